Source: an optimization exercise on an open RTL-to-GDS flow (aim: small area and a short achievable clock period). Production flows keep margins and buffers that such runs may drop.
The RTL was checked by simulation tests, not by an equivalence proof against the original design.
Order is by start time. A run may have started before the one above it ended, and the first run may already hold edits.
Not every run is shown, and edits may drop behaviour that the tests do not exercise.

File: run.sh
#!/bin/bash
# synth_recipe.tcl (not shown) runs the flow's synth.tcl, then flattens the netlist and writes it again
# the make line also repeats each setting of config.mk as NAME=value (left out here)
make -C /OpenROAD-flow-scripts/flow DESIGN_CONFIG=/design/flow/config.mk WORK_HOME=/design/flow/orfs CLKGATE_MAP_FILE= SYNTH_SCRIPT=/design/flow/synth_recipe.tcl finish
File: config.mk
export PLATFORM = sky130hd
export DESIGN_NAME = zsab
export DESIGN_NICKNAME = zsab
export VERILOG_FILES = /design/flow/design.v
export SDC_FILE = /design/flow/constraint.sdc
export NUM_CORES = 4
export LEC_CHECK = 0
export CAP_MARGIN = 20
export CORE_MARGIN = 2
export CORE_UTILIZATION = 40
export SLEW_MARGIN = 20
File: constraint.sdc
create_clock -name core_clock -period 200.0 [get_ports {clk}]
set_input_delay 40.0000 -clock core_clock [delete_from_list [all_inputs] [get_ports {clk}]]
set_output_delay 40.0000 -clock core_clock [all_outputs]
set_load 0.01 [all_outputs]
File: design.v
module zsab #(
    parameter [31:0] PREHEAT_NOMINAL      = 32'd400,
    parameter [15:0] PWM_RANGE            = 16'd5000,
    parameter [7:0]  KIND_SUPPORTED       = 8'h01,
    parameter [15:0] RST_UART_DIV         = 16'd16,
    parameter [31:0] RST_FRAME_TIMEOUT_MS = 32'd20,
    parameter [31:0] RST_CONV_SETTLE_MS   = 32'd2,
    parameter [31:0] RST_PWM_BUDGET_MS    = 32'd100,
    parameter [15:0] RST_SCK_HALF         = 16'd4
) (
    input             clk,
    input             rst,
    input      [31:0] ms_now,
    input      [5:0]  bus_addr,
    input             bus_we,
    input             bus_re,
    input      [31:0] bus_wdata,
    output reg [31:0] bus_rdata,
    output reg        uart_tx,
    input             uart_rx,
    output reg        sbr_sck,
    output reg        sbr_cs_n,
    input             sbr_so,
    input             pwm_in,
    output reg        tmr_suspend,
    output reg        evt_done
);
    localparam [3:0] S_IDLE      = 4'd0,
                     S_SER_START = 4'd1,
                     S_SER_TX    = 4'd2,
                     S_SER_RX    = 4'd3,
                     S_SER_CHECK = 4'd4,
                     S_SBR_START = 4'd5,
                     S_SBR_TRIG  = 4'd6,
                     S_SBR_SETTLE= 4'd7,
                     S_SBR_SETUP = 4'd8,
                     S_SBR_HI    = 4'd9,
                     S_SBR_LO    = 4'd10,
                     S_SBR_EVAL  = 4'd11,
                     S_PWM_START = 4'd12,
                     S_PWM_POLL  = 4'd13,
                     S_PWM_CALC  = 4'd14,
                     S_CHK_START = 4'd15;
    localparam [2:0] P_WAIT_LOW  = 3'd0,
                     P_WAIT_HIGH = 3'd1,
                     P_CNT_HIGH  = 3'd2,
                     P_CNT_LOW   = 3'd3,
                     P_FINISHED  = 3'd4;
    localparam [7:0] C_NONE         = 8'h00,
                     C_SUCCESS_UINT = 8'h01,
                     C_SUCCESS_FP2  = 8'h02,
                     C_FAIL         = 8'hFF,
                     C_TIMEOUT      = 8'hFE,
                     C_WRONG_ANSWER = 8'hFD,
                     C_CHECKSUM     = 8'hFC,
                     C_WRONG_ID     = 8'hFB,
                     C_CONNECT      = 8'hFA,
                     C_ACK_L        = 8'hF9,
                     C_ACK_H        = 8'hF8;
    localparam [1:0] RX_IDLE = 2'd0, RX_START = 2'd1, RX_DATA = 2'd2, RX_STOP = 2'd3;
    localparam [5:0] A_CMD = 6'h00, A_STATUS = 6'h01, A_RESULT = 6'h02, A_VALUE = 6'h03,
                     A_DEADLINE = 6'h04, A_UART_DIV = 6'h05, A_FRAME_TO = 6'h06,
                     A_CONV_SETTLE = 6'h07, A_PWM_BUDGET = 6'h08, A_SCK_HALF = 6'h09,
                     A_SBR_RAW = 6'h0A, A_PWM_HIGH = 6'h0B, A_PWM_LOW = 6'h0C,
                     A_FRAME0 = 6'h0D, A_FRAME1 = 6'h0E, A_FRAME2 = 6'h0F, A_NOW = 6'h10;
    reg [3:0]  seq;
    reg        done, rej;
    reg [2:0]  op;
    reg [7:0]  code;
    reg [31:0] value;
    reg [31:0] warmup_deadline;
    reg [15:0] uart_div;
    reg [31:0] frame_timeout_ms;
    reg [31:0] conv_settle_ms;
    reg [31:0] pwm_budget_ms;
    reg [15:0] sck_half;
    reg [15:0] sbr_raw;
    reg [31:0] pwm_high_ms;
    reg [31:0] pwm_low_ms;
    reg [7:0]  frame [0:8];
    reg [2:0]  pst;
    reg [7:0]  kind;
    reg [15:0] cnt;
    reg [3:0]  txi;
    reg [3:0]  txb;
    reg [31:0] t0;
    reg [31:0] t_high;
    reg [31:0] t_low;
    reg [7:0]  tent;
    reg [3:0]  bi;
    reg [15:0] raw;
    reg        rx_en;
    reg [1:0]  rx_st;
    reg [15:0] rx_cnt;
    reg [2:0]  rx_bit;
    reg [7:0]  rx_sh;
    reg [3:0]  rx_count;
    reg rx_s1, rx_s, so_s1, so_s, pwm_s1, pwm_s;
    integer k;
    wire        busy    = (seq != S_IDLE);
    wire        preheat = (ms_now < warmup_deadline);
    wire [31:0] elapsed = ms_now - t0;
    wire [7:0] frame_sum = frame[1] + frame[2] + frame[3] + frame[4] +
                           frame[5] + frame[6] + frame[7];
    wire [7:0] frame_chk = 8'd0 - frame_sum;
    reg [7:0] req_byte;
    always @* begin
        case (txi)
            4'd0: req_byte = 8'hFF;
            4'd1: req_byte = 8'h01;
            4'd2: req_byte = 8'h86;
            4'd8: req_byte = 8'h79;
            default: req_byte = 8'h00;
        endcase
    end
    wire [3:0] cmd_op    = bus_wdata[3:0];
    wire       cmd_legal = (bus_wdata[7:4] == 4'd0) && (bus_wdata[31:16] == 16'd0) &&
                           (cmd_op >= 4'd1) && (cmd_op <= 4'd4) &&
                           ((cmd_op == 4'd2) || (bus_wdata[15:8] == 8'd0));
    reg  [3:0] cmd_start;
    always @* begin
        case (cmd_op)
            4'd1: cmd_start = S_SER_START;
            4'd2: cmd_start = S_SBR_START;
            4'd3: cmd_start = S_PWM_START;
            default: cmd_start = S_CHK_START;
        endcase
    end
    wire signed [47:0] pwm_num = $signed({32'd0, PWM_RANGE}) *
                                 ($signed({16'd0, pwm_high_ms}) - 48'sd2);
    wire signed [47:0] pwm_den = $signed({16'd0, pwm_high_ms}) +
                                 $signed({16'd0, pwm_low_ms}) - 48'sd4;
    wire signed [47:0] pwm_q   = pwm_num / pwm_den;
    wire [31:0] sbr_value = {20'd0, raw[14:3]} * 32'd25;
    reg        fin;
    reg [7:0]  fin_code;
    reg [31:0] fin_val;
    always @* begin
        fin      = 1'b0;
        fin_code = C_NONE;
        fin_val  = 32'd0;
        case (seq)
            S_SER_START, S_PWM_START:
                if (preheat) begin
                    fin = 1'b1; fin_code = C_SUCCESS_UINT; fin_val = PREHEAT_NOMINAL;
                end
            S_SER_RX:
                if (rx_count != 4'd9 && elapsed >= frame_timeout_ms) begin
                    fin = 1'b1; fin_code = C_TIMEOUT;
                end
            S_SER_CHECK: begin
                fin = 1'b1;
                if (frame[0] != 8'hFF)
                    fin_code = C_WRONG_ANSWER;
                else if (frame_chk != frame[8])
                    fin_code = C_CHECKSUM;
                else begin
                    fin_code = C_SUCCESS_UINT;
                    fin_val  = {16'd0, frame[6], frame[7]};
                end
            end
            S_SBR_START:
                if (kind != KIND_SUPPORTED) begin
                    fin = 1'b1; fin_code = C_FAIL;
                end
            S_SBR_EVAL: begin
                fin = 1'b1;
                if (raw[15])
                    fin_code = C_WRONG_ID;
                else if (raw[2])
                    fin_code = C_CONNECT;
                else begin
                    fin_code = C_SUCCESS_FP2;
                    fin_val  = sbr_value;
                end
            end
            S_PWM_POLL:
                if (elapsed >= pwm_budget_ms) begin
                    fin = 1'b1; fin_code = tent;
                end
            S_PWM_CALC: begin
                fin = 1'b1;
                if (pwm_den <= 48'sd0)
                    fin_code = C_FAIL;
                else begin
                    fin_code = C_SUCCESS_UINT;
                    fin_val  = pwm_q[31:0];
                end
            end
            S_CHK_START: begin
                fin = 1'b1; fin_code = C_SUCCESS_UINT; fin_val = {24'd0, frame_chk};
            end
            default: ;
        endcase
    end
    always @* begin
        case (bus_addr)
            A_STATUS:      bus_rdata = {12'd0, rx_count, tmr_suspend, pst, seq,
                                        1'b0, op, 1'b0, rej, done, busy};
            A_RESULT:      bus_rdata = {{24{code[7]}}, code};
            A_VALUE:       bus_rdata = value;
            A_DEADLINE:    bus_rdata = warmup_deadline;
            A_UART_DIV:    bus_rdata = {16'd0, uart_div};
            A_FRAME_TO:    bus_rdata = frame_timeout_ms;
            A_CONV_SETTLE: bus_rdata = conv_settle_ms;
            A_PWM_BUDGET:  bus_rdata = pwm_budget_ms;
            A_SCK_HALF:    bus_rdata = {16'd0, sck_half};
            A_SBR_RAW:     bus_rdata = {16'd0, sbr_raw};
            A_PWM_HIGH:    bus_rdata = pwm_high_ms;
            A_PWM_LOW:     bus_rdata = pwm_low_ms;
            A_FRAME0:      bus_rdata = {frame[3], frame[2], frame[1], frame[0]};
            A_FRAME1:      bus_rdata = {frame[7], frame[6], frame[5], frame[4]};
            A_FRAME2:      bus_rdata = {24'd0, frame[8]};
            A_NOW:         bus_rdata = ms_now;
            default:       bus_rdata = 32'd0;
        endcase
    end
    always @(posedge clk) begin
        if (rst) begin
            seq <= S_IDLE; done <= 1'b0; rej <= 1'b0; op <= 3'd0;
            code <= C_NONE; value <= 32'd0;
            warmup_deadline  <= 32'd0;
            uart_div         <= RST_UART_DIV;
            frame_timeout_ms <= RST_FRAME_TIMEOUT_MS;
            conv_settle_ms   <= RST_CONV_SETTLE_MS;
            pwm_budget_ms    <= RST_PWM_BUDGET_MS;
            sck_half         <= RST_SCK_HALF;
            sbr_raw <= 16'd0; pwm_high_ms <= 32'd0; pwm_low_ms <= 32'd0;
            for (k = 0; k < 9; k = k + 1) frame[k] <= 8'd0;
            pst <= P_WAIT_LOW; kind <= 8'd0; cnt <= 16'd0; txi <= 4'd0; txb <= 4'd0;
            t0 <= 32'd0; t_high <= 32'd0; t_low <= 32'd0; tent <= 8'd0;
            bi <= 4'd0; raw <= 16'd0;
            rx_en <= 1'b0; rx_st <= RX_IDLE; rx_cnt <= 16'd0; rx_bit <= 3'd0;
            rx_sh <= 8'd0; rx_count <= 4'd0;
            rx_s1 <= 1'b1; rx_s <= 1'b1; so_s1 <= 1'b0; so_s <= 1'b0;
            pwm_s1 <= 1'b1; pwm_s <= 1'b1;
            uart_tx <= 1'b1; sbr_sck <= 1'b0; sbr_cs_n <= 1'b1;
            tmr_suspend <= 1'b0; evt_done <= 1'b0;
        end else begin
            rx_s1  <= uart_rx; rx_s  <= rx_s1;
            so_s1  <= sbr_so;  so_s  <= so_s1;
            pwm_s1 <= pwm_in;  pwm_s <= pwm_s1;
            evt_done <= 1'b0;
            if (bus_we) begin
                case (bus_addr)
                    A_CMD:
                        if (!busy && cmd_legal) begin
                            seq   <= cmd_start;
                            op    <= cmd_op[2:0];
                            done  <= 1'b0;
                            code  <= C_NONE;
                            value <= 32'd0;
                            kind  <= bus_wdata[15:8];
                        end else begin
                            rej <= 1'b1;
                        end
                    A_STATUS: begin
                        if (bus_wdata[1]) done <= 1'b0;
                        if (bus_wdata[2]) rej  <= 1'b0;
                    end
                    A_DEADLINE, A_UART_DIV, A_FRAME_TO, A_CONV_SETTLE, A_PWM_BUDGET,
                    A_SCK_HALF, A_FRAME0, A_FRAME1, A_FRAME2:
                        if (busy) begin
                            rej <= 1'b1;
                        end else begin
                            case (bus_addr)
                                A_DEADLINE:    warmup_deadline  <= bus_wdata;
                                A_UART_DIV:    uart_div <= (bus_wdata[15:0] < 16'd4) ? 16'd4 : bus_wdata[15:0];
                                A_FRAME_TO:    frame_timeout_ms <= bus_wdata;
                                A_CONV_SETTLE: conv_settle_ms   <= bus_wdata;
                                A_PWM_BUDGET:  pwm_budget_ms    <= bus_wdata;
                                A_SCK_HALF:    sck_half <= (bus_wdata[15:0] < 16'd2) ? 16'd2 : bus_wdata[15:0];
                                A_FRAME0: begin
                                    frame[0] <= bus_wdata[7:0];   frame[1] <= bus_wdata[15:8];
                                    frame[2] <= bus_wdata[23:16]; frame[3] <= bus_wdata[31:24];
                                end
                                A_FRAME1: begin
                                    frame[4] <= bus_wdata[7:0];   frame[5] <= bus_wdata[15:8];
                                    frame[6] <= bus_wdata[23:16]; frame[7] <= bus_wdata[31:24];
                                end
                                default:       frame[8] <= bus_wdata[7:0];
                            endcase
                        end
                    default: ;
                endcase
            end
            if (rx_en && !fin) begin
                case (rx_st)
                    RX_IDLE:
                        if (!rx_s) begin
                            rx_st <= RX_START; rx_cnt <= 16'd1;
                        end
                    RX_START:
                        if (rx_cnt == {1'b0, uart_div[15:1]}) begin
                            if (!rx_s) begin
                                rx_st <= RX_DATA; rx_cnt <= 16'd1; rx_bit <= 3'd0;
                            end else begin
                                rx_st <= RX_IDLE;
                            end
                        end else begin
                            rx_cnt <= rx_cnt + 16'd1;
                        end
                    RX_DATA:
                        if (rx_cnt == uart_div) begin
                            rx_sh[rx_bit] <= rx_s;
                            rx_cnt <= 16'd1;
                            if (rx_bit == 3'd7) rx_st <= RX_STOP;
                            else rx_bit <= rx_bit + 3'd1;
                        end else begin
                            rx_cnt <= rx_cnt + 16'd1;
                        end
                    default:  
                        if (rx_cnt == uart_div) begin
                            rx_st <= RX_IDLE;
                            if (rx_count < 4'd9) begin
                                frame[rx_count] <= rx_sh;
                                rx_count <= rx_count + 4'd1;
                            end
                        end else begin
                            rx_cnt <= rx_cnt + 16'd1;
                        end
                endcase
            end
            case (seq)
                S_SER_START:
                    if (!preheat) begin
                        for (k = 0; k < 9; k = k + 1) frame[k] <= 8'd0;
                        rx_count <= 4'd0;
                        rx_en <= 1'b1; rx_st <= RX_IDLE; rx_cnt <= 16'd0; rx_bit <= 3'd0;
                        txi <= 4'd0; txb <= 4'd0; cnt <= 16'd1;
                        uart_tx <= 1'b0;
                        seq <= S_SER_TX;
                    end
                S_SER_TX:
                    if (cnt < uart_div) begin
                        cnt <= cnt + 16'd1;
                    end else begin
                        cnt <= 16'd1;
                        if (txb < 4'd9) begin
                            txb <= txb + 4'd1;
                            uart_tx <= (txb == 4'd8) ? 1'b1 : req_byte[txb[2:0]];
                        end else if (txi < 4'd8) begin
                            txi <= txi + 4'd1; txb <= 4'd0;
                            uart_tx <= 1'b0;
                        end else begin
                            t0  <= ms_now;
                            seq <= S_SER_RX;
                        end
                    end
                S_SER_RX:
                    if (rx_count == 4'd9) seq <= S_SER_CHECK;
                S_SBR_START:
                    if (kind == KIND_SUPPORTED) begin
                        sbr_cs_n <= 1'b0; cnt <= 16'd1; seq <= S_SBR_TRIG;
                    end
                S_SBR_TRIG:
                    if (cnt < sck_half) begin
                        cnt <= cnt + 16'd1;
                    end else begin
                        sbr_cs_n <= 1'b1; t0 <= ms_now; seq <= S_SBR_SETTLE;
                    end
                S_SBR_SETTLE:
                    if (elapsed >= conv_settle_ms) begin
                        sbr_cs_n <= 1'b0; cnt <= 16'd1; seq <= S_SBR_SETUP;
                    end
                S_SBR_SETUP:
                    if (cnt < sck_half) begin
                        cnt <= cnt + 16'd1;
                    end else begin
                        sbr_sck <= 1'b1; cnt <= 16'd1; bi <= 4'd15; seq <= S_SBR_HI;
                    end
                S_SBR_HI:
                    if (cnt < sck_half) begin
                        cnt <= cnt + 16'd1;
                    end else begin
                        raw[bi] <= so_s; sbr_sck <= 1'b0; cnt <= 16'd1; seq <= S_SBR_LO;
                    end
                S_SBR_LO:
                    if (cnt < sck_half) begin
                        cnt <= cnt + 16'd1;
                    end else if (bi == 4'd0) begin
                        sbr_cs_n <= 1'b1; seq <= S_SBR_EVAL;
                    end else begin
                        bi <= bi - 4'd1; sbr_sck <= 1'b1; cnt <= 16'd1; seq <= S_SBR_HI;
                    end
                S_SBR_EVAL:
                    sbr_raw <= raw;
                S_PWM_START:
                    if (!preheat) begin
                        tmr_suspend <= 1'b1;
                        t0 <= ms_now;
                        pst <= P_WAIT_LOW;
                        tent <= C_ACK_L;
                        pwm_high_ms <= 32'd0; pwm_low_ms <= 32'd0;
                        seq <= S_PWM_POLL;
                    end
                S_PWM_POLL:
                    if (!fin) begin
                        case (pst)
                            P_WAIT_LOW:
                                if (!pwm_s) begin
                                    pst <= P_WAIT_HIGH; tent <= C_ACK_H;
                                end
                            P_WAIT_HIGH:
                                if (pwm_s) begin
                                    t_high <= ms_now; pst <= P_CNT_HIGH; tent <= C_TIMEOUT;
                                end
                            P_CNT_HIGH:
                                if (!pwm_s) begin
                                    pwm_high_ms <= ms_now - t_high; t_low <= ms_now;
                                    pst <= P_CNT_LOW;
                                end
                            P_CNT_LOW:
                                if (pwm_s) begin
                                    pwm_low_ms <= ms_now - t_low; pst <= P_FINISHED;
                                    seq <= S_PWM_CALC;
                                end
                            default: ;
                        endcase
                    end
                default: ;
            endcase
            if (fin) begin
                code        <= fin_code;
                value       <= fin_val;
                done        <= 1'b1;
                seq         <= S_IDLE;
                evt_done    <= 1'b1;
                uart_tx     <= 1'b1;
                sbr_sck     <= 1'b0;
                sbr_cs_n    <= 1'b1;
                tmr_suspend <= 1'b0;
                rx_en       <= 1'b0;
                rx_st       <= RX_IDLE;
            end
        end
    end
endmodule
==> results of run 1 <==
sequential cells by signal, indices dropped and copies added (netlist names), 8 cells and up:
name,flops
cnt,16
conv_settle_ms,32
frame,72
frame_timeout_ms,32
kind,8
pwm_budget_ms,32
pwm_high_ms,32
pwm_low_ms,32
raw,16
rx_cnt,16
rx_sh,8
sbr_raw,16
sck_half,16
t0,32
t_high,32
t_low,32
uart_div,16
value,32
warmup_deadline,32
final cells by class:
class                      count  area share (%)
antenna                       24          0.0491
clock buffer                  89            1.57
clock inverter                33           0.356
inverter                    1113            3.42
multi-input combinational  13679            78.3
sequential                   556            9.69
tap                         3724            3.81
timing repair buffer         415            2.78
cells in the final DEF (no fill, tap or decap), types with 62 or more instances in the layout:
cell,synthesis,final
nand2_1,1841,1837
ha_1,1745,1744
nor2_1,1486,1471
a21oi_1,1390,1383
inv_1,1110,1105
o21ai_0,797,792
xnor2_1,675,653
a21o_1,530,529
nor3_1,507,490
dfxtp_1,484,484
xor2_1,384,378
nand3_1,365,362
o21a_1,360,359
buf_4,6,302
mux2_2,228,228
nor2b_1,210,210
a31oi_1,206,204
nand4_1,177,177
nand2b_1,169,168
or3_1,153,153
and3_1,145,145
fa_1,139,139
and2_1,133,131
conb_1,2,121
mux2i_1,118,118
o31ai_1,120,117
o21bai_1,113,113
clkdlybuf4s50_1,0,109
o211ai_1,102,102
a211oi_1,107,100
or2_2,100,99
nor4_1,89,79
a22oi_1,79,79
o22ai_1,73,73
edfxtp_1,72,72
clkbuf_16,0,70
a21boi_0,62,62
what timing repair did:
action / in CTS / in global routing
resized for setup: 0 / 24
setup buffers: 0 / 2
setup endpoints to repair: 0 / 32
hold endpoints to repair: 0 / 0
kinds of logic after synthesis:
kind of cell | share of synthesized area [%]
flops | 10.5
compound gates | 27.1
fa+ha+maj | 21.8
other cells | 0.00666
xor+xnor | 8.27
buf+inv | 5.79
simple gates | 23.0
mux | 3.51
routing by layer:
metal	wire length (um)	track usage [%]	part of all wire, %	up-vias
li1	-	-	-	57201
met1	210000	45.7	42	57418
met2	200000	49.1	40	5832
met3	68400	11.2	14	1042
met4	25000	14.1	5.0	88
met5	563	0	0.11	-
synthesized netlist by cell type (35+ instances only):
master     count
clkbuf_1     496
dfxtp_1      484
a21o_1       530
o31a_1        36
inv_1       1110
fa_1         139
o21bai_1     113
edfxtp_1      72
o21a_1       360
nand2_1     1841
o211ai_1     102
and3_1       145
nand2b_1     169
o31ai_1      120
or2_2        100
buf_1         72
nor4_1        89
a221oi_1      62
a31o_2        46
xor2_1       384
a31oi_1      206
ha_1        1745
nor2_1      1486
mux2i_1      118
nor2b_1      210
nor3_1       507
a21boi_0      62
mux2_2       228
xnor2_1      675
a211o_1       42
a22oi_1       79
o22ai_1       73
o21ai_0      797
nand3_1      365
a21oi_1     1390
o2111ai_1     43
or3_1        153
or4_1         35
nand4_1      177
and2_1       133
a211oi_1     107
a222oi_1      52
metrics by stage:
step / hold WS, ns / worst slack [ns] / cells / utilization [%] / instance area (um2)
global placement: 0.394 / 11.40 / 19483 / 42.8 / 120000
CTS: 0.412 / 10.91 / 19607 / 43.6 / 122000
floorplan: 0.389 / 44.25 / 15954 / - / 113000
detailed placement: 0.404 / 11.74 / 19485 / 42.8 / 120000
global route: 0.419 / 0.155 / 19609 / 43.7 / 122000
finish: 0.411 / 8.73 / 19633 / 43.7 / 122000
==> impl_metrics.yaml, run 1 <==
floorplanning:
  start_util_pct: 40.3
  die-area_mm2: 0.286
  core-area_mm2: 0.280
  die_h_um: 535
  dieWidth_um: 535
  rows: 194
  io-pin-count: 114
synthesis:
  syn-instance-count: 15835
  netlist_area_mm2: 0.113
  avgSynthCellArea_um2: 7.12
  yosysUniqueCellTypes: 127
  synth_flop_cell: "dfxtp_1"
  yosysTopAreaCellShare_pct: 19.4
  yosys.area.top_type: "ha_1"
  ys_ff_latch: 556
  synth_warnings: 1
  seq_area_frac_synth_pct: 10.5
  synth_edf_count: 72
  synthTopCellsByArea: "ha_1 (19%), dfxtp_1 (8.6%), a21oi_1 (6.2%)"
  synthArstFlopShare_pct: 0
route:
  drt-initial-drc-count: 14921
  drt-vias-per-instance: 6.19
  drc: 0
  final_antenna_net_count: 0
  wire_per_inst_um: 25.6
  finalWirelength_um: 504000
  via_count: 121581
  drt_first_pass_iters: 10
worst_setup_path:
  cp_num_buf_inv: 51
  critPathRequiredTime_ns: 200.60
  critPathMaxStageDelay_ns: 0.87
  critPathKind: "flop to flop"
  worstPathArrival_ns: 191.87
  crit_end: "value[15]$_SDFFE_PP0P_"
  r2r_setup_slack_ns: 8.73
  startpoint: "pwm_high_ms[2]$_SDFFE_PP0P_"
  critPathTopFamily: "compound AO/OA/AOI/OAI gates"
  worstPathMaxFanout: 48
  r2r_cells: 682
  worstReg2RegStart: "pwm_high_ms[2]$_SDFFE_PP0P_"
  crit_top_cell: "o21a_1"
  slowest_stage: "a211oi_1"
  critPathCaptureType: "flop"
  r2r_end: "value[15]$_SDFFE_PP0P_"
  start_kind: "flop"
  path_depth: 682
place:
  place_congestion: 1.05
  dp_hpwl_um: 404000
  io_buffers: 112
cts:
  path_clk_slew_ns: 0.06
  cts_tree: "built"
  clk_latency_ns: 0.68
  cts_hold_buf: 0
  htree_levels: 3
  root_buffer: "clkbuf_16"
  clock_sinks: 556
  cts_max_path_buffers: 3
  cts_buffers: 69
layout:
  nets: 17795
  multi_input_area_mm2: 0.0958
  drive_above_1_share_pct: 6.41
  n_fill_cell: 29055
  ff_latch_area_mm2: 0.0119
  syn_to_final_growth_pct: 8.40
run:
  cap_violations: 0
min_path:
  hold_path_depth: 1
  hold_class: "flop to flop"
  hold_path_startpoint: "pwm_s1$_SDFF_PP1_"
  hold_path_end: "pwm_s$_SDFF_PP1_"
sta:
  drv_slew: 0
  finClkSkew_ns: 0.0377
  setup_viol: 0
  timing.final.crit_share_pct: 95.6
  relSlewSlack_pct: 19.5
  hold_viol: 0
  tightestPinTransition_ns: 1.20
  setup-tns-final_ns: 0
  clock.fmax_mhz: 5.23
  rsz0062_at_grt: "false"
  finalCriticalPeriod_ns: 191.27
global_route:
  grt_max_degree: 92
  antenna_found_initial: 76
  grt_use_total_pct: 33.9
  grt_pass1_vias: 110367
  grt_pass1_wl_um: 734000
  grt-ovfl-total: 0
run_status:
  outcome: "no timing/DRC/antenna violations"
Power of run 1 is not shown: the default activity estimate is doubtful for this run.
==> inputs of run 2 (changes only) <==
==> design.v (replaced) <==
module zsab #(
    parameter [31:0] PREHEAT_NOMINAL      = 32'd400,
    parameter [15:0] PWM_RANGE            = 16'd5000,
    parameter [7:0]  KIND_SUPPORTED       = 8'h01,
    parameter [15:0] RST_UART_DIV         = 16'd16,
    parameter [31:0] RST_FRAME_TIMEOUT_MS = 32'd20,
    parameter [31:0] RST_CONV_SETTLE_MS   = 32'd2,
    parameter [31:0] RST_PWM_BUDGET_MS    = 32'd100,
    parameter [15:0] RST_SCK_HALF         = 16'd4
) (
    input             clk,
    input             rst,
    input      [31:0] ms_now,
    input      [5:0]  bus_addr,
    input             bus_we,
    input             bus_re,
    input      [31:0] bus_wdata,
    output reg [31:0] bus_rdata,
    output reg        uart_tx,
    input             uart_rx,
    output reg        sbr_sck,
    output reg        sbr_cs_n,
    input             sbr_so,
    input             pwm_in,
    output            tmr_suspend,
    output reg        evt_done
);
    localparam [3:0] S_IDLE      = 4'd0,
                     S_SER_START = 4'd1,
                     S_SER_TX    = 4'd2,
                     S_SER_RX    = 4'd3,
                     S_SER_CHECK = 4'd4,
                     S_SBR_START = 4'd5,
                     S_SBR_TRIG  = 4'd6,
                     S_SBR_SETTLE= 4'd7,
                     S_SBR_SETUP = 4'd8,
                     S_SBR_HI    = 4'd9,
                     S_SBR_LO    = 4'd10,
                     S_SBR_EVAL  = 4'd11,
                     S_PWM_START = 4'd12,
                     S_PWM_POLL  = 4'd13,
                     S_PWM_CALC  = 4'd14,
                     S_CHK_START = 4'd15;
    localparam [2:0] P_WAIT_LOW  = 3'd0,
                     P_WAIT_HIGH = 3'd1,
                     P_CNT_HIGH  = 3'd2,
                     P_CNT_LOW   = 3'd3,
                     P_FINISHED  = 3'd4;
    localparam [3:0] C_NONE         = 4'h0,
                     C_SUCCESS_UINT = 4'h1,
                     C_SUCCESS_FP2  = 4'h2,
                     C_FAIL         = 4'hF,
                     C_TIMEOUT      = 4'hE,
                     C_WRONG_ANSWER = 4'hD,
                     C_CHECKSUM     = 4'hC,
                     C_WRONG_ID     = 4'hB,
                     C_CONNECT      = 4'hA,
                     C_ACK_L        = 4'h9,
                     C_ACK_H        = 4'h8;
    localparam [1:0] RX_IDLE = 2'd0, RX_START = 2'd1, RX_DATA = 2'd2, RX_STOP = 2'd3;
    localparam [5:0] A_CMD = 6'h00, A_STATUS = 6'h01, A_RESULT = 6'h02, A_VALUE = 6'h03,
                     A_DEADLINE = 6'h04, A_UART_DIV = 6'h05, A_FRAME_TO = 6'h06,
                     A_CONV_SETTLE = 6'h07, A_PWM_BUDGET = 6'h08, A_SCK_HALF = 6'h09,
                     A_SBR_RAW = 6'h0A, A_PWM_HIGH = 6'h0B, A_PWM_LOW = 6'h0C,
                     A_FRAME0 = 6'h0D, A_FRAME1 = 6'h0E, A_FRAME2 = 6'h0F, A_NOW = 6'h10;
    reg [3:0]  seq;
    reg        done, rej;
    reg [2:0]  op;
    reg [3:0]  code;         
    reg [16:0] value_lo;     
    reg        value_s;
    reg [31:0] warmup_deadline;
    reg [15:0] uart_div;
    reg [31:0] frame_timeout_ms;
    reg [31:0] conv_settle_ms;
    reg [31:0] pwm_budget_ms;
    reg [15:0] sck_half;
    reg [15:0] sbr_raw;
    reg [31:0] pwm_high_ms;
    reg [31:0] pwm_low_ms;
    reg [7:0]  frame [0:8];
    reg [2:0]  pst;
    reg        kind_ok;
    reg [15:0] cnt;          
    reg [3:0]  txi;
    reg [3:0]  txb;          
    reg [31:0] t0;
    reg [31:0] tm;           
    reg [1:0]  rx_st;
    reg [15:0] rx_cnt;       
    reg [2:0]  rx_bit;
    reg [7:0]  rx_sh;
    reg [3:0]  rx_count;
    reg rx_s1, rx_s, so_s1, so_s, pwm_s1, pwm_s;
    integer k;
    wire        busy    = (seq != S_IDLE);
    wire        rx_en   = (seq == S_SER_TX) || (seq == S_SER_RX) || (seq == S_SER_CHECK);
    assign      tmr_suspend = (seq == S_PWM_POLL) || (seq == S_PWM_CALC);
    wire        now_ge_wd;
    zsab_ge #(32) u_pre (.a(ms_now), .b(warmup_deadline), .ge(now_ge_wd));
    wire        preheat = !now_ge_wd;
    wire [31:0] elapsed;
    zsab_sub #(32) u_el (.a(ms_now), .b(t0), .d(elapsed));
    wire [31:0] limit   = (seq == S_SER_RX)     ? frame_timeout_ms :
                          (seq == S_SBR_SETTLE) ? conv_settle_ms : pwm_budget_ms;
    wire        expired;
    zsab_ge #(32) u_exp (.a(elapsed), .b(limit), .ge(expired));
    wire [31:0] since;
    zsab_sub #(32) u_since (.a(ms_now), .b(tm), .d(since));
    wire [15:0] cnt_dec, rx_cnt_dec;
    zsab_dec #(16) u_cd (.a(cnt), .d(cnt_dec));
    zsab_dec #(16) u_rd (.a(rx_cnt), .d(rx_cnt_dec));
    wire        cnt_end = (cnt == 16'd1);
    wire        rx_end  = (rx_cnt == 16'd1);
    wire [7:0] frame_sum = frame[1] + frame[2] + frame[3] + frame[4] +
                           frame[5] + frame[6] + frame[7];
    wire [7:0] frame_chk = 8'd0 - frame_sum;
    reg [7:0] req_byte;
    always @* begin
        case (txi)
            4'd0: req_byte = 8'hFF;
            4'd1: req_byte = 8'h01;
            4'd2: req_byte = 8'h86;
            4'd8: req_byte = 8'h79;
            default: req_byte = 8'h00;
        endcase
    end
    wire [3:0] cmd_op    = bus_wdata[3:0];
    wire       cmd_legal = (bus_wdata[7:4] == 4'd0) && (bus_wdata[31:16] == 16'd0) &&
                           (cmd_op >= 4'd1) && (cmd_op <= 4'd4) &&
                           ((cmd_op == 4'd2) || (bus_wdata[15:8] == 8'd0));
    reg  [3:0] cmd_start;
    always @* begin
        case (cmd_op)
            4'd1: cmd_start = S_SER_START;
            4'd2: cmd_start = S_SBR_START;
            4'd3: cmd_start = S_PWM_START;
            default: cmd_start = S_CHK_START;
        endcase
    end
    wire [33:0] den     = {2'b00, pwm_high_ms} + {2'b00, pwm_low_ms} - 34'd4;
    wire        den_pos = !den[33] && (den != 34'd0);
    wire        neg     = (pwm_high_ms[31:1] == 31'd0);
    wire [31:0] mag     = neg ? {30'd0, !pwm_high_ms[0], pwm_high_ms[0]} : pwm_high_ms - 32'd2;
    wire [44:0] num     = {mag, 12'd0} + {2'b00, mag, 10'd0} - {5'd0, mag, 7'd0} + {9'd0, mag, 3'd0};
    reg  [46:0] rem;
    reg  [13:0] quo;
    reg  [33:0] diff;
    integer i;
    always @* begin
        rem = {2'b00, num};
        for (i = 13; i >= 0; i = i - 1) begin
            diff = rem[i +: 34] - {1'b0, den[32:0]};
            if (!diff[33]) begin
                quo[i] = 1'b1;
                rem[i +: 34] = diff;
            end else begin
                quo[i] = 1'b0;
            end
        end
    end
    wire [14:0] pwm_q = neg ? (15'd0 - {1'b0, quo}) : {1'b0, quo};
    wire [15:0] raw       = tm[15:0];
    wire [16:0] sbr_value = {5'd0, raw[14:3]} * 17'd25;
    reg        fin;
    reg [3:0]  fin_code;
    reg [16:0] fin_val;
    reg        fin_s;
    always @* begin
        fin      = 1'b0;
        fin_code = C_NONE;
        fin_val  = 17'd0;
        fin_s    = 1'b0;
        case (seq)
            S_SER_START, S_PWM_START:
                if (preheat) begin
                    fin = 1'b1; fin_code = C_SUCCESS_UINT; fin_val = PREHEAT_NOMINAL[16:0];
                end
            S_SER_RX:
                if (rx_count != 4'd9 && expired) begin
                    fin = 1'b1; fin_code = C_TIMEOUT;
                end
            S_SER_CHECK: begin
                fin = 1'b1;
                if (frame[0] != 8'hFF)
                    fin_code = C_WRONG_ANSWER;
                else if (frame_chk != frame[8])
                    fin_code = C_CHECKSUM;
                else begin
                    fin_code = C_SUCCESS_UINT;
                    fin_val  = {1'b0, frame[6], frame[7]};
                end
            end
            S_SBR_START:
                if (!kind_ok) begin
                    fin = 1'b1; fin_code = C_FAIL;
                end
            S_SBR_EVAL: begin
                fin = 1'b1;
                if (raw[15])
                    fin_code = C_WRONG_ID;
                else if (raw[2])
                    fin_code = C_CONNECT;
                else begin
                    fin_code = C_SUCCESS_FP2;
                    fin_val  = sbr_value;
                end
            end
            S_PWM_POLL:
                if (expired) begin
                    fin = 1'b1;
                    fin_code = (pst == P_WAIT_LOW)  ? C_ACK_L :
                               (pst == P_WAIT_HIGH) ? C_ACK_H : C_TIMEOUT;
                end
            S_PWM_CALC: begin
                fin = 1'b1;
                if (!den_pos)
                    fin_code = C_FAIL;
                else begin
                    fin_code = C_SUCCESS_UINT;
                    fin_val  = {{2{pwm_q[14]}}, pwm_q};
                    fin_s    = pwm_q[14];
                end
            end
            S_CHK_START: begin
                fin = 1'b1; fin_code = C_SUCCESS_UINT; fin_val = {9'd0, frame_chk};
            end
            default: ;
        endcase
    end
    always @* begin
        case (bus_addr)
            A_STATUS:      bus_rdata = {12'd0, rx_count, tmr_suspend, pst, seq,
                                        1'b0, op, 1'b0, rej, done, busy};
            A_RESULT:      bus_rdata = {{29{code[3]}}, code[2:0]};
            A_VALUE:       bus_rdata = {{15{value_s}}, value_lo};
            A_DEADLINE:    bus_rdata = warmup_deadline;
            A_UART_DIV:    bus_rdata = {16'd0, uart_div};
            A_FRAME_TO:    bus_rdata = frame_timeout_ms;
            A_CONV_SETTLE: bus_rdata = conv_settle_ms;
            A_PWM_BUDGET:  bus_rdata = pwm_budget_ms;
            A_SCK_HALF:    bus_rdata = {16'd0, sck_half};
            A_SBR_RAW:     bus_rdata = {16'd0, sbr_raw};
            A_PWM_HIGH:    bus_rdata = pwm_high_ms;
            A_PWM_LOW:     bus_rdata = pwm_low_ms;
            A_FRAME0:      bus_rdata = {frame[3], frame[2], frame[1], frame[0]};
            A_FRAME1:      bus_rdata = {frame[7], frame[6], frame[5], frame[4]};
            A_FRAME2:      bus_rdata = {24'd0, frame[8]};
            A_NOW:         bus_rdata = ms_now;
            default:       bus_rdata = 32'd0;
        endcase
    end
    always @(posedge clk) begin
        if (rst) begin
            seq <= S_IDLE; done <= 1'b0; rej <= 1'b0; op <= 3'd0;
            code <= C_NONE; value_lo <= 17'd0; value_s <= 1'b0;
            warmup_deadline  <= 32'd0;
            uart_div         <= RST_UART_DIV;
            frame_timeout_ms <= RST_FRAME_TIMEOUT_MS;
            conv_settle_ms   <= RST_CONV_SETTLE_MS;
            pwm_budget_ms    <= RST_PWM_BUDGET_MS;
            sck_half         <= RST_SCK_HALF;
            sbr_raw <= 16'd0; pwm_high_ms <= 32'd0; pwm_low_ms <= 32'd0;
            for (k = 0; k < 9; k = k + 1) frame[k] <= 8'd0;
            pst <= P_WAIT_LOW; kind_ok <= 1'b0; cnt <= 16'd0; txi <= 4'd0; txb <= 4'd0;
            t0 <= 32'd0; tm <= 32'd0;
            rx_st <= RX_IDLE; rx_cnt <= 16'd0; rx_bit <= 3'd0;
            rx_sh <= 8'd0; rx_count <= 4'd0;
            rx_s1 <= 1'b1; rx_s <= 1'b1; so_s1 <= 1'b0; so_s <= 1'b0;
            pwm_s1 <= 1'b1; pwm_s <= 1'b1;
            uart_tx <= 1'b1; sbr_sck <= 1'b0; sbr_cs_n <= 1'b1;
            evt_done <= 1'b0;
        end else begin
            rx_s1  <= uart_rx; rx_s  <= rx_s1;
            so_s1  <= sbr_so;  so_s  <= so_s1;
            pwm_s1 <= pwm_in;  pwm_s <= pwm_s1;
            evt_done <= 1'b0;
            if (bus_we) begin
                case (bus_addr)
                    A_CMD:
                        if (!busy && cmd_legal) begin
                            seq      <= cmd_start;
                            op       <= cmd_op[2:0];
                            done     <= 1'b0;
                            code     <= C_NONE;
                            value_lo <= 17'd0;
                            value_s  <= 1'b0;
                            kind_ok  <= (bus_wdata[15:8] == KIND_SUPPORTED);
                        end else begin
                            rej <= 1'b1;
                        end
                    A_STATUS: begin
                        if (bus_wdata[1]) done <= 1'b0;
                        if (bus_wdata[2]) rej  <= 1'b0;
                    end
                    A_DEADLINE, A_UART_DIV, A_FRAME_TO, A_CONV_SETTLE, A_PWM_BUDGET,
                    A_SCK_HALF, A_FRAME0, A_FRAME1, A_FRAME2:
                        if (busy) begin
                            rej <= 1'b1;
                        end else begin
                            case (bus_addr)
                                A_DEADLINE:    warmup_deadline  <= bus_wdata;
                                A_UART_DIV:    uart_div <= (bus_wdata[15:2] == 14'd0) ? 16'd4 : bus_wdata[15:0];
                                A_FRAME_TO:    frame_timeout_ms <= bus_wdata;
                                A_CONV_SETTLE: conv_settle_ms   <= bus_wdata;
                                A_PWM_BUDGET:  pwm_budget_ms    <= bus_wdata;
                                A_SCK_HALF:    sck_half <= (bus_wdata[15:1] == 15'd0) ? 16'd2 : bus_wdata[15:0];
                                A_FRAME0: begin
                                    frame[0] <= bus_wdata[7:0];   frame[1] <= bus_wdata[15:8];
                                    frame[2] <= bus_wdata[23:16]; frame[3] <= bus_wdata[31:24];
                                end
                                A_FRAME1: begin
                                    frame[4] <= bus_wdata[7:0];   frame[5] <= bus_wdata[15:8];
                                    frame[6] <= bus_wdata[23:16]; frame[7] <= bus_wdata[31:24];
                                end
                                default:       frame[8] <= bus_wdata[7:0];
                            endcase
                        end
                    default: ;
                endcase
            end
            if (rx_en && !fin) begin
                case (rx_st)
                    RX_IDLE:
                        if (!rx_s) begin
                            rx_st <= RX_START; rx_cnt <= {1'b0, uart_div[15:1]};
                        end
                    RX_START:
                        if (rx_end) begin
                            if (!rx_s) begin
                                rx_st <= RX_DATA; rx_cnt <= uart_div; rx_bit <= 3'd0;
                            end else begin
                                rx_st <= RX_IDLE;
                            end
                        end else begin
                            rx_cnt <= rx_cnt_dec;
                        end
                    RX_DATA:
                        if (rx_end) begin
                            rx_sh  <= {rx_s, rx_sh[7:1]};
                            rx_cnt <= uart_div;
                            if (rx_bit == 3'd7) rx_st <= RX_STOP;
                            else rx_bit <= rx_bit + 3'd1;
                        end else begin
                            rx_cnt <= rx_cnt_dec;
                        end
                    default:  
                        if (rx_end) begin
                            rx_st <= RX_IDLE;
                            if (rx_count < 4'd9) begin
                                frame[rx_count] <= rx_sh;
                                rx_count <= rx_count + 4'd1;
                            end
                        end else begin
                            rx_cnt <= rx_cnt_dec;
                        end
                endcase
            end
            case (seq)
                S_SER_START:
                    if (!preheat) begin
                        for (k = 0; k < 9; k = k + 1) frame[k] <= 8'd0;
                        rx_count <= 4'd0;
                        rx_st <= RX_IDLE;
                        txi <= 4'd0; txb <= 4'd0; cnt <= uart_div;
                        uart_tx <= 1'b0;
                        seq <= S_SER_TX;
                    end
                S_SER_TX:
                    if (!cnt_end) begin
                        cnt <= cnt_dec;
                    end else begin
                        cnt <= uart_div;
                        if (txb != 4'd9) begin
                            txb <= txb + 4'd1;
                            uart_tx <= (txb == 4'd8) ? 1'b1 : req_byte[txb[2:0]];
                        end else if (txi != 4'd8) begin
                            txi <= txi + 4'd1; txb <= 4'd0;
                            uart_tx <= 1'b0;
                        end else begin
                            t0  <= ms_now;
                            seq <= S_SER_RX;
                        end
                    end
                S_SER_RX:
                    if (rx_count == 4'd9) seq <= S_SER_CHECK;
                S_SBR_START:
                    if (kind_ok) begin
                        sbr_cs_n <= 1'b0; cnt <= sck_half; seq <= S_SBR_TRIG;
                    end
                S_SBR_TRIG:
                    if (!cnt_end) begin
                        cnt <= cnt_dec;
                    end else begin
                        sbr_cs_n <= 1'b1; t0 <= ms_now; seq <= S_SBR_SETTLE;
                    end
                S_SBR_SETTLE:
                    if (expired) begin
                        sbr_cs_n <= 1'b0; cnt <= sck_half; seq <= S_SBR_SETUP;
                    end
                S_SBR_SETUP:
                    if (!cnt_end) begin
                        cnt <= cnt_dec;
                    end else begin
                        sbr_sck <= 1'b1; cnt <= sck_half; txb <= 4'd15; seq <= S_SBR_HI;
                    end
                S_SBR_HI:
                    if (!cnt_end) begin
                        cnt <= cnt_dec;
                    end else begin
                        tm[15:0] <= {tm[14:0], so_s}; sbr_sck <= 1'b0; cnt <= sck_half; seq <= S_SBR_LO;
                    end
                S_SBR_LO:
                    if (!cnt_end) begin
                        cnt <= cnt_dec;
                    end else if (txb == 4'd0) begin
                        sbr_cs_n <= 1'b1; seq <= S_SBR_EVAL;
                    end else begin
                        txb <= txb - 4'd1; sbr_sck <= 1'b1; cnt <= sck_half; seq <= S_SBR_HI;
                    end
                S_SBR_EVAL:
                    sbr_raw <= raw;
                S_PWM_START:
                    if (!preheat) begin
                        t0 <= ms_now;
                        pst <= P_WAIT_LOW;
                        pwm_high_ms <= 32'd0; pwm_low_ms <= 32'd0;
                        seq <= S_PWM_POLL;
                    end
                S_PWM_POLL:
                    if (!expired) begin
                        case (pst)
                            P_WAIT_LOW:
                                if (!pwm_s) pst <= P_WAIT_HIGH;
                            P_WAIT_HIGH:
                                if (pwm_s) begin
                                    tm <= ms_now; pst <= P_CNT_HIGH;
                                end
                            P_CNT_HIGH:
                                if (!pwm_s) begin
                                    pwm_high_ms <= since; tm <= ms_now;
                                    pst <= P_CNT_LOW;
                                end
                            P_CNT_LOW:
                                if (pwm_s) begin
                                    pwm_low_ms <= since; pst <= P_FINISHED;
                                    seq <= S_PWM_CALC;
                                end
                            default: ;
                        endcase
                    end
                default: ;
            endcase
            if (fin) begin
                code     <= fin_code;
                value_lo <= fin_val;
                value_s  <= fin_s;
                done     <= 1'b1;
                seq      <= S_IDLE;
                evt_done <= 1'b1;
                uart_tx  <= 1'b1;
                sbr_sck  <= 1'b0;
                sbr_cs_n <= 1'b1;
                rx_st    <= RX_IDLE;
            end
        end
    end
endmodule
module zsab_sub #(parameter W = 32) (input [W-1:0] a, input [W-1:0] b, output [W-1:0] d);
    wire [W:0] c;
    assign c[0] = 1'b1;
    genvar j;
    generate for (j = 0; j < W; j = j + 1) begin : g
        assign d[j]   = a[j] ^ ~b[j] ^ c[j];
        assign c[j+1] = (a[j] & ~b[j]) | (c[j] & (a[j] | ~b[j]));
    end endgenerate
endmodule
module zsab_ge #(parameter W = 32) (input [W-1:0] a, input [W-1:0] b, output ge);
    wire [W:0] c;
    assign c[0] = 1'b1;
    genvar j;
    generate for (j = 0; j < W; j = j + 1) begin : g
        assign c[j+1] = (a[j] & ~b[j]) | (c[j] & (a[j] | ~b[j]));
    end endgenerate
    assign ge = c[W];
endmodule
module zsab_dec #(parameter W = 16) (input [W-1:0] a, output [W-1:0] d);
    wire [W:0] b;
    assign b[0] = 1'b1;
    genvar j;
    generate for (j = 0; j < W; j = j + 1) begin : g
        assign d[j]   = a[j] ^ b[j];
        assign b[j+1] = b[j] & ~a[j];
    end endgenerate
endmodule
==> run 2 against run 1 <==
  * Still clean
  * Design area decreased by 46%
  * Die area decreased by 46%
  * First-iteration DRC count decreased by 65%
  * Routed wire length decreased by 58%
  * Via count decreased by 51%
  * Register-to-register slack improved by 120 ns
  * Area after synthesis decreased by 46%
  * Fmax increased by 130%
  * Critical endpoint is now bus_rdata[0]
  * Largest cell class unchanged
==> impl_metrics.yaml, run 2 <==
sta:
  finalCriticalPeriod_ns: 83.63
  drv_slew: 0
  rsz0062_at_grt: "false"
  tightestPinTransition_ns: 1.27
  finClkSkew_ns: 0.0311
  setup_viol: 0
  hold_viol: 0
  timing.final.crit_share_pct: 41.8
  clock.fmax_mhz: 12.0
  setup-tns-final_ns: 0
  relSlewSlack_pct: 14.7
worst_setup_path:
  critPathKind: "input port to output pin"
  r2r_cells: 287
  critPathRequiredTime_ns: 160.00
  slowest_stage: "nor2_1"
  worstPathMaxFanout: 14
  critPathCaptureType: "output pin"
  critPathMaxStageDelay_ns: 0.91
  worstPathArrival_ns: 43.63
  path_cells: "clkdlybuf4s50_1 > nor2_1 > nand2_1 > nor2_1 > a22o_1 > a221oi_1 > o2111ai_1 > clkdlybuf4s50_1"
  start_kind: "input port"
min_path:
  hold_class: "flop to flop"
  hold_path_depth: 1
route:
  drt_first_pass_iters: 6
  via_count: 59132
  final_antenna_net_count: 0
  drc: 0
  drt-initial-drc-count: 5239
  wire_per_inst_um: 21.0
  finalWirelength_um: 212000
  drt-vias-per-instance: 5.87
synthesis:
  synth_common_cells: "nand2_1 (890), a21oi_1 (872), ha_1 (692)"
  synth_edf_count: 72
  syn-instance-count: 8046
  netlist_area_mm2: 0.0609
  ys_ff_latch: 478
  synth_warnings: 1
  synthTopCellsByArea: "ha_1 (14%), dfxtp_1 (13%), a21oi_1 (7.2%)"
  yosys.area.top_type: "ha_1"
  synthArstFlopShare_pct: 0
  synth_flop_cell: "dfxtp_1"
  yosysUniqueCellTypes: 109
  synth.most_common_cell: "nand2_1"
  seq_area_frac_synth_pct: 16.9
  avgSynthCellArea_um2: 7.57
  yosysTopAreaCellShare_pct: 14.2
layout:
  n_fill_cell: 15513
  ff_latch_area_mm2: 0.0103
  regMostFlops: "frame"
  multi_input_area_mm2: 0.0472
  drive_above_1_share_pct: 7.73
  nets: 8947
  largest_register_ff_count: 72
  final_cell_mix: "nand2_1 (887), a21oi_1 (870), ha_1 (692), nor2_1 (682), inv_1 (670)"
  syn_to_final_growth_pct: 8.84
  final_common_cell: "nand2_1"
global_route:
  grt_pass1_wl_um: 324000
  grt_max_degree: 174
  grt_pass1_vias: 55573
  grt_use_total_pct: 26.1
  grt-ovfl-total: 0
  antenna_found_initial: 3
cts:
  root_buffer: "clkbuf_16"
  cts_setup_buffers: 0
  cts_tree: "built"
  path_clk_slew_ns: 0.07
  cts_max_path_buffers: 3
  cts_resized: 0
  htree_levels: 2
  clk_latency_ns: 0.61
  cts_buffers: 46
  clock_sinks: 478
  cts_hold_buf: 0
floorplanning:
  io-pin-count: 114
  start_util_pct: 40.2
  die_h_um: 394
  die-area_mm2: 0.155
  dieWidth_um: 394
  rows: 143
  core-area_mm2: 0.152
run_status:
  outcome: "no timing/DRC/antenna violations"
place:
  io_buffers: 112
  place_congestion: 0.983
  dp_hpwl_um: 163000
run:
  cap_violations: 0
run 2: critical path: cells and delay by family:
| family | cells | cell delay [ns] |
|---|---|---|
| buffers and inverters | 2 | 1.12 |
| and+or+nand+nor | 3 | 1.93 |
| AOI/OAI and AO/OA | 3 | 0.59 |
run 2: cells by family (layout without fill, tap and decap cells):
logic type | Yosys count | count (layout) | synth area share [%]
buf+inv | 997 | 1001 | 6.22
mux | 431 | 431 | 7.72
flops | 478 | 478 | 16.9
compound gates | 2334 | 2334 | 24.0
xor+xnor | 490 | 490 | 7.10
simple gates | 2443 | 2443 | 18.2
other cells | 0 | 1 | 0
fa+ha+maj | 873 | 873 | 19.9
run 2: final timing paths:
| kind | start | endpoint | slack, ns |
|---|---|---|---|
| setup / recovery | bus_addr[5] | bus_rdata[0] | 116.37 |
| hold / removal | pwm_s1$_SDFF_PP1_ | pwm_s$_SDFF_PP1_ | 0.41 |
| setup reg to reg | pwm_high_ms[1]$_SDFFE_PP0P_ | value_lo[11]$_SDFFE_PP0P_ | 124.75 |
| hold reg to reg | pwm_s1$_SDFF_PP1_ | pwm_s$_SDFF_PP1_ | 0.41 |
run 2: metal layers:
layer  share of wire [%]  global-route usage (%)  up-vias
met5                   0                       0        -
met4                 5.6                    12.9        0
met3                 6.8                    2.41      465
met2                  45                    42.4     2144
met1                  43                    34.6    27891
li1                    -                       -    28632
run 2: area by class of cell:
cell class                 count  share of cell area [%]
clock buffer                  61                    2.01
inverter                     670                    3.79
antenna                        1                 0.00378
tap                         2030                    3.83
timing repair buffer         247                    3.23
sequential                   478                    15.5
multi-input combinational   6571                    71.3
clock inverter                23                   0.336
run 2: stage by stage:
step / hold WS [ns] / instance area (um2) / instances / setup slack, ns / utilization [%]
after global routing: 0.440 / 66300 / 10080 / 116.34 / 43.7
after CTS: 0.414 / 66300 / 10080 / 116.47 / 43.7
after global placement: 0.397 / 64700 / 9994 / 116.43 / 42.7
after detailed placement: 0.396 / 64700 / 9996 / 116.47 / 42.7
final: 0.412 / 66300 / 10081 / 116.37 / 43.7
after floorplan: 0.389 / 60900 / 8046 / 118.29 / -
Power of run 2 is not shown: the default activity estimate is doubtful for this run.
==> inputs of run 3 (changes only) <==
--- a/design.v
+++ b/design.v
@@ -105,8 +105,7 @@
                           (seq == S_SBR_SETTLE) ? conv_settle_ms : pwm_budget_ms;
     wire        expired;
     zsab_ge #(32) u_exp (.a(elapsed), .b(limit), .ge(expired));
-    wire [31:0] since;
-    zsab_sub #(32) u_since (.a(ms_now), .b(tm), .d(since));
+    wire [31:0] since   = ms_now - tm;
     wire [15:0] cnt_dec, rx_cnt_dec;
     zsab_dec #(16) u_cd (.a(cnt), .d(cnt_dec));
     zsab_dec #(16) u_rd (.a(rx_cnt), .d(rx_cnt_dec));
@@ -138,27 +137,31 @@
             default: cmd_start = S_CHK_START;
         endcase
     end
-    wire [33:0] den     = {2'b00, pwm_high_ms} + {2'b00, pwm_low_ms} - 34'd4;
-    wire        den_pos = !den[33] && (den != 34'd0);
+    wire        calc    = (seq == S_PWM_CALC);
+    wire [31:0] l_in    = calc ? pwm_low_ms : since;
+    wire [33:0] den     = {2'b00, pwm_high_ms} + {2'b00, l_in} - 34'd4;
+    wire        den_pos = !den[33] && (den[32:0] != 33'd0);
     wire        neg     = (pwm_high_ms[31:1] == 31'd0);
-    wire [31:0] mag     = neg ? {30'd0, !pwm_high_ms[0], pwm_high_ms[0]} : pwm_high_ms - 32'd2;
-    wire [44:0] num     = {mag, 12'd0} + {2'b00, mag, 10'd0} - {5'd0, mag, 7'd0} + {9'd0, mag, 3'd0};
-    reg  [46:0] rem;
-    reg  [13:0] quo;
-    reg  [33:0] diff;
-    integer i;
-    always @* begin
-        rem = {2'b00, num};
-        for (i = 13; i >= 0; i = i - 1) begin
-            diff = rem[i +: 34] - {1'b0, den[32:0]};
-            if (!diff[33]) begin
-                quo[i] = 1'b1;
-                rem[i +: 34] = diff;
-            end else begin
-                quo[i] = 1'b0;
-            end
+    wire [31:0] mag;
+    zsab_dec2 u_mag (.h(pwm_high_ms), .neg(neg), .m(mag));
+    wire [44:0] num;
+    zsab_x5000 u_mul (.m(mag), .p(num));
+    wire [33:0] dw_in = calc ? {tm[7], t0, num[6]} : {2'b00, num[44:13]};
+    wire [5:0]  dn_bit = calc ? num[5:0] : num[12:7];    
+    wire [32:0] dn = ~den[32:0];
+    wire [6:0]  dq;
+    wire [32:0] dr [0:6];
+    genvar gs;
+    generate for (gs = 0; gs < 7; gs = gs + 1) begin : g_div
+        wire [33:0] w;
+        if (gs == 0) begin : g_first
+            assign w = dw_in;
+        end else begin : g_next
+            assign w = {dr[gs - 1], dn_bit[6 - gs]};
         end
-    end
+        zsab_dstage u_st (.w(w), .dn(dn), .sel(dq[6 - gs]), .r(dr[gs]));
+    end endgenerate
+    wire [13:0] quo    = {tm[6:0], dq};
     wire [14:0] pwm_q = neg ? (15'd0 - {1'b0, quo}) : {1'b0, quo};
     wire [15:0] raw       = tm[15:0];
     wire [16:0] sbr_value = {5'd0, raw[14:3]} * 17'd25;
@@ -445,6 +448,8 @@
                                 if (pwm_s) begin
                                     pwm_low_ms <= since; pst <= P_FINISHED;
                                     seq <= S_PWM_CALC;
+                                    t0 <= dr[6][31:0];
+                                    tm[7:0] <= {dr[6][32], dq};
                                 end
                             default: ;
                         endcase
@@ -493,3 +498,45 @@
         assign b[j+1] = b[j] & ~a[j];
     end endgenerate
 endmodule
+module zsab_dec2 (input [31:0] h, input neg, output [31:0] m);
+    wire [31:0] d;
+    wire [31:0] b;
+    assign d[0] = h[0];
+    assign b[1] = 1'b1;
+    genvar j;
+    generate for (j = 1; j < 32; j = j + 1) begin : g
+        assign d[j] = h[j] ^ b[j];
+        if (j < 31) begin : g_b
+            assign b[j+1] = b[j] & ~h[j];
+        end
+    end endgenerate
+    assign m = neg ? {30'd0, ~h[0], h[0]} : d;
+endmodule
+module zsab_fadd #(parameter W = 32) (input [W-1:0] a, input [W-1:0] b, input ci, output [W-1:0] s);
+    wire [W:0] c;
+    assign c[0] = ci;
+    genvar j;
+    generate for (j = 0; j < W; j = j + 1) begin : g
+        assign s[j]   = a[j] ^ b[j] ^ c[j];
+        assign c[j+1] = (a[j] & b[j]) | (a[j] & c[j]) | (b[j] & c[j]);
+    end endgenerate
+endmodule
+module zsab_x5000 (input [31:0] m, output [44:0] p);
+    wire [34:0] m5;      
+    wire [35:0] m15;     
+    wire [41:0] m625;    
+    zsab_fadd #(35) u_a (.a({3'b000, m}), .b({1'b0, m, 2'b00}), .ci(1'b0), .s(m5));
+    zsab_fadd #(36) u_b (.a({m, 4'd0}), .b(~{4'd0, m}), .ci(1'b1), .s(m15));
+    zsab_fadd #(42) u_c (.a({m5, 7'd0}), .b(~{6'd0, m15}), .ci(1'b1), .s(m625));
+    assign p = {m625, 3'd0};
+endmodule
+module zsab_dstage (input [33:0] w, input [32:0] dn, output sel, output [32:0] r);
+    wire [33:0] c;
+    assign c[0] = 1'b1;
+    genvar j;
+    generate for (j = 0; j < 33; j = j + 1) begin : g
+        assign c[j+1] = (w[j] & dn[j]) | (c[j] & (w[j] | dn[j]));
+        assign r[j]   = w[j] ^ (sel & (dn[j] ^ c[j]));
+    end endgenerate
+    assign sel = w[33] | c[33];
+endmodule
--- a/config.mk
+++ b/config.mk
@@ -5,6 +5,7 @@
 export SDC_FILE = /design/flow/constraint.sdc
 export NUM_CORES = 4
 export LEC_CHECK = 0
+export ABC_AREA = 1
 export CAP_MARGIN = 20
 export CORE_MARGIN = 2
 export CORE_UTILIZATION = 40
==> run 3 against run 2 <==
  * Still clean
  * Clock skew rose by 0.0022 ns
  * Synthesized cell count down 15%
  * Register-to-register slack better by 31 ns
  * Final cell count decreased by 17%
  * Worst setup slack worse by 0.45 ns
  * Non-clock buffer count fell by 57
  * Routed wire length is 18% lower
  * Global-route usage is 2.3 points higher
  * Utilization grew 0.083 points
  * Sequential share of layout area increased by 4.7 points
  * Highest routed layer is now met5
==> impl_metrics.yaml, run 3 <==
synthesis:
  yosys.area.top_type: "dfxtp_1"
  synth_warnings: 1
  avgSynthCellArea_um2: 6.81
  yosysTopAreaCellShare_pct: 17.4
  synth_common_cells: "nand2_1 (1,360), inv_1 (1,069), nor2_1 (589)"
  synth_edf_count: 72
  seq_area_frac_synth_pct: 22.0
  ys_ff_latch: 478
  yosysUniqueCellTypes: 75
  syn-instance-count: 6863
  netlist_area_mm2: 0.0468
  synth.most_common_cell: "nand2_1"
  synthArstFlopShare_pct: 0
  synth_flop_cell: "dfxtp_1"
  synthTopCellsByArea: "dfxtp_1 (17%), nand2_1 (11%), inv_1 (8.6%)"
global_route:
  grt_pass1_vias: 43151
  grt_use_total_pct: 28.4
  antenna_found_initial: 6
  grt_max_degree: 137
  grt_pass1_wl_um: 264000
  grt-ovfl-total: 0
worst_setup_path:
  critPathCaptureType: "output pin"
  r2r_setup_slack_ns: 155.39
  cp_num_buf_inv: 4
  critPathKind: "input port to output pin"
  worstPathMaxFanout: 18
  worstPathArrival_ns: 44.09
  critPathTopFamily: "buffers and inverters"
  path_cells: "clkdlybuf4s50_1 > nor2_1 > nand2_1 > nor2_1 > buf_4 > inv_1 > nor2_1 > a221oi_1 > o21ai_0 > nor2_1 > o2111ai_1 > clkdlybuf4s50_1"
  critPathMaxStageDelay_ns: 0.89
  critPathRequiredTime_ns: 160.00
  slowest_stage: "inv_1"
  crit_top_cell: "nor2_1"
  start_kind: "input port"
route:
  via_count: 46156
  drc: 0
  final_antenna_net_count: 0
  finalWirelength_um: 174000
  wire_per_inst_um: 20.8
  drt-vias-per-instance: 5.51
  drt-initial-drc-count: 4446
  drt_first_pass_iters: 6
sta:
  finalCriticalPeriod_ns: 84.09
  timing.final.crit_share_pct: 42.0
  finClkSkew_ns: 0.0333
  setup-tns-final_ns: 0
  rsz0062_at_grt: "false"
  hold_viol: 0
  setup_viol: 0
  tightestPinTransition_ns: 1.16
  clock.fmax_mhz: 11.9
  timing.hold.ws_ns: 0.408
  relSlewSlack_pct: 22.3
  drv_slew: 0
place:
  place_congestion: 0.970
  dp_hpwl_um: 138000
  io_buffers: 112
  dpl_cell_area_mm2: 0.0489
layout:
  nets: 7297
  regMostFlops: "frame"
  final_util_pct: 43.8
  final_cell_mix: "nand2_1 (1,359), inv_1 (1,067), nor2_1 (575), a21oi_1 (553), o21ai_0 (408)"
  final_common_cell: "nand2_1"
  stdcell_area_mm2: 0.0508
  largest_register_ff_count: 72
  drive_above_1_share_pct: 7.45
  syn_to_final_growth_pct: 8.72
run:
  cap_violations: 0
cts:
  cts_setup_buffers: 0
  cts_hold_buf: 0
  root_buffer: "clkbuf_16"
  cts_resized: 0
  cts_buffers: 53
  cts_max_path_buffers: 3
  clk_latency_ns: 0.65
  htree_levels: 2
  clock_sinks: 478
  cts_tree: "built"
  path_clk_slew_ns: 0.06
floorplanning:
  core-area_mm2: 0.116
  die-area_mm2: 0.120
  rows: 125
  dieWidth_um: 346
  start_util_pct: 40.3
  io-pin-count: 114
  die_h_um: 346
run_status:
  outcome: "no timing/DRC/antenna violations"
min_path:
  hold_class: "flop to flop"
-- run 3: changes by cell type after synthesis, moves of 141 or more --
cell | previous run | this run
mux2i_1 | 170 | 1
nand3_2 | 0 | 200
xor2_1 | 130 | 274
ha_1 | 692 | 250
a21o_1 | 174 | 3
nand3_1 | 198 | 339
inv_1 | 670 | 1069
mux2_2 | 252 | 1
nand2_1 | 890 | 1360
a21oi_1 | 872 | 553
xnor2_1 | 357 | 41
-- run 3: worst register-to-register path, delay by kind of cell, from the launching register on --
family | cells | cell delay, ns
simple gates | 213 | 22.20
fa+ha+maj | 40 | 15.33
buf+inv | 19 | 4.77
compound gates | 6 | 1.07
xor+xnor | 3 | 0.71
flops | 1 | 0.39
-- run 3: path summary, 6_finish.rpt --
check,endpoint,cells after the start,start
setup reg to reg,value_lo[12]$_SDFFE_PP0P_,281,pwm_high_ms[6]$_SDFFE_PP0P_
hold reg to reg,so_s$_SDFF_PP0_,2,so_s1$_SDFF_PP0_
setup / recovery,bus_rdata[18],12,bus_addr[0]
hold / removal,so_s$_SDFF_PP0_,2,so_s1$_SDFF_PP0_
-- run 3: cell families (layout without fill, tap and decap cells) --
| family | after synthesis | in the layout | share of synthesized area [%] |
|---|---|---|---|
| multiplexers | 2 | 2 | 0.0455 |
| AND/OR/NAND/NOR | 2749 | 2749 | 27.0 |
| AO/OA/AOI/OAI | 1484 | 1484 | 18.6 |
| adder cells (fa/ha/maj) | 433 | 433 | 13.9 |
| other | 0 | 2 | 0 |
| flip-flops | 478 | 478 | 22.0 |
| XOR/XNOR | 321 | 321 | 6.13 |
| buffers and inverters | 1396 | 1391 | 12.3 |
-- run 3: final cells by class --
type	count	area [um2]
fillers	12048	65200
multi-input cells	4989	30900
flip-flops and latches	478	10300
inverters	1102	4140
well taps	1524	1910
repair buffers	190	1720
clock buffers	78	1590
clock inverters	21	343
diodes	2	5.00
-- run 3: stage by stage --
step                cells  worst slack, ns
finish               8384           115.91
floorplan            6863           118.48
detailed placement   8283           116.08
global placement     8283           116.06
global route         8383           115.89
CTS                  8382           116.07
-- run 3: layer usage --
metal / global-route usage [%] / share of wire, % / vias up
met4: 12.4 / 5.0 / 10
met1: 39.4 / 45 / 21684
met5: 0 / 0.046 / -
li1: - / - / 22533
met3: 3.96 / 7.3 / 290
met2: 43.7 / 43 / 1639
Power of run 3 is not shown: the default activity estimate is doubtful for this run.
==> inputs of run 4 (changes only) <==
==> flow/run.sh (new file) <==
#!/bin/bash
set -euo pipefail
here=$(pwd)
rm -rf "$here/scripts_mod"
cp -r "$FLOW_HOME/scripts" "$here/scripts_mod"
cp "$here/flow/abc_area.script" "$here/scripts_mod/abc_area.script"
bash standard.sh SCRIPTS_DIR="$here/scripts_mod" \
    "BUFFER_PORTS_ARGS=-buffer_cell sky130_fd_sc_hd__buf_2" finish > "$here/standard.log" 2>&1
==> flow/abc_area.script (new file) <==
strash
dch
map -D 30000 -B 0.9
topo
stime -c
buffer -c
dnsize -c
==> standard.sh (new file) <==
#!/bin/bash
# synth_recipe.tcl (not shown) runs the flow's synth.tcl, then flattens the netlist and writes it again
# the make line also repeats each setting of config.mk as NAME=value (left out here)
make -C /OpenROAD-flow-scripts/flow DESIGN_CONFIG=/design/flow/config.mk WORK_HOME=/design/flow/orfs CLKGATE_MAP_FILE= SYNTH_SCRIPT=/design/flow/synth_recipe.tcl "${@:-finish}"
removed: run.sh
==> run 4 against run 3 <==
  * Sequential share of layout area grew 0.73 points
  * Via count grew 1.0%
  * Global-route usage grew 0.71 points
  * Hold slack better by 0.024 ns
  * Utilization down 0.076 points
  * Worst setup slack better by 0.63 ns
  * Routed wire length is 0.75% lower
  * Non-clock buffer count grew 9
  * Design area fell by 3.5%
  * Critical path type unchanged
==> impl_metrics.yaml, run 4 <==
run_status:
  outcome: "no timing/DRC/antenna violations"
place:
  io_buffers: 112
  place_congestion: 1.02
  preCtsSetupSlack_ns: 116.76
  dp_hpwl_um: 136000
sta:
  clock.fmax_mhz: 12.0
  hold_viol: 0
  drv_slew: 0
  timing.hold.ws_ns: 0.432
  setup_viol: 0
  finalCriticalPeriod_ns: 83.46
  relSlewSlack_pct: 8.18
  timing.final.crit_share_pct: 41.7
  tightestPinTransition_ns: 1.36
  rsz0062_at_grt: "false"
  setup-tns-final_ns: 0
  worst_slack_ns: 116.54
  finClkSkew_ns: 0.0318
worst_setup_path:
  critPathKind: "input port to output pin"
  critPathMaxStageDelay_ns: 1.00
  path_cells: "buf_2 > nor2_1 > nand2_1 > nor2_1 > inv_1 > nor2_1 > buf_4 > clkinv_1 > o21ai_0 > a221oi_1 > nand3_1 > buf_2"
  worstPathMaxFanout: 18
  critPathRequiredTime_ns: 160.00
  start_kind: "input port"
  crit_top_cell: "nor2_1"
  r2r_cells: 289
  slowest_stage: "o21ai_0"
  r2r_setup_slack_ns: 150.59
  worstPathArrival_ns: 43.46
  critPathCaptureType: "output pin"
layout:
  drive_above_1_share_pct: 5.78
  final_cell_mix: "nand2_1 (1,377), inv_1 (1,078), nor2_1 (578), a21oi_1 (555), nand3_1 (539)"
  syn_to_final_growth_pct: 8.79
  nets: 7306
  largest_register_ff_count: 72
  final_common_cell: "nand2_1"
  regMostFlops: "frame"
floorplanning:
  die-area_mm2: 0.115
  io-pin-count: 114
  dieWidth_um: 340
  die_h_um: 340
  rows: 123
  core-area_mm2: 0.112
  start_util_pct: 40.2
min_path:
  hold_path_depth: 1
  hold_class: "flop to flop"
synthesis:
  ys_ff_latch: 478
  synth_warnings: 1
  synth_flop_cell: "dfxtp_1"
  synthTopCellsByArea: "dfxtp_1 (18%), nand2_1 (11%), inv_1 (9.0%)"
  yosysUniqueCellTypes: 56
  yosys.area.top_type: "dfxtp_1"
  seq_area_frac_synth_pct: 22.8
  synth_edf_count: 72
  yosysTopAreaCellShare_pct: 18.0
  syn-instance-count: 6863
  synthArstFlopShare_pct: 0
  avgSynthCellArea_um2: 6.57
  netlist_area_mm2: 0.0451
  synth_common_cells: "nand2_1 (1,380), inv_1 (1,079), nor2_1 (592)"
  synth.most_common_cell: "nand2_1"
route:
  finalWirelength_um: 173000
  final_antenna_net_count: 0
  drt_first_pass_iters: 6
  via_count: 46634
  wire_per_inst_um: 20.7
  drt-vias-per-instance: 5.57
  drt-initial-drc-count: 5116
  drc: 0
global_route:
  grt_use_total_pct: 29.1
  grt_max_degree: 100
  grt_pass1_vias: 42662
  grt-ovfl-total: 0
  grt_pass1_wl_um: 260000
  antenna_found_initial: 15
cts:
  cts_buffers: 53
  root_buffer: "clkbuf_16"
  cts_hold_buf: 0
  cts_max_path_buffers: 3
  clock_sinks: 478
  cts_setup_buffers: 0
  cts_resized: 0
  cts_tree: "built"
  htree_levels: 2
  path_clk_slew_ns: 0.07
  clk_latency_ns: 0.65
run:
  cap_violations: 0
run 4: cell types whose count changed in the layout (fill, tap and decap cells not counted), sizes merged:
cell,previous run,this run
diode,2,3
clkdlybuf4s50,111,0
bufinv,8,4
clkinvlp,2,4
inv,1089,1087
clkinv,24,33
clkbuf,78,74
buf,79,199
run 4: kinds of logic (layout without fill, tap and decap cells):
logic type | after synthesis | count (layout) | synth area share (%)
compound gates | 1484 | 1484 | 19.2
fa+ha+maj | 433 | 433 | 14.5
mux | 2 | 2 | 0.0472
simple gates | 2749 | 2749 | 25.6
xor+xnor | 321 | 321 | 6.23
flops | 478 | 478 | 22.8
buf+inv | 1396 | 1401 | 11.7
other cells | 0 | 3 | 0
run 4: worst max-delay path: cells and delay by family:
| kind | cells | cell delay, ns |
|---|---|---|
| compound gates | 2 | 1.10 |
| simple gates | 5 | 0.80 |
| buf+inv | 5 | 1.53 |
run 4: worst paths after layout:
path | start | end
max | bus_addr[4] | bus_rdata[16]
min | rx_s1$_SDFF_PP1_ | rx_s$_SDFF_PP1_
max reg2reg | pwm_high_ms[1]$_SDFFE_PP0P_ | value_lo[8]$_SDFFE_PP0P_
min reg2reg | rx_s1$_SDFF_PP1_ | rx_s$_SDFF_PP1_
run 4: final cells by class:
class	instances	area, um2
multi-input combinational	4989	29700
timing repair buffer	199	1230
clock buffer	74	1570
fill	11644	63100
clock inverter	26	273
tap	1500	1880
antenna	3	7.51
sequential	478	10300
inverter	1102	4140
run 4: per-stage QoR:
stage | cell area, um2 | utilization, % | std cells
after floorplan | 45100 | - | 6863
after global placement | 47200 | 42.1 | 8266
after detailed placement | 47200 | 42.1 | 8268
after CTS | 49100 | 43.7 | 8368
after global routing | 49100 | 43.7 | 8368
final | 49100 | 43.7 | 8371
run 4: routing by layer:
metal	GRT usage (%)	vias to the layer above	routed length, um
met1	41.2	21869	77100
met4	12.8	10	8760
met3	2.99	312	13700
met5	0	-	70
li1	-	22543	-
met2	44.7	1900	73400
Power of run 4 is not shown: the default activity estimate is doubtful for this run.
==> inputs of run 5 (changes only) <==
--- a/design.v
+++ b/design.v
@@ -16,10 +16,10 @@
     input             bus_re,
     input      [31:0] bus_wdata,
     output reg [31:0] bus_rdata,
-    output reg        uart_tx,
+    output            uart_tx,
     input             uart_rx,
-    output reg        sbr_sck,
-    output reg        sbr_cs_n,
+    output            sbr_sck,
+    output            sbr_cs_n,
     input             sbr_so,
     input             pwm_in,
     output            tmr_suspend,
@@ -96,23 +96,31 @@
     wire        busy    = (seq != S_IDLE);
     wire        rx_en   = (seq == S_SER_TX) || (seq == S_SER_RX) || (seq == S_SER_CHECK);
     assign      tmr_suspend = (seq == S_PWM_POLL) || (seq == S_PWM_CALC);
-    wire        now_ge_wd;
-    zsab_ge #(32) u_pre (.a(ms_now), .b(warmup_deadline), .ge(now_ge_wd));
-    wire        preheat = !now_ge_wd;
+    assign      sbr_sck  = (seq == S_SBR_HI);
+    assign      sbr_cs_n = !((seq == S_SBR_TRIG) || (seq == S_SBR_SETUP) ||
+                             (seq == S_SBR_HI) || (seq == S_SBR_LO));
+    wire        start_st = (seq == S_SER_START) || (seq == S_PWM_START);
     wire [31:0] elapsed;
-    zsab_sub #(32) u_el (.a(ms_now), .b(t0), .d(elapsed));
-    wire [31:0] limit   = (seq == S_SER_RX)     ? frame_timeout_ms :
+    zsab_sub #(32) u_el (.a(ms_now), .b(t0 & {32{!start_st}}), .d(elapsed));
+    wire [31:0] limit   = start_st              ? warmup_deadline  :
+                          (seq == S_SER_RX)     ? frame_timeout_ms :
                           (seq == S_SBR_SETTLE) ? conv_settle_ms : pwm_budget_ms;
     wire        expired;
     zsab_ge #(32) u_exp (.a(elapsed), .b(limit), .ge(expired));
+    wire        preheat = !expired;
     wire [31:0] since   = ms_now - tm;
     wire [15:0] cnt_dec, rx_cnt_dec;
     zsab_dec #(16) u_cd (.a(cnt), .d(cnt_dec));
     zsab_dec #(16) u_rd (.a(rx_cnt), .d(rx_cnt_dec));
     wire        cnt_end = (cnt == 16'd1);
     wire        rx_end  = (rx_cnt == 16'd1);
-    wire [7:0] frame_sum = frame[1] + frame[2] + frame[3] + frame[4] +
-                           frame[5] + frame[6] + frame[7];
+    wire [7:0] fs2, fs3, fs4, fs5, fs6, frame_sum;
+    zsab_fadd #(8) u_fs2 (.a(frame[1]), .b(frame[2]), .ci(1'b0), .s(fs2));
+    zsab_fadd #(8) u_fs3 (.a(fs2), .b(frame[3]), .ci(1'b0), .s(fs3));
+    zsab_fadd #(8) u_fs4 (.a(fs3), .b(frame[4]), .ci(1'b0), .s(fs4));
+    zsab_fadd #(8) u_fs5 (.a(fs4), .b(frame[5]), .ci(1'b0), .s(fs5));
+    zsab_fadd #(8) u_fs6 (.a(fs5), .b(frame[6]), .ci(1'b0), .s(fs6));
+    zsab_fadd #(8) u_fs7 (.a(fs6), .b(frame[7]), .ci(1'b0), .s(frame_sum));
     wire [7:0] frame_chk = 8'd0 - frame_sum;
     reg [7:0] req_byte;
     always @* begin
@@ -124,6 +132,8 @@
             default: req_byte = 8'h00;
         endcase
     end
+    assign uart_tx = (seq != S_SER_TX) || (txb == 4'd9) ||
+                     ((txb != 4'd0) && req_byte[txb[2:0] - 3'd1]);
     wire [3:0] cmd_op    = bus_wdata[3:0];
     wire       cmd_legal = (bus_wdata[7:4] == 4'd0) && (bus_wdata[31:16] == 16'd0) &&
                            (cmd_op >= 4'd1) && (cmd_op <= 4'd4) &&
@@ -164,7 +174,9 @@
     wire [13:0] quo    = {tm[6:0], dq};
     wire [14:0] pwm_q = neg ? (15'd0 - {1'b0, quo}) : {1'b0, quo};
     wire [15:0] raw       = tm[15:0];
-    wire [16:0] sbr_value = {5'd0, raw[14:3]} * 17'd25;
+    wire [16:0] sbr_x9, sbr_value;
+    zsab_fadd #(17) u_x9  (.a({5'd0, raw[14:3]}), .b({2'd0, raw[14:3], 3'd0}), .ci(1'b0), .s(sbr_x9));
+    zsab_fadd #(17) u_x25 (.a(sbr_x9), .b({1'd0, raw[14:3], 4'd0}), .ci(1'b0), .s(sbr_value));
     reg        fin;
     reg [3:0]  fin_code;
     reg [16:0] fin_val;
@@ -253,16 +265,33 @@
             default:       bus_rdata = 32'd0;
         endcase
     end
+    wire        cfg_we   = bus_we && !busy;
+    wire [15:0] div_in   = (bus_wdata[15:2] == 14'd0) ? 16'd4 : bus_wdata[15:0];
+    wire [15:0] half_in  = (bus_wdata[15:1] == 15'd0) ? 16'd2 : bus_wdata[15:0];
+    wire [31:0] nrst32   = {32{!rst}};
+    wire [31:0] rst32    = {32{rst}};
+    always @(posedge clk)
+        if (rst || (cfg_we && bus_addr == A_DEADLINE))
+            warmup_deadline <= bus_wdata & nrst32;
+    always @(posedge clk)
+        if (rst || (cfg_we && bus_addr == A_UART_DIV))
+            uart_div <= (div_in & nrst32[15:0]) | (RST_UART_DIV & rst32[15:0]);
+    always @(posedge clk)
+        if (rst || (cfg_we && bus_addr == A_FRAME_TO))
+            frame_timeout_ms <= (bus_wdata & nrst32) | (RST_FRAME_TIMEOUT_MS & rst32);
+    always @(posedge clk)
+        if (rst || (cfg_we && bus_addr == A_CONV_SETTLE))
+            conv_settle_ms <= (bus_wdata & nrst32) | (RST_CONV_SETTLE_MS & rst32);
+    always @(posedge clk)
+        if (rst || (cfg_we && bus_addr == A_PWM_BUDGET))
+            pwm_budget_ms <= (bus_wdata & nrst32) | (RST_PWM_BUDGET_MS & rst32);
+    always @(posedge clk)
+        if (rst || (cfg_we && bus_addr == A_SCK_HALF))
+            sck_half <= (half_in & nrst32[15:0]) | (RST_SCK_HALF & rst32[15:0]);
     always @(posedge clk) begin
         if (rst) begin
             seq <= S_IDLE; done <= 1'b0; rej <= 1'b0; op <= 3'd0;
             code <= C_NONE; value_lo <= 17'd0; value_s <= 1'b0;
-            warmup_deadline  <= 32'd0;
-            uart_div         <= RST_UART_DIV;
-            frame_timeout_ms <= RST_FRAME_TIMEOUT_MS;
-            conv_settle_ms   <= RST_CONV_SETTLE_MS;
-            pwm_budget_ms    <= RST_PWM_BUDGET_MS;
-            sck_half         <= RST_SCK_HALF;
             sbr_raw <= 16'd0; pwm_high_ms <= 32'd0; pwm_low_ms <= 32'd0;
             for (k = 0; k < 9; k = k + 1) frame[k] <= 8'd0;
             pst <= P_WAIT_LOW; kind_ok <= 1'b0; cnt <= 16'd0; txi <= 4'd0; txb <= 4'd0;
@@ -271,7 +300,6 @@
             rx_sh <= 8'd0; rx_count <= 4'd0;
             rx_s1 <= 1'b1; rx_s <= 1'b1; so_s1 <= 1'b0; so_s <= 1'b0;
             pwm_s1 <= 1'b1; pwm_s <= 1'b1;
-            uart_tx <= 1'b1; sbr_sck <= 1'b0; sbr_cs_n <= 1'b1;
             evt_done <= 1'b0;
         end else begin
             rx_s1  <= uart_rx; rx_s  <= rx_s1;
@@ -302,12 +330,6 @@
                             rej <= 1'b1;
                         end else begin
                             case (bus_addr)
-                                A_DEADLINE:    warmup_deadline  <= bus_wdata;
-                                A_UART_DIV:    uart_div <= (bus_wdata[15:2] == 14'd0) ? 16'd4 : bus_wdata[15:0];
-                                A_FRAME_TO:    frame_timeout_ms <= bus_wdata;
-                                A_CONV_SETTLE: conv_settle_ms   <= bus_wdata;
-                                A_PWM_BUDGET:  pwm_budget_ms    <= bus_wdata;
-                                A_SCK_HALF:    sck_half <= (bus_wdata[15:1] == 15'd0) ? 16'd2 : bus_wdata[15:0];
                                 A_FRAME0: begin
                                     frame[0] <= bus_wdata[7:0];   frame[1] <= bus_wdata[15:8];
                                     frame[2] <= bus_wdata[23:16]; frame[3] <= bus_wdata[31:24];
@@ -316,7 +338,8 @@
                                     frame[4] <= bus_wdata[7:0];   frame[5] <= bus_wdata[15:8];
                                     frame[6] <= bus_wdata[23:16]; frame[7] <= bus_wdata[31:24];
                                 end
-                                default:       frame[8] <= bus_wdata[7:0];
+                                A_FRAME2:      frame[8] <= bus_wdata[7:0];
+                                default: ;
                             endcase
                         end
                     default: ;
@@ -366,7 +389,6 @@
                         rx_count <= 4'd0;
                         rx_st <= RX_IDLE;
                         txi <= 4'd0; txb <= 4'd0; cnt <= uart_div;
-                        uart_tx <= 1'b0;
                         seq <= S_SER_TX;
                     end
                 S_SER_TX:
@@ -376,10 +398,8 @@
                         cnt <= uart_div;
                         if (txb != 4'd9) begin
                             txb <= txb + 4'd1;
-                            uart_tx <= (txb == 4'd8) ? 1'b1 : req_byte[txb[2:0]];
                         end else if (txi != 4'd8) begin
                             txi <= txi + 4'd1; txb <= 4'd0;
-                            uart_tx <= 1'b0;
                         end else begin
                             t0  <= ms_now;
                             seq <= S_SER_RX;
@@ -389,37 +409,37 @@
                     if (rx_count == 4'd9) seq <= S_SER_CHECK;
                 S_SBR_START:
                     if (kind_ok) begin
-                        sbr_cs_n <= 1'b0; cnt <= sck_half; seq <= S_SBR_TRIG;
+                        cnt <= sck_half; seq <= S_SBR_TRIG;
                     end
                 S_SBR_TRIG:
                     if (!cnt_end) begin
                         cnt <= cnt_dec;
                     end else begin
-                        sbr_cs_n <= 1'b1; t0 <= ms_now; seq <= S_SBR_SETTLE;
+                        t0 <= ms_now; seq <= S_SBR_SETTLE;
                     end
                 S_SBR_SETTLE:
                     if (expired) begin
-                        sbr_cs_n <= 1'b0; cnt <= sck_half; seq <= S_SBR_SETUP;
+                        cnt <= sck_half; seq <= S_SBR_SETUP;
                     end
                 S_SBR_SETUP:
                     if (!cnt_end) begin
                         cnt <= cnt_dec;
                     end else begin
-                        sbr_sck <= 1'b1; cnt <= sck_half; txb <= 4'd15; seq <= S_SBR_HI;
+                        cnt <= sck_half; txb <= 4'd15; seq <= S_SBR_HI;
                     end
                 S_SBR_HI:
                     if (!cnt_end) begin
                         cnt <= cnt_dec;
                     end else begin
-                        tm[15:0] <= {tm[14:0], so_s}; sbr_sck <= 1'b0; cnt <= sck_half; seq <= S_SBR_LO;
+                        tm[15:0] <= {tm[14:0], so_s}; cnt <= sck_half; seq <= S_SBR_LO;
                     end
                 S_SBR_LO:
                     if (!cnt_end) begin
                         cnt <= cnt_dec;
                     end else if (txb == 4'd0) begin
-                        sbr_cs_n <= 1'b1; seq <= S_SBR_EVAL;
+                        seq <= S_SBR_EVAL;
                     end else begin
-                        txb <= txb - 4'd1; sbr_sck <= 1'b1; cnt <= sck_half; seq <= S_SBR_HI;
+                        txb <= txb - 4'd1; cnt <= sck_half; seq <= S_SBR_HI;
                     end
                 S_SBR_EVAL:
                     sbr_raw <= raw;
@@ -463,9 +483,6 @@
                 done     <= 1'b1;
                 seq      <= S_IDLE;
                 evt_done <= 1'b1;
-                uart_tx  <= 1'b1;
-                sbr_sck  <= 1'b0;
-                sbr_cs_n <= 1'b1;
                 rx_st    <= RX_IDLE;
             end
         end
==> run 5 against run 4 <==
  * Hold slack lost 0.020 ns
  * Non-clock buffer count grew 6
  * Critical path type unchanged
  * Routed wire length shrank 4.2%
  * Design area shrank 1.9%
  * Critical path depth grew 1
  * Worst setup slack gained 0.27 ns
  * Clock skew grew 0.012 ns
  * Utilization grew 0.36 points
==> impl_metrics.yaml, run 5 <==
route:
  drc: 0
  drt_first_pass_iters: 6
  drt-initial-drc-count: 4582
  finalWirelength_um: 166000
  via_count: 43663
  drt-vias-per-instance: 5.51
  final_antenna_net_count: 0
  wire_per_inst_um: 20.9
cts:
  htree_levels: 2
  clk_latency_ns: 0.66
  clock_sinks: 475
  cts_hold_buf: 0
  cts_buffers: 52
  path_clk_slew_ns: 0.06
  cts_max_path_buffers: 3
  cts_resized: 0
  cts_setup_buffers: 0
  root_buffer: "clkbuf_16"
  cts_tree: "built"
layout:
  final_cell_mix: "nand2_1 (1,462), inv_1 (1,010), nor2_1 (561), nand3_1 (482), o21ai_0 (442)"
  n_fill_cell: 11260
  nets: 6853
  ff_latch_area_mm2: 0.0118
  drive_above_1_share_pct: 5.59
  final_common_cell: "nand2_1"
  multi_input_area_mm2: 0.0276
  largest_register_ff_count: 72
  fin_cells: 7921
  regMostFlops: "frame"
  syn_to_final_growth_pct: 9.18
place:
  dp_cells: 7823
  dp_hpwl_um: 128000
  io_buffers: 112
  preCtsSetupSlack_ns: 117.02
  place_congestion: 0.980
run:
  cap_violations: 0
synthesis:
  netlist_area_mm2: 0.0441
  yosys.area.top_type: "edfxtp_1"
  synthArstFlopShare_pct: 0
  synth-simple-area-share_pct: 25.2
  yosysUniqueCellTypes: 51
  yosysTopAreaCellShare_pct: 15.8
  synth_warnings: 1
  synth-compound-area-share_pct: 15.7
  seq_area_frac_synth_pct: 26.8
  synthAdderAreaFrac_pct: 14.2
  synth_flop_cell: "dfxtp_1"
  synthTopCellsByArea: "edfxtp_1 (16%), nand2_1 (12%), dfxtp_1 (11%)"
  syn-instance-count: 6399
  synth_comb_area_leader: "simple AND/OR/NAND/NOR gates"
  ys_ff_latch: 475
  synth_common_cells: "nand2_1 (1,465), inv_1 (1,011), nor2_1 (573)"
  synth_edf_count: 232
  avgSynthCellArea_um2: 6.89
  synth_xor_area_share_pct: 7.05
  synth_mux_area_share_pct: 0
  synth.most_common_cell: "nand2_1"
sta:
  rsz0062_at_grt: "false"
  finalCriticalPeriod_ns: 83.19
  setup_viol: 0
  finClkSkew_ns: 0.0434
  drv_slew: 0
  hold_viol: 0
  relSlewSlack_pct: 24.1
  setup-tns-final_ns: 0
  timing.final.crit_share_pct: 41.6
  worst_slack_ns: 116.81
  clock.fmax_mhz: 12.0
  tightestPinTransition_ns: 1.13
worst_setup_path:
  worstReg2RegStart: "pwm_high_ms[30]$_SDFFE_PP0P_"
  critPathKind: "input port to output pin"
  worstPathArrival_ns: 43.19
  r2r_setup_slack_ns: 153.15
  start_kind: "input port"
  critPathRequiredTime_ns: 160.00
  worstPathMaxFanout: 10
  startpoint: "bus_addr[5]"
  critPathCaptureType: "output pin"
  r2r_end: "value_lo[16]$_SDFFE_PP0P_"
  r2r_cells: 286
floorplanning:
  start_util_pct: 40.4
  dieWidth_um: 336
  die_h_um: 336
  core-area_mm2: 0.109
  die-area_mm2: 0.113
  rows: 121
  io-pin-count: 114
run_status:
  outcome: "no timing/DRC/antenna violations"
min_path:
  hold_path_startpoint: "so_s1$_SDFF_PP0_"
  hold_path_end: "so_s$_SDFF_PP0_"
  hold_class: "flop to flop"
  hold_path_depth: 2
global_route:
  grt-ovfl-total: 0
  antenna_found_initial: 10
  grt_use_total_pct: 28.6
  grt_max_degree: 98
  grt_pass1_wl_um: 246000
  grt_pass1_vias: 39804
==> run 5: cell count changes after synthesis, moves of 46 or more <==
cell	delta
inv_1	-68
a21oi_1	-188
nand2_1	+85
dfxtp_1	-163
ha_1	-46
edfxtp_1	+160
a211oi_1	-58
nand3_1	-55
==> run 5: metrics by stage <==
stage	hold slack (ns)	utilization (%)	instance area, um2
2_1_floorplan	0.388	-	44100
3_3_place_gp	0.395	42.5	46400
3_5_place_dp	0.398	42.5	46400
5_1_grt	0.435	44.1	48100
6_report	0.412	44.1	48100
4_1_cts	0.413	44.1	48100
==> run 5: worst max-delay path: stages <==
cell and delay [ns]:
buf_2 0.10, nor2_1 0.23, inv_1 0.11, nor3_1 0.16, inv_1 0.11, nor2_1 0.44, inv_1 0.08, nor2_1 0.64
inv_1 0.55, o21ai_0 0.24, a2111oi_0 0.14, nand3_1 0.21, buf_2 0.17
==> run 5: routing by layer <==
layer | vias up | track usage, % | wire, um
met1 | 20488 | 39.1 | 71000
met3 | 386 | 4.58 | 14400
met2 | 1902 | 44.3 | 71700
met5 | - | 0 | 40
met4 | 6 | 13.1 | 8620
li1 | 20881 | - | -
==> run 5: worst max-delay path by stage <==
stage | to | cells after the start
2_1_floorplan | bus_rdata[21] | 11
3_3_place_gp | bus_rdata[9] | 13
3_5_place_dp | bus_rdata[9] | 13
4_1_cts | bus_rdata[9] | 13
5_1_grt | bus_rdata[11] | 13
6_report | bus_rdata[11] | 13
==> run 5: area by class of cell <==
type                            instances  area share (%)
Clock buffer                           64            2.88
Timing Repair Buffer                  205            2.65
Multi-Input combinational cell       4636            57.2
Clock inverter                         33           0.749
Sequential cell                       475            24.6
Antenna cell                            1         0.00520
Inverter                             1031            8.05
Tap cell                             1476            3.84
==> run 5: logic make-up (layout without fill, tap and decap cells) <==
| kind of cell | count (synthesis) | count (layout) |
|---|---|---|
| other | 0 | 1 |
| DFF | 475 | 475 |
| adders and majority gates | 402 | 402 |
| buffers and inverters | 1288 | 1333 |
| AOI/OAI and AO/OA | 1181 | 1181 |
| and+or+nand+nor | 2698 | 2698 |
| xor gates and xnor gates | 355 | 355 |
Power of run 5 is not shown: the default activity estimate is doubtful for this run.
==> inputs of run 6 (changes only) <==
==> flow/run.sh (replaced) <==
#!/bin/bash
set -euo pipefail
here=$(pwd)
rm -rf "$here/scripts_mod"
cp -r "$FLOW_HOME/scripts" "$here/scripts_mod"
cp "$here/flow/abc_area.script" "$here/scripts_mod/abc_area.script"
bash standard.sh SCRIPTS_DIR="$here/scripts_mod" \
    "BUFFER_PORTS_ARGS=-buffer_cell sky130_fd_sc_hd__buf_2" SETUP_SLACK_MARGIN=118 finish > "$here/standard.log" 2>&1
==> run 6 against run 5 <==
  * Critical path depth down 2
  * Routed wire length up 1.2%
  * Count of clock-buffer cells in the layout unchanged
  * Largest cell class unchanged
  * Still clean on timing, DRC and antenna
  * Critical endpoint is now bus_rdata[14]
  * Utilization grew 0.89 points
==> impl_metrics.yaml, run 6 <==
global_route:
  grt_max_degree: 98
  antenna_found_initial: 14
  grt_pass1_vias: 40084
  grt_pass1_wl_um: 248000
  grt-ovfl-total: 0
  grt_use_total_pct: 28.8
floorplanning:
  die_h_um: 336
  die-area_mm2: 0.113
  rows: 121
  dieWidth_um: 336
  io-pin-count: 114
  core-area_mm2: 0.109
  start_util_pct: 40.4
sta:
  clock.fmax_mhz: 12.2
  timing.final.crit_share_pct: 41.0
  drv_slew: 0
  tightestPinTransition_ns: 1.07
  worst_slack_ns: 117.96
  rsz0062_at_grt: "false"
  setup_viol: 0
  hold_viol: 0
  relSlewSlack_pct: 28.0
  setup-tns-final_ns: 0
  finClkSkew_ns: 0.0423
  finalCriticalPeriod_ns: 82.04
worst_setup_path:
  worstPathArrival_ns: 42.04
  start_kind: "input port"
  critPathMaxStageDelay_ns: 0.43
  slowest_stage: "a2111oi_0"
  critPathTopFamily: "buffers and inverters"
  r2r_end: "value_lo[16]$_SDFFE_PP0P_"
  critPathCaptureType: "output pin"
  critPathRequiredTime_ns: 160.00
  cp_num_buf_inv: 5
  worstPathMaxFanout: 14
  path_cells: "buf_2 > nor2_1 > nand2_2 > nor2_1 > buf_6 > inv_1 > buf_12 > o22ai_4 > a2111oi_0 > nand2_1 > buf_2"
  r2r_cells: 286
  r2r_setup_slack_ns: 153.19
  critPathKind: "input port to output pin"
  worstReg2RegStart: "pwm_high_ms[30]$_SDFFE_PP0P_"
synthesis:
  synth.most_common_cell: "nand2_1"
  ys_ff_latch: 475
  synth_warnings: 1
  synth_flop_cell: "dfxtp_1"
  avgSynthCellArea_um2: 6.89
  netlist_area_mm2: 0.0441
  yosysUniqueCellTypes: 51
  synth_edf_count: 232
  synth_common_cells: "nand2_1 (1,465), inv_1 (1,011), nor2_1 (573)"
  seq_area_frac_synth_pct: 26.8
  yosysTopAreaCellShare_pct: 15.8
  synthArstFlopShare_pct: 0
  synthTopCellsByArea: "edfxtp_1 (16%), nand2_1 (12%), dfxtp_1 (11%)"
  yosys.area.top_type: "edfxtp_1"
  syn-instance-count: 6399
layout:
  drive_above_1_share_pct: 7.22
  syn_to_final_growth_pct: 11.4
  final_cell_mix: "nand2_1 (1,460), inv_1 (994), nor2_1 (554), nand3_1 (480), o21ai_0 (432)"
  regMostFlops: "frame"
  final_common_cell: "nand2_1"
  largest_register_ff_count: 72
  nets: 6894
route:
  drt-vias-per-instance: 5.52
  drc: 0
  via_count: 43973
  drt-initial-drc-count: 4720
  finalWirelength_um: 168000
  wire_per_inst_um: 21.1
  final_antenna_net_count: 0
  drt_first_pass_iters: 5
run_status:
  outcome: "no timing/DRC/antenna violations"
cts:
  cts_tree: "built"
  root_buffer: "clkbuf_16"
  htree_levels: 2
  clock_sinks: 475
  cts_hold_buf: 0
  clk_latency_ns: 0.66
  path_clk_slew_ns: 0.06
  cts_buffers: 52
  cts_max_path_buffers: 3
min_path:
  hold_path_end: "rx_s$_SDFF_PP1_"
  hold_class: "flop to flop"
  hold_path_startpoint: "rx_s1$_SDFF_PP1_"
  hold_path_depth: 1
place:
  dp_hpwl_um: 128000
  place_congestion: 0.980
  preCtsSetupSlack_ns: 117.02
  io_buffers: 112
run:
  cap_violations: 0
-- run 6: cell counts after synthesis --
Identical to the previous run, type by type.
-- run 6: logic make-up (layout without fill, tap and decap cells) --
logic type / count (synthesis) / in the layout / synth area share [%]
other: 0 / 2 / 0
and+or+nand+nor: 2698 / 2698 / 25.2
adders and majority gates: 402 / 402 / 14.2
xor gates and xnor gates: 355 / 355 / 7.05
buffers and inverters: 1288 / 1374 / 11.0
AOI/OAI and AO/OA: 1181 / 1181 / 15.7
DFF: 475 / 475 / 26.8
-- run 6: worst register-to-register path: cells and delay by family (launching register included) --
family          cells  cell delay (ns)
simple gates      213            25.52
compound gates      7             1.72
buf+inv            23             4.76
xor+xnor            3             0.84
fa+ha+maj          40            13.47
flops               1             0.34
-- run 6: cell type report --
class | count | area (um2)
Antenna cell | 2 | 5.00
Clock buffer | 64 | 1390
Clock inverter | 33 | 360
Fill cell | 11165 | 60100
Inverter | 1031 | 3910
Multi-Input combinational cell | 4636 | 27900
Sequential cell | 475 | 11800
Tap cell | 1476 | 1850
Timing Repair Buffer | 246 | 1820
-- run 6: through the flow --
step	cells	hold WS (ns)	util [%]	cell area, um2
2_1_floorplan	6399	0.388	-	44100
3_3_place_gp	7823	0.395	42.5	46400
3_5_place_dp	7823	0.398	42.5	46400
4_1_cts	7942	0.413	44.6	48700
5_1_grt	7962	0.435	45.0	49100
6_report	7963	0.409	45.0	49100
-- run 6: worst max-delay path by stage --
stage                      from            end  cells past startpoint
global placement    bus_addr[5]   bus_rdata[9]                     13
detailed placement  bus_addr[5]   bus_rdata[9]                     13
CTS                 bus_addr[0]   bus_rdata[0]                     12
global route        bus_addr[5]  bus_rdata[20]                     13
finish              bus_addr[0]  bus_rdata[14]                     11
floorplan           bus_addr[5]  bus_rdata[21]                     11
-- run 6: repair_timing --
item | in CTS | in global routing
setup buffers | 21 | 14
setup endpoints to repair | 32 | 31
gates resized for setup | 76 | 54
pin swaps | 7 | 14
gates cloned | 1 | 5
-- run 6: per-layer routing --
metal	share of wire, %	GRT usage [%]	routed length, um	up-vias
met5	0.051	0	85	-
met4	5.8	14.1	9770	12
met3	8.9	4.75	15000	427
met2	43	44.5	72300	1904
met1	42	39.1	70700	20653
li1	-	-	-	20977
Power of run 6 is not shown: the default activity estimate is doubtful for this run.
==> inputs of run 7 (changes only) <==
==> flow/run.sh (replaced) <==
#!/bin/bash
set -euo pipefail
here=$(pwd)
rm -rf "$here/scripts_mod"
cp -r "$FLOW_HOME/scripts" "$here/scripts_mod"
cp "$here/flow/abc_area.script" "$here/scripts_mod/abc_area.script"
bash standard.sh SCRIPTS_DIR="$here/scripts_mod" \
    "BUFFER_PORTS_ARGS=-buffer_cell sky130_fd_sc_hd__buf_2" SETUP_SLACK_MARGIN=117 finish > "$here/standard.log" 2>&1
==> flow/abc_area.script (replaced) <==
strash
dch
map -D 25
topo
stime -c
buffer -c
dnsize -c
==> run 7 against run 6 <==
  * Still clean
  * Routed wire length fell by 1.9%
  * Sequential share of layout area up 0.75 points
  * Utilization down 1.1 points
  * First-iteration DRC count grew 8.6%
  * Design area shrank 3.0%
  * Global-route usage decreased by 0.17 points
  * Sequential cell count did not move
  * Worst setup slack lost 0.85 ns
  * Hold slack worse by 0.0060 ns
  * Highest routed layer unchanged
==> impl_metrics.yaml, run 7 <==
route:
  drt_first_pass_iters: 7
  drt-initial-drc-count: 5124
  wire_per_inst_um: 21.9
  drt-vias-per-instance: 5.62
  final_antenna_net_count: 0
  drc: 0
  finalWirelength_um: 165000
  via_count: 42155
sta:
  clock.fmax_mhz: 12.1
  relSlewSlack_pct: 20.5
  tightestPinTransition_ns: 1.19
  finClkSkew_ns: 0.0473
  setup-tns-final_ns: 0
  drv_slew: 0
  hold_viol: 0
  rsz0062_at_grt: "false"
  timing.final.crit_share_pct: 41.4
  finalCriticalPeriod_ns: 82.89
  setup_viol: 0
synthesis:
  seq_area_frac_synth_pct: 27.2
  avgSynthCellArea_um2: 7.22
  yosys.area.top_type: "edfxtp_1"
  synth_common_cells: "nand2_1 (1,118), inv_1 (971), nor2_1 (525)"
  syn-instance-count: 6033
  synth.most_common_cell: "nand2_1"
  synth_flop_cell: "dfxtp_1"
  ys_ff_latch: 475
  synthTopCellsByArea: "edfxtp_1 (16%), dfxtp_1 (11%), nand2_1 (9.6%)"
  netlist_area_mm2: 0.0435
  synthArstFlopShare_pct: 0
  yosysTopAreaCellShare_pct: 16.0
  synth_edf_count: 232
  yosysUniqueCellTypes: 54
  synth_warnings: 1
floorplanning:
  start_util_pct: 40.2
  dieWidth_um: 334
  die_h_um: 334
  die-area_mm2: 0.111
  rows: 121
  io-pin-count: 114
  core-area_mm2: 0.108
global_route:
  grt-ovfl-total: 0
  grt_pass1_wl_um: 243000
  antenna_found_initial: 7
  grt_max_degree: 99
  grt_pass1_vias: 38508
  grt_use_total_pct: 28.6
worst_setup_path:
  critPathRequiredTime_ns: 160.00
  worstPathArrival_ns: 42.89
  worstPathMaxFanout: 14
  critPathCaptureType: "output pin"
  worstReg2RegStart: "pwm_high_ms[30]$_SDFFE_PP0P_"
  critPathKind: "input port to output pin"
  start_kind: "input port"
  startpoint: "bus_addr[5]"
cts:
  root_buffer: "clkbuf_16"
  cts_buffers: 52
  clk_latency_ns: 0.65
  clock_sinks: 475
  cts_max_path_buffers: 3
  htree_levels: 2
  cts_hold_buf: 0
  cts_setup_buffers: 0
  path_clk_slew_ns: 0.05
  cts_tree: "built"
layout:
  stdcell_area_mm2: 0.0476
  syn_to_final_growth_pct: 9.41
  largest_register_ff_count: 72
  ff_latch_area_mm2: 0.0118
  final_common_cell: "nand2_1"
  nets: 6497
  n_fill_cell: 11193
  multi_input_area_mm2: 0.0272
  final_cell_mix: "nand2_1 (1,113), inv_1 (968), nor2_1 (513), xor2_1 (393), o21ai_0 (372)"
  regMostFlops: "frame"
  drive_above_1_share_pct: 6.11
place:
  dpl_cell_area_mm2: 0.0458
  dp_hpwl_um: 128000
  io_buffers: 112
  place_congestion: 1.01
min_path:
  hold_path_startpoint: "so_s1$_SDFF_PP0_"
  hold_class: "flop to flop"
run_status:
  outcome: "no timing/DRC/antenna violations"
run:
  cap_violations: 0
run 7: metal layers:
layer	routed length [um]	up-vias	GRT usage (%)
li1	-	19967	-
met1	69400	20022	39.4
met2	71700	1849	44.7
met3	15200	313	4.31
met4	8210	4	12.0
met5	29	-	0
run 7: critical path, stage by stage:
cell,delay [ns]
buf_2,0.11
nor2_1,0.29
nand3_1,0.25
nor2_2,0.38
nand2_2,0.36
inv_1,0.35
nor2_1,0.17
inv_1,0.45
a221oi_1,0.10
o2111ai_1,0.20
buf_2,0.21
run 7: path summary, 6_finish.rpt:
path	end	slack, ns	cells after the start
worst min-delay path	so_s$_SDFF_PP0_	0.40	2
worst min register to register	so_s$_SDFF_PP0_	0.40	2
worst max-delay path	bus_rdata[20]	117.11	11
worst max register to register	value_lo[16]$_SDFFE_PP0P_	152.82	271
run 7: metrics by stage:
| step | setup slack (ns) | utilization [%] | instances | hold slack (ns) |
|---|---|---|---|---|
| floorplan | 118.50 | - | 6033 | 0.388 |
| global placement | 116.73 | 42.2 | 7404 | 0.395 |
| detailed placement | 116.74 | 42.2 | 7405 | 0.398 |
| CTS | 117.00 | 43.9 | 7503 | 0.407 |
| global route | 117.05 | 43.9 | 7503 | 0.429 |
| finish | 117.11 | 43.9 | 7506 | 0.403 |
run 7: logic make-up after synthesis:
kind of cell | after synthesis | synth area share, %
AOI/OAI and AO/OA | 1231 | 17.0
xor gates and xnor gates | 480 | 9.66
adders and majority gates | 403 | 14.4
buffers and inverters | 1242 | 10.7
DFF | 475 | 27.2
and+or+nand+nor | 2202 | 21.1
run 7: cell type report:
| class | instances | area share (%) |
|---|---|---|
| antenna | 3 | 0.0158 |
| timing repair buffer | 206 | 2.69 |
| sequential | 475 | 24.8 |
| clock inverter | 32 | 0.880 |
| tap | 1414 | 3.71 |
| inverter | 994 | 7.84 |
| clock buffer | 66 | 2.97 |
| multi-input combinational | 4316 | 57.0 |
run 7: repair_timing:
item                                    4_1_cts  5_1_grt
resized for setup                             2        2
endpoints found under the setup margin       25       12
pin swaps                                     0        0
Power of run 7 is not shown: the default activity estimate is doubtful for this run.
==> inputs of run 8 (changes only) <==
==> flow/abc_area.script (replaced) <==
strash
dch
map -B 0.5
topo
stime -c
buffer -c
dnsize -c
==> run 8 against run 7 <==
  * Design area barely moved
  * Die area fell by 0.24%
  * Synthesized cell count rose by 0.81%
  * Sequential share of layout area barely moved
  * Critical path depth rose by 1
  * Critical path type unchanged
  * Largest cell class unchanged
==> impl_metrics.yaml, run 8 <==
run_status:
  outcome: "no timing/DRC/antenna violations"
cts:
  cts_buffers: 54
  clock_sinks: 475
  path_clk_slew_ns: 0.06
  clk_latency_ns: 0.65
  cts_tree: "built"
  htree_levels: 2
  cts_setup_buffers: 0
  root_buffer: "clkbuf_16"
  cts_max_path_buffers: 3
layout:
  final_common_cell: "nand2_1"
  nets: 6551
  regMostFlops: "frame"
  syn_to_final_growth_pct: 9.57
  largest_register_ff_count: 72
  final_cell_mix: "nand2_1 (1,284), inv_1 (972), nor2_1 (527), xor2_1 (411), o21ai_0 (368)"
  drive_above_1_share_pct: 5.97
synthesis:
  ys_ff_latch: 475
  synthTopCellsByArea: "edfxtp_1 (16%), dfxtp_1 (11%), nand2_1 (11%)"
  yosys.area.top_type: "edfxtp_1"
  synth.most_common_cell: "nand2_1"
  yosysTopAreaCellShare_pct: 16.0
  syn-instance-count: 6082
  synth_flop_cell: "dfxtp_1"
  avgSynthCellArea_um2: 7.14
  yosysUniqueCellTypes: 58
  seq_area_frac_synth_pct: 27.2
  synthArstFlopShare_pct: 0
  synth_warnings: 1
  netlist_area_mm2: 0.0434
  synth_edf_count: 232
  synth_common_cells: "nand2_1 (1,288), inv_1 (974), nor2_1 (539)"
min_path:
  hold_class: "flop to flop"
global_route:
  grt_use_total_pct: 28.7
  antenna_found_initial: 16
  top_usage_layer: "met2"
  met2_usage_pct: 43.8
  grt_pass1_vias: 38324
  grt-ovfl-total: 0
  grt_max_degree: 81
  grt_pass1_wl_um: 244000
  met1_usage_pct: 40.5
  met3_usage_pct: 4.48
worst_setup_path:
  critPathCaptureType: "output pin"
  worstPathMaxFanout: 24
  critPathKind: "input port to output pin"
  start_kind: "input port"
  critPathRequiredTime_ns: 160.00
  worstPathArrival_ns: 43.14
sta:
  finClkSkew_ns: 0.0305
  hold_viol: 0
  relSlewSlack_pct: 13.5
  finalCriticalPeriod_ns: 83.14
  setup_viol: 0
  rsz0062_at_grt: "false"
  drv_slew: 0
  clock.fmax_mhz: 12.0
  setup-tns-final_ns: 0
  tightestPinTransition_ns: 1.26
  timing.final.crit_share_pct: 41.6
route:
  finalWirelength_um: 165000
  drt_first_pass_iters: 6
  via_count: 42052
  final_antenna_net_count: 0
  drc: 0
  drt-initial-drc-count: 4740
  wire_per_inst_um: 21.8
  drt-vias-per-instance: 5.57
floorplanning:
  io-pin-count: 114
  rows: 120
  start_util_pct: 40.4
  core-area_mm2: 0.107
  die_h_um: 333
  dieWidth_um: 333
  die-area_mm2: 0.111
run:
  cap_violations: 0
place:
  place_congestion: 0.999
  io_buffers: 112
  dp_hpwl_um: 127000
[run 8: path summary, 6_finish.rpt]
check | cells past startpoint | slack, ns | endpoint | from
setup / recovery | 12 | 116.86 | bus_rdata[10] | bus_addr[3]
hold / removal | 1 | 0.42 | rx_s$_SDFF_PP1_ | rx_s1$_SDFF_PP1_
setup reg to reg | 281 | 154.54 | value_lo[8]$_SDFFE_PP0P_ | pwm_high_ms[30]$_SDFFE_PP0P_
hold reg to reg | 1 | 0.42 | rx_s$_SDFF_PP1_ | rx_s1$_SDFF_PP1_
[run 8: worst max-delay path, cell delays in order]
cell	delay, ns
buf_2	0.14
inv_1	0.06
nor2_1	0.03
inv_1	0.14
nor3_1	0.07
buf_4	0.21
inv_1	0.08
buf_4	0.38
o22ai_1	0.26
a2111oi_0	1.10
nand3_1	0.35
buf_2	0.26
[run 8: kinds of logic after synthesis]
family | synth area share [%]
compound gates | 15.4
buf+inv | 10.8
xor+xnor | 9.94
mux | 0.0231
flops | 27.2
fa+ha+maj | 14.4
simple gates | 22.1
[run 8: stage by stage]
stage	utilization (%)	cells	instance area, um2	setup WS, ns	hold WS (ns)
final	44.3	7550	47600	116.86	0.418
after global routing	44.3	7549	47600	117.08	0.422
after detailed placement	42.5	7445	45600	116.79	0.404
after CTS	44.3	7546	47500	117.13	0.420
after global placement	42.5	7445	45600	116.79	0.391
after floorplan	-	6082	43400	118.37	0.388
[run 8: timing repair]
| item | CTS | global route |
|---|---|---|
| hold buffers | 0 | 0 |
| hold endpoints to repair | 0 | 0 |
| setup endpoints to repair | 12 | 2 |
| resized for setup | 2 | 2 |
[run 8: per-layer routing]
metal | share of wire (%) | vias to the layer above | wire (um)
met5 | 0.042 | - | 69
li1 | - | 19910 | -
met4 | 4.6 | 10 | 7530
met2 | 43 | 1989 | 70600
met3 | 9.8 | 308 | 16200
met1 | 43 | 19835 | 70300
[run 8: final cells by class]
cell class / instances / area, um2
diodes: 3 / 7.51
clock buffers: 73 / 1530
clock inverters: 28 / 414
fillers: 11005 / 59800
inverters: 1000 / 3760
multi-input cells: 4365 / 27000
flip-flops and latches: 475 / 11800
well taps: 1403 / 1760
repair buffers: 203 / 1250
Power of run 8 is not shown: the default activity estimate is doubtful for this run.
==> inputs of run 9 (changes only) <==
==> flow/run.sh (replaced) <==
#!/bin/bash
set -euo pipefail
here=$(pwd)
rm -rf "$here/scripts_mod"
cp -r "$FLOW_HOME/scripts" "$here/scripts_mod"
cp "$here/flow/abc_area.script" "$here/scripts_mod/abc_area.script"
bash standard.sh SCRIPTS_DIR="$here/scripts_mod" \
    "BUFFER_PORTS_ARGS=-buffer_cell sky130_fd_sc_hd__buf_2" SETUP_SLACK_MARGIN=116 finish > "$here/standard.log" 2>&1
==> flow/abc_area.script (replaced) <==
strash
dch
map -D 25
topo
stime -c
buffer -c
dnsize -c
==> run 9 against run 8 <==
  * Critical path depth fell by 1
  * Area after synthesis grew 0.24%
  * Highest routed layer unchanged
  * Non-clock buffer count grew 3
  * Still clean on timing, DRC and antenna
  * Worst setup slack lost 0.28 ns
  * Register-to-register slack lost 1.8 ns
==> impl_metrics.yaml, run 9 <==
min_path:
  hold_class: "flop to flop"
sta:
  clock.fmax_mhz: 12.0
  rsz0062_at_grt: "false"
  relSlewSlack_pct: 20.1
  setup-tns-final_ns: 0
  finalCriticalPeriod_ns: 83.42
  finClkSkew_ns: 0.0484
  tightestPinTransition_ns: 1.19
  hold_viol: 0
  drv_slew: 0
  worst_slack_ns: 116.58
  timing.final.crit_share_pct: 41.7
  setup_viol: 0
worst_setup_path:
  worstPathArrival_ns: 43.42
  critPathTopFamily: "simple AND/OR/NAND/NOR gates"
  critPathKind: "input port to output pin"
  slowest_stage: "nand2_1"
  path_cells: "buf_2 > nor2_1 > nand3_1 > nor2_1 > nand2_1 > inv_1 > nor2_1 > inv_1 > a221oi_1 > o2111ai_1 > buf_2"
  cp_num_buf_inv: 4
  critPathRequiredTime_ns: 160.00
  start_kind: "input port"
  crit_top_cell: "nor2_1"
  critPathCaptureType: "output pin"
  critPathMaxStageDelay_ns: 0.65
  worstPathMaxFanout: 14
layout:
  n_fill_cell: 11190
  stdcell_area_mm2: 0.0476
  final_cell_mix: "nand2_1 (1,114), inv_1 (968), nor2_1 (515), xor2_1 (393), o21ai_0 (372)"
  syn_to_final_growth_pct: 9.39
  nets: 6497
  regMostFlops: "frame"
  largest_register_ff_count: 72
  final_common_cell: "nand2_1"
  drive_above_1_share_pct: 6.04
global_route:
  grt_max_degree: 99
  antenna_found_initial: 7
  grt_use_total_pct: 28.6
  grt-ovfl-total: 0
  grt_pass1_vias: 38508
  grt_pass1_wl_um: 243000
cts:
  cts_max_path_buffers: 3
  path_clk_slew_ns: 0.05
  clock_sinks: 475
  root_buffer: "clkbuf_16"
  cts_resized: 0
  cts_hold_buf: 0
  clk_latency_ns: 0.65
  htree_levels: 2
  cts_buffers: 52
  cts_tree: "built"
  cts_setup_buffers: 0
route:
  final_antenna_net_count: 0
  drt_first_pass_iters: 6
  drt-initial-drc-count: 5091
  via_count: 42178
  wire_per_inst_um: 21.9
  drt-vias-per-instance: 5.62
  drc: 0
  finalWirelength_um: 165000
synthesis:
  seq_area_frac_synth_pct: 27.2
  netlist_area_mm2: 0.0435
  synthArstFlopShare_pct: 0
  yosysUniqueCellTypes: 54
  syn-instance-count: 6033
  synth_flop_cell: "dfxtp_1"
  synthTopCellsByArea: "edfxtp_1 (16%), dfxtp_1 (11%), nand2_1 (9.6%)"
  synth_warnings: 1
  synth.most_common_cell: "nand2_1"
  synth_common_cells: "nand2_1 (1,118), inv_1 (971), nor2_1 (525)"
  ys_ff_latch: 475
  yosysTopAreaCellShare_pct: 16.0
  avgSynthCellArea_um2: 7.22
  yosys.area.top_type: "edfxtp_1"
  synth_edf_count: 232
floorplanning:
  rows: 121
  dieWidth_um: 334
  die-area_mm2: 0.111
  die_h_um: 334
  core-area_mm2: 0.108
  start_util_pct: 40.2
  io-pin-count: 114
run_status:
  outcome: "no timing/DRC/antenna violations"
place:
  preCtsSetupSlack_ns: 116.74
  io_buffers: 112
  dp_hpwl_um: 128000
  place_congestion: 1.01
  dpl_cell_area_mm2: 0.0458
run:
  cap_violations: 0
## run 9: changes by cell type after synthesis, moves of 17 or more
cell / previous run / this run
a22oi_1: 21 / 38
nand2_1: 1288 / 1118
o211ai_1: 30 / 49
o221ai_1: 32 / 14
a211oi_1: 46 / 24
o22ai_1: 74 / 105
a221oi_1: 78 / 106
a21oi_1: 344 / 367
nand4_1: 48 / 78
xor2_1: 412 / 394
## run 9: cells by family (layout without fill, tap and decap cells)
| group | Yosys count | after routing | synth area share, % |
|---|---|---|---|
| compound gates | 1231 | 1231 | 17.0 |
| xor+xnor | 480 | 480 | 9.66 |
| fa+ha+maj | 403 | 403 | 14.4 |
| buf+inv | 1242 | 1298 | 10.7 |
| flops | 475 | 475 | 27.2 |
| other cells | 0 | 3 | 0 |
| simple gates | 2202 | 2202 | 21.1 |
## run 9: worst min-delay path, delay by kind of cell (launching register included)
kind                   cells  cell delay, ns
flip-flops                 1            0.29
AND/OR/NAND/NOR            1            0.03
buffers and inverters      1            0.04
## run 9: area by class of cell
type	count	area [um2]	area share [%]
Clock inverter	32	419	0.880
Clock buffer	66	1420	2.97
Tap cell	1414	1770	3.72
Antenna cell	3	7.51	0.0158
Inverter	994	3730	7.84
Sequential cell	475	11800	24.8
Multi-Input combinational cell	4316	27200	57.0
Timing Repair Buffer	206	1280	2.69
## run 9: layer usage
metal,up-vias,track usage (%),wire length [um]
li1,19961,-,-
met1,20029,39.4,69200
met2,1870,44.7,71800
met3,314,4.31,15400
met4,4,12.0,8210
met5,-,0,29
## run 9: path summary, 6_finish.rpt
check	from	end	slack, ns	cells after the start
setup reg to reg	pwm_high_ms[30]$_SDFFE_PP0P_	value_lo[16]$_SDFFE_PP0P_	152.79	271
setup / recovery	bus_addr[5]	bus_rdata[20]	116.58	11
hold reg to reg	so_s1$_SDFF_PP0_	so_s$_SDFF_PP0_	0.40	2
hold / removal	so_s1$_SDFF_PP0_	so_s$_SDFF_PP0_	0.40	2
## run 9: per-stage QoR
stage	instances	util (%)	hold slack (ns)
2_1_floorplan	6033	-	0.388
3_3_place_gp	7404	42.2	0.395
3_5_place_dp	7405	42.2	0.398
4_1_cts	7503	43.9	0.407
5_1_grt	7503	43.9	0.429
6_report	7506	43.9	0.403
Power of run 9 is not shown: the default activity estimate is doubtful for this run.
==> inputs of run 10 (changes only) <==
==> flow/run.sh (replaced) <==
#!/bin/bash
set -euo pipefail
here=$(pwd)
rm -rf "$here/scripts_mod"
cp -r "$FLOW_HOME/scripts" "$here/scripts_mod"
cp "$here/flow/abc_area.script" "$here/scripts_mod/abc_area.script"
bash standard.sh SCRIPTS_DIR="$here/scripts_mod" \
    "BUFFER_PORTS_ARGS=-buffer_cell sky130_fd_sc_hd__buf_2" SETUP_SLACK_MARGIN=117 finish > "$here/standard.log" 2>&1
--- a/config.mk
+++ b/config.mk
@@ -9,4 +9,5 @@
 export CAP_MARGIN = 20
 export CORE_MARGIN = 2
 export CORE_UTILIZATION = 40
+export CTS_BUF_LIST = sky130_fd_sc_hd__clkbuf_8
 export SLEW_MARGIN = 20
==> run 10 against run 9 <==
  * Die area unchanged
  * First-iteration DRC count fell by 8.7%
  * Highest routed layer unchanged
  * Still clean on timing, DRC and antenna
  * Via count rose by 0.30%
==> impl_metrics.yaml, run 10 <==
sta:
  tightestPinTransition_ns: 1.19
  finClkSkew_ns: 0.0581
  drv_slew: 0
  rsz0062_at_grt: "false"
  clock.fmax_mhz: 12.1
  finalCriticalPeriod_ns: 82.91
  timing.hold.ws_ns: 0.402
  setup-tns-final_ns: 0
  timing.final.crit_share_pct: 41.5
  hold_viol: 0
  relSlewSlack_pct: 20.1
  setup_viol: 0
floorplanning:
  start_util_pct: 40.2
  die-area_mm2: 0.111
  dieWidth_um: 334
  core-area_mm2: 0.108
  rows: 121
  io-pin-count: 114
  die_h_um: 334
synthesis:
  syn-instance-count: 6033
  yosysTopAreaCellShare_pct: 16.0
  synth_common_cells: "nand2_1 (1,118), inv_1 (971), nor2_1 (525)"
  synthArstFlopShare_pct: 0
  synth_warnings: 1
  yosysUniqueCellTypes: 54
  seq_area_frac_synth_pct: 27.2
  avgSynthCellArea_um2: 7.22
  netlist_area_mm2: 0.0435
  synthTopCellsByArea: "edfxtp_1 (16%), dfxtp_1 (11%), nand2_1 (9.6%)"
  synth_edf_count: 232
  synth.most_common_cell: "nand2_1"
  synth_flop_cell: "dfxtp_1"
  ys_ff_latch: 475
  yosys.area.top_type: "edfxtp_1"
worst_setup_path:
  critPathCaptureType: "output pin"
  worstPathMaxFanout: 14
  critPathRequiredTime_ns: 160.00
  start_kind: "input port"
  critPathKind: "input port to output pin"
  worstPathArrival_ns: 42.91
  r2r_cells: 272
place:
  place_congestion: 1.01
  io_buffers: 112
  dp_hpwl_um: 128000
layout:
  final_util_pct: 43.9
  final_cell_mix: "nand2_1 (1,113), inv_1 (992), nor2_1 (513), xor2_1 (393), o21ai_0 (372)"
  drive_above_1_share_pct: 6.59
  syn_to_final_growth_pct: 9.22
  final_common_cell: "nand2_1"
  ff_latch_area_mm2: 0.0118
  multi_input_area_mm2: 0.0272
  largest_register_ff_count: 72
  nets: 6528
  n_fill_cell: 11250
  regMostFlops: "frame"
run:
  cap_violations: 0
cts:
  clock_sinks: 475
  clk_latency_ns: 0.73
  htree_levels: 3
  path_clk_slew_ns: 0.05
  cts_setup_buffers: 0
  cts_buffers: 83
  cts_tree: "built"
  root_buffer: "clkbuf_8"
  cts_max_path_buffers: 3
route:
  drt-initial-drc-count: 4646
  via_count: 42303
  finalWirelength_um: 165000
  drt_first_pass_iters: 6
  final_antenna_net_count: 0
  wire_per_inst_um: 21.8
  drc: 0
  drt-vias-per-instance: 5.59
run_status:
  outcome: "no timing/DRC/antenna violations"
min_path:
  hold_path_depth: 2
  hold_class: "flop to flop"
global_route:
  grt_pass1_vias: 38787
  grt_pass1_wl_um: 244000
  grt-ovfl-total: 0
  antenna_found_initial: 10
  grt_max_degree: 99
  grt_use_total_pct: 28.7
==> run 10: cell counts after synthesis <==
No cell type changed its count.
==> run 10: cell families (layout without fill, tap and decap cells) <==
group	after synthesis	in the layout	share of synthesized area [%]
simple gates	2202	2202	21.1
buf+inv	1242	1353	10.7
compound gates	1231	1231	17.0
xor+xnor	480	480	9.66
flops	475	475	27.2
fa+ha+maj	403	403	14.4
other cells	0	6	0
==> run 10: worst paths after layout <==
path / start / end / slack, ns
setup reg to reg: pwm_high_ms[30]$_SDFFE_PP0P_ / value_lo[16]$_SDFFE_PP0P_ / 152.75
setup / recovery: bus_addr[5] / bus_rdata[20] / 117.09
hold / removal: so_s1$_SDFF_PP0_ / so_s$_SDFF_PP0_ / 0.40
hold reg to reg: so_s1$_SDFF_PP0_ / so_s$_SDFF_PP0_ / 0.40
==> run 10: final cells by class <==
type                    instances  area share, %
diodes                          6         0.0316
clock buffers                  93           2.69
clock inverters                60          0.979
inverters                     994           7.86
multi-input cells            4316           57.1
flip-flops and latches        475           24.9
well taps                    1414           3.72
repair buffers                206           2.69
==> run 10: metal layers <==
metal  wire (um)  track usage, %
met1       69600            39.2
met3       15000            4.84
met5          34               0
met2       71900            44.5
met4        8000            12.7
==> run 10: worst max-delay path, stage by stage <==
cell and delay, ns:
buf_2 0.11, nor2_1 0.28, nand3_1 0.24, nor2_2 0.39, nand2_2 0.37, inv_1 0.36, nor2_1 0.16, inv_1 0.46
a221oi_1 0.10, o2111ai_1 0.20, buf_2 0.21
==> run 10: stage by stage <==
step           setup WS, ns  cell area (um2)  instances
4_1_cts              116.99            47500       7558
5_1_grt              117.05            47500       7559
3_5_place_dp         116.74            45800       7405
2_1_floorplan        118.50            43500       6033
6_report             117.09            47500       7564
3_3_place_gp         116.73            45700       7404
==> run 10: repair_timing <==
action / in CTS / in global routing
endpoints found under the hold margin: 0 / 0
hold buffers: 0 / 0
gates resized for setup: 2 / 2
endpoints found under the setup margin: 25 / 12
Power of run 10 is not shown: the default activity estimate is doubtful for this run.
==> inputs of run 11 (changes only) <==
--- a/config.mk
+++ b/config.mk
@@ -9,5 +9,6 @@
 export CAP_MARGIN = 20
 export CORE_MARGIN = 2
 export CORE_UTILIZATION = 40
-export CTS_BUF_LIST = sky130_fd_sc_hd__clkbuf_8
+export CTS_BUF_LIST = sky130_fd_sc_hd__clkbuf_4
+export CTS_CLUSTER_SIZE = 30
 export SLEW_MARGIN = 20
==> run 11 against run 10 <==
  * Sequential cell count unchanged
  * Hold slack improved by 0.0012 ns
  * Sequential share of layout area is essentially flat
  * Worst setup slack improved by 0.0090 ns
  * Routed wire length grew 0.47%
  * Count of clock-buffer cells in the layout increased by 94
  * Critical path type unchanged
  * Synthesized cell count unchanged
  * Final cell count grew 1.1%
  * Critical endpoint unchanged
==> impl_metrics.yaml, run 11 <==
layout:
  n_fill_cell: 11267
  drive_above_1_share_pct: 7.94
  fin_cells: 7645
  regMostFlops: "frame"
  nets: 6575
  final_common_cell: "nand2_1"
  syn_to_final_growth_pct: 9.17
  final_cell_mix: "nand2_1 (1,113), inv_1 (968), nor2_1 (513), xor2_1 (393), o21ai_0 (372)"
  largest_register_ff_count: 72
worst_setup_path:
  worstPathArrival_ns: 42.90
  worstPathMaxFanout: 14
  start_kind: "input port"
  critPathRequiredTime_ns: 160.00
  critPathKind: "input port to output pin"
  r2r_setup_slack_ns: 152.71
  critPathCaptureType: "output pin"
floorplanning:
  dieWidth_um: 334
  die_h_um: 334
  die-area_mm2: 0.111
  core-area_mm2: 0.108
  rows: 121
  io-pin-count: 114
  start_util_pct: 40.2
sta:
  finClkSkew_ns: 0.0894
  timing.final.crit_share_pct: 41.4
  hold_viol: 0
  setup-tns-final_ns: 0
  tightestPinTransition_ns: 1.19
  drv_slew: 0
  relSlewSlack_pct: 20.0
  finalCriticalPeriod_ns: 82.90
  setup_viol: 0
  clock.fmax_mhz: 12.1
  rsz0062_at_grt: "false"
place:
  place_congestion: 1.01
  io_buffers: 112
  dp_hpwl_um: 128000
  dp_cells: 7405
synthesis:
  syn-instance-count: 6033
  yosysTopAreaCellShare_pct: 16.0
  avgSynthCellArea_um2: 7.22
  synth_flop_cell: "dfxtp_1"
  seq_area_frac_synth_pct: 27.2
  yosysUniqueCellTypes: 54
  ys_ff_latch: 475
  yosys.area.top_type: "edfxtp_1"
  synth_warnings: 1
  synth_common_cells: "nand2_1 (1,118), inv_1 (971), nor2_1 (525)"
  netlist_area_mm2: 0.0435
  synth.most_common_cell: "nand2_1"
  synthArstFlopShare_pct: 0
  synth_edf_count: 232
  synthTopCellsByArea: "edfxtp_1 (16%), dfxtp_1 (11%), nand2_1 (9.6%)"
route:
  wire_per_inst_um: 21.6
  drt-vias-per-instance: 5.60
  drt-initial-drc-count: 4943
  drc: 0
  final_antenna_net_count: 0
  finalWirelength_um: 165000
  drt_first_pass_iters: 6
  via_count: 42779
cts:
  cts_max_path_buffers: 3
  path_clk_slew_ns: 0.06
  cts_buffers: 130
  htree_levels: 4
  cts_tree: "built"
  root_buffer: "clkbuf_4"
  clock_sinks: 475
  clk_latency_ns: 1.05
run:
  cap_violations: 0
run_status:
  outcome: "no timing/DRC/antenna violations"
global_route:
  grt_use_total_pct: 28.9
  grt_pass1_vias: 39142
  grt-ovfl-total: 0
  grt_pass1_wl_um: 245000
  grt_max_degree: 99
  antenna_found_initial: 9
min_path:
  hold_class: "flop to flop"
## run 11: cell counts after synthesis
Identical to the previous run, type by type.
## run 11: worst max-delay path: stages
cell       delay (ns)
buf_2            0.11
nor2_1           0.28
nand3_1          0.25
nor2_2           0.38
nand2_2          0.37
inv_1            0.35
nor2_1           0.16
inv_1            0.45
a221oi_1         0.10
o2111ai_1        0.21
buf_2            0.21
## run 11: cell families (layout without fill, tap and decap cells)
logic type | Yosys count | in the layout | synth area share [%]
and+or+nand+nor | 2202 | 2202 | 21.1
buffers and inverters | 1242 | 1431 | 10.7
DFF | 475 | 475 | 27.2
adders and majority gates | 403 | 403 | 14.4
other | 0 | 9 | 0
AOI/OAI and AO/OA | 1231 | 1231 | 17.0
xor gates and xnor gates | 480 | 480 | 9.66
## run 11: stage by stage
| stage | area, um2 | utilization, % | hold slack, ns | setup WS, ns |
|---|---|---|---|---|
| CTS | 47500 | 43.8 | 0.408 | 116.99 |
| global placement | 45700 | 42.2 | 0.395 | 116.73 |
| global route | 47500 | 43.8 | 0.430 | 117.04 |
| finish | 47500 | 43.8 | 0.403 | 117.10 |
| floorplan | 43500 | - | 0.388 | 118.50 |
| detailed placement | 45800 | 42.2 | 0.398 | 116.74 |
## run 11: final cells by class
type / count / area (um2) / share of cell area [%]
clock inverters: 44 / 312 / 0.656
clock buffers: 187 / 1400 / 2.95
multi-input cells: 4316 / 27200 / 57.2
repair buffers: 206 / 1280 / 2.69
well taps: 1414 / 1770 / 3.72
inverters: 994 / 3730 / 7.86
diodes: 9 / 22.5 / 0.0474
flip-flops and latches: 475 / 11800 / 24.9
## run 11: worst paths after layout
kind	from	end	cells past startpoint
worst max-delay path	bus_addr[5]	bus_rdata[20]	11
worst min-delay path	so_s1$_SDFF_PP0_	so_s$_SDFF_PP0_	2
worst max register to register	pwm_high_ms[30]$_SDFFE_PP0P_	value_lo[16]$_SDFFE_PP0P_	272
worst min register to register	so_s1$_SDFF_PP0_	so_s$_SDFF_PP0_	2
## run 11: metal layers
metal	part of all wire, %	routed length, um	track usage [%]	vias up
li1	-	-	-	20221
met2	44	72100	44.7	1929
met4	5.1	8430	13.1	4
met1	42	69500	39.3	20261
met5	0.019	31	0	-
met3	9.2	15200	5.24	364
## run 11: what timing repair did
| action | 4_1_cts | 5_1_grt |
|---|---|---|
| hold buffers | 0 | 0 |
| pin swaps | 0 | 0 |
| gates resized for setup | 2 | 2 |
| setup endpoints to repair | 25 | 12 |
| setup buffers | 0 | 0 |
Power of run 11 is not shown: the default activity estimate is doubtful for this run.
==> inputs of run 12 (changes only) <==
--- a/config.mk
+++ b/config.mk
@@ -11,4 +11,5 @@
 export CORE_UTILIZATION = 40
 export CTS_BUF_LIST = sky130_fd_sc_hd__clkbuf_4
 export CTS_CLUSTER_SIZE = 30
+export GPL_TIMING_DRIVEN = 0
 export SLEW_MARGIN = 20
==> run 12 against run 11 <==
  * Still clean
  * Worst setup slack lost 0.34 ns
  * Utilization grew 0.37 points
  * Non-clock buffer count grew 165
  * First-iteration DRC count grew 2.2%
  * Routed wire length grew 12%
  * Global-route usage grew 3.6 points
  * Fmax shrank 0.40%
  * Register-to-register slack gained 0.17 ns
  * Via count grew 3.7%
  * Final cell count grew 2.2%
  * Area after synthesis is the same
  * Critical endpoint is now bus_rdata[13]
  * Highest routed layer unchanged
==> impl_metrics.yaml, run 12 <==
run_status:
  outcome: "no timing/DRC/antenna violations"
layout:
  fin_cells: 7816
  syn_to_final_growth_pct: 10.1
  largest_register_ff_count: 72
  drive_above_1_share_pct: 6.55
  final_cell_mix: "nand2_1 (1,117), inv_1 (971), nor2_1 (521), xor2_1 (387), o21ai_0 (371)"
  regMostFlops: "frame"
  final_common_cell: "nand2_1"
  nets: 6743
place:
  place_congestion: 1.06
  dp_hpwl_um: 152000
  dp_cells: 7570
  io_buffers: 111
  preCtsSetupSlack_ns: 116.48
synthesis:
  synth_warnings: 1
  synthTopCellsByArea: "edfxtp_1 (16%), dfxtp_1 (11%), nand2_1 (9.6%)"
  yosysUniqueCellTypes: 54
  synth.most_common_cell: "nand2_1"
  synth_edf_count: 232
  seq_area_frac_synth_pct: 27.2
  synth_common_cells: "nand2_1 (1,118), inv_1 (971), nor2_1 (525)"
  avgSynthCellArea_um2: 7.22
  yosys.area.top_type: "edfxtp_1"
  netlist_area_mm2: 0.0435
  yosysTopAreaCellShare_pct: 16.0
  synthArstFlopShare_pct: 0
  ys_ff_latch: 475
  syn-instance-count: 6033
  synth_flop_cell: "dfxtp_1"
route:
  wire_per_inst_um: 23.8
  via_count: 44342
  drt-vias-per-instance: 5.67
  drt-initial-drc-count: 5054
  drt_first_pass_iters: 6
  final_antenna_net_count: 0
  finalWirelength_um: 186000
  drc: 0
floorplanning:
  io-pin-count: 114
  core-area_mm2: 0.108
  start_util_pct: 40.2
  die_h_um: 334
  rows: 121
  die-area_mm2: 0.111
  dieWidth_um: 334
worst_setup_path:
  slowest_stage: "o22ai_1"
  crit_top_cell: "buf_2"
  path_depth: 10
  startpoint: "bus_addr[5]"
  worstPathMaxFanout: 10
  cp_num_buf_inv: 4
  path_cells: "buf_2 > nor2_1 > nand2_1 > nor2_4 > clkinv_2 > clkbuf_1 > o22ai_1 > a221oi_1 > nand4_1 > buf_2"
  worstReg2RegStart: "pwm_high_ms[30]$_SDFFE_PP0P_"
  critPathMaxStageDelay_ns: 0.56
  worstPathArrival_ns: 43.23
  critPathTopFamily: "simple AND/OR/NAND/NOR gates"
  critPathCaptureType: "output pin"
  critPathKind: "input port to output pin"
  r2r_cells: 261
  start_kind: "input port"
  critPathRequiredTime_ns: 160.00
  r2r_setup_slack_ns: 152.88
sta:
  setup_viol: 0
  setup-tns-final_ns: 0
  finalCriticalPeriod_ns: 83.24
  relSlewSlack_pct: 14.9
  worst_slack_ns: 116.77
  tightestPinTransition_ns: 1.28
  finClkSkew_ns: 0.129
  clock.fmax_mhz: 12.0
  drv_slew: 0
  hold_viol: 0
  rsz0062_at_grt: "true"
  timing.final.crit_share_pct: 41.6
cts:
  htree_levels: 4
  cts_buffers: 133
  cts_max_path_buffers: 3
  cts_tree: "built"
  cts_setup_buffers: 0
  path_clk_slew_ns: 0.07
  clk_latency_ns: 1.11
  root_buffer: "clkbuf_4"
  clock_sinks: 475
run:
  cap_violations: 0
global_route:
  grt_pass1_wl_um: 268000
  grt-ovfl-total: 0
  antenna_found_initial: 13
  grt_max_degree: 18
  grt_use_total_pct: 32.5
  grt_pass1_vias: 40940
min_path:
  hold_class: "flop to flop"
  hold_path_depth: 2
  hold_path_startpoint: "so_s1$_SDFF_PP0_"
run 12: per-stage QoR:
| step | area (um2) | hold slack, ns | util [%] |
|---|---|---|---|
| 2_1_floorplan | 43500 | 0.388 | - |
| 3_3_place_gp | 45900 | 0.395 | 42.3 |
| 3_5_place_dp | 46200 | 0.393 | 42.6 |
| 4_1_cts | 47800 | 0.409 | 44.1 |
| 5_1_grt | 47900 | 0.405 | 44.2 |
| 6_report | 47900 | 0.403 | 44.2 |
run 12: worst min-delay path, delay by kind of cell, from the launching register on:
family / cells / cell delay [ns]
flops: 1 / 0.30
buf+inv: 1 / 0.05
simple gates: 1 / 0.03
run 12: cell families (layout without fill, tap and decap cells):
kind of cell               count (synthesis)  count (layout)  synth area share (%)
xor gates and xnor gates                 480             480                  9.66
buffers and inverters                   1242            1602                  10.7
DFF                                      475             475                  27.2
AOI/OAI and AO/OA                       1231            1231                  17.0
other                                      0               9                     0
and+or+nand+nor                         2202            2202                  21.1
adders and majority gates                403             403                  14.4
run 12: path summary, 6_finish.rpt:
check | to
setup / recovery | bus_rdata[13]
hold reg to reg | so_s$_SDFF_PP0_
hold / removal | so_s$_SDFF_PP0_
setup reg to reg | value_lo[16]$_SDFFE_PP0P_
run 12: layout make-up:
class / count / area, um2
antenna: 9 / 22.5
buffer: 248 / 945
clock buffer: 189 / 1420
clock inverter: 48 / 249
fill: 11385 / 60500
inverter: 994 / 3730
multi-input combinational: 4316 / 27200
sequential: 475 / 11800
tap: 1414 / 1770
timing repair buffer: 123 / 764
run 12: metal layers:
layer	track usage, %	part of all wire (%)
met5	0	0.032
met4	18.7	6.6
met3	7.10	9.7
met2	50.3	43
met1	41.9	40
run 12: what timing repair did:
item / in CTS / in global routing
pin swaps: 0 / 0
hold buffers: 0 / 0
resized for setup: 3 / 4
endpoints found under the setup margin: 21 / 20
Power of run 12 is not shown: the default activity estimate is doubtful for this run.
==> inputs of run 13 (changes only) <==
==> flow/run.sh (replaced) <==
#!/bin/bash
set -euo pipefail
here=$(pwd)
rm -rf "$here/scripts_mod"
cp -r "$FLOW_HOME/scripts" "$here/scripts_mod"
cp "$here/flow/abc_area.script" "$here/scripts_mod/abc_area.script"
bash standard.sh SCRIPTS_DIR="$here/scripts_mod" \
    "BUFFER_PORTS_ARGS=-buffer_cell sky130_fd_sc_hd__buf_2" SETUP_SLACK_MARGIN=117 \
    "CTS_ARGS=-sink_clustering_enable -repair_clock_nets -dont_use_dummy_load -sink_clustering_size 30 -buf_list sky130_fd_sc_hd__clkbuf_4" finish > "$here/standard.log" 2>&1
--- a/config.mk
+++ b/config.mk
@@ -11,5 +11,4 @@
 export CORE_UTILIZATION = 40
 export CTS_BUF_LIST = sky130_fd_sc_hd__clkbuf_4
 export CTS_CLUSTER_SIZE = 30
-export GPL_TIMING_DRIVEN = 0
 export SLEW_MARGIN = 20
==> run 13 against run 12 <==
  * Critical path depth is 1 higher
  * Area after synthesis did not move
  * Still clean
  * Design area shrank 2.4%
  * Utilization shrank 1.1 points
  * Count of clock-buffer cells in the layout is 59 lower
==> impl_metrics.yaml, run 13 <==
run_status:
  outcome: "no timing/DRC/antenna violations"
layout:
  final_cell_mix: "nand2_1 (1,113), inv_1 (968), nor2_1 (513), xor2_1 (393), o21ai_0 (372)"
  ff_latch_area_mm2: 0.0118
  nets: 6575
  n_fill_cell: 11292
  regMostFlops: "frame"
  multi_input_area_mm2: 0.0272
  final_common_cell: "nand2_1"
  drive_above_1_share_pct: 6.80
  largest_register_ff_count: 72
  syn_to_final_growth_pct: 7.45
sta:
  clock.fmax_mhz: 12.1
  drv_slew: 0
  relSlewSlack_pct: 20.4
  timing.final.crit_share_pct: 41.5
  hold_viol: 0
  worst_slack_ns: 117.07
  finalCriticalPeriod_ns: 82.93
  setup-tns-final_ns: 0
  tightestPinTransition_ns: 1.19
  rsz0062_at_grt: "false"
  finClkSkew_ns: 0.128
  setup_viol: 0
worst_setup_path:
  critPathKind: "input port to output pin"
  critPathCaptureType: "output pin"
  worstPathMaxFanout: 14
  critPathRequiredTime_ns: 160.00
  worstPathArrival_ns: 42.93
  start_kind: "input port"
route:
  finalWirelength_um: 165000
  wire_per_inst_um: 21.9
  final_antenna_net_count: 0
  drt_first_pass_iters: 8
  drt-vias-per-instance: 5.63
  drc: 0
  via_count: 42464
  drt-initial-drc-count: 4816
synthesis:
  synth_flop_cell: "dfxtp_1"
  yosysTopAreaCellShare_pct: 16.0
  synthArstFlopShare_pct: 0
  synth_edf_count: 232
  yosysUniqueCellTypes: 54
  seq_area_frac_synth_pct: 27.2
  yosys.area.top_type: "edfxtp_1"
  synth_warnings: 1
  synthTopCellsByArea: "edfxtp_1 (16%), dfxtp_1 (11%), nand2_1 (9.6%)"
  synth_common_cells: "nand2_1 (1,118), inv_1 (971), nor2_1 (525)"
  syn-instance-count: 6033
  synth.most_common_cell: "nand2_1"
  netlist_area_mm2: 0.0435
  avgSynthCellArea_um2: 7.22
  ys_ff_latch: 475
global_route:
  met3_usage_pct: 5.06
  met2_usage_pct: 44.8
  grt_pass1_wl_um: 244000
  grt-ovfl-total: 0
  grt_use_total_pct: 28.9
  grt_pass1_vias: 38938
  grt_max_degree: 99
  antenna_found_initial: 8
  top_usage_layer: "met2"
  met1_usage_pct: 39.4
cts:
  cts_buffers: 130
  clk_latency_ns: 1.01
  root_buffer: "clkbuf_4"
  cts_max_path_buffers: 3
  cts_setup_buffers: 0
  path_clk_slew_ns: 0.06
  htree_levels: 4
  cts_tree: "built"
  clock_sinks: 475
floorplanning:
  dieWidth_um: 334
  rows: 121
  start_util_pct: 40.2
  io-pin-count: 114
  core-area_mm2: 0.108
  die_h_um: 334
  die-area_mm2: 0.111
place:
  place_congestion: 1.01
  dp_hpwl_um: 128000
  io_buffers: 112
  preCtsSetupSlack_ns: 116.74
min_path:
  hold_class: "flop to flop"
run:
  cap_violations: 0
-- run 13: cell counts after synthesis --
Identical to the previous run, type by type.
-- run 13: routing by layer --
layer	share of wire (%)	up-vias
met1	42	20151
met3	9.4	310
li1	-	20105
met2	44	1896
met5	0.010	-
met4	4.8	2
-- run 13: kinds of logic after synthesis --
kind of cell | Yosys count | synth area share (%)
DFF | 475 | 27.2
buffers and inverters | 1242 | 10.7
and+or+nand+nor | 2202 | 21.1
AOI/OAI and AO/OA | 1231 | 17.0
xor gates and xnor gates | 480 | 9.66
adders and majority gates | 403 | 14.4
-- run 13: path summary, 6_finish.rpt --
path / from / to / slack (ns) / depth (start not counted)
hold / removal: rx_s1$_SDFF_PP1_ / rx_s$_SDFF_PP1_ / 0.40 / 1
setup / recovery: bus_addr[5] / bus_rdata[20] / 117.07 / 11
hold reg to reg: rx_s1$_SDFF_PP1_ / rx_s$_SDFF_PP1_ / 0.40 / 1
setup reg to reg: pwm_high_ms[30]$_SDFFE_PP0P_ / value_lo[16]$_SDFFE_PP0P_ / 152.84 / 272
-- run 13: through the flow --
stage	hold WS (ns)	instances	cell area [um2]	utilization [%]
floorplan	0.388	6033	43500	-
global placement	0.395	7404	45700	42.2
detailed placement	0.398	7405	45800	42.2
CTS	0.408	7535	46700	43.1
global route	0.426	7538	46800	43.1
finish	0.397	7541	46800	43.2
-- run 13: area by class of cell --
class | instances | share of cell area [%]
Tap cell | 1414 | 3.78
Clock buffer | 130 | 2.09
Antenna cell | 6 | 0.0321
Multi-Input combinational cell | 4316 | 58.1
Timing Repair Buffer | 206 | 2.74
Inverter | 994 | 7.98
Sequential cell | 475 | 25.3
-- run 13: worst max-delay path: stages --
cell       delay [ns]
buf_2            0.11
nor2_1           0.30
nand3_1          0.25
nor2_2           0.39
nand2_2          0.37
inv_1            0.35
nor2_1           0.17
inv_1            0.45
a221oi_1         0.10
o2111ai_1        0.21
buf_2            0.21
-- run 13: what timing repair did --
action	4_1_cts	5_1_grt
hold buffers	0	0
pin swaps	0	0
gates cloned	0	0
setup endpoints to repair	25	12
gates resized for setup	2	2
Power of run 13 is not shown: the default activity estimate is doubtful for this run.
==> inputs of run 14 (changes only) <==
--- a/config.mk
+++ b/config.mk
@@ -8,7 +8,7 @@
 export ABC_AREA = 1
 export CAP_MARGIN = 20
 export CORE_MARGIN = 2
-export CORE_UTILIZATION = 40
+export CORE_UTILIZATION = 50
 export CTS_BUF_LIST = sky130_fd_sc_hd__clkbuf_4
 export CTS_CLUSTER_SIZE = 30
 export SLEW_MARGIN = 20
==> run 14 against run 13 <==
  * Still clean on timing, DRC and antenna
  * Sequential cell count unchanged
  * Non-clock buffer count down 3
  * Fmax about the same
  * Clock skew down 0.022 ns
  * Synthesized cell count unchanged
  * Global-route usage up 7.5 points
  * Sequential share of layout area up 0.17 points
  * Final cell count down 3.4%
  * Hold slack better by 0.0046 ns
  * Routed wire length down 0.11%
  * Register-to-register slack better by 0.62 ns
  * Critical endpoint is now bus_rdata[3]
==> impl_metrics.yaml, run 14 <==
run_status:
  outcome: "no timing/DRC/antenna violations"
min_path:
  hold_class: "flop to flop"
route:
  finalWirelength_um: 165000
  wire_per_inst_um: 22.6
  drt-vias-per-instance: 5.85
  drt-initial-drc-count: 4874
  drt_first_pass_iters: 6
  via_count: 42628
  drc: 0
  final_antenna_net_count: 0
sta:
  timing.final.crit_share_pct: 41.5
  relSlewSlack_pct: 11.7
  finClkSkew_ns: 0.106
  drv_slew: 0
  setup_viol: 0
  clock.fmax_mhz: 12.1
  finalCriticalPeriod_ns: 82.96
  setup-tns-final_ns: 0
  tightestPinTransition_ns: 1.31
  rsz0062_at_grt: "false"
  hold_viol: 0
synthesis:
  synthTopCellsByArea: "edfxtp_1 (16%), dfxtp_1 (11%), nand2_1 (9.6%)"
  synth.most_common_cell: "nand2_1"
  netlist_area_mm2: 0.0435
  syn-instance-count: 6033
  yosys.area.top_type: "edfxtp_1"
  synth_common_cells: "nand2_1 (1,118), inv_1 (971), nor2_1 (525)"
  avgSynthCellArea_um2: 7.22
  seq_area_frac_synth_pct: 27.2
  synth_warnings: 1
  synth_edf_count: 232
  synthArstFlopShare_pct: 0
  yosysTopAreaCellShare_pct: 16.0
  yosysUniqueCellTypes: 54
  synth_flop_cell: "dfxtp_1"
  ys_ff_latch: 475
floorplanning:
  rows: 108
  dieWidth_um: 299
  die-area_mm2: 0.0894
  core-area_mm2: 0.0865
  die_h_um: 299
  start_util_pct: 50.3
  io-pin-count: 114
cts:
  path_clk_slew_ns: 0.05
  clk_latency_ns: 1.04
  cts_setup_buffers: 0
  cts_tree: "built"
  root_buffer: "clkbuf_4"
  htree_levels: 4
  clock_sinks: 475
  cts_max_path_buffers: 3
  cts_buffers: 135
place:
  io_buffers: 112
  place_congestion: 1.01
  dp_cells: 7143
  dp_hpwl_um: 127000
layout:
  regMostFlops: "frame"
  largest_register_ff_count: 72
  ff_latch_area_mm2: 0.0118
  final_cell_mix: "nand2_1 (1,113), inv_1 (968), nor2_1 (512), xor2_1 (394), o21ai_0 (372)"
  drive_above_1_share_pct: 6.84
  nets: 6577
  fin_cells: 7286
  n_fill_cell: 8765
  multi_input_area_mm2: 0.0272
  final_common_cell: "nand2_1"
  syn_to_final_growth_pct: 6.74
global_route:
  antenna_found_initial: 11
  grt_use_total_pct: 36.4
  grt_pass1_vias: 39614
  grt-ovfl-total: 0
  grt_pass1_wl_um: 246000
  grt_max_degree: 96
worst_setup_path:
  worstPathArrival_ns: 42.96
  critPathCaptureType: "output pin"
  r2r_setup_slack_ns: 153.46
  critPathRequiredTime_ns: 160.00
  start_kind: "input port"
  worstPathMaxFanout: 19
  critPathKind: "input port to output pin"
run:
  cap_violations: 0
## run 14: cell count changes in the layout (fill, tap and decap cells not counted), moves of 2 or more
cell,before,now
clkbuf_4,130,135
buf_4,93,91
diode_2,6,8
nor3_2,2,0
o22ai_1,105,103
o22ai_2,0,2
## run 14: logic make-up after synthesis
kind of cell             synth area share (%)
adder cells (fa/ha/maj)                  14.4
buffers and inverters                    10.7
XOR/XNOR                                 9.66
flip-flops                               27.2
AND/OR/NAND/NOR                          21.1
AO/OA/AOI/OAI                            17.0
## run 14: repair_timing
action	4_1_cts	5_1_grt
resized for setup	1	4
hold buffers	0	0
endpoints found under the setup margin	13	27
## run 14: stage by stage
stage          utilization, %  setup WS, ns  instance area [um2]  hold WS (ns)
2_1_floorplan               -        118.50                43500         0.388
3_3_place_gp             52.5        116.83                45400         0.391
3_5_place_dp             52.5        116.86                45400         0.400
4_1_cts                  53.7        117.01                46400         0.401
5_1_grt                  53.7        117.04                46500         0.395
6_report                 53.7        117.04                46500         0.402
## run 14: final timing paths
check / startpoint / cells after the start / endpoint
worst max-delay path: bus_addr[5] / 10 / bus_rdata[3]
worst min-delay path: so_s1$_SDFF_PP0_ / 2 / so_s$_SDFF_PP0_
worst max register to register: pwm_high_ms[26]$_SDFFE_PP0P_ / 270 / value_lo[16]$_SDFFE_PP0P_
worst min register to register: so_s1$_SDFF_PP0_ / 2 / so_s$_SDFF_PP0_
## run 14: cell type report
class | count | share of cell area, %
Multi-Input combinational cell | 4316 | 58.5
Sequential cell | 475 | 25.5
Inverter | 994 | 8.04
Tap cell | 1155 | 3.11
Timing Repair Buffer | 203 | 2.69
Clock buffer | 135 | 2.18
Antenna cell | 8 | 0.0431
## run 14: critical path: stages
cell,delay [ns]
buf_2,0.10
nor2_1,0.31
nand2_1,0.19
nor2_1,0.13
buf_4,0.37
clkinvlp_4,0.58
o22ai_1,0.68
a221oi_1,0.20
nand4_1,0.19
buf_2,0.16
## run 14: layer usage
metal	global-route usage (%)	vias up	part of all wire, %
li1	-	20113	-
met1	49.6	20131	42
met4	16.4	6	5.0
met2	56.2	1984	44
met3	6.76	394	9.4
met5	0	-	0.021
Power of run 14 is not shown: the default activity estimate is doubtful for this run.
==> inputs of run 15 (changes only) <==
==> flow/run.sh (replaced) <==
#!/bin/bash
set -euo pipefail
here=$(pwd)
rm -rf "$here/scripts_mod"
cp -r "$FLOW_HOME/scripts" "$here/scripts_mod"
cp "$here/flow/abc_area.script" "$here/scripts_mod/abc_area.script"
bash standard.sh SCRIPTS_DIR="$here/scripts_mod" \
    "BUFFER_PORTS_ARGS=-buffer_cell sky130_fd_sc_hd__buf_2" SETUP_SLACK_MARGIN=117.5 \
    "CTS_ARGS=-sink_clustering_enable -repair_clock_nets -dont_use_dummy_load -sink_clustering_size 30 -buf_list sky130_fd_sc_hd__clkbuf_4" finish > "$here/standard.log" 2>&1
--- a/config.mk
+++ b/config.mk
@@ -8,7 +8,7 @@
 export ABC_AREA = 1
 export CAP_MARGIN = 20
 export CORE_MARGIN = 2
-export CORE_UTILIZATION = 50
+export CORE_UTILIZATION = 40
 export CTS_BUF_LIST = sky130_fd_sc_hd__clkbuf_4
 export CTS_CLUSTER_SIZE = 30
 export SLEW_MARGIN = 20
==> run 15 against run 14 <==
  * Sequential cell count unchanged
  * Highest routed layer unchanged
  * Hold slack got worse by 0.00078 ns
  * Worst setup slack gained 0.43 ns
  * Count of clock-buffer cells in the layout is 5 lower
  * Fmax up 0.52%
  * Critical path depth grew 1
  * Global-route usage is 7.5 points lower
==> impl_metrics.yaml, run 15 <==
route:
  via_count: 42612
  drt-vias-per-instance: 5.65
  drt-initial-drc-count: 4947
  final_antenna_net_count: 0
  drc: 0
  drt_first_pass_iters: 6
  finalWirelength_um: 165000
  wire_per_inst_um: 21.9
sta:
  clock.fmax_mhz: 12.1
  setup-tns-final_ns: 0
  relSlewSlack_pct: 20.6
  timing.hold.ws_ns: 0.401
  rsz0062_at_grt: "false"
  finClkSkew_ns: 0.131
  setup_viol: 0
  finalCriticalPeriod_ns: 82.53
  hold_viol: 0
  tightestPinTransition_ns: 1.18
  timing.final.crit_share_pct: 41.3
  drv_slew: 0
min_path:
  hold_class: "flop to flop"
global_route:
  antenna_found_initial: 8
  grt_max_degree: 99
  met1_usage_pct: 39.4
  grt_use_total_pct: 28.9
  met2_usage_pct: 44.8
  met3_usage_pct: 5.06
  grt-ovfl-total: 0
  grt_pass1_wl_um: 244000
  grt_pass1_vias: 38934
  top_usage_layer: "met2"
worst_setup_path:
  worstPathMaxFanout: 19
  start_kind: "input port"
  cp_num_buf_inv: 5
  r2r_setup_slack_ns: 152.76
  worstPathArrival_ns: 42.53
  critPathTopFamily: "buffers and inverters"
  critPathKind: "input port to output pin"
  slowest_stage: "a221oi_1"
  critPathMaxStageDelay_ns: 0.54
  critPathCaptureType: "output pin"
  path_cells: "buf_2 > nor2_2 > nand3_1 > nor2_1 > buf_4 > inv_1 > buf_4 > o22ai_1 > a221oi_1 > nand4_1 > buf_2"
  critPathRequiredTime_ns: 160.00
floorplanning:
  core-area_mm2: 0.108
  dieWidth_um: 334
  start_util_pct: 40.2
  die-area_mm2: 0.111
  io-pin-count: 114
  die_h_um: 334
  rows: 121
synthesis:
  synthTopCellsByArea: "edfxtp_1 (16%), dfxtp_1 (11%), nand2_1 (9.6%)"
  ys_ff_latch: 475
  synthArstFlopShare_pct: 0
  synth_common_cells: "nand2_1 (1,118), inv_1 (971), nor2_1 (525)"
  syn-instance-count: 6033
  yosysTopAreaCellShare_pct: 16.0
  yosys.area.top_type: "edfxtp_1"
  synth_flop_cell: "dfxtp_1"
  synth_warnings: 1
  synth_edf_count: 232
  seq_area_frac_synth_pct: 27.2
  avgSynthCellArea_um2: 7.22
  yosysUniqueCellTypes: 54
  netlist_area_mm2: 0.0435
  synth.most_common_cell: "nand2_1"
layout:
  drive_above_1_share_pct: 6.94
  regMostFlops: "frame"
  syn_to_final_growth_pct: 7.63
  largest_register_ff_count: 72
  final_cell_mix: "nand2_1 (1,113), inv_1 (966), nor2_1 (512), xor2_1 (393), o21ai_0 (371)"
  multi_input_area_mm2: 0.0272
  ff_latch_area_mm2: 0.0118
  stdcell_area_mm2: 0.0468
  final_common_cell: "nand2_1"
  n_fill_cell: 11277
  nets: 6577
cts:
  clock_sinks: 475
  path_clk_slew_ns: 0.06
  root_buffer: "clkbuf_4"
  cts_hold_buf: 0
  cts_tree: "built"
  cts_max_path_buffers: 3
  clk_latency_ns: 1.02
  cts_buffers: 130
  htree_levels: 4
run_status:
  outcome: "no timing/DRC/antenna violations"
place:
  io_buffers: 112
  place_congestion: 1.01
  dpl_cell_area_mm2: 0.0458
  dp_hpwl_um: 128000
run:
  cap_violations: 0
run 15: logic make-up after synthesis:
kind of cell | after synthesis | share of synthesized area [%]
adder cells (fa/ha/maj) | 403 | 14.4
AO/OA/AOI/OAI | 1231 | 17.0
buffers and inverters | 1242 | 10.7
XOR/XNOR | 480 | 9.66
AND/OR/NAND/NOR | 2202 | 21.1
flip-flops | 475 | 27.2
run 15: cell type report:
class	instances	area share (%)
multi-input combinational	4316	58.1
sequential	475	25.3
inverter	994	8.00
tap	1414	3.78
timing repair buffer	208	2.79
clock buffer	130	2.08
antenna	6	0.0320
run 15: worst register-to-register path, delay by kind of cell, from the launching register on:
| kind | cells | cell delay (ns) |
|---|---|---|
| AND/OR/NAND/NOR | 204 | 25.16 |
| adder cells (fa/ha/maj) | 34 | 12.68 |
| flip-flops | 1 | 0.40 |
| buffers and inverters | 13 | 3.02 |
| AO/OA/AOI/OAI | 20 | 5.75 |
run 15: worst paths after layout:
kind                           startpoint                         to  cells after the start
max                           bus_addr[5]              bus_rdata[12]                     11
min                      rx_s1$_SDFF_PP1_            rx_s$_SDFF_PP1_                      1
max reg2reg  pwm_high_ms[30]$_SDFFE_PP0P_  value_lo[16]$_SDFFE_PP0P_                    271
min reg2reg              rx_s1$_SDFF_PP1_            rx_s$_SDFF_PP1_                      1
run 15: timing repair:
| item | CTS | global route |
|---|---|---|
| pin swaps | 0 | 0 |
| resized for setup | 8 | 8 |
| endpoints found under the setup margin | 29 | 25 |
| setup buffers | 0 | 2 |
run 15: per-stage QoR:
step / std cells / utilization, % / worst slack, ns
finish: 7543 / 43.2 / 117.47
global route: 7540 / 43.2 / 117.51
CTS: 7535 / 43.1 / 117.49
detailed placement: 7405 / 42.2 / 116.74
global placement: 7404 / 42.2 / 116.73
floorplan: 6033 / - / 118.50
run 15: per-layer routing:
layer  share of wire [%]  up-vias
li1                    -    20102
met3                 9.3      333
met1                  42    20241
met4                 4.9        2
met5               0.010        -
met2                  44     1934
Power of run 15 is not shown: the default activity estimate is doubtful for this run.
==> inputs of run 16 (changes only) <==
==> flow/run.sh (replaced) <==
#!/bin/bash
set -euo pipefail
here=$(pwd)
rm -rf "$here/scripts_mod"
cp -r "$FLOW_HOME/scripts" "$here/scripts_mod"
cp "$here/flow/abc_area.script" "$here/scripts_mod/abc_area.script"
bash standard.sh SCRIPTS_DIR="$here/scripts_mod" \
    "BUFFER_PORTS_ARGS=-buffer_cell sky130_fd_sc_hd__buf_2" SETUP_SLACK_MARGIN=118 \
    "CTS_ARGS=-sink_clustering_enable -repair_clock_nets -dont_use_dummy_load -sink_clustering_size 30 -buf_list sky130_fd_sc_hd__clkbuf_4" finish > "$here/standard.log" 2>&1
==> run 16 against run 15 <==
  * Still clean
  * Fmax increased by 0.57%
  * Die area unchanged
  * Hold slack about the same
  * Critical path type unchanged
  * Critical endpoint is now bus_rdata[10]
==> impl_metrics.yaml, run 16 <==
run_status:
  outcome: "no timing/DRC/antenna violations"
worst_setup_path:
  r2r_end: "value_lo[16]$_SDFFE_PP0P_"
  slowest_stage: "a221oi_1"
  r2r_cells: 272
  critPathRequiredTime_ns: 160.00
  worstReg2RegStart: "pwm_high_ms[30]$_SDFFE_PP0P_"
  start_kind: "input port"
  r2r_setup_slack_ns: 152.69
  critPathMaxStageDelay_ns: 0.39
  worstPathMaxFanout: 19
  worstPathArrival_ns: 42.06
  critPathKind: "input port to output pin"
  path_cells: "buf_2 > inv_1 > nor2_1 > inv_1 > nor2_1 > buf_6 > clkinvlp_4 > buf_12 > o22ai_2 > a221oi_1 > nand4_1 > buf_2"
  critPathCaptureType: "output pin"
synthesis:
  synth.most_common_cell: "nand2_1"
  yosysUniqueCellTypes: 54
  synth_warnings: 1
  synthArstFlopShare_pct: 0
  netlist_area_mm2: 0.0435
  synthTopCellsByArea: "edfxtp_1 (16%), dfxtp_1 (11%), nand2_1 (9.6%)"
  seq_area_frac_synth_pct: 27.2
  yosysTopAreaCellShare_pct: 16.0
  yosys.area.top_type: "edfxtp_1"
  synth_flop_cell: "dfxtp_1"
  synth_edf_count: 232
  syn-instance-count: 6033
  synth_common_cells: "nand2_1 (1,118), inv_1 (971), nor2_1 (525)"
  ys_ff_latch: 475
  avgSynthCellArea_um2: 7.22
sta:
  drv_slew: 0
  setup-tns-final_ns: 0
  setup_viol: 0
  tightestPinTransition_ns: 1.19
  hold_viol: 0
  relSlewSlack_pct: 20.3
  finalCriticalPeriod_ns: 82.06
  clock.fmax_mhz: 12.2
  finClkSkew_ns: 0.129
  worst_slack_ns: 117.94
  timing.final.crit_share_pct: 41.0
  rsz0062_at_grt: "true"
route:
  via_count: 42614
  drt-initial-drc-count: 4606
  wl_met2_um: 72600
  drc: 0
  drt_first_pass_iters: 6
  met1_length_um: 68900
  finalWirelength_um: 166000
  wl_met3_um: 15900
  drt-vias-per-instance: 5.64
  final_antenna_net_count: 0
  wire_per_inst_um: 22.0
  dr.max_layer_used: "met5"
floorplanning:
  dieWidth_um: 334
  rows: 121
  die_h_um: 334
  io-pin-count: 114
  core-area_mm2: 0.108
  start_util_pct: 40.2
  die-area_mm2: 0.111
cts:
  htree_levels: 4
  clk_latency_ns: 1.02
  root_buffer: "clkbuf_4"
  clock_sinks: 475
  cts_max_path_buffers: 3
  cts_buffers: 130
  path_clk_slew_ns: 0.06
  cts_tree: "built"
place:
  place_congestion: 1.01
  io_buffers: 112
  dp_cells: 7405
  dp_hpwl_um: 128000
  preCtsSetupSlack_ns: 116.74
min_path:
  hold_path_depth: 1
  hold_class: "flop to flop"
  hold_path_end: "rx_s$_SDFF_PP1_"
  hold_path_startpoint: "rx_s1$_SDFF_PP1_"
layout:
  largest_register_ff_count: 72
  regMostFlops: "frame"
  final_cell_mix: "nand2_1 (1,113), inv_1 (961), nor2_1 (508), xor2_1 (393), o21ai_0 (370)"
  fin_cells: 7560
  final_common_cell: "nand2_1"
  drive_above_1_share_pct: 7.66
  syn_to_final_growth_pct: 8.56
  nets: 6593
  final_util_pct: 43.6
global_route:
  grt_pass1_vias: 39148
  grt_pass1_wl_um: 245000
  grt_max_degree: 99
  grt-ovfl-total: 0
  grt_use_total_pct: 29.0
  antenna_found_initial: 11
run:
  cap_violations: 0
-- run 16: what timing repair did --
item / 4_1_cts / 5_1_grt
pin swaps: 3 / 7
setup endpoints to repair: 32 / 23
resized for setup: 52 / 17
hold buffers: 0 / 0
hold endpoints to repair: 0 / 0
setup buffers: 15 / 3
-- run 16: through the flow --
| step | cell area (um2) | hold slack [ns] |
|---|---|---|
| after floorplan | 43500 | 0.388 |
| after global placement | 45700 | 0.395 |
| after detailed placement | 45800 | 0.398 |
| after CTS | 47100 | 0.408 |
| after global routing | 47200 | 0.426 |
| final | 47300 | 0.402 |
-- run 16: cells by family after synthesis --
group,synth area share (%)
xor gates and xnor gates,9.66
adders and majority gates,14.4
buffers and inverters,10.7
AOI/OAI and AO/OA,17.0
DFF,27.2
and+or+nand+nor,21.1
-- run 16: area by class of cell --
cell class	count	area, um2
Multi-Input combinational cell	4316	27400
Tap cell	1414	1770
Antenna cell	7	17.5
Inverter	994	3770
Timing Repair Buffer	224	1500
Clock buffer	130	976
Sequential cell	475	11800
Fill cell	11246	61100
-- run 16: worst max-delay path by stage --
stage,startpoint,endpoint,slack [ns]
final,bus_addr[3],bus_rdata[10],117.94
after detailed placement,bus_addr[5],bus_rdata[20],116.74
after CTS,bus_addr[0],bus_rdata[20],117.96
after global routing,bus_addr[3],bus_rdata[10],117.95
after floorplan,bus_addr[5],bus_rdata[21],118.50
after global placement,bus_addr[5],bus_rdata[20],116.73
-- run 16: routing by layer --
| layer | track usage (%) | vias up |
|---|---|---|
| li1 | - | 20137 |
| met1 | 39.0 | 20167 |
| met2 | 45.1 | 1934 |
| met3 | 5.79 | 368 |
| met4 | 13.1 | 8 |
| met5 | 0 | - |
-- run 16: critical path, delay by kind of cell --
kind | cells | cell delay, ns
buffers and inverters | 7 | 1.05
AOI/OAI and AO/OA | 2 | 0.55
and+or+nand+nor | 3 | 0.41
Power of run 16 is not shown: the default activity estimate is doubtful for this run.
==> inputs of run 17 (changes only) <==
==> flow/run.sh (replaced) <==
#!/bin/bash
set -euo pipefail
here=$(pwd)
rm -rf "$here/scripts_mod"
cp -r "$FLOW_HOME/scripts" "$here/scripts_mod"
cp "$here/flow/abc_area.script" "$here/scripts_mod/abc_area.script"
bash standard.sh SCRIPTS_DIR="$here/scripts_mod" \
    "BUFFER_PORTS_ARGS=-buffer_cell sky130_fd_sc_hd__buf_2" SETUP_SLACK_MARGIN=119 \
    "CTS_ARGS=-sink_clustering_enable -repair_clock_nets -dont_use_dummy_load -sink_clustering_size 30 -buf_list sky130_fd_sc_hd__clkbuf_4" finish > "$here/standard.log" 2>&1
==> run 17 against run 16 <==
  * Still clean
  * Routed wire length increased by 0.80%
  * Utilization is 0.96 points higher
  * Worst setup slack better by 0.25 ns
  * Final cell count up 0.37%
  * Sequential share of layout area is 0.54 points lower
  * Design area increased by 2.2%
  * Hold slack improved by 0.00089 ns
  * Count of clock-buffer cells in the layout grew 2
  * Critical path depth is 1 lower
  * Area after synthesis unchanged
==> impl_metrics.yaml, run 17 <==
floorplanning:
  die-area_mm2: 0.111
  core-area_mm2: 0.108
  start_util_pct: 40.2
  rows: 121
  die_h_um: 334
  io-pin-count: 114
  dieWidth_um: 334
sta:
  tightestPinTransition_ns: 1.15
  timing.final.crit_share_pct: 40.9
  worst_slack_ns: 118.19
  rsz0062_at_grt: "true"
  drv_slew: 0
  finClkSkew_ns: 0.115
  relSlewSlack_pct: 22.7
  clock.fmax_mhz: 12.2
  hold_viol: 0
  finalCriticalPeriod_ns: 81.81
  setup_viol: 0
  setup-tns-final_ns: 0
cts:
  htree_levels: 4
  cts_tree: "built"
  path_clk_slew_ns: 0.05
  clock_sinks: 475
  cts_max_path_buffers: 3
  clk_latency_ns: 1.02
  root_buffer: "clkbuf_4"
  cts_hold_buf: 0
  cts_buffers: 132
route:
  via_count: 42773
  final_antenna_net_count: 0
  drt-initial-drc-count: 4274
  drt-vias-per-instance: 5.64
  finalWirelength_um: 167000
  wire_per_inst_um: 22.1
  drt_first_pass_iters: 7
  drc: 0
synthesis:
  seq_area_frac_synth_pct: 27.2
  yosys.area.top_type: "edfxtp_1"
  synth_common_cells: "nand2_1 (1,118), inv_1 (971), nor2_1 (525)"
  synthTopCellsByArea: "edfxtp_1 (16%), dfxtp_1 (11%), nand2_1 (9.6%)"
  yosysUniqueCellTypes: 54
  synth_flop_cell: "dfxtp_1"
  netlist_area_mm2: 0.0435
  syn-instance-count: 6033
  synthArstFlopShare_pct: 0
  synth.most_common_cell: "nand2_1"
  ys_ff_latch: 475
  avgSynthCellArea_um2: 7.22
  synth_warnings: 1
  yosysTopAreaCellShare_pct: 16.0
  synth_edf_count: 232
min_path:
  hold_path_depth: 2
  hold_path_startpoint: "so_s1$_SDFF_PP0_"
  hold_class: "flop to flop"
  hold_path_end: "so_s$_SDFF_PP0_"
worst_setup_path:
  critPathMaxStageDelay_ns: 0.35
  start_kind: "input port"
  r2r_end: "value_lo[16]$_SDFFE_PP0P_"
  critPathCaptureType: "output pin"
  critPathRequiredTime_ns: 160.00
  slowest_stage: "a221oi_2"
  r2r_cells: 270
  worstReg2RegStart: "pwm_high_ms[30]$_SDFFE_PP0P_"
  r2r_setup_slack_ns: 153.28
  critPathKind: "input port to output pin"
  worstPathArrival_ns: 41.81
  path_cells: "buf_8 > nor2_4 > buf_12 > nand3b_1 > buf_6 > nor2_4 > buf_12 > buf_8 > a221oi_2 > nand4_1 > buf_2"
  critPathTopFamily: "buffers and inverters"
  worstPathMaxFanout: 6
  cp_num_buf_inv: 6
place:
  io_buffers: 112
  dpl_cell_area_mm2: 0.0458
  place_congestion: 0.994
  dp_hpwl_um: 127000
  preCtsSetupSlack_ns: 117.22
global_route:
  grt_max_degree: 103
  antenna_found_initial: 13
  grt_pass1_vias: 40147
  grt-ovfl-total: 0
  grt_pass1_wl_um: 248000
  grt_use_total_pct: 29.3
run:
  cap_violations: 0
layout:
  final_common_cell: "nand2_1"
  n_fill_cell: 11087
  drive_above_1_share_pct: 9.37
  largest_register_ff_count: 72
  stdcell_area_mm2: 0.0483
  regMostFlops: "frame"
  final_cell_mix: "nand2_1 (1,111), inv_1 (953), nor2_1 (499), xor2_1 (393), a21oi_1 (367)"
  syn_to_final_growth_pct: 10.9
  final_util_pct: 44.6
  nets: 6625
run_status:
  outcome: "no timing/DRC/antenna violations"
## run 17: cell types whose count changed in the layout (fill, tap and decap cells not counted), sizes merged
cell      change
buf          +27
bufbuf        +2
clkinvlp      +1
diode         -4
clkbuf        +2
## run 17: repair_timing
item,CTS,global route
pin swaps,35,26
setup buffers,43,9
cloned,4,0
endpoints found under the setup margin,32,32
gates resized for setup,136,57
## run 17: cells by family after synthesis
family / Yosys count / share of synthesized area (%)
buffers and inverters: 1242 / 10.7
XOR/XNOR: 480 / 9.66
flip-flops: 475 / 27.2
AND/OR/NAND/NOR: 2202 / 21.1
adder cells (fa/ha/maj): 403 / 14.4
AO/OA/AOI/OAI: 1231 / 17.0
## run 17: tightest hold or removal path, stage by stage (launching register included)
cell,delay [ns]
dfxtp_1,0.29
inv_1,0.04
nor2_1,0.03
## run 17: routing by layer
metal,share of wire [%],up-vias,track usage (%)
li1,-,20196,-
met1,41,20141,38.5
met2,43,1991,45.0
met3,9.6,429,6.23
met4,6.1,16,16.0
met5,0.064,-,0
## run 17: layout make-up
type | instances | area [um2] | share of cell area [%]
antenna | 3 | 7.51 | 0.0155
clock buffer | 132 | 991 | 2.05
inverter | 994 | 3800 | 7.87
multi-input combinational | 4316 | 27900 | 57.8
sequential | 475 | 11800 | 24.5
tap | 1414 | 1770 | 3.66
timing repair buffer | 253 | 1960 | 4.05
timing repair inverter | 1 | 7.51 | 0.0155
## run 17: worst max path at each step
stage / startpoint / endpoint / slack, ns / depth (start not counted)
5_1_grt: bus_addr[5] / bus_rdata[17] / 118.16 / 14
3_3_place_gp: bus_addr[4] / bus_rdata[4] / 117.24 / 9
3_5_place_dp: bus_addr[4] / bus_rdata[4] / 117.22 / 9
6_report: bus_addr[5] / bus_rdata[4] / 118.19 / 11
2_1_floorplan: bus_addr[4] / bus_rdata[11] / 118.87 / 8
4_1_cts: bus_addr[5] / bus_rdata[20] / 118.25 / 14
## run 17: through the flow
step                instances  hold slack (ns)
finish                   7588            0.402
global placement         7396            0.395
global route             7586            0.451
floorplan                6033            0.388
detailed placement       7397            0.397
CTS                      7576            0.409
Power of run 17 is not shown: the default activity estimate is doubtful for this run.
==> inputs of run 18 (changes only) <==
==> flow/run.sh (replaced) <==
#!/bin/bash
set -euo pipefail
here=$(pwd)
rm -rf "$here/scripts_mod"
cp -r "$FLOW_HOME/scripts" "$here/scripts_mod"
cp "$here/flow/abc_area.script" "$here/scripts_mod/abc_area.script"
bash standard.sh SCRIPTS_DIR="$here/scripts_mod" \
    "BUFFER_PORTS_ARGS=-buffer_cell sky130_fd_sc_hd__buf_2" SETUP_SLACK_MARGIN=117.5 \
    "CTS_ARGS=-sink_clustering_enable -repair_clock_nets -dont_use_dummy_load -sink_clustering_size 30 -buf_list sky130_fd_sc_hd__clkbuf_4" finish > "$here/standard.log" 2>&1
==> flow/abc_area.script (replaced) <==
strash
dch
map -D 25
topo
stime -c
dnsize -c
--- a/config.mk
+++ b/config.mk
@@ -11,4 +11,5 @@
 export CORE_UTILIZATION = 40
 export CTS_BUF_LIST = sky130_fd_sc_hd__clkbuf_4
 export CTS_CLUSTER_SIZE = 30
+export GPL_TIMING_DRIVEN = 0
 export SLEW_MARGIN = 20
==> run 18 against run 17 <==
  * Area after synthesis shrank 2.2%
  * Non-clock buffer count shrank 72
  * Sequential cell count is the same
  * Utilization grew 0.46 points
  * Count of clock-buffer cells in the layout shrank 2
  * Routed wire length shrank 2.2%
  * Critical endpoint is now bus_rdata[3]
  * Via count shrank 0.65%
  * Register-to-register slack lost 0.74 ns
  * Fmax shrank 0.86%
  * Final cell count shrank 1.3%
  * Design area shrank 1.8%
==> impl_metrics.yaml, run 18 <==
layout:
  final_cell_mix: "nand2_1 (1,111), clkinv_1 (982), nor2_1 (502), xor2_1 (376)"
  syn_to_final_growth_pct: 11.4
  fin_cells: 7492
  final_util_pct: 45.0
  drive_above_1_share_pct: 7.37
  nets: 6550
  regMostFlops: "frame"
  largest_register_ff_count: 72
  final_common_cell: "nand2_1"
cts:
  clk_latency_ns: 1.02
  clock_sinks: 475
  root_buffer: "clkbuf_4"
  cts_tree: "built"
  htree_levels: 4
  path_clk_slew_ns: 0.05
  cts_buffers: 130
  cts_max_path_buffers: 3
synthesis:
  yosysUniqueCellTypes: 48
  syn-instance-count: 5785
  yosysTopAreaCellShare_pct: 16.4
  netlist_area_mm2: 0.0426
  yosys.area.top_type: "edfxtp_1"
  avgSynthCellArea_um2: 7.36
  synth_edf_count: 232
  synthArstFlopShare_pct: 0
  seq_area_frac_synth_pct: 27.8
  ys_ff_latch: 475
  synthTopCellsByArea: "edfxtp_1 (16%), dfxtp_1 (11%), nand2_1 (9.9%)"
  synth.most_common_cell: "nand2_1"
  synth_common_cells: "nand2_1 (1,122), clkinv_1 (994), nor2_1 (525)"
  synth_warnings: 1
  synth_flop_cell: "dfxtp_1"
sta:
  tightestPinTransition_ns: 1.11
  setup_viol: 0
  worst_slack_ns: 117.48
  relSlewSlack_pct: 25.7
  drv_slew: 0
  timing.final.crit_share_pct: 41.3
  setup-tns-final_ns: 0
  finalCriticalPeriod_ns: 82.52
  clock.fmax_mhz: 12.1
  rsz0062_at_grt: "true"
  hold_viol: 0
  finClkSkew_ns: 0.0956
floorplanning:
  io-pin-count: 114
  die_h_um: 330
  start_util_pct: 40.4
  dieWidth_um: 330
  core-area_mm2: 0.105
  rows: 119
  die-area_mm2: 0.109
route:
  drt_first_pass_iters: 17
  drc: 0
  wl_met2_um: 72800
  met1_length_um: 68100
  via_count: 42497
  final_antenna_net_count: 0
  wire_per_inst_um: 21.9
  drt-vias-per-instance: 5.67
  dr.max_layer_used: "met5"
  finalWirelength_um: 164000
  wl_met3_um: 14100
  drt-initial-drc-count: 3933
min_path:
  hold_class: "flop to flop"
global_route:
  grt_pass1_wl_um: 245000
  antenna_found_initial: 10
  grt_use_total_pct: 29.7
  grt-ovfl-total: 0
  grt_pass1_vias: 39626
  grt_max_degree: 99
worst_setup_path:
  crit_end: "bus_rdata[3]"
  worstPathMaxFanout: 19
  start_kind: "input port"
  critPathKind: "input port to output pin"
  r2r_end: "value_lo[16]$_SDFFE_PP0P_"
  r2r_setup_slack_ns: 152.54
  critPathCaptureType: "output pin"
  startpoint: "bus_addr[5]"
  worstReg2RegStart: "pwm_high_ms[30]$_SDFFE_PP0P_"
  worstPathArrival_ns: 42.52
  r2r_cells: 267
  critPathRequiredTime_ns: 160.00
place:
  dp_hpwl_um: 130000
  place_congestion: 0.992
  preCtsSetupSlack_ns: 115.65
  io_buffers: 112
  dp_cells: 7342
run:
  cap_violations: 0
run_status:
  outcome: "no timing/DRC/antenna violations"
run 18: changes by cell type after synthesis, sizes merged:
cell,before,now
buf,27,0
clkbuf,221,0
clkinv,16,994
inv,978,0
run 18: repair_timing:
item,CTS,global route
setup buffers,5,7
pin swaps,4,3
hold buffers,0,0
gates resized for setup,29,4
endpoints found under the setup margin,32,10
run 18: critical path, stage by stage:
cell	delay, ns
buf_2	0.12
nor2_2	0.34
nand2_1	0.28
nor2_4	0.26
clkinv_2	0.40
o22ai_1	0.53
a221oi_1	0.13
nand4_1	0.24
buf_2	0.19
run 18: worst min path at each step:
stage                       from                to  cells past startpoint  slack, ns
3_3_place_gp    so_s1$_SDFF_PP0_   so_s$_SDFF_PP0_                      2       0.39
5_1_grt        pwm_s1$_SDFF_PP1_  pwm_s$_SDFF_PP1_                      1       0.42
3_5_place_dp    rx_s1$_SDFF_PP1_   rx_s$_SDFF_PP1_                      1       0.39
2_1_floorplan   so_s1$_SDFF_PP0_   so_s$_SDFF_PP0_                      2       0.38
4_1_cts         rx_s1$_SDFF_PP1_   rx_s$_SDFF_PP1_                      1       0.41
6_report        so_s1$_SDFF_PP0_   so_s$_SDFF_PP0_                      2       0.40
run 18: per-layer routing:
layer / track usage (%) / vias to the layer above
met4: 13.9 / 6
met2: 47.1 / 1858
met5: 0 / -
li1: - / 20151
met3: 5.33 / 356
met1: 39.3 / 20126
run 18: metrics by stage:
stage               hold slack (ns)  area [um2]
finish                        0.402       47400
detailed placement            0.394       46200
global route                  0.420       47400
CTS                           0.408       47300
floorplan                     0.383       42600
global placement              0.394       44900
run 18: cell families after synthesis:
logic type / share of synthesized area, %
adders and majority gates: 14.7
AOI/OAI and AO/OA: 17.4
buffers and inverters: 8.76
DFF: 27.8
and+or+nand+nor: 21.5
xor gates and xnor gates: 9.87
run 18: area by class of cell:
type	instances	area, um2
diodes	5	12.5
clock buffers	130	976
fillers	10805	58000
inverters	994	3760
multi-input cells	4316	27500
flip-flops and latches	475	11800
well taps	1391	1740
repair buffers	181	1600
Power of run 18 is not shown: the default activity estimate is doubtful for this run.
==> inputs of run 19 (changes only) <==
--- a/design.v
+++ b/design.v
@@ -81,13 +81,13 @@
     reg [7:0]  frame [0:8];
     reg [2:0]  pst;
     reg        kind_ok;
-    reg [15:0] cnt;          
-    reg [3:0]  txi;
-    reg [3:0]  txb;          
     reg [31:0] t0;
     reg [31:0] tm;           
+    wire [15:0] cnt    = tm[31:16];
+    wire [15:0] rx_cnt = tm[15:0];
+    wire [3:0]  txi    = t0[7:4];
+    wire [3:0]  txb    = t0[3:0];
     reg [1:0]  rx_st;
-    reg [15:0] rx_cnt;       
     reg [2:0]  rx_bit;
     reg [7:0]  rx_sh;
     reg [3:0]  rx_count;
@@ -294,9 +294,9 @@
             code <= C_NONE; value_lo <= 17'd0; value_s <= 1'b0;
             sbr_raw <= 16'd0; pwm_high_ms <= 32'd0; pwm_low_ms <= 32'd0;
             for (k = 0; k < 9; k = k + 1) frame[k] <= 8'd0;
-            pst <= P_WAIT_LOW; kind_ok <= 1'b0; cnt <= 16'd0; txi <= 4'd0; txb <= 4'd0;
+            pst <= P_WAIT_LOW; kind_ok <= 1'b0;
             t0 <= 32'd0; tm <= 32'd0;
-            rx_st <= RX_IDLE; rx_cnt <= 16'd0; rx_bit <= 3'd0;
+            rx_st <= RX_IDLE; rx_bit <= 3'd0;
             rx_sh <= 8'd0; rx_count <= 4'd0;
             rx_s1 <= 1'b1; rx_s <= 1'b1; so_s1 <= 1'b0; so_s <= 1'b0;
             pwm_s1 <= 1'b1; pwm_s <= 1'b1;
@@ -349,26 +349,26 @@
                 case (rx_st)
                     RX_IDLE:
                         if (!rx_s) begin
-                            rx_st <= RX_START; rx_cnt <= {1'b0, uart_div[15:1]};
+                            rx_st <= RX_START; tm[15:0] <= {1'b0, uart_div[15:1]};
                         end
                     RX_START:
                         if (rx_end) begin
                             if (!rx_s) begin
-                                rx_st <= RX_DATA; rx_cnt <= uart_div; rx_bit <= 3'd0;
+                                rx_st <= RX_DATA; tm[15:0] <= uart_div; rx_bit <= 3'd0;
                             end else begin
                                 rx_st <= RX_IDLE;
                             end
                         end else begin
-                            rx_cnt <= rx_cnt_dec;
+                            tm[15:0] <= rx_cnt_dec;
                         end
                     RX_DATA:
                         if (rx_end) begin
                             rx_sh  <= {rx_s, rx_sh[7:1]};
-                            rx_cnt <= uart_div;
+                            tm[15:0] <= uart_div;
                             if (rx_bit == 3'd7) rx_st <= RX_STOP;
                             else rx_bit <= rx_bit + 3'd1;
                         end else begin
-                            rx_cnt <= rx_cnt_dec;
+                            tm[15:0] <= rx_cnt_dec;
                         end
                     default:  
                         if (rx_end) begin
@@ -378,7 +378,7 @@
                                 rx_count <= rx_count + 4'd1;
                             end
                         end else begin
-                            rx_cnt <= rx_cnt_dec;
+                            tm[15:0] <= rx_cnt_dec;
                         end
                 endcase
             end
@@ -388,18 +388,18 @@
                         for (k = 0; k < 9; k = k + 1) frame[k] <= 8'd0;
                         rx_count <= 4'd0;
                         rx_st <= RX_IDLE;
-                        txi <= 4'd0; txb <= 4'd0; cnt <= uart_div;
+                        t0[7:0] <= 8'd0; tm[31:16] <= uart_div;
                         seq <= S_SER_TX;
                     end
                 S_SER_TX:
                     if (!cnt_end) begin
-                        cnt <= cnt_dec;
+                        tm[31:16] <= cnt_dec;
                     end else begin
-                        cnt <= uart_div;
+                        tm[31:16] <= uart_div;
                         if (txb != 4'd9) begin
-                            txb <= txb + 4'd1;
+                            t0[3:0] <= txb + 4'd1;
                         end else if (txi != 4'd8) begin
-                            txi <= txi + 4'd1; txb <= 4'd0;
+                            t0[7:0] <= {txi + 4'd1, 4'd0};
                         end else begin
                             t0  <= ms_now;
                             seq <= S_SER_RX;
@@ -409,37 +409,37 @@
                     if (rx_count == 4'd9) seq <= S_SER_CHECK;
                 S_SBR_START:
                     if (kind_ok) begin
-                        cnt <= sck_half; seq <= S_SBR_TRIG;
+                        tm[31:16] <= sck_half; seq <= S_SBR_TRIG;
                     end
                 S_SBR_TRIG:
                     if (!cnt_end) begin
-                        cnt <= cnt_dec;
+                        tm[31:16] <= cnt_dec;
                     end else begin
                         t0 <= ms_now; seq <= S_SBR_SETTLE;
                     end
                 S_SBR_SETTLE:
                     if (expired) begin
-                        cnt <= sck_half; seq <= S_SBR_SETUP;
+                        tm[31:16] <= sck_half; seq <= S_SBR_SETUP;
                     end
                 S_SBR_SETUP:
                     if (!cnt_end) begin
-                        cnt <= cnt_dec;
+                        tm[31:16] <= cnt_dec;
                     end else begin
-                        cnt <= sck_half; txb <= 4'd15; seq <= S_SBR_HI;
+                        tm[31:16] <= sck_half; t0[3:0] <= 4'd15; seq <= S_SBR_HI;
                     end
                 S_SBR_HI:
                     if (!cnt_end) begin
-                        cnt <= cnt_dec;
+                        tm[31:16] <= cnt_dec;
                     end else begin
-                        tm[15:0] <= {tm[14:0], so_s}; cnt <= sck_half; seq <= S_SBR_LO;
+                        tm[15:0] <= {tm[14:0], so_s}; tm[31:16] <= sck_half; seq <= S_SBR_LO;
                     end
                 S_SBR_LO:
                     if (!cnt_end) begin
-                        cnt <= cnt_dec;
+                        tm[31:16] <= cnt_dec;
                     end else if (txb == 4'd0) begin
                         seq <= S_SBR_EVAL;
                     end else begin
-                        txb <= txb - 4'd1; cnt <= sck_half; seq <= S_SBR_HI;
+                        t0[3:0] <= txb - 4'd1; tm[31:16] <= sck_half; seq <= S_SBR_HI;
                     end
                 S_SBR_EVAL:
                     sbr_raw <= raw;
==> flow/abc_area.script (replaced) <==
strash
dch
map -D 25
topo
stime -c
buffer -c
dnsize -c
--- a/config.mk
+++ b/config.mk
@@ -11,5 +11,4 @@
 export CORE_UTILIZATION = 40
 export CTS_BUF_LIST = sky130_fd_sc_hd__clkbuf_4
 export CTS_CLUSTER_SIZE = 30
-export GPL_TIMING_DRIVEN = 0
 export SLEW_MARGIN = 20
==> run 19 against run 18 <==
  * Die area grew 0.89%
  * Sequential share of layout area is 1.1 points lower
  * Utilization decreased by 1.7 points
  * Critical endpoint is now bus_rdata[11]
  * Critical path depth rose by 3
  * Still clean
  * Count of clock-buffer cells in the layout shrank 13
  * Via count rose by 2.4%
==> impl_metrics.yaml, run 19 <==
synthesis:
  yosysTopAreaCellShare_pct: 16.2
  synth_warnings: 1
  synth_common_cells: "nand2_1 (1,033), inv_1 (905), nor2_1 (588)"
  netlist_area_mm2: 0.0430
  seq_area_frac_synth_pct: 25.7
  synthArstFlopShare_pct: 0
  yosys.area.top_type: "edfxtp_1"
  synth_edf_count: 232
  syn-instance-count: 5988
  avgSynthCellArea_um2: 7.18
  synth_flop_cell: "edfxtp_1"
  ys_ff_latch: 435
  yosysUniqueCellTypes: 56
  synth.most_common_cell: "nand2_1"
  synthTopCellsByArea: "edfxtp_1 (16%), dfxtp_1 (9.5%), nand2_1 (9.0%)"
worst_setup_path:
  r2r_end: "value_lo[16]$_SDFFE_PP0P_"
  critPathCaptureType: "output pin"
  start_kind: "input port"
  critPathKind: "input port to output pin"
  worstReg2RegStart: "pwm_high_ms[31]$_SDFFE_PP0P_"
  critPathTopFamily: "buffers and inverters"
  startpoint: "bus_addr[3]"
  r2r_cells: 273
  slowest_stage: "a221oi_2"
  worstPathMaxFanout: 18
  crit_end: "bus_rdata[11]"
  path_cells: "buf_2 > inv_1 > nor2_1 > inv_1 > nor2_1 > buf_4 > inv_1 > buf_4 > o22ai_1 > a221oi_2 > nand4_1 > buf_2"
  path_depth: 12
  cp_num_buf_inv: 7
  critPathRequiredTime_ns: 160.00
  worstPathArrival_ns: 42.51
  critPathMaxStageDelay_ns: 0.49
  crit_top_cell: "inv_1"
  r2r_setup_slack_ns: 151.90
route:
  drc: 0
  via_count: 43504
  drt-initial-drc-count: 5219
  finalWirelength_um: 180000
  drt-vias-per-instance: 5.81
  drt_first_pass_iters: 6
  final_antenna_net_count: 0
  wire_per_inst_um: 24.1
run_status:
  outcome: "no timing/DRC/antenna violations"
sta:
  timing.hold.ws_ns: 0.407
  clock.fmax_mhz: 12.1
  setup-tns-final_ns: 0
  rsz0062_at_grt: "false"
  hold_viol: 0
  relSlewSlack_pct: 24.2
  finClkSkew_ns: 0.0970
  timing.final.crit_share_pct: 41.3
  finalCriticalPeriod_ns: 82.51
  drv_slew: 0
  tightestPinTransition_ns: 1.13
  setup_viol: 0
floorplanning:
  dieWidth_um: 332
  die-area_mm2: 0.110
  start_util_pct: 40.3
  rows: 120
  die_h_um: 332
  io-pin-count: 114
  core-area_mm2: 0.107
global_route:
  grt_max_degree: 83
  grt_pass1_wl_um: 262000
  grt_use_total_pct: 31.6
  antenna_found_initial: 8
  met1_usage_pct: 42.2
  met2_usage_pct: 49.0
  grt_pass1_vias: 40180
  top_usage_layer: "met2"
  grt-ovfl-total: 0
  met3_usage_pct: 4.97
cts:
  cts_tree: "built"
  clk_latency_ns: 0.98
  root_buffer: "clkbuf_4"
  cts_max_path_buffers: 3
  cts_hold_buf: 0
  htree_levels: 3
  clock_sinks: 435
  path_clk_slew_ns: 0.05
  cts_buffers: 117
place:
  dp_hpwl_um: 141000
  place_congestion: 1.02
  io_buffers: 112
layout:
  largest_register_ff_count: 72
  final_cell_mix: "nand2_1 (1,030), inv_1 (902), nor2_1 (573), xor2_1 (405)"
  regMostFlops: "frame"
  nets: 6532
  drive_above_1_share_pct: 7.38
  final_common_cell: "nand2_1"
  syn_to_final_growth_pct: 7.66
  final_util_pct: 43.3
run:
  cap_violations: 0
min_path:
  hold_class: "flop to flop"
==> run 19: changes by cell type in the layout (fill, tap and decap cells not counted), sizes merged, moves of 28 or more <==
cell / before / now
a21oi: 367 / 395
o22ai: 105 / 74
clkinv: 992 / 22
inv: 2 / 910
nor2: 525 / 588
buf: 179 / 219
nand2: 1122 / 1034
dfxtp: 243 / 203
==> run 19: routing by layer <==
metal | share of wire, % | vias to the layer above | routed length (um)
li1 | - | 20131 | -
met1 | 41 | 20527 | 73700
met2 | 43 | 2332 | 77800
met3 | 9.6 | 510 | 17400
met4 | 6.4 | 4 | 11500
met5 | 0.015 | - | 27
==> run 19: how the worst min path moves through the flow <==
| stage | from | endpoint | slack (ns) | cells past startpoint |
|---|---|---|---|---|
| after floorplan | so_s1$_SDFF_PP0_ | so_s$_SDFF_PP0_ | 0.39 | 2 |
| after global placement | rx_s1$_SDFF_PP1_ | rx_s$_SDFF_PP1_ | 0.40 | 1 |
| after detailed placement | rx_s1$_SDFF_PP1_ | rx_s$_SDFF_PP1_ | 0.40 | 1 |
| after CTS | rx_s1$_SDFF_PP1_ | rx_s$_SDFF_PP1_ | 0.41 | 1 |
| after global routing | rx_s1$_SDFF_PP1_ | rx_s$_SDFF_PP1_ | 0.43 | 1 |
| final | rx_s1$_SDFF_PP1_ | rx_s$_SDFF_PP1_ | 0.41 | 1 |
==> run 19: cell type report <==
cell class | instances | area, um2
antenna | 3 | 7.51
timing repair buffer | 219 | 1400
inverter | 934 | 3520
clock buffer | 117 | 878
tap | 1403 | 1760
fill | 11084 | 60500
sequential | 435 | 11000
multi-input combinational | 4378 | 27700
==> run 19: worst reg2reg max path, delay by kind of cell, from the launching register on <==
kind / cells / cell delay (ns)
buf+inv: 15 / 3.65
compound gates: 14 / 2.82
fa+ha+maj: 40 / 14.87
simple gates: 202 / 25.81
xor+xnor: 2 / 0.36
flops: 1 / 0.46
==> run 19: logic make-up after synthesis <==
logic type                 share of synthesized area, %
buffers and inverters                              10.4
adders and majority gates                          14.4
DFF                                                25.7
xor gates and xnor gates                           10.1
AOI/OAI and AO/OA                                  18.0
and+or+nand+nor                                    21.4
==> run 19: through the flow <==
step / cells / instance area [um2] / setup WS, ns
2_1_floorplan: 5988 / 43000 / 118.53
5_1_grt: 7487 / 46300 / 117.50
6_report: 7489 / 46300 / 117.49
3_5_place_dp: 7363 / 45200 / 116.91
4_1_cts: 7485 / 46200 / 117.51
3_3_place_gp: 7363 / 45200 / 116.87
==> run 19: timing repair <==
action                                  CTS  global route
gates resized for setup                  14             6
endpoints found under the setup margin   32            17
setup buffers                             5             0
Power of run 19 is not shown: default switching activity piles up to over one toggle a cycle in this logic, so the estimate is an artifact.
==> inputs of run 20 (changes only) <==
--- a/config.mk
+++ b/config.mk
@@ -6,9 +6,9 @@
 export NUM_CORES = 4
 export LEC_CHECK = 0
 export ABC_AREA = 1
-export CAP_MARGIN = 20
+export CAP_MARGIN = 10
 export CORE_MARGIN = 2
 export CORE_UTILIZATION = 40
 export CTS_BUF_LIST = sky130_fd_sc_hd__clkbuf_4
 export CTS_CLUSTER_SIZE = 30
-export SLEW_MARGIN = 20
+export SLEW_MARGIN = 10
==> run 20 against run 19 <==
  * Die area unchanged
  * Design area about the same
  * Utilization about the same
  * Critical path depth down 1
  * Clock skew down 0.016 ns
  * Routed wire length down 0.28%
  * Critical path type unchanged
  * Largest cell class unchanged
  * Highest routed layer unchanged
==> impl_metrics.yaml, run 20 <==
run_status:
  outcome: "no timing/DRC/antenna violations"
synthesis:
  synthTopCellsByArea: "edfxtp_1 (16%), dfxtp_1 (9.5%), nand2_1 (9.0%)"
  synth-compound-area-share_pct: 18.0
  synth_mux_area_share_pct: 0
  synthAdderAreaFrac_pct: 14.4
  synthArstFlopShare_pct: 0
  yosysUniqueCellTypes: 56
  synth_flop_cell: "edfxtp_1"
  synth-simple-area-share_pct: 21.4
  synth.most_common_cell: "nand2_1"
  seq_area_frac_synth_pct: 25.7
  synth_common_cells: "nand2_1 (1,033), inv_1 (905), nor2_1 (588)"
  synth_warnings: 1
  synth_edf_count: 232
  ys_ff_latch: 435
  yosys.area.top_type: "edfxtp_1"
  netlist_area_mm2: 0.0430
  synth_xor_area_share_pct: 10.1
  avgSynthCellArea_um2: 7.18
  synth_comb_area_leader: "simple AND/OR/NAND/NOR gates"
  yosysTopAreaCellShare_pct: 16.2
  syn-instance-count: 5988
cts:
  clock_sinks: 435
  htree_levels: 3
  cts_tree: "built"
  cts_hold_buf: 0
  cts_buffers: 115
  clk_latency_ns: 0.96
  root_buffer: "clkbuf_4"
  path_clk_slew_ns: 0.06
  cts_max_path_buffers: 3
route:
  wire_per_inst_um: 24.0
  drt-vias-per-instance: 5.78
  via_count: 43321
  drt-initial-drc-count: 4891
  drc: 0
  drt_first_pass_iters: 7
  finalWirelength_um: 180000
  final_antenna_net_count: 0
place:
  io_buffers: 112
  dp_hpwl_um: 141000
  place_congestion: 1.02
sta:
  setup-tns-final_ns: 0
  setup_viol: 0
  tightestPinTransition_ns: 1.19
  relSlewSlack_pct: 19.9
  finalCriticalPeriod_ns: 82.49
  rsz0062_at_grt: "false"
  clock.fmax_mhz: 12.1
  finClkSkew_ns: 0.0806
  drv_slew: 0
  hold_viol: 0
  timing.final.crit_share_pct: 41.2
worst_setup_path:
  path_cells: "buf_2 > nor2_2 > nand3_1 > nor2_1 > buf_4 > inv_1 > buf_4 > o22ai_1 > a221oi_1 > nand4_1 > buf_2"
  critPathCaptureType: "output pin"
  critPathMaxStageDelay_ns: 0.40
  critPathRequiredTime_ns: 160.00
  critPathKind: "input port to output pin"
  slowest_stage: "o22ai_1"
  worstPathArrival_ns: 42.48
  r2r_setup_slack_ns: 151.52
  worstReg2RegStart: "pwm_high_ms[31]$_SDFFE_PP0P_"
  startpoint: "bus_addr[5]"
  worstPathMaxFanout: 18
  start_kind: "input port"
floorplanning:
  core-area_mm2: 0.107
  io-pin-count: 114
  die-area_mm2: 0.110
  dieWidth_um: 332
  start_util_pct: 40.3
  die_h_um: 332
  rows: 120
global_route:
  antenna_found_initial: 7
  grt_pass1_wl_um: 261000
  grt_pass1_vias: 40293
  grt_max_degree: 83
  grt-ovfl-total: 0
  grt_use_total_pct: 31.6
layout:
  drive_above_1_share_pct: 7.35
  n_fill_cell: 11160
  final_cell_mix: "nand2_1 (1,031), inv_1 (901), nor2_1 (574), xor2_1 (405)"
  syn_to_final_growth_pct: 7.66
  regMostFlops: "frame"
  final_common_cell: "nand2_1"
  nets: 6529
  largest_register_ff_count: 72
min_path:
  hold_class: "flop to flop"
  hold_path_startpoint: "rx_s1$_SDFF_PP1_"
run:
  cap_violations: 0
run 20: area by class of cell:
cell class	instances	area, um2	area share (%)
Sequential cell	435	11000	23.8
Clock buffer	115	863	1.87
Antenna cell	8	20.0	0.0433
Multi-Input combinational cell	4378	27700	59.8
Tap cell	1403	1760	3.79
Inverter	934	3520	7.61
Timing Repair Buffer	218	1390	3.00
run 20: final timing paths:
path	depth (start not counted)	endpoint
setup / recovery	11	bus_rdata[14]
hold / removal	1	rx_s$_SDFF_PP1_
setup reg to reg	273	value_lo[16]$_SDFFE_PP0P_
hold reg to reg	1	rx_s$_SDFF_PP1_
run 20: layer usage:
metal  track usage (%)  vias up  routed length (um)
met5                 0        -                  41
li1                  -    20106                   -
met2              48.6     2216               77800
met1              41.6    20526               73300
met4              18.2        6               11400
met3              5.89      467               17400
run 20: cells by family (layout without fill, tap and decap cells):
| logic type | Yosys count | count (layout) |
|---|---|---|
| adder cells (fa/ha/maj) | 398 | 398 |
| AO/OA/AOI/OAI | 1282 | 1282 |
| flip-flops | 435 | 435 |
| AND/OR/NAND/NOR | 2204 | 2204 |
| other | 0 | 8 |
| XOR/XNOR | 494 | 494 |
| buffers and inverters | 1175 | 1267 |
run 20: critical path: cells and delay by family:
family                 cells  cell delay [ns]
AO/OA/AOI/OAI              2             0.50
AND/OR/NAND/NOR            4             0.91
buffers and inverters      5             1.01
run 20: what timing repair did:
item,in CTS,in global routing
cloned,0,0
resized for setup,16,8
setup endpoints to repair,31,30
setup buffers,5,0
run 20: metrics by stage:
step	cell area, um2	setup WS [ns]	std cells	utilization [%]	hold WS [ns]
final	46300	117.52	7491	43.3	0.414
after global routing	46200	117.51	7485	43.3	0.445
after CTS	46200	117.50	7483	43.3	0.415
after detailed placement	45200	116.86	7363	42.3	0.399
after global placement	45200	116.87	7363	42.3	0.395
after floorplan	43000	118.53	5988	-	0.388
Power of run 20 is left out for the same reason.
==> inputs of run 21 (changes only) <==
==> flow/run.sh (replaced) <==
#!/bin/bash
set -euo pipefail
here=$(pwd)
rm -rf "$here/scripts_mod"
cp -r "$FLOW_HOME/scripts" "$here/scripts_mod"
cp "$here/flow/abc_area.script" "$here/scripts_mod/abc_area.script"
bash standard.sh SCRIPTS_DIR="$here/scripts_mod" \
    "BUFFER_PORTS_ARGS=-buffer_cell sky130_fd_sc_hd__buf_2" SETUP_SLACK_MARGIN=118 \
    "CTS_ARGS=-sink_clustering_enable -repair_clock_nets -dont_use_dummy_load -sink_clustering_size 30 -buf_list sky130_fd_sc_hd__clkbuf_4" finish > "$here/standard.log" 2>&1
--- a/config.mk
+++ b/config.mk
@@ -6,9 +6,9 @@
 export NUM_CORES = 4
 export LEC_CHECK = 0
 export ABC_AREA = 1
-export CAP_MARGIN = 10
+export CAP_MARGIN = 20
 export CORE_MARGIN = 2
 export CORE_UTILIZATION = 40
 export CTS_BUF_LIST = sky130_fd_sc_hd__clkbuf_4
 export CTS_CLUSTER_SIZE = 30
-export SLEW_MARGIN = 10
+export SLEW_MARGIN = 20
==> run 21 against run 20 <==
  * Clock skew up 0.0087 ns
  * Final cell count increased by 0.37%
  * Sequential share of layout area decreased by 0.31 points
  * First-iteration DRC count rose by 9.5%
  * Critical path type unchanged
  * Critical endpoint is now bus_rdata[15]
==> impl_metrics.yaml, run 21 <==
run_status:
  outcome: "no timing/DRC/antenna violations"
sta:
  tightestPinTransition_ns: 1.12
  finalCriticalPeriod_ns: 82.12
  rsz0062_at_grt: "true"
  drv_slew: 0
  hold_viol: 0
  setup-tns-final_ns: 0
  timing.final.crit_share_pct: 41.1
  relSlewSlack_pct: 24.3
  clock.fmax_mhz: 12.2
  setup_viol: 0
  finClkSkew_ns: 0.0894
route:
  final_antenna_net_count: 0
  drt-vias-per-instance: 5.80
  via_count: 43638
  drc: 0
  drt-initial-drc-count: 5358
  drt_first_pass_iters: 6
  wire_per_inst_um: 24.1
  finalWirelength_um: 181000
place:
  place_congestion: 1.02
  dp_hpwl_um: 141000
  io_buffers: 112
synthesis:
  synth_xor_area_share_pct: 10.1
  synth_comb_area_leader: "simple AND/OR/NAND/NOR gates"
  netlist_area_mm2: 0.0430
  seq_area_frac_synth_pct: 25.7
  synth.most_common_cell: "nand2_1"
  ys_ff_latch: 435
  synthAdderAreaFrac_pct: 14.4
  synth_mux_area_share_pct: 0
  yosys.area.top_type: "edfxtp_1"
  synth-compound-area-share_pct: 18.0
  synth-simple-area-share_pct: 21.4
  synthTopCellsByArea: "edfxtp_1 (16%), dfxtp_1 (9.5%), nand2_1 (9.0%)"
  yosysUniqueCellTypes: 56
  syn-instance-count: 5988
  synth_flop_cell: "edfxtp_1"
  synth_edf_count: 232
  synthArstFlopShare_pct: 0
  synth_common_cells: "nand2_1 (1,033), inv_1 (905), nor2_1 (588)"
  synth_warnings: 1
  yosysTopAreaCellShare_pct: 16.2
  avgSynthCellArea_um2: 7.18
layout:
  regMostFlops: "frame"
  n_fill_cell: 11037
  final_cell_mix: "nand2_1 (1,030), inv_1 (898), nor2_1 (566), xor2_1 (405), a21oi_1 (393)"
  nets: 6561
  final_util_pct: 43.9
  drive_above_1_share_pct: 8.41
  syn_to_final_growth_pct: 9.05
  largest_register_ff_count: 72
  final_common_cell: "nand2_1"
cts:
  cts_max_path_buffers: 3
  cts_tree: "built"
  clock_sinks: 435
  htree_levels: 3
  cts_buffers: 117
  path_clk_slew_ns: 0.05
  clk_latency_ns: 0.98
  root_buffer: "clkbuf_4"
floorplanning:
  core-area_mm2: 0.107
  start_util_pct: 40.3
  io-pin-count: 114
  die-area_mm2: 0.110
  dieWidth_um: 332
  die_h_um: 332
  rows: 120
global_route:
  grt_pass1_vias: 40304
  grt_use_total_pct: 31.7
  grt_pass1_wl_um: 262000
  grt_max_degree: 83
  grt-ovfl-total: 0
  antenna_found_initial: 6
worst_setup_path:
  critPathKind: "input port to output pin"
  critPathCaptureType: "output pin"
  critPathRequiredTime_ns: 160.00
  worstPathArrival_ns: 42.12
  start_kind: "input port"
  worstPathMaxFanout: 5
min_path:
  hold_class: "flop to flop"
run:
  cap_violations: 0
==> run 21: area by class of cell <==
| class | count | area (um2) | area share (%) |
|---|---|---|---|
| diodes | 4 | 10.0 | 0.0214 |
| clock buffers | 117 | 878 | 1.87 |
| multi-input cells | 4378 | 27900 | 59.5 |
| repair inverters | 1 | 5.00 | 0.0107 |
| repair buffers | 247 | 1760 | 3.75 |
| flip-flops and latches | 435 | 11000 | 23.5 |
| well taps | 1403 | 1760 | 3.75 |
| inverters | 934 | 3540 | 7.55 |
==> run 21: logic make-up after synthesis <==
| family | count (synthesis) |
|---|---|
| simple gates | 2204 |
| compound gates | 1282 |
| buf+inv | 1175 |
| xor+xnor | 494 |
| flops | 435 |
| fa+ha+maj | 398 |
==> run 21: timing repair <==
item                                    4_1_cts  5_1_grt
setup buffers                                13       18
pin swaps                                     6       12
gates resized for setup                      58       31
gates cloned                                  0        3
hold buffers                                  0        0
endpoints found under the setup margin       32       24
==> run 21: routing by layer <==
layer	routed length (um)	global-route usage, %
met5	32	0
met4	11500	17.3
met3	16900	5.23
met2	78600	49.2
met1	74500	42.0
==> run 21: worst max-delay path, stage by stage <==
cell and delay, ns:
buf_2 0.12, nor2_4 0.17, nand3b_1 0.20, buf_4 0.20
nor2_4 0.15, clkinvlp_4 0.19, a21oi_1 0.47, a221oi_1 0.11
nand4_1 0.17, a2111o_1 0.20, buf_6 0.13
==> run 21: final timing paths <==
kind | cells past startpoint | endpoint | startpoint | slack (ns)
max | 11 | bus_rdata[15] | bus_addr[4] | 117.88
min | 1 | rx_s$_SDFF_PP1_ | rx_s1$_SDFF_PP1_ | 0.41
max reg2reg | 269 | value_lo[3]$_SDFFE_PP0P_ | pwm_high_ms[31]$_SDFFE_PP0P_ | 151.89
min reg2reg | 1 | rx_s$_SDFF_PP1_ | rx_s1$_SDFF_PP1_ | 0.41
==> run 21: per-stage QoR <==
stage	area [um2]	setup WS (ns)	hold slack (ns)	std cells
global placement	45200	116.87	0.395	7363
global route	46900	117.94	0.431	7516
floorplan	43000	118.53	0.388	5988
detailed placement	45200	116.91	0.396	7363
finish	46900	117.88	0.407	7519
CTS	46500	117.98	0.409	7493
Power of run 21 is left out for the same reason.
==> inputs of run 22 (changes only) <==
==> flow/run.sh (replaced) <==
#!/bin/bash
set -euo pipefail
here=$(pwd)
rm -rf "$here/scripts_mod"
cp -r "$FLOW_HOME/scripts" "$here/scripts_mod"
cp "$here/flow/abc_area.script" "$here/scripts_mod/abc_area.script"
bash standard.sh SCRIPTS_DIR="$here/scripts_mod" \
    "BUFFER_PORTS_ARGS=-buffer_cell sky130_fd_sc_hd__buf_2" SETUP_SLACK_MARGIN=117.5 \
    "CTS_ARGS=-sink_clustering_enable -repair_clock_nets -dont_use_dummy_load -sink_clustering_size 30 -buf_list sky130_fd_sc_hd__clkbuf_4" finish > "$here/standard.log" 2>&1
==> flow/abc_area.script (replaced) <==
strash
dch
map -B 0.5
topo
stime -c
buffer -c
dnsize -c
==> run 22 against run 21 <==
  * Still clean
  * Design area down 1.7%
  * First-iteration DRC count down 8.2%
  * Critical path depth up 1
  * Area after synthesis down 0.50%
  * Critical path type unchanged
==> impl_metrics.yaml, run 22 <==
route:
  via_count: 42943
  drt-initial-drc-count: 4921
  drt-vias-per-instance: 5.71
  final_antenna_net_count: 0
  wire_per_inst_um: 23.5
  finalWirelength_um: 176000
  drc: 0
  drt_first_pass_iters: 8
worst_setup_path:
  critPathTopFamily: "buffers and inverters"
  crit_top_cell: "inv_1"
  slowest_stage: "nor4_2"
  critPathCaptureType: "output pin"
  worstPathMaxFanout: 20
  cp_num_buf_inv: 7
  path_cells: "buf_2 > inv_1 > nor2_1 > inv_1 > nor3_1 > buf_4 > inv_1 > buf_4 > o21ai_0 > nor4_2 > o2111ai_1 > buf_2"
  critPathKind: "input port to output pin"
  critPathRequiredTime_ns: 160.00
  start_kind: "input port"
  critPathMaxStageDelay_ns: 0.45
  worstPathArrival_ns: 42.60
place:
  place_congestion: 1.01
  dp_hpwl_um: 136000
  io_buffers: 112
synthesis:
  synth_warnings: 1
  syn-instance-count: 6035
  synth_edf_count: 232
  netlist_area_mm2: 0.0428
  yosysTopAreaCellShare_pct: 16.3
  synth_common_cells: "nand2_1 (1,231), inv_1 (932), nor2_1 (557)"
  synthArstFlopShare_pct: 0
  yosys.area.top_type: "edfxtp_1"
  synth_flop_cell: "edfxtp_1"
  ys_ff_latch: 435
  yosysUniqueCellTypes: 52
  synthTopCellsByArea: "edfxtp_1 (16%), nand2_1 (11%), dfxtp_1 (9.5%)"
  seq_area_frac_synth_pct: 25.8
  synth.most_common_cell: "nand2_1"
  avgSynthCellArea_um2: 7.09
sta:
  clock.fmax_mhz: 12.1
  finalCriticalPeriod_ns: 82.60
  relSlewSlack_pct: 21.6
  tightestPinTransition_ns: 1.16
  timing.hold.ws_ns: 0.406
  hold_viol: 0
  setup-tns-final_ns: 0
  setup_viol: 0
  rsz0062_at_grt: "false"
  drv_slew: 0
  finClkSkew_ns: 0.105
  timing.final.crit_share_pct: 41.3
global_route:
  grt_pass1_vias: 39251
  grt_use_total_pct: 31.5
  antenna_found_initial: 10
  grt_max_degree: 124
  grt-ovfl-total: 0
  grt_pass1_wl_um: 255000
cts:
  clk_latency_ns: 0.96
  cts_hold_buf: 0
  htree_levels: 3
  path_clk_slew_ns: 0.06
  cts_tree: "built"
  cts_max_path_buffers: 3
  cts_buffers: 115
  clock_sinks: 435
  root_buffer: "clkbuf_4"
run_status:
  outcome: "no timing/DRC/antenna violations"
floorplanning:
  die-area_mm2: 0.110
  dieWidth_um: 331
  io-pin-count: 114
  die_h_um: 331
  rows: 119
  core-area_mm2: 0.106
  start_util_pct: 40.4
layout:
  n_fill_cell: 10964
  syn_to_final_growth_pct: 7.76
  largest_register_ff_count: 72
  final_cell_mix: "nand2_1 (1,229), inv_1 (928), nor2_1 (539), o21ai_0 (444), xor2_1 (426)"
  final_common_cell: "nand2_1"
  drive_above_1_share_pct: 7.06
  nets: 6571
  regMostFlops: "frame"
min_path:
  hold_class: "flop to flop"
run:
  cap_violations: 0
run 22: cell count changes in the layout (fill, tap and decap cells not counted), sizes merged, moves of 31 or more:
cell / change
nor2: -31
o21ai: +52
nand2: +203
nand3: -40
a21oi: -69
inv: +37
buf: -36
run 22: cells by family after synthesis:
group | count (synthesis) | share of synthesized area [%]
simple gates | 2295 | 22.0
buf+inv | 1199 | 10.5
compound gates | 1186 | 16.4
xor+xnor | 521 | 10.7
flops | 435 | 25.8
fa+ha+maj | 399 | 14.5
run 22: routing by layer:
metal  track usage (%)  wire [um]
met4              18.0      11600
met5                 0         63
met2              46.3      73400
met3              7.56      19600
met1              42.1      71700
run 22: final timing paths:
kind | from | end | slack [ns] | depth (start not counted)
worst min-delay path | so_s1$_SDFF_PP0_ | so_s$_SDFF_PP0_ | 0.41 | 2
worst max register to register | pwm_high_ms[5]$_SDFFE_PP0P_ | value_lo[12]$_SDFFE_PP0P_ | 152.34 | 285
worst min register to register | so_s1$_SDFF_PP0_ | so_s$_SDFF_PP0_ | 0.41 | 2
worst max-delay path | bus_addr[3] | bus_rdata[7] | 117.40 | 12
run 22: final cells by class:
| cell class | instances | area [um2] | area share (%) |
|---|---|---|---|
| Antenna cell | 3 | 7.51 | 0.0163 |
| Inverter | 963 | 3630 | 7.88 |
| Clock buffer | 115 | 863 | 1.87 |
| Sequential cell | 435 | 11000 | 23.9 |
| Tap cell | 1391 | 1740 | 3.78 |
| Multi-Input combinational cell | 4401 | 27500 | 59.7 |
| Timing Repair Buffer | 208 | 1300 | 2.83 |
run 22: stage by stage:
stage	area, um2	worst slack, ns	utilization [%]	std cells
3_5_place_dp	45000	116.86	42.6	7393
3_3_place_gp	45000	116.84	42.6	7393
2_1_floorplan	42800	118.30	-	6035
4_1_cts	46000	117.39	43.5	7510
6_report	46100	117.40	43.6	7516
5_1_grt	46100	117.51	43.6	7515
run 22: what timing repair did:
item,in CTS,in global routing
resized for setup,22,13
setup buffers,2,3
setup endpoints to repair,31,18
pin swaps,0,1
run 22: tightest hold or removal path, stage by stage (launching register included):
cell	delay [ns]
dfxtp_1	0.29
inv_1	0.04
nor2_1	0.03
Power of run 22 is not shown: the default activity estimate is doubtful for this run.
==> inputs of run 23 (changes only) <==
==> flow/abc_area.script (replaced) <==
strash
dch
map -B 0.3
topo
stime -c
buffer -c
dnsize -c
==> run 23 against run 22 <==
  * Still clean on timing, DRC and antenna
  * Critical path depth shrank 1
  * Hold slack gained 0.0063 ns
  * Area after synthesis grew 0.75%
  * Design area grew 0.65%
  * Synthesized cell count grew 0.63%
  * Worst setup slack gained 0.061 ns
  * First-iteration DRC count shrank 0.30%
  * Global-route usage is essentially flat
  * Count of clock-buffer cells in the layout grew 2
  * Final cell count grew 0.75%
  * Sequential share of layout area shrank 0.15 points
==> impl_metrics.yaml, run 23 <==
sta:
  clock.fmax_mhz: 12.1
  finalCriticalPeriod_ns: 82.54
  timing.hold.ws_ns: 0.413
  setup_viol: 0
  tightestPinTransition_ns: 1.28
  hold_viol: 0
  relSlewSlack_pct: 13.7
  finClkSkew_ns: 0.138
  timing.final.crit_share_pct: 41.3
  drv_slew: 0
  rsz0062_at_grt: "false"
  setup-tns-final_ns: 0
synthesis:
  avgSynthCellArea_um2: 7.09
  synth_warnings: 1
  synth_edf_count: 232
  yosysTopAreaCellShare_pct: 16.2
  yosys.area.top_type: "edfxtp_1"
  syn-instance-count: 6073
  synthArstFlopShare_pct: 0
  ys_ff_latch: 435
  yosysUniqueCellTypes: 54
  netlist_area_mm2: 0.0431
  synthTopCellsByArea: "edfxtp_1 (16%), nand2_1 (10%), dfxtp_1 (9.4%)"
  seq_area_frac_synth_pct: 25.6
  synth_common_cells: "nand2_1 (1,183), inv_1 (958), nor2_1 (573)"
  synth.most_common_cell: "nand2_1"
  synth_flop_cell: "edfxtp_1"
cts:
  cts_buffers: 117
  clock_sinks: 435
  cts_tree: "built"
  cts_hold_buf: 0
  htree_levels: 3
  root_buffer: "clkbuf_4"
  clk_latency_ns: 0.98
  path_clk_slew_ns: 0.07
  cts_max_path_buffers: 3
global_route:
  grt-ovfl-total: 0
  grt_pass1_wl_um: 261000
  grt_pass1_vias: 39914
  grt_use_total_pct: 31.5
  grt_max_degree: 91
  antenna_found_initial: 17
worst_setup_path:
  critPathKind: "input port to output pin"
  path_cells: "buf_2 > nor2_1 > nand3_1 > nor2_1 > buf_4 > inv_1 > buf_6 > o22ai_1 > a221oi_1 > nand4_1 > buf_2"
  critPathMaxStageDelay_ns: 0.51
  worstPathMaxFanout: 25
  r2r_end: "value_lo[15]$_SDFFE_PP0P_"
  slowest_stage: "nand4_1"
  worstReg2RegStart: "pwm_high_ms[7]$_SDFFE_PP0P_"
  r2r_setup_slack_ns: 152.12
  critPathCaptureType: "output pin"
  r2r_cells: 283
  critPathRequiredTime_ns: 160.00
  worstPathArrival_ns: 42.54
  start_kind: "input port"
route:
  final_antenna_net_count: 0
  drt_first_pass_iters: 8
  via_count: 43370
  drc: 0
  drt-vias-per-instance: 5.73
  finalWirelength_um: 179000
  wire_per_inst_um: 23.7
  drt-initial-drc-count: 4906
place:
  place_congestion: 0.998
  io_buffers: 112
  dp_hpwl_um: 141000
floorplanning:
  die-area_mm2: 0.110
  io-pin-count: 114
  start_util_pct: 40.3
  die_h_um: 332
  core-area_mm2: 0.107
  rows: 120
  dieWidth_um: 332
layout:
  syn_to_final_growth_pct: 7.66
  final_common_cell: "nand2_1"
  drive_above_1_share_pct: 6.74
  largest_register_ff_count: 72
  n_fill_cell: 11225
  regMostFlops: "frame"
  nets: 6610
  final_cell_mix: "nand2_1 (1,181), inv_1 (954), nor2_1 (562), xor2_1 (432), nand3_1 (386)"
run_status:
  outcome: "no timing/DRC/antenna violations"
min_path:
  hold_path_depth: 1
  hold_path_startpoint: "rx_s1$_SDFF_PP1_"
  hold_path_end: "rx_s$_SDFF_PP1_"
  hold_class: "flop to flop"
run:
  cap_violations: 0
==> run 23: critical path: cells and delay by family <==
kind | cells | cell delay (ns)
compound gates | 2 | 0.64
buf+inv | 5 | 0.99
simple gates | 4 | 0.84
==> run 23: worst max-delay path by stage <==
stage | depth (start not counted) | start | end
2_1_floorplan | 8 | bus_addr[5] | bus_rdata[28]
3_3_place_gp | 11 | bus_addr[3] | bus_rdata[12]
3_5_place_dp | 11 | bus_addr[3] | bus_rdata[12]
4_1_cts | 12 | bus_addr[3] | bus_rdata[8]
5_1_grt | 10 | bus_addr[5] | bus_rdata[30]
6_report | 11 | bus_addr[5] | bus_rdata[13]
==> run 23: stage by stage <==
| stage | setup slack, ns | instance area, um2 | utilization [%] | instances |
|---|---|---|---|---|
| after floorplan | 118.54 | 43100 | - | 6073 |
| final | 117.46 | 46400 | 43.4 | 7572 |
| after global routing | 117.52 | 46400 | 43.4 | 7567 |
| after detailed placement | 117.06 | 45300 | 42.4 | 7442 |
| after global placement | 117.06 | 45300 | 42.4 | 7442 |
| after CTS | 117.52 | 46300 | 43.3 | 7562 |
==> run 23: final cells by class <==
cell class,count,area [um2],share of cell area (%)
multi-input combinational,4413,27600,59.6
antenna,8,20.0,0.0432
sequential,435,11000,23.8
inverter,985,3700,7.99
timing repair buffer,211,1350,2.91
clock buffer,117,878,1.89
tap,1403,1760,3.78
==> run 23: per-layer routing <==
layer  track usage, %  up-vias  routed length [um]
met2             47.9     2216               76800
met4             16.8       14               10900
met1             42.0    20462               74000
met3             6.31      466               17600
li1                 -    20212                   -
met5                0        -                  87
==> run 23: what timing repair did <==
action / 4_1_cts / 5_1_grt
setup endpoints to repair: 26 / 21
gates resized for setup: 7 / 6
hold endpoints to repair: 0 / 0
pin swaps: 0 / 1
setup buffers: 3 / 1
==> run 23: logic make-up after synthesis <==
logic type | synth area share [%]
compound gates | 16.7
xor+xnor | 10.2
fa+ha+maj | 14.4
buf+inv | 10.7
flops | 25.6
simple gates | 22.4
Power of run 23 is not shown: the default activity estimate is doubtful for this run.
==> inputs of run 24 (changes only) <==
==> run.sh (new file) <==
#!/bin/bash
# synth_recipe.tcl (not shown) runs the flow's synth.tcl, then flattens the netlist and writes it again
# the make line also repeats each setting of config.mk as NAME=value (left out here)
make -C /OpenROAD-flow-scripts/flow DESIGN_CONFIG=/design/flow/config.mk WORK_HOME=/design/flow/orfs CLKGATE_MAP_FILE= SYNTH_SCRIPT=/design/flow/synth_recipe.tcl finish
removed: flow/run.sh
removed: flow/abc_area.script
removed: standard.sh
==> run 24 against run 23 <==
  * Sequential cell count unchanged
  * Routed wire length increased by 1.3%
  * Hold slack got worse by 0.017 ns
  * Sequential share of layout area decreased by 1.4 points
  * Design area increased by 6.1%
  * Worst setup slack got worse by 2.2 ns
  * Largest cell class unchanged
==> impl_metrics.yaml, run 24 <==
cts:
  cts_tree: "built"
  htree_levels: 3
  cts_setup_buffers: 0
  root_buffer: "clkbuf_4"
  cts_max_path_buffers: 3
  cts_buffers: 113
  cts_hold_buf: 0
  cts_resized: 0
  clock_sinks: 435
  path_clk_slew_ns: 0.06
  clk_latency_ns: 0.99
sta:
  drv_slew: 0
  hold_viol: 0
  rsz0062_at_grt: "false"
  relSlewSlack_pct: 24.0
  finClkSkew_ns: 0.0635
  finalCriticalPeriod_ns: 84.77
  setup_viol: 0
  tightestPinTransition_ns: 1.14
  timing.final.crit_share_pct: 42.4
  clock.fmax_mhz: 11.8
  setup-tns-final_ns: 0
route:
  drt-initial-drc-count: 4909
  drt_first_pass_iters: 5
  wire_per_inst_um: 22.9
  final_antenna_net_count: 0
  finalWirelength_um: 182000
  drt-vias-per-instance: 5.62
  drc: 0
  via_count: 44663
global_route:
  grt-ovfl-total: 0
  grt_max_degree: 96
  grt_pass1_wl_um: 267000
  antenna_found_initial: 4
  grt_use_total_pct: 30.4
  grt_pass1_vias: 41443
synthesis:
  synthAdderAreaFrac_pct: 13.5
  yosys.area.top_type: "edfxtp_1"
  synth_edf_count: 232
  syn-instance-count: 6266
  synthArstFlopShare_pct: 0
  synth_warnings: 1
  synth_xor_area_share_pct: 8.12
  seq_area_frac_synth_pct: 24.1
  synth-simple-area-share_pct: 26.5
  synth_flop_cell: "edfxtp_1"
  yosysUniqueCellTypes: 82
  netlist_area_mm2: 0.0458
  synth_comb_area_leader: "simple AND/OR/NAND/NOR gates"
  synth_mux_area_share_pct: 0
  synth_common_cells: "nand2_1 (1,243), inv_1 (956), nor2_1 (518)"
  synth.most_common_cell: "nand2_1"
  avgSynthCellArea_um2: 7.30
  ys_ff_latch: 435
  synth-compound-area-share_pct: 15.4
  yosysTopAreaCellShare_pct: 15.2
  synthTopCellsByArea: "edfxtp_1 (15%), nand2_1 (10%), dfxtp_1 (8.9%)"
run:
  cap_violations: 0
min_path:
  hold_path_depth: 1
  hold_path_end: "pwm_s$_SDFF_PP1_"
  hold_class: "flop to flop"
  hold_path_startpoint: "pwm_s1$_SDFF_PP1_"
layout:
  largest_register_ff_count: 72
  syn_to_final_growth_pct: 7.53
  ff_latch_area_mm2: 0.0110
  final_cell_mix: "nand2_1 (1,243), inv_1 (956), nor2_1 (507), o21ai_0 (432), nand3_1 (325)"
  final_common_cell: "nand2_1"
  drive_above_1_share_pct: 10.8
  n_fill_cell: 11919
  multi_input_area_mm2: 0.0292
  nets: 6787
  regMostFlops: "frame"
floorplanning:
  start_util_pct: 40.2
  dieWidth_um: 342
  rows: 124
  core-area_mm2: 0.114
  die-area_mm2: 0.117
  io-pin-count: 114
  die_h_um: 342
worst_setup_path:
  r2r_setup_slack_ns: 154.85
  critPathRequiredTime_ns: 160.00
  r2r_end: "value_lo[12]$_SDFFE_PP0P_"
  start_kind: "input port"
  path_cells: "clkdlybuf4s50_1 > nor2_1 > inv_1 > nor3_1 > inv_1 > nor2_1 > buf_4 > inv_1 > o21ai_0 > a221oi_1 > nand4_1 > clkdlybuf4s50_1"
  critPathCaptureType: "output pin"
  worstPathMaxFanout: 14
  worstPathArrival_ns: 44.77
  r2r_cells: 288
  critPathKind: "input port to output pin"
  worstReg2RegStart: "pwm_high_ms[1]$_SDFFE_PP0P_"
  crit_top_cell: "inv_1"
  critPathMaxStageDelay_ns: 0.73
  slowest_stage: "nor3_1"
run_status:
  outcome: "no timing/DRC/antenna violations"
place:
  place_congestion: 1.06
  io_buffers: 112
  dp_hpwl_um: 143000
==> run 24: changes by cell type in the layout (fill, tap and decap cells not counted), sizes merged, moves of 41 or more <==
cell | before | now
clkinv | 20 | 75
clkbuf | 117 | 158
a221oi | 100 | 53
nand2 | 1183 | 1343
nand3 | 387 | 531
clkdlybuf4s50 | 0 | 111
o21ai | 390 | 481
nor2 | 573 | 525
xor2 | 433 | 328
buf | 211 | 94
==> run 24: worst max-delay path, delay by kind of cell <==
kind	cells	cell delay, ns
AO/OA/AOI/OAI	2	0.41
buffers and inverters	6	2.10
AND/OR/NAND/NOR	4	2.23
==> run 24: per-layer routing <==
metal / vias up / track usage [%] / share of wire, % / wire [um]
li1: 20835 / - / - / -
met1: 21118 / 40.6 / 41 / 73900
met2: 2222 / 46.2 / 42 / 77100
met3: 486 / 4.49 / 9.4 / 17100
met4: 2 / 19.3 / 7.4 / 13500
met5: - / 0 / 0.0072 / 13
==> run 24: kinds of logic after synthesis <==
kind of cell	count (synthesis)
and+or+nand+nor	2571
buffers and inverters	1259
AOI/OAI and AO/OA	1194
adders and majority gates	397
xor gates and xnor gates	410
DFF	435
==> run 24: stage by stage <==
| stage | setup slack (ns) | cells | utilization (%) | hold WS (ns) | instance area (um2) |
|---|---|---|---|---|---|
| finish | 115.23 | 7949 | 43.2 | 0.396 | 49200 |
| global route | 115.16 | 7948 | 43.2 | 0.436 | 49200 |
| CTS | 115.52 | 7947 | 43.2 | 0.398 | 49200 |
| detailed placement | 115.52 | 7737 | 41.9 | 0.393 | 47700 |
| global placement | 115.58 | 7737 | 41.9 | 0.393 | 47700 |
| floorplan | 118.30 | 6266 | - | 0.388 | 45800 |
==> run 24: worst max path at each step <==
stage	from	to	slack (ns)	cells after the start
after detailed placement	bus_addr[5]	bus_rdata[1]	115.52	12
after floorplan	bus_addr[5]	bus_rdata[14]	118.30	9
after global placement	bus_addr[5]	bus_rdata[1]	115.58	12
final	bus_addr[5]	bus_rdata[1]	115.23	12
after CTS	bus_addr[5]	bus_rdata[1]	115.52	12
after global routing	bus_addr[5]	bus_rdata[28]	115.16	13
==> run 24: cell type report <==
class / instances / area share, %
antenna: 2 / 0.0102
sequential: 435 / 22.4
clock inverter: 52 / 0.564
clock buffer: 158 / 2.41
inverter: 1013 / 7.80
multi-input combinational: 4572 / 59.3
timing repair buffer: 205 / 3.70
tap: 1512 / 3.84
Power of run 24 is not shown: the default activity estimate is doubtful for this run.
==> inputs of run 25 (changes only) <==
--- a/design.v
+++ b/design.v
@@ -243,27 +243,29 @@
             default: ;
         endcase
     end
+    reg [31:0] rd_lo;
     always @* begin
-        case (bus_addr)
-            A_STATUS:      bus_rdata = {12'd0, rx_count, tmr_suspend, pst, seq,
-                                        1'b0, op, 1'b0, rej, done, busy};
-            A_RESULT:      bus_rdata = {{29{code[3]}}, code[2:0]};
-            A_VALUE:       bus_rdata = {{15{value_s}}, value_lo};
-            A_DEADLINE:    bus_rdata = warmup_deadline;
-            A_UART_DIV:    bus_rdata = {16'd0, uart_div};
-            A_FRAME_TO:    bus_rdata = frame_timeout_ms;
-            A_CONV_SETTLE: bus_rdata = conv_settle_ms;
-            A_PWM_BUDGET:  bus_rdata = pwm_budget_ms;
-            A_SCK_HALF:    bus_rdata = {16'd0, sck_half};
-            A_SBR_RAW:     bus_rdata = {16'd0, sbr_raw};
-            A_PWM_HIGH:    bus_rdata = pwm_high_ms;
-            A_PWM_LOW:     bus_rdata = pwm_low_ms;
-            A_FRAME0:      bus_rdata = {frame[3], frame[2], frame[1], frame[0]};
-            A_FRAME1:      bus_rdata = {frame[7], frame[6], frame[5], frame[4]};
-            A_FRAME2:      bus_rdata = {24'd0, frame[8]};
-            A_NOW:         bus_rdata = ms_now;
-            default:       bus_rdata = 32'd0;
+        case (bus_addr[3:0])
+            4'h1: rd_lo = {12'd0, rx_count, tmr_suspend, pst, seq,
+                           1'b0, op, 1'b0, rej, done, busy};
+            4'h2: rd_lo = {{29{code[3]}}, code[2:0]};
+            4'h3: rd_lo = {{15{value_s}}, value_lo};
+            4'h4: rd_lo = warmup_deadline;
+            4'h5: rd_lo = {16'd0, uart_div};
+            4'h6: rd_lo = frame_timeout_ms;
+            4'h7: rd_lo = conv_settle_ms;
+            4'h8: rd_lo = pwm_budget_ms;
+            4'h9: rd_lo = {16'd0, sck_half};
+            4'hA: rd_lo = {16'd0, sbr_raw};
+            4'hB: rd_lo = pwm_high_ms;
+            4'hC: rd_lo = pwm_low_ms;
+            4'hD: rd_lo = {frame[3], frame[2], frame[1], frame[0]};
+            4'hE: rd_lo = {frame[7], frame[6], frame[5], frame[4]};
+            4'hF: rd_lo = {24'd0, frame[8]};
+            default: rd_lo = 32'd0;
         endcase
+        bus_rdata = ((bus_addr[5:4] == 2'b00) ? rd_lo : 32'd0) |
+                    ((bus_addr == A_NOW) ? ms_now : 32'd0);
     end
     wire        cfg_we   = bus_we && !busy;
     wire [15:0] div_in   = (bus_wdata[15:2] == 14'd0) ? 16'd4 : bus_wdata[15:0];
==> flow/run.sh (new file) <==
#!/bin/bash
set -euo pipefail
here=$(pwd)
rm -rf "$here/scripts_mod"
cp -r "$FLOW_HOME/scripts" "$here/scripts_mod"
cp "$here/flow/abc_area.script" "$here/scripts_mod/abc_area.script"
bash standard.sh SCRIPTS_DIR="$here/scripts_mod" \
    "BUFFER_PORTS_ARGS=-buffer_cell sky130_fd_sc_hd__buf_2" SETUP_SLACK_MARGIN=117.5 \
    "CTS_ARGS=-sink_clustering_enable -repair_clock_nets -dont_use_dummy_load -sink_clustering_size 30 -buf_list sky130_fd_sc_hd__clkbuf_4" finish > "$here/standard.log" 2>&1
==> flow/abc_area.script (new file) <==
strash
dch
map -B 0.5
topo
stime -c
buffer -c
dnsize -c
==> standard.sh (new file) <==
#!/bin/bash
# synth_recipe.tcl (not shown) runs the flow's synth.tcl, then flattens the netlist and writes it again
# the make line also repeats each setting of config.mk as NAME=value (left out here)
make -C /OpenROAD-flow-scripts/flow DESIGN_CONFIG=/design/flow/config.mk WORK_HOME=/design/flow/orfs CLKGATE_MAP_FILE= SYNTH_SCRIPT=/design/flow/synth_recipe.tcl "${@:-finish}"
removed: run.sh
==> run 25 against run 24 <==
  * Still clean
  * Via count decreased by 1.6%
  * First-iteration DRC count is 6.1% higher
  * Routed wire length is 0.72% higher
  * Worst setup slack better by 2.2 ns
  * Die area fell by 5.7%
  * Sequential cell count unchanged
  * Global-route usage grew 1.6 points
==> impl_metrics.yaml, run 25 <==
min_path:
  hold_class: "flop to flop"
  hold_path_startpoint: "so_s1$_SDFF_PP0_"
  hold_path_end: "so_s$_SDFF_PP0_"
  hold_path_depth: 2
sta:
  setup-tns-final_ns: 0
  clock.fmax_mhz: 12.1
  tightestPinTransition_ns: 1.15
  finalCriticalPeriod_ns: 82.55
  finClkSkew_ns: 0.117
  timing.final.crit_share_pct: 41.3
  setup_viol: 0
  drv_slew: 0
  rsz0062_at_grt: "false"
  hold_viol: 0
  relSlewSlack_pct: 23.4
synthesis:
  synth_warnings: 1
  avgSynthCellArea_um2: 6.99
  synth.most_common_cell: "nand2_1"
  syn-instance-count: 6174
  yosysUniqueCellTypes: 51
  ys_ff_latch: 435
  synthTopCellsByArea: "edfxtp_1 (16%), nand2_1 (12%), dfxtp_1 (9.4%)"
  yosys.area.top_type: "edfxtp_1"
  synth_edf_count: 232
  netlist_area_mm2: 0.0431
  seq_area_frac_synth_pct: 25.6
  yosysTopAreaCellShare_pct: 16.2
  synthArstFlopShare_pct: 0
  synth_flop_cell: "edfxtp_1"
  synth_common_cells: "nand2_1 (1,333), inv_1 (973), nor2_1 (521)"
global_route:
  grt_max_degree: 96
  grt_use_total_pct: 32.0
  grt_pass1_wl_um: 263000
  antenna_found_initial: 17
  grt-ovfl-total: 0
  grt_pass1_vias: 39835
floorplanning:
  core-area_mm2: 0.107
  die_h_um: 332
  io-pin-count: 114
  dieWidth_um: 332
  die-area_mm2: 0.110
  rows: 120
  start_util_pct: 40.3
cts:
  cts_hold_buf: 0
  htree_levels: 3
  root_buffer: "clkbuf_4"
  cts_tree: "built"
  cts_buffers: 116
  clock_sinks: 435
  path_clk_slew_ns: 0.04
  clk_latency_ns: 0.98
  cts_max_path_buffers: 3
worst_setup_path:
  r2r_end: "t0[24]$_SDFFE_PP0P_"
  worstPathMaxFanout: 14
  critPathRequiredTime_ns: 160.00
  critPathKind: "input port to output pin"
  start_kind: "input port"
  r2r_setup_slack_ns: 152.91
  critPathCaptureType: "output pin"
  r2r_cells: 276
  worstReg2RegStart: "pwm_high_ms[1]$_SDFFE_PP0P_"
  worstPathArrival_ns: 42.55
place:
  io_buffers: 112
  place_congestion: 1.05
  dp_hpwl_um: 144000
layout:
  ff_latch_area_mm2: 0.0110
  n_fill_cell: 11218
  syn_to_final_growth_pct: 7.83
  largest_register_ff_count: 72
  multi_input_area_mm2: 0.0276
  regMostFlops: "frame"
  nets: 6721
  final_cell_mix: "nand2_1 (1,331), inv_1 (966), nor2_1 (502), o21ai_0 (414), a21oi_1 (408)"
  drive_above_1_share_pct: 7.06
  final_common_cell: "nand2_1"
route:
  drt-initial-drc-count: 5208
  drc: 0
  wire_per_inst_um: 23.8
  drt_first_pass_iters: 6
  via_count: 43933
  drt-vias-per-instance: 5.72
  final_antenna_net_count: 0
  finalWirelength_um: 183000
run:
  cap_violations: 0
run_status:
  outcome: "no timing/DRC/antenna violations"
-- run 25: cell types whose count changed after synthesis, sizes merged, moves of 13 or more --
cell / previous run / this run
xor2: 328 / 401
o211ai: 26 / 53
nand3: 531 / 347
a211oi: 39 / 19
nor3: 46 / 24
a22oi: 39 / 59
xnor2: 82 / 96
clkbuf: 184 / 217
a21oi: 329 / 409
clkinv: 28 / 15
buf: 55 / 28
o21ai: 481 / 424
-- run 25: worst max-delay path, stage by stage --
cell	delay [ns]
buf_2	0.12
nor2_1	0.07
inv_1	0.15
nor2_2	0.04
buf_4	0.22
inv_1	0.46
o211ai_1	0.22
a2111oi_0	0.44
nand3_1	0.14
nand2_1	0.09
o21ai_0	0.30
buf_2	0.27
-- run 25: what timing repair did --
action                                  in CTS  in global routing
resized for setup                           12                 16
setup buffers                                4                  8
pin swaps                                    1                  0
cloned                                       1                  0
endpoints found under the setup margin      25                 18
-- run 25: worst max path at each step --
| stage | cells after the start | slack (ns) | end | startpoint |
|---|---|---|---|---|
| floorplan | 9 | 118.30 | bus_rdata[28] | bus_addr[3] |
| global placement | 11 | 117.11 | bus_rdata[4] | bus_addr[0] |
| detailed placement | 11 | 117.13 | bus_rdata[4] | bus_addr[0] |
| CTS | 11 | 117.51 | bus_rdata[10] | bus_addr[0] |
| global route | 13 | 117.51 | bus_rdata[18] | bus_addr[1] |
| finish | 12 | 117.45 | bus_rdata[12] | bus_addr[3] |
-- run 25: through the flow --
step	util, %	hold slack, ns	setup WS, ns	std cells	instance area (um2)
3_3_place_gp	42.4	0.389	117.11	7546	45400
5_1_grt	43.4	0.411	117.51	7676	46500
2_1_floorplan	-	0.388	118.30	6174	43100
6_report	43.5	0.401	117.45	7684	46500
4_1_cts	43.3	0.403	117.51	7667	46400
3_5_place_dp	42.4	0.392	117.13	7546	45400
-- run 25: kinds of logic after synthesis --
| family | Yosys count | share of synthesized area [%] |
|---|---|---|
| muxes | 1 | 0.0232 |
| AOI/OAI and AO/OA | 1233 | 16.6 |
| xor gates and xnor gates | 497 | 10.1 |
| and+or+nand+nor | 2365 | 22.5 |
| DFF | 435 | 25.6 |
| buffers and inverters | 1247 | 10.9 |
| adders and majority gates | 396 | 14.3 |
-- run 25: layer usage --
layer  vias up  part of all wire, %  global-route usage, %
met2      2419                   41                   46.7
met1     20634                   41                   43.4
met5         -                0.049                      0
met3       485                   12                   7.60
met4        12                  6.2                   17.7
li1      20383                    -                      -
-- run 25: layout make-up --
cell class	count	share of cell area (%)
Antenna cell	9	0.0484
Clock buffer	116	1.87
Inverter	1002	8.14
Multi-Input combinational cell	4492	59.3
Sequential cell	435	23.7
Tap cell	1403	3.77
Timing Repair Buffer	226	3.10
Timing Repair inverter	1	0.0161
Power of run 25 is not shown: the default activity estimate is doubtful for this run.
==> inputs of run 26 (changes only) <==
--- a/design.v
+++ b/design.v
@@ -68,7 +68,7 @@
     reg [2:0]  op;
     reg [3:0]  code;         
     reg [16:0] value_lo;     
-    reg        value_s;
+    wire       value_s = value_lo[16] && (op == 3'd3);
     reg [31:0] warmup_deadline;
     reg [15:0] uart_div;
     reg [31:0] frame_timeout_ms;
@@ -243,29 +243,27 @@
             default: ;
         endcase
     end
-    reg [31:0] rd_lo;
     always @* begin
-        case (bus_addr[3:0])
-            4'h1: rd_lo = {12'd0, rx_count, tmr_suspend, pst, seq,
-                           1'b0, op, 1'b0, rej, done, busy};
-            4'h2: rd_lo = {{29{code[3]}}, code[2:0]};
-            4'h3: rd_lo = {{15{value_s}}, value_lo};
-            4'h4: rd_lo = warmup_deadline;
-            4'h5: rd_lo = {16'd0, uart_div};
-            4'h6: rd_lo = frame_timeout_ms;
-            4'h7: rd_lo = conv_settle_ms;
-            4'h8: rd_lo = pwm_budget_ms;
-            4'h9: rd_lo = {16'd0, sck_half};
-            4'hA: rd_lo = {16'd0, sbr_raw};
-            4'hB: rd_lo = pwm_high_ms;
-            4'hC: rd_lo = pwm_low_ms;
-            4'hD: rd_lo = {frame[3], frame[2], frame[1], frame[0]};
-            4'hE: rd_lo = {frame[7], frame[6], frame[5], frame[4]};
-            4'hF: rd_lo = {24'd0, frame[8]};
-            default: rd_lo = 32'd0;
+        case (bus_addr)
+            A_STATUS:      bus_rdata = {12'd0, rx_count, tmr_suspend, pst, seq,
+                                        1'b0, op, 1'b0, rej, done, busy};
+            A_RESULT:      bus_rdata = {{29{code[3]}}, code[2:0]};
+            A_VALUE:       bus_rdata = {{15{value_s}}, value_lo};
+            A_DEADLINE:    bus_rdata = warmup_deadline;
+            A_UART_DIV:    bus_rdata = {16'd0, uart_div};
+            A_FRAME_TO:    bus_rdata = frame_timeout_ms;
+            A_CONV_SETTLE: bus_rdata = conv_settle_ms;
+            A_PWM_BUDGET:  bus_rdata = pwm_budget_ms;
+            A_SCK_HALF:    bus_rdata = {16'd0, sck_half};
+            A_SBR_RAW:     bus_rdata = {16'd0, sbr_raw};
+            A_PWM_HIGH:    bus_rdata = pwm_high_ms;
+            A_PWM_LOW:     bus_rdata = pwm_low_ms;
+            A_FRAME0:      bus_rdata = {frame[3], frame[2], frame[1], frame[0]};
+            A_FRAME1:      bus_rdata = {frame[7], frame[6], frame[5], frame[4]};
+            A_FRAME2:      bus_rdata = {24'd0, frame[8]};
+            A_NOW:         bus_rdata = ms_now;
+            default:       bus_rdata = 32'd0;
         endcase
-        bus_rdata = ((bus_addr[5:4] == 2'b00) ? rd_lo : 32'd0) |
-                    ((bus_addr == A_NOW) ? ms_now : 32'd0);
     end
     wire        cfg_we   = bus_we && !busy;
     wire [15:0] div_in   = (bus_wdata[15:2] == 14'd0) ? 16'd4 : bus_wdata[15:0];
@@ -293,7 +291,7 @@
     always @(posedge clk) begin
         if (rst) begin
             seq <= S_IDLE; done <= 1'b0; rej <= 1'b0; op <= 3'd0;
-            code <= C_NONE; value_lo <= 17'd0; value_s <= 1'b0;
+            code <= C_NONE; value_lo <= 17'd0;
             sbr_raw <= 16'd0; pwm_high_ms <= 32'd0; pwm_low_ms <= 32'd0;
             for (k = 0; k < 9; k = k + 1) frame[k] <= 8'd0;
             pst <= P_WAIT_LOW; kind_ok <= 1'b0;
@@ -317,7 +315,6 @@
                             done     <= 1'b0;
                             code     <= C_NONE;
                             value_lo <= 17'd0;
-                            value_s  <= 1'b0;
                             kind_ok  <= (bus_wdata[15:8] == KIND_SUPPORTED);
                         end else begin
                             rej <= 1'b1;
@@ -481,7 +478,6 @@
             if (fin) begin
                 code     <= fin_code;
                 value_lo <= fin_val;
-                value_s  <= fin_s;
                 done     <= 1'b1;
                 seq      <= S_IDLE;
                 evt_done <= 1'b1;
==> run 26 against run 25 <==
  * Final cell count down 1.2%
  * Via count decreased by 1.6%
  * Sequential share of layout area increased by 0.13 points
  * Hold slack improved by 0.015 ns
  * Still clean on timing, DRC and antenna
  * Critical endpoint is now bus_rdata[10]
  * Worst setup slack got worse by 0.073 ns
  * First-iteration DRC count fell by 6.7%
  * Count of clock-buffer cells in the layout grew 4
  * Design area shrank 0.74%
  * Clock skew grew 0.047 ns
  * Non-clock buffer count is 9 lower
  * Critical path type unchanged
==> impl_metrics.yaml, run 26 <==
run_status:
  outcome: "no timing/DRC/antenna violations"
synthesis:
  yosysUniqueCellTypes: 54
  avgSynthCellArea_um2: 7.03
  syn-instance-count: 6089
  synthArstFlopShare_pct: 0
  synth_common_cells: "nand2_1 (1,274), inv_1 (943), nor2_1 (546)"
  synth-simple-area-share_pct: 22.5
  synth-compound-area-share_pct: 16.4
  synth_warnings: 1
  synth.most_common_cell: "nand2_1"
  netlist_area_mm2: 0.0428
  synth_comb_area_leader: "simple AND/OR/NAND/NOR gates"
  seq_area_frac_synth_pct: 25.7
  synthTopCellsByArea: "edfxtp_1 (16%), nand2_1 (11%), dfxtp_1 (9.4%)"
  synth_edf_count: 232
  ys_ff_latch: 434
  synth_xor_area_share_pct: 10.2
  synth_mux_area_share_pct: 0
  synth_flop_cell: "edfxtp_1"
  yosys.area.top_type: "edfxtp_1"
  synthAdderAreaFrac_pct: 14.5
  yosysTopAreaCellShare_pct: 16.3
floorplanning:
  start_util_pct: 40.2
  rows: 120
  dieWidth_um: 331
  die-area_mm2: 0.110
  core-area_mm2: 0.107
  die_h_um: 331
  io-pin-count: 114
place:
  dp_hpwl_um: 138000
  io_buffers: 112
  place_congestion: 1.02
route:
  wire_per_inst_um: 23.6
  drt-vias-per-instance: 5.69
  wl_met2_um: 74700
  drt-initial-drc-count: 4858
  via_count: 43213
  finalWirelength_um: 179000
  wl_met3_um: 19100
  drc: 0
  final_antenna_net_count: 0
  dr.max_layer_used: "met5"
  met1_length_um: 73900
  drt_first_pass_iters: 8
worst_setup_path:
  worstPathMaxFanout: 20
  critPathTopFamily: "buffers and inverters"
  path_cells: "buf_2 > inv_1 > nand2_1 > nor3_1 > buf_4 > inv_1 > buf_4 > o22ai_1 > a221oi_1 > nand4_1 > buf_2"
  worstPathArrival_ns: 42.63
  critPathMaxStageDelay_ns: 0.69
  critPathCaptureType: "output pin"
  critPathRequiredTime_ns: 160.00
  worstReg2RegStart: "pwm_high_ms[9]$_SDFFE_PP0P_"
  startpoint: "bus_addr[2]"
  r2r_cells: 282
  crit_end: "bus_rdata[10]"
  r2r_setup_slack_ns: 152.45
  start_kind: "input port"
  path_depth: 11
  r2r_end: "value_lo[12]$_SDFFE_PP0P_"
  critPathKind: "input port to output pin"
  cp_num_buf_inv: 6
  slowest_stage: "a221oi_1"
sta:
  tightestPinTransition_ns: 1.21
  setup_viol: 0
  finalCriticalPeriod_ns: 82.63
  hold_viol: 0
  timing.final.crit_share_pct: 41.3
  setup-tns-final_ns: 0
  drv_slew: 0
  finClkSkew_ns: 0.165
  relSlewSlack_pct: 18.3
  clock.fmax_mhz: 12.1
  rsz0062_at_grt: "true"
cts:
  root_buffer: "clkbuf_4"
  cts_hold_buf: 0
  cts_max_path_buffers: 3
  cts_tree: "built"
  clock_sinks: 434
  path_clk_slew_ns: 0.06
  clk_latency_ns: 1.04
  cts_buffers: 120
  htree_levels: 3
layout:
  syn_to_final_growth_pct: 7.83
  ff_latch_area_mm2: 0.0110
  regMostFlops: "frame"
  largest_register_ff_count: 72
  drive_above_1_share_pct: 7.04
  n_fill_cell: 11108
  multi_input_area_mm2: 0.0275
  final_common_cell: "nand2_1"
  final_cell_mix: "nand2_1 (1,274), inv_1 (939), nor2_1 (530), o21ai_0 (415), xor2_1 (403)"
  nets: 6632
global_route:
  grt_max_degree: 82
  grt_pass1_vias: 39626
  grt-ovfl-total: 0
  grt_use_total_pct: 31.9
  grt_pass1_wl_um: 259000
  antenna_found_initial: 13
run:
  cap_violations: 0
min_path:
  hold_class: "flop to flop"
  hold_path_depth: 1
run 26: cell count changes in the layout (fill, tap and decap cells not counted), moves of 13 or more:
cell | before | now
nand2_1 | 1331 | 1274
a21oi_1 | 408 | 373
nor2_1 | 502 | 530
o211ai_1 | 53 | 25
inv_1 | 966 | 939
a221oi_1 | 60 | 85
a22oi_1 | 59 | 35
nand4_1 | 64 | 82
a211oi_1 | 19 | 32
run 26: timing repair:
| item | CTS | global route |
|---|---|---|
| setup endpoints to repair | 11 | 6 |
| pin swaps | 0 | 1 |
| hold endpoints to repair | 0 | 0 |
| setup buffers | 0 | 4 |
| resized for setup | 9 | 6 |
run 26: stage by stage:
stage | instance area [um2] | worst slack [ns] | hold slack (ns) | std cells | util (%)
after floorplan | 42800 | 118.48 | 0.388 | 6089 | -
after global placement | 45100 | 117.31 | 0.391 | 7462 | 42.3
after detailed placement | 45100 | 117.33 | 0.405 | 7462 | 42.3
after CTS | 46100 | 117.54 | 0.420 | 7582 | 43.2
after global routing | 46200 | 117.41 | 0.431 | 7589 | 43.3
final | 46200 | 117.38 | 0.416 | 7591 | 43.3
run 26: layout make-up:
type / count / share of cell area, %
well taps: 1403 / 3.80
flip-flops and latches: 434 / 23.8
multi-input cells: 4438 / 59.5
repair buffers: 217 / 2.97
clock buffers: 120 / 1.95
diodes: 5 / 0.0271
inverters: 974 / 7.95
run 26: how the worst min path moves through the flow:
stage | start | endpoint | slack [ns]
floorplan | so_s1$_SDFF_PP0_ | so_s$_SDFF_PP0_ | 0.39
global placement | rx_s1$_SDFF_PP1_ | rx_s$_SDFF_PP1_ | 0.39
CTS | rx_s1$_SDFF_PP1_ | rx_s$_SDFF_PP1_ | 0.42
detailed placement | rx_s1$_SDFF_PP1_ | rx_s$_SDFF_PP1_ | 0.41
global route | rx_s1$_SDFF_PP1_ | rx_s$_SDFF_PP1_ | 0.43
finish | rx_s1$_SDFF_PP1_ | rx_s$_SDFF_PP1_ | 0.42
run 26: worst register-to-register path, delay by kind of cell (launching register included):
kind | cells | cell delay (ns)
buffers and inverters | 18 | 4.10
adder cells (fa/ha/maj) | 40 | 15.39
XOR/XNOR | 4 | 1.07
AO/OA/AOI/OAI | 5 | 1.21
AND/OR/NAND/NOR | 215 | 25.26
flip-flops | 1 | 0.30
run 26: per-layer routing:
metal,vias up,track usage [%]
li1,20156,-
met1,20248,42.9
met2,2280,46.9
met3,513,7.30
met4,16,18.0
met5,-,0
run 26: kinds of logic after synthesis:
group / Yosys count
adder cells (fa/ha/maj): 399
XOR/XNOR: 498
AND/OR/NAND/NOR: 2344
AO/OA/AOI/OAI: 1197
buffers and inverters: 1217
flip-flops: 434
Power of run 26 is not shown: the default activity estimate is doubtful for this run.
==> inputs of run 27 (changes only) <==
--- a/design.v
+++ b/design.v
@@ -68,7 +68,7 @@
     reg [2:0]  op;
     reg [3:0]  code;         
     reg [16:0] value_lo;     
-    wire       value_s = value_lo[16] && (op == 3'd3);
+    reg        value_s;
     reg [31:0] warmup_deadline;
     reg [15:0] uart_div;
     reg [31:0] frame_timeout_ms;
@@ -291,7 +291,7 @@
     always @(posedge clk) begin
         if (rst) begin
             seq <= S_IDLE; done <= 1'b0; rej <= 1'b0; op <= 3'd0;
-            code <= C_NONE; value_lo <= 17'd0;
+            code <= C_NONE; value_lo <= 17'd0; value_s <= 1'b0;
             sbr_raw <= 16'd0; pwm_high_ms <= 32'd0; pwm_low_ms <= 32'd0;
             for (k = 0; k < 9; k = k + 1) frame[k] <= 8'd0;
             pst <= P_WAIT_LOW; kind_ok <= 1'b0;
@@ -315,6 +315,7 @@
                             done     <= 1'b0;
                             code     <= C_NONE;
                             value_lo <= 17'd0;
+                            value_s  <= 1'b0;
                             kind_ok  <= (bus_wdata[15:8] == KIND_SUPPORTED);
                         end else begin
                             rej <= 1'b1;
@@ -478,6 +479,7 @@
             if (fin) begin
                 code     <= fin_code;
                 value_lo <= fin_val;
+                value_s  <= fin_s;
                 done     <= 1'b1;
                 seq      <= S_IDLE;
                 evt_done <= 1'b1;
--- a/config.mk
+++ b/config.mk
@@ -8,7 +8,7 @@
 export ABC_AREA = 1
 export CAP_MARGIN = 20
 export CORE_MARGIN = 2
-export CORE_UTILIZATION = 40
+export CORE_UTILIZATION = 45
 export CTS_BUF_LIST = sky130_fd_sc_hd__clkbuf_4
 export CTS_CLUSTER_SIZE = 30
 export SLEW_MARGIN = 20
==> run 27 against run 26 <==
  * Critical path type unchanged
  * Synthesized cell count decreased by 0.89%
  * Count of clock-buffer cells in the layout decreased by 5
  * Still clean on timing, DRC and antenna
  * Sequential share of layout area increased by 0.21 points
  * Die area decreased by 11%
  * Global-route usage increased by 3.3 points
  * Hold slack got worse by 0.0079 ns
  * Clock skew increased by 0.017 ns
  * Largest cell class unchanged
  * Via count decreased by 0.16%
  * First-iteration DRC count increased by 5.9%
  * Sequential cell count increased by 1
  * Design area decreased by 0.69%
==> impl_metrics.yaml, run 27 <==
min_path:
  hold_path_depth: 1
  hold_path_end: "pwm_s$_SDFF_PP1_"
  hold_path_startpoint: "pwm_s1$_SDFF_PP1_"
  hold_class: "flop to flop"
place:
  place_congestion: 1.06
  io_buffers: 112
  dp_hpwl_um: 137000
worst_setup_path:
  critPathCaptureType: "output pin"
  critPathRequiredTime_ns: 160.00
  start_kind: "input port"
  critPathKind: "input port to output pin"
  worstPathArrival_ns: 42.58
  worstPathMaxFanout: 15
  r2r_cells: 288
  r2r_setup_slack_ns: 151.52
  r2r_end: "value_lo[12]$_SDFFE_PP0P_"
  worstReg2RegStart: "pwm_high_ms[7]$_SDFFE_PP0P_"
run:
  cap_violations: 0
sta:
  relSlewSlack_pct: 20.2
  finClkSkew_ns: 0.182
  tightestPinTransition_ns: 1.20
  finalCriticalPeriod_ns: 82.58
  setup-tns-final_ns: 0
  hold_viol: 0
  clock.fmax_mhz: 12.1
  drv_slew: 0
  timing.final.crit_share_pct: 41.3
  rsz0062_at_grt: "true"
  setup_viol: 0
floorplanning:
  start_util_pct: 45.2
  rows: 113
  dieWidth_um: 312
  core-area_mm2: 0.0946
  io-pin-count: 114
  die-area_mm2: 0.0975
  die_h_um: 312
route:
  drt-vias-per-instance: 5.84
  finalWirelength_um: 177000
  drt-initial-drc-count: 5143
  wire_per_inst_um: 24.0
  final_antenna_net_count: 0
  drc: 0
  drt_first_pass_iters: 8
  via_count: 43145
synthesis:
  synthTopCellsByArea: "edfxtp_1 (16%), nand2_1 (11%), dfxtp_1 (9.5%)"
  synth_edf_count: 232
  synthArstFlopShare_pct: 0
  avgSynthCellArea_um2: 7.09
  ys_ff_latch: 435
  syn-instance-count: 6035
  yosys.area.top_type: "edfxtp_1"
  seq_area_frac_synth_pct: 25.8
  synth_warnings: 1
  yosysTopAreaCellShare_pct: 16.3
  synth_common_cells: "nand2_1 (1,231), inv_1 (932), nor2_1 (557)"
  yosysUniqueCellTypes: 52
  synth.most_common_cell: "nand2_1"
  synth_flop_cell: "edfxtp_1"
  netlist_area_mm2: 0.0428
global_route:
  grt-ovfl-total: 0
  antenna_found_initial: 9
  grt_max_degree: 81
  grt_pass1_vias: 38814
  grt_use_total_pct: 35.2
  grt_pass1_wl_um: 256000
layout:
  drive_above_1_share_pct: 6.85
  syn_to_final_growth_pct: 7.24
  largest_register_ff_count: 72
  regMostFlops: "frame"
  final_common_cell: "nand2_1"
  final_cell_mix: "nand2_1 (1,229), inv_1 (929), nor2_1 (539), o21ai_0 (443), xor2_1 (426)"
  nets: 6563
cts:
  path_clk_slew_ns: 0.07
  root_buffer: "clkbuf_4"
  htree_levels: 3
  cts_tree: "built"
  clk_latency_ns: 1.00
  cts_buffers: 115
  cts_max_path_buffers: 3
  clock_sinks: 435
run_status:
  outcome: "no timing/DRC/antenna violations"
[run 27: cell families after synthesis]
logic type / after synthesis / share of synthesized area (%)
buffers and inverters: 1199 / 10.5
xor gates and xnor gates: 521 / 10.7
and+or+nand+nor: 2295 / 22.0
DFF: 435 / 25.8
adders and majority gates: 399 / 14.5
AOI/OAI and AO/OA: 1186 / 16.4
[run 27: layout make-up]
class,count,area (um2)
fill,9746,48700
multi-input combinational,4401,27500
sequential,435,11000
inverter,963,3630
tap,1265,1580
timing repair buffer,200,1230
clock buffer,115,863
antenna,8,20.0
[run 27: how the worst max path moves through the flow]
stage	startpoint	end	slack (ns)	cells past startpoint
detailed placement	bus_addr[5]	bus_rdata[7]	116.06	14
finish	bus_addr[5]	bus_rdata[14]	117.42	11
CTS	bus_addr[5]	bus_rdata[7]	117.45	14
global placement	bus_addr[5]	bus_rdata[7]	116.05	14
floorplan	bus_addr[5]	bus_rdata[23]	118.30	10
global route	bus_addr[1]	bus_rdata[13]	117.46	11
[run 27: routing by layer]
layer  global-route usage (%)  up-vias  routed length [um]  part of all wire (%)
met5                        0        -                   0                     0
met4                     21.2        0               12200                   6.9
met3                     8.49      508               19400                    11
met2                     51.8     2333               73600                    42
met1                     46.8    20331               71800                    41
li1                         -    19973                   -                     -
[run 27: worst max-delay path, cell delays in order]
cell	delay (ns)
buf_2	0.10
nor2_2	0.07
nand2_1	0.18
nor2_1	0.07
buf_4	0.25
clkinv_1	0.14
buf_4	0.33
o22ai_1	0.20
a221oi_1	0.55
nand4_1	0.40
buf_2	0.26
[run 27: stage by stage]
step           setup slack [ns]  instances  hold WS [ns]  cell area [um2]  util, %
2_1_floorplan            118.30       6035         0.388            42800        -
3_3_place_gp             116.05       7262         0.390            44800     47.4
3_5_place_dp             116.06       7262         0.394            44800     47.4
4_1_cts                  117.45       7378         0.409            45800     48.4
5_1_grt                  117.46       7380         0.420            45800     48.5
6_report                 117.42       7387         0.408            45900     48.5
[run 27: repair_timing]
item	CTS	global route
setup endpoints to repair	27	14
resized for setup	17	10
setup buffers	1	0
hold endpoints to repair	0	0
pin swaps	1	1
hold buffers	0	0
Power of run 27 is not shown: the default activity estimate is doubtful for this run.
==> inputs of run 28 (changes only) <==
==> flow/run.sh (replaced) <==
#!/bin/bash
set -euo pipefail
here=$(pwd)
rm -rf "$here/scripts_mod"
cp -r "$FLOW_HOME/scripts" "$here/scripts_mod"
cp "$here/flow/abc_area.script" "$here/scripts_mod/abc_area.script"
bash standard.sh SCRIPTS_DIR="$here/scripts_mod" \
    "BUFFER_PORTS_ARGS=-buffer_cell sky130_fd_sc_hd__buf_2" SETUP_SLACK_MARGIN=117.25 \
    "CTS_ARGS=-sink_clustering_enable -repair_clock_nets -dont_use_dummy_load -sink_clustering_size 30 -buf_list sky130_fd_sc_hd__clkbuf_4" finish > "$here/standard.log" 2>&1
--- a/config.mk
+++ b/config.mk
@@ -8,7 +8,7 @@
 export ABC_AREA = 1
 export CAP_MARGIN = 20
 export CORE_MARGIN = 2
-export CORE_UTILIZATION = 45
+export CORE_UTILIZATION = 40
 export CTS_BUF_LIST = sky130_fd_sc_hd__clkbuf_4
 export CTS_CLUSTER_SIZE = 30
 export SLEW_MARGIN = 20
==> run 28 against run 27 <==
  * Critical path depth stayed put
  * Sequential cell count stayed put
  * Via count is 0.64% lower
  * First-iteration DRC count is 7.1% lower
  * Area after synthesis stayed put
  * Die area is 12% higher
  * Non-clock buffer count is 4 higher
  * Critical path type unchanged
  * Highest routed layer is now met5
==> impl_metrics.yaml, run 28 <==
min_path:
  hold_class: "flop to flop"
  hold_path_startpoint: "so_s1$_SDFF_PP0_"
global_route:
  grt_pass1_wl_um: 255000
  grt-ovfl-total: 0
  grt_max_degree: 124
  antenna_found_initial: 9
  grt_pass1_vias: 39173
  grt_use_total_pct: 31.4
worst_setup_path:
  worstPathArrival_ns: 42.93
  critPathRequiredTime_ns: 160.00
  critPathCaptureType: "output pin"
  worstPathMaxFanout: 12
  worstReg2RegStart: "pwm_high_ms[5]$_SDFFE_PP0P_"
  critPathKind: "input port to output pin"
  startpoint: "bus_addr[0]"
  start_kind: "input port"
route:
  drc: 0
  via_count: 42869
  final_antenna_net_count: 0
  drt-vias-per-instance: 5.71
  drt-initial-drc-count: 4778
  wire_per_inst_um: 23.4
  finalWirelength_um: 176000
  drt_first_pass_iters: 8
sta:
  setup_viol: 0
  drv_slew: 0
  setup-tns-final_ns: 0
  relSlewSlack_pct: 16.9
  finClkSkew_ns: 0.100
  finalCriticalPeriod_ns: 82.93
  timing.final.crit_share_pct: 41.5
  rsz0062_at_grt: "true"
  tightestPinTransition_ns: 1.23
  clock.fmax_mhz: 12.1
  hold_viol: 0
synthesis:
  synthTopCellsByArea: "edfxtp_1 (16%), nand2_1 (11%), dfxtp_1 (9.5%)"
  seq_area_frac_synth_pct: 25.8
  syn-instance-count: 6035
  synth_edf_count: 232
  synth_warnings: 1
  synth.most_common_cell: "nand2_1"
  avgSynthCellArea_um2: 7.09
  yosys.area.top_type: "edfxtp_1"
  ys_ff_latch: 435
  yosysTopAreaCellShare_pct: 16.3
  synth_flop_cell: "edfxtp_1"
  synthArstFlopShare_pct: 0
  yosysUniqueCellTypes: 52
  synth_common_cells: "nand2_1 (1,231), inv_1 (932), nor2_1 (557)"
  netlist_area_mm2: 0.0428
cts:
  cts_resized: 10
  cts_hold_buf: 0
  path_clk_slew_ns: 0.06
  cts_setup_buffers: 0
  root_buffer: "clkbuf_4"
  clock_sinks: 435
  cts_buffers: 115
  cts_tree: "built"
  cts_max_path_buffers: 3
  clk_latency_ns: 0.96
  htree_levels: 3
place:
  place_congestion: 1.01
  dp_hpwl_um: 136000
  io_buffers: 112
layout:
  syn_to_final_growth_pct: 7.50
  n_fill_cell: 10976
  regMostFlops: "frame"
  final_cell_mix: "nand2_1 (1,229), inv_1 (929), nor2_1 (541), o21ai_0 (445), xor2_1 (426)"
  largest_register_ff_count: 72
  final_common_cell: "nand2_1"
  nets: 6567
  drive_above_1_share_pct: 6.82
floorplanning:
  start_util_pct: 40.4
  die_h_um: 331
  rows: 119
  io-pin-count: 114
  die-area_mm2: 0.110
  dieWidth_um: 331
  core-area_mm2: 0.106
run:
  cap_violations: 0
run_status:
  outcome: "no timing/DRC/antenna violations"
-- run 28: cell counts after synthesis --
No cell type changed its count.
-- run 28: cell families (layout without fill, tap and decap cells) --
kind of cell / after synthesis / in the layout / synth area share [%]
AOI/OAI and AO/OA: 1186 / 1186 / 16.4
xor gates and xnor gates: 521 / 521 / 10.7
buffers and inverters: 1199 / 1282 / 10.5
other: 0 / 3 / 0
adders and majority gates: 399 / 399 / 14.5
and+or+nand+nor: 2295 / 2295 / 22.0
DFF: 435 / 435 / 25.8
-- run 28: final cells by class --
class                   instances  area (um2)  area share (%)
well taps                    1391        1740            3.79
flip-flops and latches        435       11000            24.0
repair buffers                204        1270            2.77
multi-input cells            4401       27400            59.7
inverters                     963        3630            7.89
diodes                          3        7.51          0.0163
clock buffers                 115         863            1.88
-- run 28: through the flow --
step                      setup slack [ns]  cell area, um2  instances  hold WS (ns)  util [%]
final                               117.07           46000       7512         0.407      43.5
after global placement              116.84           45000       7393         0.389      42.6
after detailed placement            116.86           45000       7393         0.395      42.6
after global routing                117.20           46000       7511         0.416      43.5
after floorplan                     118.30           42800       6035         0.388         -
after CTS                           117.08           45900       7508         0.408      43.4
-- run 28: path summary, 6_finish.rpt --
kind	to	slack, ns	cells past startpoint
worst min-delay path	so_s$_SDFF_PP0_	0.41	2
worst max-delay path	bus_rdata[11]	117.07	11
worst min register to register	so_s$_SDFF_PP0_	0.41	2
worst max register to register	value_lo[12]$_SDFFE_PP0P_	152.41	285
-- run 28: routing by layer --
metal / wire length (um) / GRT usage, % / vias to the layer above / share of wire [%]
li1: - / - / 19949 / -
met1: 71900 / 42.2 / 20160 / 41
met2: 73200 / 46.3 / 2261 / 42
met3: 19200 / 7.34 / 489 / 11
met4: 11600 / 17.8 / 10 / 6.6
met5: 64 / 0 / - / 0.036
-- run 28: critical path: stages --
cell       delay, ns
buf_2           0.14
inv_1           0.16
nand3_1         0.35
nor2_1          0.24
nand2_2         0.41
inv_1           0.22
a21oi_1         0.21
o221ai_1        0.23
nor4_2          0.50
o2111ai_1       0.25
buf_2           0.21
Power of run 28 is not shown: the default activity estimate is doubtful for this run.
==> inputs of run 29 (changes only) <==
==> flow/run.sh (replaced) <==
#!/bin/bash
set -euo pipefail
here=$(pwd)
rm -rf "$here/scripts_mod"
cp -r "$FLOW_HOME/scripts" "$here/scripts_mod"
cp "$here/flow/abc_area.script" "$here/scripts_mod/abc_area.script"
bash standard.sh SCRIPTS_DIR="$here/scripts_mod" \
    "BUFFER_PORTS_ARGS=-buffer_cell sky130_fd_sc_hd__buf_2" SETUP_SLACK_MARGIN=117.5 \
    "CTS_ARGS=-sink_clustering_enable -repair_clock_nets -dont_use_dummy_load -sink_clustering_size 30 -buf_list sky130_fd_sc_hd__clkbuf_4" finish > "$here/standard.log" 2>&1
--- a/config.mk
+++ b/config.mk
@@ -8,7 +8,7 @@
 export ABC_AREA = 1
 export CAP_MARGIN = 20
 export CORE_MARGIN = 2
-export CORE_UTILIZATION = 40
+export CORE_UTILIZATION = 50
 export CTS_BUF_LIST = sky130_fd_sc_hd__clkbuf_4
 export CTS_CLUSTER_SIZE = 30
 export SLEW_MARGIN = 20
==> run 29 against run 28 <==
  * Critical endpoint is now bus_rdata[9]
  * Sequential share of layout area is 0.13 points higher
  * Highest routed layer unchanged
  * Clock skew is 0.011 ns higher
  * Register-to-register slack worse by 0.82 ns
  * Area after synthesis stayed put
  * Critical path type unchanged
  * Die area is 20% lower
  * First-iteration DRC count hardly changed
  * Hold slack worse by 0.0043 ns
  * Via count is 0.15% lower
==> impl_metrics.yaml, run 29 <==
run_status:
  outcome: "no timing/DRC/antenna violations"
global_route:
  grt_pass1_vias: 39185
  met3_usage_pct: 9.12
  top_usage_layer: "met2"
  grt_max_degree: 89
  met2_usage_pct: 60.6
  grt_use_total_pct: 39.6
  met1_usage_pct: 52.1
  grt_pass1_wl_um: 255000
  antenna_found_initial: 16
  grt-ovfl-total: 0
cts:
  cts_max_path_buffers: 3
  cts_buffers: 111
  root_buffer: "clkbuf_4"
  cts_tree: "built"
  cts_hold_buf: 0
  clock_sinks: 435
  clk_latency_ns: 0.99
  htree_levels: 3
  path_clk_slew_ns: 0.06
sta:
  finalCriticalPeriod_ns: 82.54
  hold_viol: 0
  worst_slack_ns: 117.46
  rsz0062_at_grt: "false"
  clock.fmax_mhz: 12.1
  timing.final.crit_share_pct: 41.3
  finClkSkew_ns: 0.111
  setup-tns-final_ns: 0
  relSlewSlack_pct: 21.0
  setup_viol: 0
  tightestPinTransition_ns: 1.17
  drv_slew: 0
layout:
  syn_to_final_growth_pct: 6.93
  largest_register_ff_count: 72
  fin_cells: 7265
  regMostFlops: "frame"
  final_common_cell: "nand2_1"
  nets: 6566
  final_cell_mix: "nand2_1 (1,230), inv_1 (929), nor2_1 (541), o21ai_0 (442), xor2_1 (427)"
  drive_above_1_share_pct: 6.88
  final_util_pct: 53.8
route:
  drt-vias-per-instance: 5.89
  final_antenna_net_count: 0
  wire_per_inst_um: 24.3
  finalWirelength_um: 176000
  via_count: 42804
  drt-initial-drc-count: 4779
  drc: 0
  drt_first_pass_iters: 6
synthesis:
  synth.most_common_cell: "nand2_1"
  synth_common_cells: "nand2_1 (1,231), inv_1 (932), nor2_1 (557)"
  yosys.area.top_type: "edfxtp_1"
  synth-simple-area-share_pct: 22.0
  yosysUniqueCellTypes: 52
  synth_comb_area_leader: "simple AND/OR/NAND/NOR gates"
  synth_xor_area_share_pct: 10.7
  synthTopCellsByArea: "edfxtp_1 (16%), nand2_1 (11%), dfxtp_1 (9.5%)"
  yosysTopAreaCellShare_pct: 16.3
  syn-instance-count: 6035
  synth_mux_area_share_pct: 0
  seq_area_frac_synth_pct: 25.8
  avgSynthCellArea_um2: 7.09
  synth_edf_count: 232
  synthArstFlopShare_pct: 0
  synth_flop_cell: "edfxtp_1"
  synth-compound-area-share_pct: 16.4
  synth_warnings: 1
  netlist_area_mm2: 0.0428
  synthAdderAreaFrac_pct: 14.5
  ys_ff_latch: 435
worst_setup_path:
  critPathKind: "input port to output pin"
  critPathCaptureType: "output pin"
  worstPathMaxFanout: 10
  worstPathArrival_ns: 42.54
  critPathRequiredTime_ns: 160.00
  start_kind: "input port"
  r2r_cells: 289
  worstReg2RegStart: "pwm_high_ms[12]$_SDFFE_PP0P_"
  r2r_end: "value_lo[12]$_SDFFE_PP0P_"
  r2r_setup_slack_ns: 151.59
floorplanning:
  die-area_mm2: 0.0879
  die_h_um: 296
  io-pin-count: 114
  dieWidth_um: 296
  core-area_mm2: 0.0850
  start_util_pct: 50.3
  rows: 107
min_path:
  hold_path_end: "rx_s$_SDFF_PP1_"
  hold_class: "flop to flop"
  hold_path_depth: 1
  hold_path_startpoint: "rx_s1$_SDFF_PP1_"
place:
  dp_hpwl_um: 137000
  place_congestion: 1.05
  io_buffers: 112
  dp_cells: 7148
  preCtsSetupSlack_ns: 116.73
run:
  cap_violations: 0
run 29: kinds of logic after synthesis:
| group | after synthesis |
|---|---|
| simple gates | 2295 |
| fa+ha+maj | 399 |
| compound gates | 1186 |
| buf+inv | 1199 |
| xor+xnor | 521 |
| flops | 435 |
run 29: cell type report:
class | instances | area, um2
Tap cell | 1144 | 1430
Sequential cell | 435 | 11000
Multi-Input combinational cell | 4401 | 27500
Antenna cell | 4 | 10.0
Timing Repair Buffer | 207 | 1290
Fill cell | 8771 | 39300
Clock buffer | 111 | 833
Inverter | 963 | 3630
run 29: worst max-delay path, stage by stage:
cell	delay [ns]
buf_2	0.14
inv_1	0.06
nand3_1	0.23
nor2_1	0.09
buf_4	0.23
inv_1	0.36
o2111ai_1	0.21
a2111oi_1	0.56
o2111ai_1	0.40
buf_2	0.25
run 29: what timing repair did:
| action | CTS | global route |
|---|---|---|
| gates resized for setup | 14 | 19 |
| endpoints found under the setup margin | 29 | 30 |
| setup buffers | 0 | 2 |
| pin swaps | 0 | 1 |
run 29: metrics by stage:
step,area (um2),hold slack (ns)
after CTS,45600,0.405
after global routing,45700,0.427
final,45700,0.403
after detailed placement,44700,0.396
after floorplan,42800,0.388
after global placement,44700,0.391
run 29: routing by layer:
metal,share of wire [%],up-vias
met1,40,20090
met4,6.3,12
met5,0.044,-
li1,-,19963
met2,43,2221
met3,11,518
run 29: worst max path at each step:
| stage | slack (ns) | to | start |
|---|---|---|---|
| 2_1_floorplan | 118.30 | bus_rdata[23] | bus_addr[5] |
| 3_3_place_gp | 116.74 | bus_rdata[11] | bus_addr[5] |
| 3_5_place_dp | 116.73 | bus_rdata[11] | bus_addr[5] |
| 4_1_cts | 117.44 | bus_rdata[11] | bus_addr[3] |
| 5_1_grt | 117.49 | bus_rdata[9] | bus_addr[1] |
| 6_report | 117.46 | bus_rdata[9] | bus_addr[1] |
Power of run 29 is not shown: the default activity estimate is doubtful for this run.

static timing again, ports no longer ideal:
How much do the figures lean on ideal ports? The routed layouts below were timed once more, with nothing changed but the port constraints.
Step 1, drivers: a clkbuf_16 drives clk and a buf_2 each remaining input, both assumed.
Step 2 moves the port delays by t, midway between the first and last clock arrival at a register: inputs arrive t later, outputs are due t later. That takes back most of the time a late clock gives input paths.
Slacks: ideal ports / drivers / drivers and shift; pairs: ideal ports / drivers.
| run | t, ns | setup WS [ns] | cell pins on the clock port's net |
|---|---|---|---|
| run 1 | 0.772 | 8.731 / 8.731 / 8.731 | 1 |
| run 2 | 0.657 | 116.367 / 116.335 / 116.335 | 1 |
| run 3 | 0.708 | 115.913 / 115.890 / 115.890 | 1 |
| run 4 | 0.700 | 116.543 / 116.509 / 116.509 | 1 |
| run 5 | 0.716 | 116.811 / 116.792 / 116.792 | 1 |
| run 6 | 0.714 | 117.959 / 117.936 / 117.936 | 1 |
| run 7 | 0.697 | 117.111 / 117.089 / 117.089 | 1 |
| run 8 | 0.702 | 116.856 / 116.793 / 116.793 | 1 |
| run 9 | 0.697 | 116.576 / 116.554 / 116.554 | 1 |
| run 10 | 0.762 | 117.092 / 117.070 / 117.070 | 1 |
| run 11 | 1.067 | 117.101 / 117.079 / 117.079 | 1 |
| run 12 | 1.103 | 116.765 / 116.745 / 116.745 | 1 |
| run 13 | 1.012 | 117.072 / 117.050 / 117.050 | 1 |
| run 14 | 1.050 | 117.039 / 117.020 / 117.020 | 1 |
| run 15 | 1.019 | 117.471 / 117.446 / 117.446 | 1 |
| run 16 | 1.016 | 117.937 / 117.916 / 117.916 | 1 |
| run 17 | 1.026 | 118.191 / 118.135 / 118.135 | 1 |
| run 18 | 1.038 | 117.483 / 117.454 / 117.454 | 1 |
| run 19 | 0.986 | 117.491 / 117.445 / 117.445 | 1 |
| run 20 | 0.982 | 117.515 / 117.486 / 117.486 | 1 |
| run 21 | 0.996 | 117.881 / 117.861 / 117.861 | 1 |
| run 22 | 0.972 | 117.403 / 117.374 / 117.374 | 1 |
| run 23 | 0.979 | 117.464 / 117.443 / 117.443 | 1 |
| run 24 | 1.010 | 115.231 / 115.182 / 115.182 | 1 |
| run 25 | 0.980 | 117.448 / 117.404 / 117.404 | 1 |
| run 26 | 1.022 | 117.375 / 117.354 / 117.354 | 1 |
| run 27 | 0.967 | 117.419 / 117.398 / 117.398 | 1 |
| run 28 | 0.970 | 117.067 / 117.038 / 117.038 | 1 |
| run 29 | 1.003 | 117.457 / 117.433 / 117.433 | 1 |
After both steps every run listed still meets setup and hold. The setup slack of run 8, which loses most, moves by -0.063 ns with the drivers and by -0.063 ns with both steps.
